From an optimization exercise on the open Yosys and OpenROAD flow, aimed at small area and few clock cycles per item; shortcuts taken in it are not production practice.
Only simulation tests tie the RTL to the original design; equivalence was not proved.
Order is by start time. A run may have started before the one above it ended, and the first run may already hold edits.
Some runs may be left out. An edit can pass the tests and still lose a function that they never use.
The flow treats the clock pin as an ideal source, which a real chip does not have.
No activity file was given, so power comes from the tool's default toggle rates.

File: run.sh
#!/bin/bash
# synth_recipe.tcl (not shown) runs the flow's synth.tcl, then flattens the netlist and writes it again
# the make line also repeats each setting of config.mk as NAME=value (left out here)
make -C /OpenROAD-flow-scripts/flow DESIGN_CONFIG=/design/flow/config.mk WORK_HOME=/design/flow/orfs CLKGATE_MAP_FILE= SYNTH_SCRIPT=/design/flow/synth_recipe.tcl finish
File: design.v
module accore_classifier #(
    parameter [23:0] REF_MARK      = 24'd465,
    parameter [23:0] REF_HDR_MARK  = 24'd3500,
    parameter [23:0] REF_SHORT     = 24'd417,
    parameter [23:0] REF_LONG      = 24'd1275,
    parameter [23:0] REF_HDR_SPACE = 24'd1715,
    parameter [23:0] REF_SEP       = 24'd9935,
    parameter [23:0] DELTA         = 24'd200
) (
    input  wire [23:0] dur,
    output reg  [2:0]  mark_code,
    output reg  [2:0]  space_code
);
    function [23:0] absdiff(input [23:0] a, input [23:0] b);
        absdiff = (a >= b) ? (a - b) : (b - a);
    endfunction
    reg [23:0] d_mark, d_hmark;
    reg [23:0] d_short, d_long, d_hspace, d_sep;
    reg [23:0] best;
    reg [2:0]  cls;
    always @* begin
        d_mark  = absdiff(dur, REF_MARK);
        d_hmark = absdiff(dur, REF_HDR_MARK);
        if (d_mark <= d_hmark) begin
            best = d_mark;
            cls  = 3'd0;
        end else begin
            best = d_hmark;
            cls  = 3'd1;
        end
        mark_code = (best > DELTA) ? 3'd7 : cls;
        d_short  = absdiff(dur, REF_SHORT);
        d_long   = absdiff(dur, REF_LONG);
        d_hspace = absdiff(dur, REF_HDR_SPACE);
        d_sep    = absdiff(dur, REF_SEP);
        best = d_short;
        cls  = 3'd0;
        if (d_long < best) begin
            best = d_long;
            cls  = 3'd1;
        end
        if (d_hspace < best) begin
            best = d_hspace;
            cls  = 3'd3;
        end
        if (d_sep < best) begin
            best = d_sep;
            cls  = 3'd2;
        end
        space_code = (best > DELTA) ? 3'd7 : cls;
    end
endmodule
module accore_df (
    input  wire        clk,
    input  wire        rst,           
    input  wire        cmd_valid,
    input  wire [31:0] cmd_data,
    output wire        cmd_ready,
    input  wire [2:0]  reg_addr,
    output reg  [31:0] reg_rdata,
    output wire        tx_valid,
    output wire        tx_kind,       
    output wire [23:0] tx_dur,
    input  wire        tx_ready,
    output wire        fault_o
);
    localparam [23:0] REF_MARK      = 24'd465;
    localparam [23:0] REF_HDR_MARK  = 24'd3500;
    localparam [23:0] REF_SHORT     = 24'd417;
    localparam [23:0] REF_LONG      = 24'd1275;
    localparam [23:0] REF_HDR_SPACE = 24'd1715;
    localparam [23:0] REF_SEP       = 24'd9935;
    localparam [63:0]  TEMPLATE_A = {8'h06, 8'h00, 8'h00, 8'h00, 8'h04, 8'hE0, 8'h20, 8'h02};
    localparam [151:0] TEMPLATE_B = {120'd0, 8'h04, 8'hE0, 8'h20, 8'h02};
    localparam [31:0] CONFIG = 32'h0040_9841;
    localparam MODE_NIB_POS = 44;    
    localparam MISC_POS     = 40;    
    localparam TEMP_POS     = 48;    
    localparam HALF_POS     = 56;    
    localparam LIMIT_POS    = 57;    
    localparam SWING_POS    = 64;    
    localparam FAN_POS      = 68;    
    localparam CK_POS       = 144;   
    localparam [5:0] OP_NOP = 6'h00, OP_CAPSTART = 6'h01, OP_PULSE = 6'h02,
                     OP_SPACE = 6'h03, OP_TIMEOUT = 6'h04, OP_POPCMD = 6'h05,
                     OP_CHKLEAD = 6'h06, OP_CLSM = 6'h08, OP_CLSS = 6'h09,
                     OP_NEWF = 6'h10, OP_GETR = 6'h11, OP_SETR = 6'h12,
                     OP_GETB = 6'h13, OP_SETB = 6'h14,
                     OP_SETTEMP = 6'h20, OP_GETTEMP = 6'h21,
                     OP_SETMODE = 6'h22, OP_GETMODE = 6'h23,
                     OP_SETFPWR = 6'h24, OP_GETFPWR = 6'h25,
                     OP_SETFANG = 6'h26, OP_GETFANG = 6'h27,
                     OP_SETFAN = 6'h28, OP_GETFAN = 6'h29,
                     OP_SETSWING = 6'h2A, OP_GETSWING = 6'h2B,
                     OP_CKGEN = 6'h30, OP_CKCHK = 6'h31, OP_GETCK = 6'h32,
                     OP_EMIT = 6'h38;
    localparam [3:0] F_AMBIGUOUS = 4'd1, F_MALFORMED = 4'd2, F_PAIR = 4'd3,
                     F_BITOUT = 4'd4, F_OVERFLOW = 4'd5, F_LENGTH = 4'd6,
                     F_QUEUE = 4'd7, F_RANGE = 4'd8, F_ILLCMD = 4'd9,
                     F_ILLOP = 4'd10, F_CKSUM = 4'd11, F_VARIANT = 4'd12,
                     F_UNINIT = 4'd13;
    localparam [1:0] S_AWAIT_HEADER = 2'd0, S_IN_FRAME = 2'd1, S_AWAIT_NEXT = 2'd2;
    localparam [1:0] M_IDLE = 2'd0, M_SETR = 2'd1, M_EMIT = 2'd2;
    function [3:0] mode_pat(input [2:0] i);
        case (i)
            3'd0: mode_pat = 4'd0;    
            3'd1: mode_pat = 4'd2;    
            3'd2: mode_pat = 4'd3;    
            3'd3: mode_pat = 4'd4;    
            default: mode_pat = 4'd6;  
        endcase
    endfunction
    function [3:0] fan_pat(input [2:0] i);
        case (i)
            3'd0: fan_pat = 4'd10;    
            3'd1: fan_pat = 4'd3;     
            3'd2: fan_pat = 4'd4;     
            3'd3: fan_pat = 4'd5;     
            3'd4: fan_pat = 4'd6;     
            default: fan_pat = 4'd7;  
        endcase
    endfunction
    function [3:0] swing_pat(input [2:0] i);
        case (i)
            3'd0: swing_pat = 4'd15;    
            3'd1: swing_pat = 4'd1;     
            3'd2: swing_pat = 4'd2;     
            3'd3: swing_pat = 4'd3;     
            3'd4: swing_pat = 4'd4;     
            default: swing_pat = 4'd5;  
        endcase
    endfunction
    function [7:0] mode_idx(input [3:0] p);
        case (p)
            4'd0: mode_idx = 8'd0;
            4'd2: mode_idx = 8'd1;
            4'd3: mode_idx = 8'd2;
            4'd4: mode_idx = 8'd3;
            4'd6: mode_idx = 8'd4;
            default: mode_idx = 8'hFF;
        endcase
    endfunction
    function [7:0] fan_idx(input [3:0] p);
        case (p)
            4'd10: fan_idx = 8'd0;
            4'd3:  fan_idx = 8'd1;
            4'd4:  fan_idx = 8'd2;
            4'd5:  fan_idx = 8'd3;
            4'd6:  fan_idx = 8'd4;
            4'd7:  fan_idx = 8'd5;
            default: fan_idx = 8'hFF;
        endcase
    endfunction
    function [7:0] swing_idx(input [3:0] p);
        case (p)
            4'd15: swing_idx = 8'd0;
            4'd1:  swing_idx = 8'd1;
            4'd2:  swing_idx = 8'd2;
            4'd3:  swing_idx = 8'd3;
            4'd4:  swing_idx = 8'd4;
            4'd5:  swing_idx = 8'd5;
            default: swing_idx = 8'hFF;
        endcase
    endfunction
    reg  [1:0]   mode;
    reg  [31:0]  setr_word;
    reg  [1:0]   sync;
    reg          act;           
    reg          pend;
    reg          pmark;
    reg  [63:0]  abuf_a;
    reg  [151:0] abuf_b;
    reg  [6:0]   cnt_a;
    reg  [7:0]   cnt_b;
    reg          done_a;
    reg  [63:0]  q_fa [0:3];
    reg  [151:0] q_fb [0:3];
    reg  [3:0]   q_pb;
    reg  [1:0]   q_head;
    reg  [2:0]   qlen;
    reg  [63:0]  w_a;
    reg  [151:0] w_b;
    reg          wv_a;
    reg          wv_b;
    reg  [31:0]  evcnt;
    reg  [3:0]   fcode;
    reg  [31:0]  fpos;
    reg  [31:0]  res;
    reg          emit_frame;    
    reg  [8:0]   emit_pos;
    assign cmd_ready = (mode != M_EMIT);
    wire        accept   = cmd_valid && cmd_ready;
    wire [31:0] word     = (mode == M_SETR) ? setr_word : cmd_data;
    wire        exec_en  = accept && !(mode == M_IDLE && cmd_data[31:26] == OP_SETR);
    wire [5:0]  op   = word[31:26];
    wire [1:0]  fsel = word[25:24];
    wire [7:0]  idx  = word[23:16];
    wire [5:0]  len  = word[13:8];
    wire [7:0]  val  = word[7:0];
    wire        rflag = word[25];
    wire [23:0] dur  = word[23:0];
    wire [31:0] data = cmd_data;
    wire [2:0] mark_code, space_code;
    accore_classifier u_cls (
        .dur        (dur),
        .mark_code  (mark_code),
        .space_code (space_code)
    );
    reg [7:0] ck_sum;
    integer k;
    always @* begin
        ck_sum = 8'd0;
        for (k = 0; k < 18; k = k + 1)
            ck_sum = ck_sum + w_b[8*k +: 8];
    end
    reg          illegal;
    reg          is_event;
    reg          discard;
    reg          fault;
    reg  [3:0]   fault_code;
    reg  [1:0]   n_sync;
    reg          n_act, n_pend, n_pmark, n_done_a;
    reg  [63:0]  n_abuf_a;
    reg  [151:0] n_abuf_b;
    reg  [6:0]   n_cnt_a;
    reg  [7:0]   n_cnt_b;
    reg  [63:0]  n_w_a;
    reg  [151:0] n_w_b;
    reg          n_wv_a, n_wv_b;
    reg  [31:0]  n_res;
    reg          do_capstart;
    reg          do_push, push_pb;
    reg          do_pop;
    reg          do_emit;
    reg          sel_a;         
    reg          sel_ok;
    reg  [8:0]   flen;
    reg  [8:0]   rng_end;
    reg  [31:0]  mask;
    reg  [63:0]  rd_a;
    reg  [151:0] rd_b;
    reg  [1:0]   sym;           
    reg          sym_ok;
    reg          close_full;
    reg  [7:0]   t2c;
    reg          t_limit;
    reg  [7:0]   bytev;
    reg  [3:0]   pat;
    always @* begin
        illegal     = 1'b0;
        is_event    = 1'b0;
        discard     = 1'b0;
        fault       = 1'b0;
        fault_code  = 4'd0;
        n_sync   = sync;
        n_act    = act;
        n_pend   = pend;
        n_pmark  = pmark;
        n_done_a = done_a;
        n_abuf_a = abuf_a;
        n_abuf_b = abuf_b;
        n_cnt_a  = cnt_a;
        n_cnt_b  = cnt_b;
        n_w_a    = w_a;
        n_w_b    = w_b;
        n_wv_a   = wv_a;
        n_wv_b   = wv_b;
        n_res    = 32'd0;
        do_capstart = 1'b0;
        do_push     = 1'b0;
        push_pb     = 1'b0;
        do_pop      = 1'b0;
        do_emit     = 1'b0;
        sel_a = 1'b0; sel_ok = 1'b0; flen = 9'd0; rng_end = 9'd0; mask = 32'd0;
        rd_a = 64'd0; rd_b = 152'd0;
        sym = 2'd0; sym_ok = 1'b0; close_full = 1'b0;
        t2c = 8'd0; t_limit = 1'b0; bytev = 8'd0; pat = 4'd0;
        case (op)
            OP_NOP, OP_CAPSTART, OP_TIMEOUT, OP_POPCMD, OP_CHKLEAD, OP_NEWF,
            OP_GETTEMP, OP_GETMODE, OP_GETFPWR, OP_GETFANG, OP_GETFAN, OP_GETSWING,
            OP_CKGEN, OP_CKCHK, OP_GETCK, OP_EMIT:
                illegal = (word[25:0] != 26'd0);
            OP_PULSE, OP_SPACE, OP_CLSM, OP_CLSS:
                illegal = (word[25:24] != 2'd0);
            OP_GETR, OP_SETR:
                illegal = (word[15:14] != 2'd0) || (val != 8'd0);
            OP_GETB:
                illegal = (word[15:14] != 2'd0) || (len != 6'd0) || (val != 8'd0);
            OP_SETB:
                illegal = (word[15:14] != 2'd0) || (len != 6'd0);
            OP_SETTEMP:
                illegal = (word[25:8] != 18'd0);
            OP_SETMODE, OP_SETFPWR, OP_SETFANG, OP_SETFAN, OP_SETSWING:
                illegal = (word[24:8] != 17'd0);
            default:
                illegal = 1'b1;
        endcase
        if (fsel == 2'd1) begin
            sel_a = 1'b1; sel_ok = 1'b1; flen = 9'd64;
        end else if (fsel == 2'd2) begin
            sel_a = 1'b0; sel_ok = 1'b1; flen = 9'd152;
        end
        rng_end = {1'b0, idx} + {3'b0, len};
        mask    = (len >= 6'd32) ? 32'hFFFF_FFFF : ((32'd1 << len) - 32'd1);
        if (illegal) begin
            fault = 1'b1;
            fault_code = F_ILLCMD;
        end else begin
            case (op)
            OP_NOP: n_res = 32'd0;
            OP_CAPSTART: begin
                do_capstart = 1'b1;
                n_sync = S_AWAIT_HEADER; n_act = 1'b0;
                n_pend = 1'b0; n_pmark = 1'b0;
                n_cnt_a = 7'd0; n_cnt_b = 8'd0; n_done_a = 1'b0;
                n_res = 32'd0;
            end
            OP_PULSE: begin
                if (fcode != 4'd0) discard = 1'b1;
                else begin
                    is_event = 1'b1;
                    if (pend) begin
                        fault = 1'b1; fault_code = F_MALFORMED;
                    end else if (mark_code == 3'd7) begin
                        fault = 1'b1; fault_code = F_AMBIGUOUS;
                    end else begin
                        n_pend  = 1'b1;
                        n_pmark = mark_code[0];
                        n_res   = {31'd0, mark_code[0]};
                    end
                end
            end
            OP_SPACE: begin
                if (fcode != 4'd0) discard = 1'b1;
                else begin
                    is_event = 1'b1;
                    if (pmark == 1'b1 && space_code == 3'd3) begin
                        sym = 2'd0; sym_ok = 1'b1;
                    end else if (pmark == 1'b0 && space_code == 3'd0) begin
                        sym = 2'd2; sym_ok = 1'b1;
                    end else if (pmark == 1'b0 && space_code == 3'd1) begin
                        sym = 2'd3; sym_ok = 1'b1;
                    end else if (pmark == 1'b0 && space_code == 3'd2) begin
                        sym = 2'd1; sym_ok = 1'b1;
                    end
                    if (!pend) begin
                        fault = 1'b1; fault_code = F_MALFORMED;
                    end else if (space_code == 3'd7) begin
                        fault = 1'b1; fault_code = F_AMBIGUOUS;
                    end else if (!sym_ok) begin
                        fault = 1'b1; fault_code = F_PAIR;
                    end else begin
                        case (sym)
                        2'd0: n_sync = S_IN_FRAME;
                        2'd2, 2'd3: begin
                            if (sync != S_IN_FRAME) begin
                                fault = 1'b1; fault_code = F_BITOUT;
                            end else if (act == 1'b0) begin
                                if (cnt_a == 7'd64) begin
                                    fault = 1'b1; fault_code = F_OVERFLOW;
                                end else begin
                                    n_abuf_a[cnt_a[5:0]] = sym[0];
                                    n_cnt_a = cnt_a + 7'd1;
                                end
                            end else begin
                                if (cnt_b == 8'd152) begin
                                    fault = 1'b1; fault_code = F_OVERFLOW;
                                end else begin
                                    n_abuf_b[cnt_b] = sym[0];
                                    n_cnt_b = cnt_b + 8'd1;
                                end
                            end
                        end
                        default: begin    
                            if (act == 1'b0) begin
                                if (cnt_a != 7'd0 && cnt_a != 7'd64) begin
                                    fault = 1'b1; fault_code = F_LENGTH;
                                end else if (cnt_a == 7'd64) begin
                                    n_done_a = 1'b1; n_act = 1'b1; n_cnt_b = 8'd0;
                                end
                            end else begin
                                if (cnt_b != 8'd0 && cnt_b != 8'd152) begin
                                    fault = 1'b1; fault_code = F_LENGTH;
                                end else if (cnt_b == 8'd152) begin
                                    if (qlen == 3'd4) begin
                                        fault = 1'b1; fault_code = F_QUEUE;
                                    end else begin
                                        do_push = 1'b1; push_pb = 1'b1;
                                        n_cnt_a = 7'd0; n_cnt_b = 8'd0;
                                        n_done_a = 1'b0; n_act = 1'b0;
                                    end
                                end
                            end
                            n_sync = S_AWAIT_NEXT;
                        end
                        endcase
                        n_pend  = 1'b0;
                        n_pmark = 1'b0;
                        n_res   = {30'd0, sym};
                    end
                end
            end
            OP_TIMEOUT: begin
                if (fcode != 4'd0) discard = 1'b1;
                else begin
                    is_event = 1'b1;
                    if (act == 1'b0) begin
                        if (cnt_a != 7'd0 && cnt_a != 7'd64) begin
                            fault = 1'b1; fault_code = F_LENGTH;
                        end
                        close_full = (cnt_a == 7'd64);
                    end else begin
                        if (cnt_b != 8'd0 && cnt_b != 8'd152) begin
                            fault = 1'b1; fault_code = F_LENGTH;
                        end
                        close_full = (cnt_b == 8'd152);
                    end
                    if (!fault) begin
                        if (act == 1'b1 || close_full) begin
                            if (qlen == 3'd4) begin
                                fault = 1'b1; fault_code = F_QUEUE;
                            end else begin
                                do_push = 1'b1;
                                push_pb = act && close_full;
                                n_res   = 32'd1;
                            end
                        end
                        n_pend = 1'b0; n_pmark = 1'b0;
                        n_cnt_a = 7'd0; n_cnt_b = 8'd0; n_done_a = 1'b0;
                        n_act = 1'b0; n_sync = S_AWAIT_HEADER;
                    end
                end
            end
            OP_POPCMD: begin
                if (qlen != 3'd0) begin
                    do_pop = 1'b1;
                    n_wv_a = 1'b1;
                    n_w_a  = q_fa[q_head];
                    n_wv_b = q_pb[q_head];
                    if (q_pb[q_head]) n_w_b = q_fb[q_head];
                    n_res  = {29'd0, q_pb[q_head], 2'b11};
                end
            end
            OP_CHKLEAD: begin
                if (!wv_a) begin
                    fault = 1'b1; fault_code = F_UNINIT;
                end else
                    n_res = {31'd0, (w_a == TEMPLATE_A)};
            end
            OP_CLSM: n_res = {29'd0, mark_code};
            OP_CLSS: n_res = {29'd0, space_code};
            OP_NEWF: begin
                n_w_a = TEMPLATE_A; n_w_b = TEMPLATE_B;
                n_wv_a = 1'b1; n_wv_b = 1'b1;
            end
            OP_GETR, OP_SETR: begin
                if (len > 6'd32 || !sel_ok) begin
                    fault = 1'b1; fault_code = F_ILLOP;
                end else if (sel_a ? !wv_a : !wv_b) begin
                    fault = 1'b1; fault_code = F_UNINIT;
                end else if (rng_end > flen) begin
                    fault = 1'b1; fault_code = F_RANGE;
                end else if (op == OP_GETR) begin
                    if (sel_a) begin
                        rd_a  = w_a >> idx;
                        n_res = rd_a[31:0] & mask;
                    end else begin
                        rd_b  = w_b >> idx;
                        n_res = rd_b[31:0] & mask;
                    end
                end else begin
                    if (sel_a)
                        n_w_a = (w_a & ~({32'd0, mask} << idx)) | ({32'd0, data & mask} << idx);
                    else
                        n_w_b = (w_b & ~({120'd0, mask} << idx)) | ({120'd0, data & mask} << idx);
                end
            end
            OP_GETB, OP_SETB: begin
                if (!sel_ok) begin
                    fault = 1'b1; fault_code = F_ILLOP;
                end else if (sel_a ? !wv_a : !wv_b) begin
                    fault = 1'b1; fault_code = F_UNINIT;
                end else if (idx == 8'd0 || idx > (sel_a ? 8'd8 : 8'd19)) begin
                    fault = 1'b1; fault_code = F_RANGE;
                end else if (op == OP_GETB) begin
                    if (sel_a) n_res = {24'd0, w_a[8*(idx-1) +: 8]};
                    else       n_res = {24'd0, w_b[8*(idx-1) +: 8]};
                end else begin
                    if (sel_a) n_w_a[8*(idx-1) +: 8] = val;
                    else       n_w_b[8*(idx-1) +: 8] = val;
                end
            end
            OP_SETTEMP: begin
                if (!wv_b) begin
                    fault = 1'b1; fault_code = F_UNINIT;
                end else begin
                    if (val <= 8'd32) begin
                        t2c = 8'd32; t_limit = 1'b1;
                    end else if (val >= 8'd60) begin
                        t2c = 8'd60; t_limit = 1'b1;
                    end else begin
                        t2c = val; t_limit = 1'b0;
                    end
                    n_w_b[TEMP_POS +: 8] = {1'b0, t2c[7:1]};
                    n_w_b[HALF_POS]      = t2c[0];
                    n_w_b[LIMIT_POS]     = t_limit;
                    n_res = {14'd0, t_limit, t2c[0], 8'd0, t2c};
                end
            end
            OP_GETTEMP: begin
                if (!wv_b) begin
                    fault = 1'b1; fault_code = F_UNINIT;
                end else begin
                    bytev = w_b[TEMP_POS +: 8];
                    n_res = {14'd0, w_b[LIMIT_POS], w_b[HALF_POS], 7'd0,
                             bytev, w_b[HALF_POS]};
                end
            end
            OP_SETMODE: begin
                if (rflag ? (val >= 8'd16) : (val >= 8'd5)) begin
                    fault = 1'b1; fault_code = F_ILLOP;
                end else if (!wv_b) begin
                    fault = 1'b1; fault_code = F_UNINIT;
                end else begin
                    pat = rflag ? val[3:0] : mode_pat(val[2:0]);
                    n_w_b[MODE_NIB_POS +: 4] = pat;
                    if (!rflag) begin
                        if (val == 8'd1 || val == 8'd2) n_w_b[MISC_POS] = 1'b1;    
                        else if (val == 8'd3)           n_w_b[MISC_POS] = 1'b0;    
                    end
                    n_res = {28'd0, pat};
                end
            end
            OP_GETMODE: begin
                if (!wv_b) begin
                    fault = 1'b1; fault_code = F_UNINIT;
                end else
                    n_res = {16'd0, mode_idx(w_b[MODE_NIB_POS +: 4]), 4'd0, w_b[MODE_NIB_POS +: 4]};
            end
            OP_SETFPWR, OP_GETFPWR, OP_SETFANG, OP_GETFANG: begin
                fault = 1'b1; fault_code = F_VARIANT;
            end
            OP_SETFAN, OP_SETSWING: begin
                if (rflag ? (val >= 8'd16) : (val >= 8'd6)) begin
                    fault = 1'b1; fault_code = F_ILLOP;
                end else if (!wv_b) begin
                    fault = 1'b1; fault_code = F_UNINIT;
                end else begin
                    if (op == OP_SETFAN) begin
                        pat = rflag ? val[3:0] : fan_pat(val[2:0]);
                        n_w_b[FAN_POS +: 4] = pat;
                    end else begin
                        pat = rflag ? val[3:0] : swing_pat(val[2:0]);
                        n_w_b[SWING_POS +: 4] = pat;
                    end
                    n_res = {28'd0, pat};
                end
            end
            OP_GETFAN: begin
                if (!wv_b) begin
                    fault = 1'b1; fault_code = F_UNINIT;
                end else
                    n_res = {16'd0, fan_idx(w_b[FAN_POS +: 4]), 4'd0, w_b[FAN_POS +: 4]};
            end
            OP_GETSWING: begin
                if (!wv_b) begin
                    fault = 1'b1; fault_code = F_UNINIT;
                end else
                    n_res = {16'd0, swing_idx(w_b[SWING_POS +: 4]), 4'd0, w_b[SWING_POS +: 4]};
            end
            OP_CKGEN: begin
                if (!wv_b) begin
                    fault = 1'b1; fault_code = F_UNINIT;
                end else begin
                    n_w_b[CK_POS +: 8] = ck_sum;
                    n_res = {23'd0, 1'b1, ck_sum};
                end
            end
            OP_CKCHK: begin
                if (!wv_b) begin
                    fault = 1'b1; fault_code = F_UNINIT;
                end else if (w_b[CK_POS +: 8] != ck_sum) begin
                    fault = 1'b1; fault_code = F_CKSUM;
                end else
                    n_res = {23'd0, 1'b1, ck_sum};
            end
            OP_GETCK: begin
                if (!wv_b) begin
                    fault = 1'b1; fault_code = F_UNINIT;
                end else
                    n_res = {24'd0, w_b[CK_POS +: 8]};
            end
            OP_EMIT: begin
                if (!wv_a || !wv_b) begin
                    fault = 1'b1; fault_code = F_UNINIT;
                end else begin
                    do_emit = 1'b1;
                    n_res = 32'd440;
                end
            end
            default: ;
            endcase
        end
    end
    wire [8:0] emit_last = emit_frame ? 9'd307 : 9'd131;    
    wire [7:0] emit_bit  = emit_pos[8:1] - 8'd1;             
    wire       emit_data = emit_frame ? w_b[emit_bit] : w_a[emit_bit[5:0]];
    assign tx_valid = (mode == M_EMIT);
    assign tx_kind  = emit_pos[0];
    assign tx_dur   = (emit_pos == 9'd0)      ? REF_HDR_MARK  :
                      (emit_pos == 9'd1)      ? REF_HDR_SPACE :
                      (!emit_pos[0])          ? REF_MARK      :
                      (emit_pos == emit_last) ? REF_SEP       :
                      (emit_data ? REF_LONG : REF_SHORT);
    wire [1:0] q_tail = q_head + qlen[1:0];
    always @(posedge clk) begin
        if (rst) begin
            mode    <= M_IDLE;
            sync    <= S_AWAIT_HEADER;
            act     <= 1'b0;
            pend    <= 1'b0;
            pmark   <= 1'b0;
            cnt_a   <= 7'd0;
            cnt_b   <= 8'd0;
            done_a  <= 1'b0;
            q_head  <= 2'd0;
            qlen    <= 3'd0;
            wv_a    <= 1'b0;
            wv_b    <= 1'b0;
            evcnt   <= 32'd0;
            fcode   <= 4'd0;
            fpos    <= 32'd0;
            res     <= 32'd0;
            emit_frame <= 1'b0;
            emit_pos   <= 9'd0;
        end else begin
            if (mode == M_EMIT) begin
                if (tx_ready) begin
                    if (emit_pos == emit_last) begin
                        emit_pos <= 9'd0;
                        if (emit_frame) mode <= M_IDLE;
                        emit_frame <= 1'b1;
                    end else
                        emit_pos <= emit_pos + 9'd1;
                end
            end else if (accept && !exec_en) begin
                setr_word <= cmd_data;
                mode      <= M_SETR;
            end else if (exec_en) begin
                mode <= M_IDLE;
                if (discard) begin
                end else if (fault) begin
                    if (is_event) evcnt <= evcnt + 32'd1;
                    if (fcode == 4'd0) begin
                        fcode <= fault_code;
                        fpos  <= is_event ? (evcnt + 32'd1) : 32'd0;
                    end
                end else begin
                    if (is_event) evcnt <= evcnt + 32'd1;
                    sync   <= n_sync;
                    act    <= n_act;
                    pend   <= n_pend;
                    pmark  <= n_pmark;
                    done_a <= n_done_a;
                    abuf_a <= n_abuf_a;
                    abuf_b <= n_abuf_b;
                    cnt_a  <= n_cnt_a;
                    cnt_b  <= n_cnt_b;
                    w_a    <= n_w_a;
                    w_b    <= n_w_b;
                    wv_a   <= n_wv_a;
                    wv_b   <= n_wv_b;
                    res    <= n_res;
                    if (do_capstart) begin
                        evcnt  <= 32'd0;
                        fcode  <= 4'd0;
                        fpos   <= 32'd0;
                        q_head <= 2'd0;
                        qlen   <= 3'd0;
                    end
                    if (do_push) begin
                        q_fa[q_tail] <= abuf_a;
                        q_fb[q_tail] <= abuf_b;
                        q_pb[q_tail] <= push_pb;
                        qlen <= qlen + 3'd1;
                    end
                    if (do_pop) begin
                        q_head <= q_head + 2'd1;
                        qlen   <= qlen - 3'd1;
                    end
                    if (do_emit) begin
                        mode       <= M_EMIT;
                        emit_frame <= 1'b0;
                        emit_pos   <= 9'd0;
                    end
                end
            end
        end
    end
    wire [31:0] status = {(fcode != 4'd0), 3'd0, fcode, 4'd0, 1'b0, qlen,
                          (act ? cnt_b : {1'b0, cnt_a}),
                          wv_b, wv_a, done_a, (pmark & pend), pend, act, sync};
    always @* begin
        case (reg_addr)
            3'd0: reg_rdata = status;
            3'd1: reg_rdata = res;
            3'd2: reg_rdata = fpos;
            3'd3: reg_rdata = evcnt;
            3'd4: reg_rdata = CONFIG;
            default: reg_rdata = 32'd0;
        endcase
    end
    assign fault_o = (fcode != 4'd0);
endmodule
File: config.mk
export PLATFORM = sky130hd
export DESIGN_NAME = accore_df
export DESIGN_NICKNAME = accore_df
export VERILOG_FILES = /design/flow/design.v
export SDC_FILE = /design/flow/constraint.sdc
export NUM_CORES = 4
export LEC_CHECK = 0
export CAP_MARGIN = 20
export CORE_MARGIN = 2
export CORE_UTILIZATION = 25
export GPL_ROUTABILITY_DRIVEN = 1
export PLACE_DENSITY = 0.4
export SLEW_MARGIN = 20
File: constraint.sdc
create_clock -name core_clock -period 16.0 [get_ports {clk}]
set_input_delay 3.2000 -clock core_clock [delete_from_list [all_inputs] [get_ports {clk}]]
set_output_delay 3.2000 -clock core_clock [all_outputs]
set_load 0.01 [all_outputs]
==> flow_summary.toml, run 1 <==
[timing]
slew_headroom = 0.1065
max_freq_ghz = 0.06513
worst_pin_slew_ns = 1.314
rsz0062_at_grt = "no"
fin_crit_sh = 0.9596
hold_violations = 0
drv_slew = 0
finClkSkew_ns = 0.1023
final-setup-viol-count = 0
post-route-min-period_ns = 15.35

[power]
total_power_mw = 10.25
internal_power_mw = 7.040
switching_share = 0.3129
pwr-share-comb = 0.190
power_density_nw_per_um2 = 87.30
vdd_drop_max_mv = 0.08035
leakagePower_nw = 41.33
p_seq_frac = 0.404
clockPowerShare = 0.406
switchingPower_mw = 3.206

[global_routing]
grt_pass1_vias = 89560
grt_overflow_total = 0
gr-usage-all-layers = 0.3163
antenna_found_initial = 77
grt_max_degree = 116
grt_first_pass_wirelength_mm = 867.8

[routing]
dr.pass1.iters = 6
routedWlPerCell_um = 42.45
antenna_left = 0
vias = 94140
first_iter_violations = 13990
drc_errors = 0
routed_wl_mm = 661.5
viasPerCell = 6.041

[die]
row_count = 231
dieHeight_um = 635.1
die_w_um = 635.1
core-area_um2 = 396300
start_util = 0.2513
ios = 99
design.die.area_um2 = 403400

[synthesis]
synthFlopType = "edfxtp_1"
yosysWarningCount = 2
yosys-top-cells-area = "edfxtp_1 40%, mux4_2 9.8%, o21ai_0 5.2%"
yosys.area.top_type = "edfxtp_1"
async_flop_share = 0
synth_top_area_frac = 0.4017
ys_seq_area_frac = 0.4302
ys_seq_elements = 1474
synth_cell_types = 106
syn_avg_cell_area_um2 = 10.08
synth-edff-count = 1332
synth_area_um2 = 99580
synthCells = 9880

[clock_tree]
postCtsHoldBufs = 0
cts_buffer_depth = 4
htree_levels = 4
cts.sinks = 1474
cts.repair.resized = 0
clk_latency_ns = 0.96
cts_root_buffer = "clkbuf_16"
numCtsBuffers = 181
post_cts_buffers = 0
clk_pin_slew_worst_paths_ns = 0.06
cts_tree = "built"

[critical_path]
r2r_cells = 53
r2r_end = "abuf_b[88]"
cpMostUsedCell = "buf_4"
worstSetupEndpointType = "flip-flop"
worstSetupPathType = "input pin to flip-flop"
crit_slowest_cell = "a2111oi_0"
required_ns = 16.58
path_max_fanout = 21
max_stage_delay_ns = 1.06
r2r-start = "mode[1]"
crit_arrival_ns = 15.93
startpoint_type = "input pin"
rrSetupSlack_ns = 1.96

[min_path]
hold_path_class = "flip-flop to flip-flop"
min-delay-start = "res[20]"
worst_hold_path.endpoint = "res[20]"
whs_path_depth = 2

[run]
maxCapViolCount = 0

[cells_and_area]
nets = 10460
final_layout_size_suffix_gt1_frac = 0.1705
final_util = 0.2962
fill_cells = 41170
multi_input_area_um2 = 53980
area_growth_pct = 17.86
layout.area.seq_um2 = 42850

[placed_design]
place_congestion = 1.057
dpl.hpwl_mm = 511.7
port_buffers = 86

[status]
status = "finished clean"
## worst max-delay path by stage
| stage | to | slack [ns] | start | cells after the start |
|---|---|---|---|---|
| 2_1_floorplan | w_b[0] | -2.23 | cmd_data[16] | 62 |
| 3_3_place_gp | abuf_b[88] | 0.04 | cmd_data[1] | 48 |
| 3_5_place_dp | abuf_b[88] | 0.16 | cmd_data[1] | 46 |
| 4_1_cts | abuf_b[88] | 1.00 | cmd_data[1] | 46 |
| 5_1_grt | abuf_b[88] | 0.38 | cmd_data[1] | 52 |
| 6_report | abuf_b[88] | 0.65 | cmd_data[1] | 52 |
## cells in the mapped netlist, types with 56 or more instances
cell type / number
fa_1: 100
o211ai_1: 158
clkbuf_1: 596
nand3_1: 415
xnor2_1: 196
nor3_1: 199
o21ai_0: 1027
o31ai_1: 99
o22ai_1: 70
nand2b_1: 65
inv_1: 176
mux2i_1: 465
a31oi_1: 83
mux2_2: 56
nor2_1: 855
nand2_1: 1217
ha_1: 166
a21o_1: 56
or3_1: 71
dfxtp_1: 142
nand4_1: 86
a22oi_1: 146
mux4_2: 435
edfxtp_1: 1332
buf_1: 127
a21oi_1: 562
## final cells by class
| class | instances | share of cell area |
|---|---|---|
| Inverter | 189 | 0.006300 |
| Timing Repair Buffer | 858 | 0.06265 |
| Clock inverter | 105 | 0.008496 |
| Antenna cell | 40 | 0.0008528 |
| Sequential cell | 1474 | 0.3651 |
| Clock buffer | 221 | 0.04084 |
| Multi-Input combinational cell | 7455 | 0.4599 |
| Tap cell | 5242 | 0.05588 |
## sequential cells by signal, summed over array words and instances (netlist names), 3 cells and up, named ones only
name       flops
evcnt         32
fcode          4
emit_pos       9
setr_word     32
q_fa         256
q_fb         608
fpos          32
abuf_a        64
q_pb           4
w_b          152
cnt_a          7
res           32
qlen           3
abuf_b       152
cnt_b          8
w_a           64
## per-stage QoR
step | instances | TNS (ns) | setup slack, ns | hold slack (ns) | area (µm²)
after floorplan | 9890 | -1354.29 | -2.234 | 0.4316 | 100000
after global placement | 15220 | 0 | 0.04403 | 0.4484 | 111400
after global routing | 15550 | 0 | 0.3800 | 0.4745 | 117300
after detailed placement | 15220 | 0 | 0.1636 | 0.4500 | 111500
final | 15580 | 0 | 0.6460 | 0.4558 | 117400
after CTS | 15540 | 0 | 1.000 | 0.4571 | 117300
## worst max-delay path, delay by kind of cell
family          cells  cell delay, ns
xor+xnor            1            0.59
simple gates       15            3.70
buf+inv            12            2.78
compound gates     20            4.30
fa+ha+maj           4            1.18
## power groups by stage
stage / combinational, mW / clock [mW] / sequential [mW]
detailed placement: 1.85 / 0 / 4.23
global route: 1.96 / 4.38 / 4.14
finish: 1.94 / 4.16 / 4.14
global placement: 1.86 / 0 / 4.23
CTS: 1.86 / 4.24 / 4.14
floorplan: 0.908 / 0 / 4.22
## layout by cell type, fill, tap and decap left out, types with 39 or more instances in the layout
master / n
fa_1: 100
mux2_2: 55
buf_4: 716
clkinv_1: 39
clkbuf_16: 184
clkdlybuf4s50_1: 84
a22oi_1: 146
nor3_1: 187
a31oi_1: 80
or3_1: 70
o21ai_0: 1001
edfxtp_1: 1332
a221oi_1: 47
a21o_1: 56
o31ai_1: 94
nand2_1: 1210
mux4_2: 435
a21oi_1: 546
nor4_1: 50
ha_1: 163
buf_12: 56
and3_1: 42
dfxtp_1: 139
o22ai_1: 70
xnor2_1: 190
nand2b_1: 63
a211oi_1: 51
o211ai_1: 158
nor2_1: 835
mux2i_1: 441
inv_1: 172
nand3_1: 413
diode_2: 40
nand4_1: 86
o21a_1: 53
## routing by layer
layer / vias up / global-route usage / part of all wire
met2: 5709 / 0.4761 / 0.43
met1: 48610 / 0.4090 / 0.41
li1: 38320 / - / -
met4: 26 / 0.2024 / 0.079
met3: 1468 / 0.07069 / 0.087
met5: - / 0 / 0.00051
## cell families after synthesis
family	Yosys count	synth area share
simple gates	3227	0.1460
buf+inv	961	0.03749
flops	1474	0.4302
fa+ha+maj	270	0.04136
compound gates	2750	0.1719
xor+xnor	237	0.02112
mux	959	0.1519
other cells	2	0.00007541
Testbench counts, summed over its fixed seeds: cycles 52,344, commands 31,224.
==> run 2: changes to the inputs <==
==> design.v (replaced) <==
module accore_classifier #(
    parameter [23:0] REF_MARK      = 24'd465,
    parameter [23:0] REF_HDR_MARK  = 24'd3500,
    parameter [23:0] REF_SHORT     = 24'd417,
    parameter [23:0] REF_LONG      = 24'd1275,
    parameter [23:0] REF_HDR_SPACE = 24'd1715,
    parameter [23:0] REF_SEP       = 24'd9935,
    parameter [23:0] DELTA         = 24'd200
) (
    input  wire [23:0] dur,
    output wire [2:0]  mark_code,
    output wire [2:0]  space_code
);
    function win(input [23:0] d, input [23:0] r);
        win = (d >= r - DELTA) && (d <= r + DELTA);
    endfunction
    wire in_mark  = win(dur, REF_MARK);
    wire in_hmark = win(dur, REF_HDR_MARK);
    wire in_short = win(dur, REF_SHORT);
    wire in_long  = win(dur, REF_LONG);
    wire in_hsp   = win(dur, REF_HDR_SPACE);
    wire in_sep   = win(dur, REF_SEP);
    assign mark_code  = in_mark  ? 3'd0 : in_hmark ? 3'd1 : 3'd7;
    assign space_code = in_short ? 3'd0 : in_long  ? 3'd1 :
                        in_hsp   ? 3'd3 : in_sep   ? 3'd2 : 3'd7;
endmodule
module accore_df (
    input  wire        clk,
    input  wire        rst,           
    input  wire        cmd_valid,
    input  wire [31:0] cmd_data,
    output wire        cmd_ready,
    input  wire [2:0]  reg_addr,
    output reg  [31:0] reg_rdata,
    output wire        tx_valid,
    output wire        tx_kind,       
    output wire [23:0] tx_dur,
    input  wire        tx_ready,
    output wire        fault_o
);
    localparam [23:0] REF_MARK      = 24'd465;
    localparam [23:0] REF_HDR_MARK  = 24'd3500;
    localparam [23:0] REF_LONG      = 24'd1275;
    localparam [23:0] REF_SHORT     = 24'd417;
    localparam [23:0] REF_HDR_SPACE = 24'd1715;
    localparam [23:0] REF_SEP       = 24'd9935;
    localparam [63:0]  TEMPLATE_A = {8'h06, 8'h00, 8'h00, 8'h00, 8'h04, 8'hE0, 8'h20, 8'h02};
    localparam [151:0] TEMPLATE_B = {120'd0, 8'h04, 8'hE0, 8'h20, 8'h02};
    localparam [215:0] TEMPLATE_W = {TEMPLATE_B, TEMPLATE_A};
    localparam [31:0] CONFIG = 32'h0040_9841;
    localparam [4:0] WB_MODE  = 5'd13;   
    localparam [4:0] WB_TEMP  = 5'd14;   
    localparam [4:0] WB_FLAGS = 5'd15;   
    localparam [4:0] WB_FAN   = 5'd16;   
    localparam [4:0] WB_CK    = 5'd26;   
    localparam [5:0] OP_NOP = 6'h00, OP_CAPSTART = 6'h01, OP_PULSE = 6'h02,
                     OP_SPACE = 6'h03, OP_TIMEOUT = 6'h04, OP_POPCMD = 6'h05,
                     OP_CHKLEAD = 6'h06, OP_CLSM = 6'h08, OP_CLSS = 6'h09,
                     OP_NEWF = 6'h10, OP_GETR = 6'h11, OP_SETR = 6'h12,
                     OP_GETB = 6'h13, OP_SETB = 6'h14,
                     OP_SETTEMP = 6'h20, OP_GETTEMP = 6'h21,
                     OP_SETMODE = 6'h22, OP_GETMODE = 6'h23,
                     OP_SETFPWR = 6'h24, OP_GETFPWR = 6'h25,
                     OP_SETFANG = 6'h26, OP_GETFANG = 6'h27,
                     OP_SETFAN = 6'h28, OP_GETFAN = 6'h29,
                     OP_SETSWING = 6'h2A, OP_GETSWING = 6'h2B,
                     OP_CKGEN = 6'h30, OP_CKCHK = 6'h31, OP_GETCK = 6'h32,
                     OP_EMIT = 6'h38;
    localparam [3:0] F_AMBIGUOUS = 4'd1, F_MALFORMED = 4'd2, F_PAIR = 4'd3,
                     F_BITOUT = 4'd4, F_OVERFLOW = 4'd5, F_LENGTH = 4'd6,
                     F_QUEUE = 4'd7, F_RANGE = 4'd8, F_ILLCMD = 4'd9,
                     F_ILLOP = 4'd10, F_CKSUM = 4'd11, F_VARIANT = 4'd12,
                     F_UNINIT = 4'd13;
    localparam [1:0] S_AWAIT_HEADER = 2'd0, S_IN_FRAME = 2'd1, S_AWAIT_NEXT = 2'd2;
    localparam [2:0] E_IDLE = 3'd0, E_SETR = 3'd1, E_EMIT = 3'd2, E_POP = 3'd3,
                     E_CK = 3'd4, E_GETR = 3'd5, E_SETRX = 3'd6;
    function [3:0] mode_pat(input [2:0] i);
        case (i)
            3'd0: mode_pat = 4'd0;
            3'd1: mode_pat = 4'd2;
            3'd2: mode_pat = 4'd3;
            3'd3: mode_pat = 4'd4;
            default: mode_pat = 4'd6;
        endcase
    endfunction
    function [3:0] fan_pat(input [2:0] i);
        case (i)
            3'd0: fan_pat = 4'd10;
            3'd1: fan_pat = 4'd3;
            3'd2: fan_pat = 4'd4;
            3'd3: fan_pat = 4'd5;
            3'd4: fan_pat = 4'd6;
            default: fan_pat = 4'd7;
        endcase
    endfunction
    function [3:0] swing_pat(input [2:0] i);
        case (i)
            3'd0: swing_pat = 4'd15;
            3'd1: swing_pat = 4'd1;
            3'd2: swing_pat = 4'd2;
            3'd3: swing_pat = 4'd3;
            3'd4: swing_pat = 4'd4;
            default: swing_pat = 4'd5;
        endcase
    endfunction
    function [7:0] mode_idx(input [3:0] p);
        case (p)
            4'd0: mode_idx = 8'd0;
            4'd2: mode_idx = 8'd1;
            4'd3: mode_idx = 8'd2;
            4'd4: mode_idx = 8'd3;
            4'd6: mode_idx = 8'd4;
            default: mode_idx = 8'hFF;
        endcase
    endfunction
    function [7:0] fan_idx(input [3:0] p);
        case (p)
            4'd10: fan_idx = 8'd0;
            4'd3:  fan_idx = 8'd1;
            4'd4:  fan_idx = 8'd2;
            4'd5:  fan_idx = 8'd3;
            4'd6:  fan_idx = 8'd4;
            4'd7:  fan_idx = 8'd5;
            default: fan_idx = 8'hFF;
        endcase
    endfunction
    function [7:0] swing_idx(input [3:0] p);
        case (p)
            4'd15: swing_idx = 8'd0;
            4'd1:  swing_idx = 8'd1;
            4'd2:  swing_idx = 8'd2;
            4'd3:  swing_idx = 8'd3;
            4'd4:  swing_idx = 8'd4;
            4'd5:  swing_idx = 8'd5;
            default: swing_idx = 8'hFF;
        endcase
    endfunction
    function [7:0] thermo8(input [5:0] n);
        integer q;
        for (q = 0; q < 8; q = q + 1)
            thermo8[q] = (n > q);
    endfunction
    reg  [2:0]   eng;
    reg  [2:0]   ecnt;
    reg  [2:0]   ph;            
    reg  [1:0]   sync;
    reg          act;           
    reg          pend;
    reg          pmark;
    reg  [7:0]   cnt;           
    reg  [4:0]   q_pb;
    reg  [2:0]   q_head;        
    reg  [2:0]   qlen;          
    reg  [215:0] w;             
    reg          wv_a;
    reg          wv_b;
    reg  [31:0]  evcnt;
    reg  [3:0]   fcode;
    reg          fpos_ev;       
    reg  [31:0]  res;
    reg  [1:0]   o_f;
    reg  [7:0]   o_idx;
    reg  [5:0]   o_len;
    reg          o_ill;
    reg  [7:0]   xs;            
    reg  [7:0]   col0, col1;
    reg          colsel;
    reg          jb_act;
    reg  [2:0]   jb_cnt;
    reg  [2:0]   jb_slot;
    reg  [4:0]   jb_ring;
    reg          jb_col;
    reg  [2:0]   p_slot;        
    reg          p_run;
    reg          ck_gen;        
    reg  [4:0]   ck_c;          
    reg          ck_mis;
    reg          emit_frame;
    reg  [8:0]   emit_pos;
    wire        in_setr  = (eng == E_SETR);
    assign cmd_ready = (eng == E_IDLE) || in_setr;
    wire        accept   = cmd_valid && cmd_ready;
    wire [31:0] word     = in_setr ? {OP_SETR, o_f, o_idx, 1'b0, o_ill, o_len, 8'd0} : cmd_data;
    wire        exec_en  = accept && !(!in_setr && cmd_data[31:26] == OP_SETR);
    wire [5:0]  op   = word[31:26];
    wire [1:0]  fsel = word[25:24];
    wire [7:0]  idx  = word[23:16];
    wire [5:0]  len  = word[13:8];
    wire [7:0]  val  = word[7:0];
    wire        rflag = word[25];
    wire [23:0] dur  = word[23:0];
    wire [2:0] mark_code, space_code;
    accore_classifier u_cls (
        .dur        (dur),
        .mark_code  (mark_code),
        .space_code (space_code)
    );
    wire [7:0] emit_bit = emit_pos[8:1] - 8'd1;
    wire [4:0] getb_addr = (fsel == 2'd2 ? 5'd8 : 5'd0) + (idx[4:0] - 5'd1);
    wire [4:0] eng_addr  = (o_f == 2'd2 ? 5'd8 : 5'd0) + o_idx[7:3];
    wire [4:0] emit_addr = emit_frame ? (5'd8 + emit_bit[7:3]) : {2'b00, emit_bit[5:3]};
    reg  [4:0] raddr;
    always @* begin
        case (eng)
            E_EMIT:          raddr = emit_addr;
            E_GETR, E_SETRX: raddr = eng_addr;
            default:         raddr = getb_addr;
        endcase
    end
    wire [7:0] rbyte = (raddr <= 5'd26) ? w[8*raddr +: 8] : 8'd0;
    wire [7:0] b_mode  = w[8*WB_MODE  +: 8];
    wire [7:0] b_temp  = w[8*WB_TEMP  +: 8];
    wire [7:0] b_flags = w[8*WB_FLAGS +: 8];
    wire [7:0] b_fan   = w[8*WB_FAN   +: 8];
    wire [7:0] b_ck    = w[8*WB_CK    +: 8];
    reg          illegal;
    reg          is_event;
    reg          discard;
    reg          fault;
    reg  [3:0]   fault_code;
    reg  [1:0]   n_sync;
    reg          n_act, n_pend, n_pmark;
    reg  [7:0]   n_cnt;
    reg          n_wv_a, n_wv_b;
    reg  [31:0]  n_res;
    reg          do_capstart;
    reg          do_push, push_pb;
    reg          do_pop;
    reg          do_app;
    reg          st_emit, st_ck, st_getr, st_setr;
    reg          w_newf;
    reg          w_bwe;         
    reg  [4:0]   w_waddr;
    reg  [7:0]   w_wbus;
    reg          w_temp;        
    reg          sel_a;
    reg          sel_ok;
    reg  [8:0]   flen;
    reg  [8:0]   rng_end;
    reg  [1:0]   sym;
    reg          sym_ok;
    reg          close_full;
    reg  [7:0]   t2c;
    reg          t_limit;
    reg  [3:0]   pat;
    always @* begin
        illegal     = 1'b0;
        is_event    = 1'b0;
        discard     = 1'b0;
        fault       = 1'b0;
        fault_code  = 4'd0;
        n_sync   = sync;
        n_act    = act;
        n_pend   = pend;
        n_pmark  = pmark;
        n_cnt    = cnt;
        n_wv_a   = wv_a;
        n_wv_b   = wv_b;
        n_res    = 32'd0;
        do_capstart = 1'b0;
        do_push     = 1'b0;
        push_pb     = 1'b0;
        do_pop      = 1'b0;
        do_app      = 1'b0;
        st_emit     = 1'b0;
        st_ck       = 1'b0;
        st_getr     = 1'b0;
        st_setr     = 1'b0;
        w_newf      = 1'b0;
        w_bwe       = 1'b0;
        w_waddr     = getb_addr;
        w_wbus      = val;
        w_temp      = 1'b0;
        sel_a = 1'b0; sel_ok = 1'b0; flen = 9'd0;
        sym = 2'd0; sym_ok = 1'b0; close_full = 1'b0;
        t2c = 8'd0; t_limit = 1'b0; pat = 4'd0;
        case (op)
            OP_NOP, OP_CAPSTART, OP_TIMEOUT, OP_POPCMD, OP_CHKLEAD, OP_NEWF,
            OP_GETTEMP, OP_GETMODE, OP_GETFPWR, OP_GETFANG, OP_GETFAN, OP_GETSWING,
            OP_CKGEN, OP_CKCHK, OP_GETCK, OP_EMIT:
                illegal = (word[25:0] != 26'd0);
            OP_PULSE, OP_SPACE, OP_CLSM, OP_CLSS:
                illegal = (word[25:24] != 2'd0);
            OP_GETR, OP_SETR:
                illegal = (word[15:14] != 2'd0) || (val != 8'd0);
            OP_GETB:
                illegal = (word[15:14] != 2'd0) || (len != 6'd0) || (val != 8'd0);
            OP_SETB:
                illegal = (word[15:14] != 2'd0) || (len != 6'd0);
            OP_SETTEMP:
                illegal = (word[25:8] != 18'd0);
            OP_SETMODE, OP_SETFPWR, OP_SETFANG, OP_SETFAN, OP_SETSWING:
                illegal = (word[24:8] != 17'd0);
            default:
                illegal = 1'b1;
        endcase
        if (fsel == 2'd1) begin
            sel_a = 1'b1; sel_ok = 1'b1; flen = 9'd64;
        end else if (fsel == 2'd2) begin
            sel_a = 1'b0; sel_ok = 1'b1; flen = 9'd152;
        end
        rng_end = {1'b0, idx} + {3'b0, len};
        if (illegal) begin
            fault = 1'b1;
            fault_code = F_ILLCMD;
        end else begin
            case (op)
            OP_NOP: n_res = 32'd0;
            OP_CAPSTART: begin
                do_capstart = 1'b1;
                n_sync = S_AWAIT_HEADER; n_act = 1'b0;
                n_pend = 1'b0; n_pmark = 1'b0;
                n_cnt = 8'd0;
            end
            OP_PULSE: begin
                if (fcode != 4'd0) discard = 1'b1;
                else begin
                    is_event = 1'b1;
                    if (pend) begin
                        fault = 1'b1; fault_code = F_MALFORMED;
                    end else if (mark_code == 3'd7) begin
                        fault = 1'b1; fault_code = F_AMBIGUOUS;
                    end else begin
                        n_pend  = 1'b1;
                        n_pmark = mark_code[0];
                        n_res   = {31'd0, mark_code[0]};
                    end
                end
            end
            OP_SPACE: begin
                if (fcode != 4'd0) discard = 1'b1;
                else begin
                    is_event = 1'b1;
                    if (pmark == 1'b1 && space_code == 3'd3) begin
                        sym = 2'd0; sym_ok = 1'b1;
                    end else if (pmark == 1'b0 && space_code == 3'd0) begin
                        sym = 2'd2; sym_ok = 1'b1;
                    end else if (pmark == 1'b0 && space_code == 3'd1) begin
                        sym = 2'd3; sym_ok = 1'b1;
                    end else if (pmark == 1'b0 && space_code == 3'd2) begin
                        sym = 2'd1; sym_ok = 1'b1;
                    end
                    if (!pend) begin
                        fault = 1'b1; fault_code = F_MALFORMED;
                    end else if (space_code == 3'd7) begin
                        fault = 1'b1; fault_code = F_AMBIGUOUS;
                    end else if (!sym_ok) begin
                        fault = 1'b1; fault_code = F_PAIR;
                    end else begin
                        case (sym)
                        2'd0: n_sync = S_IN_FRAME;
                        2'd2, 2'd3: begin
                            if (sync != S_IN_FRAME) begin
                                fault = 1'b1; fault_code = F_BITOUT;
                            end else if (act ? (cnt == 8'd152) : (cnt == 8'd64)) begin
                                fault = 1'b1; fault_code = F_OVERFLOW;
                            end else begin
                                do_app = 1'b1;
                                n_cnt  = cnt + 8'd1;
                            end
                        end
                        default: begin    
                            if (act == 1'b0) begin
                                if (cnt != 8'd0 && cnt != 8'd64) begin
                                    fault = 1'b1; fault_code = F_LENGTH;
                                end else if (cnt == 8'd64) begin
                                    n_act = 1'b1; n_cnt = 8'd0;
                                end
                            end else begin
                                if (cnt != 8'd0 && cnt != 8'd152) begin
                                    fault = 1'b1; fault_code = F_LENGTH;
                                end else if (cnt == 8'd152) begin
                                    if (qlen == 3'd4) begin
                                        fault = 1'b1; fault_code = F_QUEUE;
                                    end else begin
                                        do_push = 1'b1; push_pb = 1'b1;
                                        n_cnt = 8'd0; n_act = 1'b0;
                                    end
                                end
                            end
                            n_sync = S_AWAIT_NEXT;
                        end
                        endcase
                        n_pend  = 1'b0;
                        n_pmark = 1'b0;
                        n_res   = {30'd0, sym};
                    end
                end
            end
            OP_TIMEOUT: begin
                if (fcode != 4'd0) discard = 1'b1;
                else begin
                    is_event = 1'b1;
                    if (act == 1'b0) begin
                        if (cnt != 8'd0 && cnt != 8'd64) begin
                            fault = 1'b1; fault_code = F_LENGTH;
                        end
                        close_full = (cnt == 8'd64);
                    end else begin
                        if (cnt != 8'd0 && cnt != 8'd152) begin
                            fault = 1'b1; fault_code = F_LENGTH;
                        end
                        close_full = (cnt == 8'd152);
                    end
                    if (!fault) begin
                        if (act == 1'b1 || close_full) begin
                            if (qlen == 3'd4) begin
                                fault = 1'b1; fault_code = F_QUEUE;
                            end else begin
                                do_push = 1'b1;
                                push_pb = act && close_full;
                                n_res   = 32'd1;
                            end
                        end
                        n_pend = 1'b0; n_pmark = 1'b0;
                        n_cnt = 8'd0;
                        n_act = 1'b0; n_sync = S_AWAIT_HEADER;
                    end
                end
            end
            OP_POPCMD: begin
                if (qlen != 3'd0) begin
                    do_pop = 1'b1;
                    n_wv_a = 1'b1;
                    n_wv_b = q_pb[q_head];
                    n_res  = {29'd0, q_pb[q_head], 2'b11};
                end
            end
            OP_CHKLEAD: begin
                if (!wv_a) begin
                    fault = 1'b1; fault_code = F_UNINIT;
                end else
                    n_res = {31'd0, (w[63:0] == TEMPLATE_A)};
            end
            OP_CLSM: n_res = {29'd0, mark_code};
            OP_CLSS: n_res = {29'd0, space_code};
            OP_NEWF: begin
                w_newf = 1'b1;
                n_wv_a = 1'b1; n_wv_b = 1'b1;
            end
            OP_GETR, OP_SETR: begin
                if (len > 6'd32 || !sel_ok) begin
                    fault = 1'b1; fault_code = F_ILLOP;
                end else if (sel_a ? !wv_a : !wv_b) begin
                    fault = 1'b1; fault_code = F_UNINIT;
                end else if (rng_end > flen) begin
                    fault = 1'b1; fault_code = F_RANGE;
                end else if (op == OP_GETR) begin
                    st_getr = 1'b1;
                end else begin
                    st_setr = 1'b1;
                end
            end
            OP_GETB, OP_SETB: begin
                if (!sel_ok) begin
                    fault = 1'b1; fault_code = F_ILLOP;
                end else if (sel_a ? !wv_a : !wv_b) begin
                    fault = 1'b1; fault_code = F_UNINIT;
                end else if (idx == 8'd0 || idx > (sel_a ? 8'd8 : 8'd19)) begin
                    fault = 1'b1; fault_code = F_RANGE;
                end else if (op == OP_GETB) begin
                    n_res = {24'd0, rbyte};
                end else begin
                    w_bwe = 1'b1;
                end
            end
            OP_SETTEMP: begin
                if (!wv_b) begin
                    fault = 1'b1; fault_code = F_UNINIT;
                end else begin
                    if (val <= 8'd32) begin
                        t2c = 8'd32; t_limit = 1'b1;
                    end else if (val >= 8'd60) begin
                        t2c = 8'd60; t_limit = 1'b1;
                    end else begin
                        t2c = val; t_limit = 1'b0;
                    end
                    w_bwe   = 1'b1;
                    w_waddr = WB_TEMP;
                    w_wbus  = {1'b0, t2c[7:1]};
                    w_temp  = 1'b1;
                    n_res = {14'd0, t_limit, t2c[0], 8'd0, t2c};
                end
            end
            OP_GETTEMP: begin
                if (!wv_b) begin
                    fault = 1'b1; fault_code = F_UNINIT;
                end else
                    n_res = {14'd0, b_flags[1], b_flags[0], 7'd0, b_temp, b_flags[0]};
            end
            OP_SETMODE: begin
                if (rflag ? (val >= 8'd16) : (val >= 8'd5)) begin
                    fault = 1'b1; fault_code = F_ILLOP;
                end else if (!wv_b) begin
                    fault = 1'b1; fault_code = F_UNINIT;
                end else begin
                    pat = rflag ? val[3:0] : mode_pat(val[2:0]);
                    w_bwe   = 1'b1;
                    w_waddr = WB_MODE;
                    w_wbus  = {pat, b_mode[3:0]};
                    if (!rflag) begin
                        if (val == 8'd1 || val == 8'd2) w_wbus[0] = 1'b1;
                        else if (val == 8'd3)           w_wbus[0] = 1'b0;
                    end
                    n_res = {28'd0, pat};
                end
            end
            OP_GETMODE: begin
                if (!wv_b) begin
                    fault = 1'b1; fault_code = F_UNINIT;
                end else
                    n_res = {16'd0, mode_idx(b_mode[7:4]), 4'd0, b_mode[7:4]};
            end
            OP_SETFPWR, OP_GETFPWR, OP_SETFANG, OP_GETFANG: begin
                fault = 1'b1; fault_code = F_VARIANT;
            end
            OP_SETFAN, OP_SETSWING: begin
                if (rflag ? (val >= 8'd16) : (val >= 8'd6)) begin
                    fault = 1'b1; fault_code = F_ILLOP;
                end else if (!wv_b) begin
                    fault = 1'b1; fault_code = F_UNINIT;
                end else begin
                    w_bwe   = 1'b1;
                    w_waddr = WB_FAN;
                    if (op == OP_SETFAN) begin
                        pat = rflag ? val[3:0] : fan_pat(val[2:0]);
                        w_wbus = {pat, b_fan[3:0]};
                    end else begin
                        pat = rflag ? val[3:0] : swing_pat(val[2:0]);
                        w_wbus = {b_fan[7:4], pat};
                    end
                    n_res = {28'd0, pat};
                end
            end
            OP_GETFAN: begin
                if (!wv_b) begin
                    fault = 1'b1; fault_code = F_UNINIT;
                end else
                    n_res = {16'd0, fan_idx(b_fan[7:4]), 4'd0, b_fan[7:4]};
            end
            OP_GETSWING: begin
                if (!wv_b) begin
                    fault = 1'b1; fault_code = F_UNINIT;
                end else
                    n_res = {16'd0, swing_idx(b_fan[3:0]), 4'd0, b_fan[3:0]};
            end
            OP_CKGEN, OP_CKCHK: begin
                if (!wv_b) begin
                    fault = 1'b1; fault_code = F_UNINIT;
                end else
                    st_ck = 1'b1;
            end
            OP_GETCK: begin
                if (!wv_b) begin
                    fault = 1'b1; fault_code = F_UNINIT;
                end else
                    n_res = {24'd0, b_ck};
            end
            OP_EMIT: begin
                if (!wv_a || !wv_b) begin
                    fault = 1'b1; fault_code = F_UNINIT;
                end else begin
                    st_emit = 1'b1;
                    n_res = 32'd440;
                end
            end
            default: ;
            endcase
        end
    end
    wire commit = exec_en && !discard && !fault;
    wire [2:0] off = o_idx[2:0];
    wire       st_first = (ecnt == 3'd0);
    wire [3:0] fsh      = (eng == E_GETR) ? {1'b0, off} : (4'd8 - {1'b0, off});
    wire [15:0] fin     = (eng == E_GETR) ? {rbyte, xs} : {res[7:0], xs};
    wire [7:0] funnel   = fin >> fsh;
    wire [7:0] fmask    = thermo8(o_len) & ((eng == E_SETRX && st_first) ? ~thermo8({3'd0, off}) : 8'hFF);
    wire [7:0] g_chunk  = funnel & fmask;
    wire [7:0] s_byte   = (rbyte & ~fmask) | (funnel & fmask);
    wire [5:0] len_dec  = (o_len > 6'd8) ? (o_len - 6'd8) : 6'd0;
    reg  [4:0] ck_pop;
    integer b;
    always @* begin
        ck_pop = 5'd0;
        for (b = 8; b < 26; b = b + 1)
            ck_pop = ck_pop + {4'd0, w[8*b]};
    end
    wire [5:0] ck_t   = {1'b0, ck_c} + {1'b0, ck_pop};
    wire       ck_bit = ck_t[0];
    wire       ck_last = (ecnt == 3'd7);
    wire jb_conf   = jb_act && (jb_slot == p_slot);
    wire pop_sh    = (eng == E_POP) && (p_run || (ph == 3'd0 && !jb_conf));
    wire ck_rot    = (eng == E_CK);
    wire [134:0] qt;                   
    wire jtap = jb_col ? col1[0] : col0[0];
    genvar gs, gk;
    generate
        for (gs = 0; gs < 5; gs = gs + 1) begin : g_slot
            for (gk = 0; gk < 27; gk = gk + 1) begin : g_ring
                reg  [7:0] r;
                wire wr = jb_act && (jb_slot == gs) && (jb_ring == gk);
                always @(posedge clk)
                    r <= {(wr ? jtap : r[0]), r[7:1]};
                assign qt[gs*27 + gk] = r[0];
            end
        end
    endgenerate
    reg [26:0] qtap;
    always @* begin
        case (p_slot)
            3'd0: qtap = qt[26:0];
            3'd1: qtap = qt[53:27];
            3'd2: qtap = qt[80:54];
            3'd3: qtap = qt[107:81];
            default: qtap = qt[134:108];
        endcase
    end
    wire [2:0] q_sum  = q_head + qlen;
    wire [2:0] q_tail = (q_sum >= 3'd5) ? (q_sum - 3'd5) : q_sum;
    wire [2:0] q_next = (q_head == 3'd4) ? 3'd0 : (q_head + 3'd1);
    wire [2:0] c_pos = cnt[2:0] - ph - 3'd1;
    wire       app_bit = sym[0];
    wire       app = commit && do_app;
    wire [8:0] emit_last = emit_frame ? 9'd307 : 9'd131;
    wire       emit_data = rbyte[emit_bit[2:0]];
    assign tx_valid = (eng == E_EMIT);
    assign tx_kind  = emit_pos[0];
    assign tx_dur   = (emit_pos == 9'd0)      ? REF_HDR_MARK  :
                      (emit_pos == 9'd1)      ? REF_HDR_SPACE :
                      (!emit_pos[0])          ? REF_MARK      :
                      (emit_pos == emit_last) ? REF_SEP       :
                      (emit_data ? REF_LONG : REF_SHORT);
    always @(posedge clk) begin
        col0 <= {col0[0], col0[7:1]};
        col1 <= {col1[0], col1[7:1]};
        if (app && !colsel) col0[c_pos] <= app_bit;
        if (app &&  colsel) col1[c_pos] <= app_bit;
        if (app && cnt[2:0] == 3'd7)
            colsel <= !colsel;
    end
    always @(posedge clk) begin
        if (rst) begin
            jb_act <= 1'b0;
        end else if (app && cnt[2:0] == 3'd7) begin
            jb_act  <= 1'b1;
            jb_cnt  <= 3'd0;
            jb_slot <= q_tail;
            jb_ring <= act ? (5'd8 + cnt[7:3]) : {2'b00, cnt[5:3]};
            jb_col  <= colsel;
        end else if (jb_act) begin
            jb_cnt <= jb_cnt + 3'd1;
            if (jb_cnt == 3'd7) jb_act <= 1'b0;
        end
    end
    wire [4:0] w_waddr_eff = (eng == E_SETRX) ? eng_addr : w_waddr;
    integer n;
    always @(posedge clk) begin
        for (n = 0; n < 27; n = n + 1) begin
            if (pop_sh || (ck_rot && n >= 8)) begin
                if (pop_sh)
                    w[8*n +: 8] <= {qtap[n], w[8*n+1 +: 7]};
                else if (n == WB_CK && ck_gen)
                    w[8*n +: 8] <= {ck_bit, w[8*n+1 +: 7]};
                else
                    w[8*n +: 8] <= {w[8*n], w[8*n+1 +: 7]};
            end else if (commit && w_newf) begin
                w[8*n +: 8] <= TEMPLATE_W[8*n +: 8];
            end else if ((commit && w_bwe || eng == E_SETRX) && w_waddr_eff == n) begin
                w[8*n +: 8] <= (eng == E_SETRX) ? s_byte : w_wbus;
            end else if (n == WB_FLAGS && commit && w_temp) begin
                w[8*n +: 2] <= {t_limit, t2c[0]};
            end
        end
    end
    always @(posedge clk) begin
        if (rst) begin
            eng     <= E_IDLE;
            ph      <= 3'd0;
            sync    <= S_AWAIT_HEADER;
            act     <= 1'b0;
            pend    <= 1'b0;
            pmark   <= 1'b0;
            cnt     <= 8'd0;
            q_head  <= 3'd0;
            qlen    <= 3'd0;
            wv_a    <= 1'b0;
            wv_b    <= 1'b0;
            evcnt   <= 32'd0;
            fcode   <= 4'd0;
            fpos_ev <= 1'b0;
            res     <= 32'd0;
            p_run   <= 1'b0;
            emit_frame <= 1'b0;
            emit_pos   <= 9'd0;
        end else begin
            ph <= ph + 3'd1;
            case (eng)
            E_EMIT: begin
                if (tx_ready) begin
                    if (emit_pos == emit_last) begin
                        emit_pos <= 9'd0;
                        if (emit_frame) eng <= E_IDLE;
                        emit_frame <= 1'b1;
                    end else
                        emit_pos <= emit_pos + 9'd1;
                end
            end
            E_POP: begin
                if (pop_sh) begin
                    p_run <= 1'b1;
                    if (ph == 3'd7) begin
                        p_run <= 1'b0;
                        eng   <= E_IDLE;
                    end
                end
            end
            E_CK: begin
                ecnt <= ecnt + 3'd1;
                ck_c <= ck_t[5:1];
                if (!ck_gen && ck_bit != w[8*WB_CK]) ck_mis <= 1'b1;
                if (ck_last) begin
                    eng <= E_IDLE;
                    if (!ck_gen && (ck_mis || ck_bit != w[8*WB_CK])) begin
                        if (fcode == 4'd0) begin
                            fcode   <= F_CKSUM;
                            fpos_ev <= 1'b0;
                        end
                    end else
                        res <= {23'd0, 1'b1, (ck_gen ? ck_bit : w[8*WB_CK]), b_ck[7:1]};
                end
            end
            E_GETR, E_SETRX: begin
                ecnt  <= ecnt + 3'd1;
                o_idx <= o_idx + 8'd8;
                if (eng == E_SETRX || !st_first) o_len <= len_dec;
                xs    <= (eng == E_GETR) ? rbyte : res[7:0];
                if (eng == E_SETRX || !st_first)
                    res <= {((eng == E_GETR) ? g_chunk : 8'd0), res[31:8]};
                if (ecnt == 3'd4) eng <= E_IDLE;
            end
            default: begin    
                if (accept && !exec_en) begin
                    o_f   <= cmd_data[25:24];
                    o_idx <= cmd_data[23:16];
                    o_len <= cmd_data[13:8];
                    o_ill <= (cmd_data[15:14] != 2'd0) || (cmd_data[7:0] != 8'd0);
                    eng   <= E_SETR;
                end else if (exec_en) begin
                    eng <= E_IDLE;
                    if (discard) begin
                    end else if (fault) begin
                        if (is_event) evcnt <= evcnt + 32'd1;
                        if (fcode == 4'd0) begin
                            fcode   <= fault_code;
                            fpos_ev <= is_event;
                        end
                    end else begin
                        if (is_event) evcnt <= evcnt + 32'd1;
                        sync   <= n_sync;
                        act    <= n_act;
                        pend   <= n_pend;
                        pmark  <= n_pmark;
                        cnt    <= n_cnt;
                        wv_a   <= n_wv_a;
                        wv_b   <= n_wv_b;
                        if (!(st_ck || st_getr || st_setr)) res <= n_res;
                        if (do_capstart) begin
                            evcnt   <= 32'd0;
                            fcode   <= 4'd0;
                            fpos_ev <= 1'b0;
                            q_head  <= 3'd0;
                            qlen    <= 3'd0;
                        end
                        if (do_push) begin
                            q_pb[q_tail] <= push_pb;
                            qlen <= qlen + 3'd1;
                        end
                        if (do_pop) begin
                            p_slot <= q_head;
                            q_head <= q_next;
                            qlen   <= qlen - 3'd1;
                            eng    <= E_POP;
                        end
                        if (st_emit) begin
                            eng        <= E_EMIT;
                            emit_frame <= 1'b0;
                            emit_pos   <= 9'd0;
                        end
                        if (st_ck) begin
                            eng    <= E_CK;
                            ecnt   <= 3'd0;
                            ck_gen <= (op == OP_CKGEN);
                            ck_c   <= 5'd0;
                            ck_mis <= 1'b0;
                        end
                        if (st_getr || st_setr) begin
                            eng   <= st_getr ? E_GETR : E_SETRX;
                            ecnt  <= 3'd0;
                            o_f   <= fsel;
                            o_idx <= idx;
                            o_len <= st_getr ? len : (len + {3'd0, idx[2:0]});
                            xs    <= 8'd0;
                            if (st_setr) res <= cmd_data;
                        end
                    end
                end
            end
            endcase
        end
    end
    wire [31:0] status = {(fcode != 4'd0), 3'd0, fcode, 4'd0, 1'b0, qlen,
                          cnt,
                          wv_b, wv_a, act, pmark, pend, act, sync};
    always @* begin
        case (reg_addr)
            3'd0: reg_rdata = status;
            3'd1: reg_rdata = res;
            3'd2: reg_rdata = fpos_ev ? evcnt : 32'd0;
            3'd3: reg_rdata = evcnt;
            3'd4: reg_rdata = CONFIG;
            default: reg_rdata = 32'd0;
        endcase
    end
    assign fault_o = (fcode != 4'd0);
endmodule
==> flow_summary.toml, run 2 <==
[synthesis]
yosys.area.top_type = "dfxtp_1"
synthFlopType = "dfxtp_1"
synth_top_area_frac = 0.4559
ys_top_cells_by_count = "1204 x dfxtp_1, 498 x nor2_1, 337 x nand2_1"
ys_seq_elements = 1476
ys_seq_area_frac = 0.6104
synthCells = 4905
yosysWarningCount = 2
async_flop_share = 0
yosys-top-cells-area = "dfxtp_1 46%, edfxtp_1 15%, nor2_1 3.5%"
synth-edff-count = 272
syn_avg_cell_area_um2 = 10.78
yosysMostFrequentCell = "dfxtp_1"
synth_cell_types = 121
synth_area_um2 = 52860

[routing]
dr.pass1.iters = 7
routed_wl_mm = 186.5
drc_errors = 0
first_iter_violations = 3607
routedWlPerCell_um = 23.61
viasPerCell = 4.847
vias = 38290
antenna_left = 0

[clock_tree]
clk_latency_ns = 0.79
cts_buffer_depth = 3
cts_tree = "built"
clk_pin_slew_worst_paths_ns = 0.06
htree_levels = 4
cts_root_buffer = "clkbuf_16"
numCtsBuffers = 155
postCtsHoldBufs = 0
cts.repair.resized = 0
post_cts_buffers = 0
cts.sinks = 1476

[die]
dieHeight_um = 463.8
design.die.area_um2 = 215200
core-area_um2 = 210000
die_w_um = 463.8
start_util = 0.2517
row_count = 168
ios = 99

[timing]
final-setup-viol-count = 0
slew_headroom = 0.2417
hold_violations = 0
rsz0062_at_grt = "no"
finalSetupTns_ns = 0
postLayoutSetupSlackWorst_ns = 3.100
max_freq_ghz = 0.07752
finClkSkew_ns = 0.03851
drv_slew = 0
post-route-min-period_ns = 12.90
worst_pin_slew_ns = 1.134
fin_crit_sh = 0.8062

[global_routing]
grt_max_degree = 136
gr-usage-all-layers = 0.1695
antenna_found_initial = 6
grt_first_pass_wirelength_mm = 271.1
grt_overflow_total = 0
grt_pass1_vias = 37400

[critical_path]
path_max_fanout = 10
worstSetupEndpointType = "primary output"
startpoint_type = "input pin"
crit_arrival_ns = 9.70
worstSetupPathType = "input pin to primary output"
required_ns = 12.80

[placed_design]
place_ws_ns = 3.270
placed_area_um2 = 56820
place_congestion = 0.8946
port_buffers = 86
dpl.hpwl_mm = 133.6

[status]
status = "finished clean"

[cells_and_area]
largestRegisters = "g_slot.g_ring.r: 1080 flops, w: 216 flops"
area_growth_pct = 17.70
fill_cells = 21610
layout.area.seq_um2 = 32270
regMostFlops = "g_slot.g_ring.r"
final_layout_size_suffix_gt1_frac = 0.09311
final_util = 0.2963
multi_input_area_um2 = 18880
design_area_um2 = 62220
layout_commonest_cell = "dfxtp_1"
final_cell_mix = "1204 x dfxtp_1, 495 x nor2_1, 336 x nand2_1"
nets = 5088
largest_register_ffs = 1080

[min_path]
hold_path_class = "flip-flop to flip-flop"

[power]
vdd_drop_max_mv = 0.08415
power_density_nw_per_um2 = 127.3
leakagePower_nw = 23.15

[run]
maxCapViolCount = 0
run 2: cell count changes in the layout (fill, tap and decap cells not counted), sizes merged, moves of 162 or more:
cell	before	now
mux4	435	2
o21ai	1041	236
dfxtp	142	1204
nand2	1217	337
buf	774	111
nor2	859	501
a21oi	565	338
edfxtp	1332	272
xnor2	196	34
nand3	416	98
mux2i	468	92
run 2: worst max-delay path: stages:
cell             delay [ns]
clkdlybuf4s50_1        0.67
mux2i_1                0.69
inv_1                  0.25
ha_1                   0.29
inv_1                  0.13
ha_1                   0.25
inv_1                  0.06
ha_1                   0.24
a21oi_1                0.35
xor2_1                 0.16
a311o_1                0.43
nor3_1                 0.77
a32oi_1                0.20
o21ai_2                0.31
mux2i_1                0.16
and3_1                 0.21
a311o_1                0.47
o221ai_1               0.25
clkdlybuf4s50_1        0.57
run 2: logic make-up after synthesis:
kind of cell | share of synthesized area
compound gates | 0.1706
xor+xnor | 0.01290
fa+ha+maj | 0.02433
buf+inv | 0.03543
flops | 0.6104
mux | 0.02282
other cells | 0.0001421
simple gates | 0.1234
run 2: routing by layer:
layer | GRT usage | wire length (µm)
met3 | 0.02711 | 9709
met4 | 0.06979 | 7700
met1 | 0.2284 | 84810
met2 | 0.2690 | 84270
met5 | 0 | 20
run 2: where the power goes:
part	switching, mW	leakage (nW)	internal, mW
sequential	0.00835	12.2	3.79
combinational	0.267	8.32	0.125
clock	1.54	2.65	2.20
total	1.81	23.1	6.11
run 2: worst paths after layout:
kind | end | startpoint | slack (ns) | cells after the start
max | tx_dur[8] | cmd_data[25] | 3.10 | 19
min | g_slot[0].g_ring[26].r[5] | g_slot[0].g_ring[26].r[6] | 0.30 | 0
max reg2reg | res[29] | eng[0] | 6.96 | 27
min reg2reg | g_slot[0].g_ring[26].r[5] | g_slot[0].g_ring[26].r[6] | 0.30 | 0
run 2: layout make-up:
type	count	share of cell area
antenna	4	0.0001609
sequential	1476	0.5187
timing repair buffer	196	0.02727
clock inverter	67	0.01367
inverter	131	0.007903
clock buffer	222	0.07255
tap	2805	0.05641
multi-input combinational	2999	0.3034
run 2: through the flow:
step / power, mW / hold WS (ns) / cells
6_report: 7.917 / 0.3026 / 7900
5_1_grt: 8.212 / 0.3098 / 7896
4_1_cts: 8.032 / 0.2970 / 7895
3_5_place_dp: 4.258 / 0.3121 / 7606
3_3_place_gp: 4.253 / 0.3096 / 7605
2_1_floorplan: 4.114 / 0.3096 / 4915
Testbench counts for the RTL of run 2, summed over its fixed seeds: cycles 54,376, commands 31,224.
==> run 3: changes to the inputs <==
--- a/config.mk
+++ b/config.mk
@@ -7,7 +7,10 @@
 export LEC_CHECK = 0
 export CAP_MARGIN = 20
 export CORE_MARGIN = 2
-export CORE_UTILIZATION = 25
+export CORE_UTILIZATION = 50
+export CTS_BUF_LIST = sky130_fd_sc_hd__clkbuf_16
+export CTS_CLUSTER_DIAMETER = 60
+export CTS_CLUSTER_SIZE = 30
 export GPL_ROUTABILITY_DRIVEN = 1
-export PLACE_DENSITY = 0.4
+export PLACE_DENSITY = 0.65
 export SLEW_MARGIN = 20
==> flow_summary.toml, run 3 <==
[status]
status = "finished clean"

[die]
start_util = 0.5029
core-area_um2 = 105100
design.die.area_um2 = 108300
ios = 99
dieHeight_um = 329.2
row_count = 119
die_w_um = 329.2

[clock_tree]
post_cts_buffers = 0
clk_latency_ns = 0.72
cts_root_buffer = "clkbuf_16"
numCtsBuffers = 91
cts_tree = "built"
clk_pin_slew_worst_paths_ns = 0.10
cts.repair.resized = 0
htree_levels = 3
postCtsHoldBufs = 0
cts_buffer_depth = 3
cts.sinks = 1476

[critical_path]
worstSetupPathType = "input pin to primary output"
r2r_cells = 26
r2r_end = "res[29]"
path_cells = "clkdlybuf4s50_1, mux2i_1, inv_1, ha_1, inv_1, ha_1, inv_1, ha_1, a21oi_1, xor2_1, a311o_1, or2_2, a2111oi_0, a211oi_2, nand2_1, o21ai_0, a311o_1, o311a_1, clkdlybuf4s50_1"
worstSetupEndpointType = "primary output"
critPathBufInv = 5
startpoint_type = "input pin"
crit_arrival_ns = 9.64
cp-startpoint = "cmd_data[25]"
rrSetupSlack_ns = 7.44
crit_slowest_cell = "a2111oi_0"
max_stage_delay_ns = 0.66
r2r-start = "eng[0]"
required_ns = 12.80
path_max_fanout = 11
path_delay_family = "compound AO/OA/AOI/OAI gates"

[global_routing]
grt_max_degree = 136
grt_first_pass_wirelength_mm = 236.5
grt_overflow_total = 0
gr-usage-all-layers = 0.2904
antenna_found_initial = 4
grt_pass1_vias = 36010

[min_path]
hold_path_class = "flip-flop to flip-flop"
min-delay-start = "g_slot[1].g_ring[0].r[6]"
whs_path_depth = 0
worst_hold_path.endpoint = "g_slot[1].g_ring[0].r[5]"

[routing]
drc_errors = 0
first_iter_violations = 4387
viasPerCell = 6.039
antenna_left = 0
routed_wl_mm = 159.6
dr.pass1.iters = 9
routedWlPerCell_um = 25.15
vias = 38320

[placed_design]
dpl.hpwl_mm = 113.3
placed_cells = 6176
place_ws_ns = 3.267
port_buffers = 86
place_congestion = 1.020
placed_area_um2 = 54930

[synthesis]
synthFlopType = "dfxtp_1"
yosysWarningCount = 2
yosys-top-cells-area = "dfxtp_1 46%, edfxtp_1 15%, nor2_1 3.5%"
ys_top_cells_by_count = "1204 x dfxtp_1, 498 x nor2_1, 337 x nand2_1"
syn_avg_cell_area_um2 = 10.78
ys_seq_area_frac = 0.6104
synth_cell_types = 121
ys_seq_elements = 1476
yosysMostFrequentCell = "dfxtp_1"
yosys.area.top_type = "dfxtp_1"
synth-edff-count = 272
synth_area_um2 = 52860
synthCells = 4905
async_flop_share = 0
synth_top_area_frac = 0.4559

[power]
total_power_mw = 6.766
vdd_drop_max_mv = 0.1040
power_density_nw_per_um2 = 116.2
leakagePower_nw = 22.01

[timing]
final-setup-viol-count = 0
rsz0062_at_grt = "no"
hold_slack_ns = 0.3164
worst_pin_slew_ns = 1.204
post-route-min-period_ns = 12.84
fin_crit_sh = 0.8026
max_freq_ghz = 0.07788
finClkSkew_ns = 0.03985
hold_violations = 0
slew_headroom = 0.1892
finalSetupTns_ns = 0
drv_slew = 0
postLayoutSetupSlackWorst_ns = 3.159

[cells_and_area]
final_cell_mix = "1204 x dfxtp_1, 494 x nor2_1, 336 x nand2_1"
area_growth_pct = 10.13
final_util = 0.5539
final_cells = 6345
design_area_um2 = 58220
largest_register_ffs = 1080
layout_commonest_cell = "dfxtp_1"
largestRegisters = "g_slot.g_ring.r: 1080 flops, w: 216 flops"
final_layout_size_suffix_gt1_frac = 0.07410
regMostFlops = "g_slot.g_ring.r"
nets = 5007

[run]
maxCapViolCount = 0
## run 3: how the worst max path moves through the flow
stage / endpoint / slack (ns) / cells after the start
floorplan: tx_dur[4] / 5.38 / 20
global placement: tx_dur[4] / 3.40 / 19
detailed placement: tx_dur[4] / 3.27 / 19
CTS: tx_dur[4] / 3.25 / 19
global route: tx_dur[8] / 2.80 / 19
finish: tx_dur[4] / 3.16 / 19
## run 3: report_power, final
group | switching [mW] | total, mW | internal [mW]
logic | 0.258 | 0.381 | 0.123
clock network | 1.40 | 2.59 | 1.20
registers | 0.00930 | 3.79 | 3.78
total | 1.67 | 6.77 | 5.10
## run 3: final cells by class
type / count / area [µm²]
multi-input combinational: 2999 / 18880
antenna: 1 / 2.502
tap: 1391 / 1740
inverter: 131 / 491.7
clock inverter: 73 / 892.1
timing repair buffer: 179 / 1567
sequential: 1476 / 32270
fill: 9182 / 46900
clock buffer: 95 / 2377
## run 3: cell families after synthesis
family                     synth area share
DFF                                  0.6104
and+or+nand+nor                      0.1234
AOI/OAI and AO/OA                    0.1706
buffers and inverters               0.03543
muxes                               0.02282
adders and majority gates           0.02433
xor gates and xnor gates            0.01290
other                             0.0001421
## run 3: metal layers
metal / up-vias / wire length [µm] / global-route usage
li1: 17580 / - / -
met1: 18540 / 67060 / 0.3936
met2: 1778 / 69690 / 0.4451
met3: 419 / 13530 / 0.05600
met4: 4 / 9249 / 0.1456
met5: - / 32 / 0
==> run 4: changes to the inputs <==
--- a/config.mk
+++ b/config.mk
@@ -8,9 +8,9 @@
 export CAP_MARGIN = 20
 export CORE_MARGIN = 2
 export CORE_UTILIZATION = 50
-export CTS_BUF_LIST = sky130_fd_sc_hd__clkbuf_16
-export CTS_CLUSTER_DIAMETER = 60
-export CTS_CLUSTER_SIZE = 30
+export CTS_BUF_LIST = sky130_fd_sc_hd__clkbuf_8
+export CTS_CLUSTER_DIAMETER = 50
+export CTS_CLUSTER_SIZE = 20
 export GPL_ROUTABILITY_DRIVEN = 1
 export PLACE_DENSITY = 0.65
 export SLEW_MARGIN = 20
==> flow_summary.toml, run 4 <==
[power]
leakagePower_nw = 21.64
total_power_mw = 6.213
vdd_drop_max_mv = 0.06632
power_density_nw_per_um2 = 108.5

[timing]
final-setup-viol-count = 0
max_freq_ghz = 0.07802
post-route-min-period_ns = 12.82
drv_slew = 0
hold_violations = 0
finClkSkew_ns = 0.05156
rsz0062_at_grt = "no"
fin_crit_sh = 0.8011
worst_pin_slew_ns = 1.260
finalSetupTns_ns = 0
slew_headroom = 0.1513

[cells_and_area]
regMostFlops = "g_slot.g_ring.r"
nets = 5031
largest_register_ffs = 1080
largestRegisters = "g_slot.g_ring.r: 1080 flops, w: 216 flops"
layout_commonest_cell = "dfxtp_1"
final_cell_mix = "1204 x dfxtp_1, 494 x nor2_1, 336 x nand2_1"
area_growth_pct = 8.303
final_layout_size_suffix_gt1_frac = 0.07603

[global_routing]
grt_overflow_total = 0
antenna_found_initial = 4
gr-usage-all-layers = 0.2892
grt_pass1_vias = 35960
grt_max_degree = 136
grt_first_pass_wirelength_mm = 235.5

[clock_tree]
cts_buffer_depth = 3
post_cts_buffers = 0
clk_latency_ns = 0.83
cts.sinks = 1476
numCtsBuffers = 114
cts_tree = "built"
cts_root_buffer = "clkbuf_8"
postCtsHoldBufs = 0
clk_pin_slew_worst_paths_ns = 0.11
cts.repair.resized = 0
htree_levels = 3

[status]
status = "finished clean"

[placed_design]
port_buffers = 86
place_congestion = 1.020
dpl.hpwl_mm = 113.3

[synthesis]
synth_area_um2 = 52860
yosys.area.top_type = "dfxtp_1"
yosysMostFrequentCell = "dfxtp_1"
synthCells = 4905
async_flop_share = 0
ys_top_cells_by_count = "1204 x dfxtp_1, 498 x nor2_1, 337 x nand2_1"
synthFlopType = "dfxtp_1"
ys_seq_area_frac = 0.6104
yosysWarningCount = 2
syn_avg_cell_area_um2 = 10.78
ys_seq_elements = 1476
yosys-top-cells-area = "dfxtp_1 46%, edfxtp_1 15%, nor2_1 3.5%"
synth_cell_types = 121
synth-edff-count = 272
synth_top_area_frac = 0.4559

[routing]
dr.pass1.iters = 9
drc_errors = 0
vias = 38470
first_iter_violations = 4541
antenna_left = 0
viasPerCell = 6.044
routed_wl_mm = 159.5
routedWlPerCell_um = 25.07

[critical_path]
crit_arrival_ns = 9.62
required_ns = 12.80
cp-startpoint = "cmd_data[25]"
rrSetupSlack_ns = 7.42
path_max_fanout = 11
worstSetupPathType = "input pin to primary output"
startpoint_type = "input pin"
worstSetupEndpointType = "primary output"
r2r-start = "eng[0]"

[run]
maxCapViolCount = 0

[die]
ios = 99
core-area_um2 = 105100
die_w_um = 329.2
design.die.area_um2 = 108300
dieHeight_um = 329.2
start_util = 0.5029
row_count = 119

[min_path]
min-delay-start = "g_slot[0].g_ring[10].r[5]"
hold_path_class = "flip-flop to flip-flop"
## run 4: worst paths after layout
kind / endpoint / cells after the start
max: tx_dur[4] / 19
min: g_slot[0].g_ring[10].r[4] / 0
max reg2reg: res[29] / 26
min reg2reg: g_slot[0].g_ring[10].r[4] / 0
## run 4: kinds of logic (layout without fill, tap and decap cells)
logic type | after synthesis | after routing | share of synthesized area
compound gates | 1332 | 1332 | 0.1706
flops | 1476 | 1476 | 0.6104
simple gates | 1369 | 1369 | 0.1234
mux | 115 | 115 | 0.02282
xor+xnor | 77 | 77 | 0.01290
fa+ha+maj | 94 | 94 | 0.02433
buf+inv | 440 | 497 | 0.03543
other cells | 2 | 13 | 0.0001421
## run 4: through the flow
| step | utilization | cell area (µm²) | std cells | hold WS, ns | setup slack (ns) |
|---|---|---|---|---|---|
| after floorplan | - | 52900 | 4915 | 0.3096 | 5.382 |
| after global placement | 0.5225 | 54920 | 6176 | 0.3096 | 3.398 |
| after detailed placement | 0.5225 | 54930 | 6176 | 0.3121 | 3.267 |
| after CTS | 0.5444 | 57220 | 6362 | 0.3050 | 3.252 |
| after global routing | 0.5447 | 57250 | 6364 | 0.2987 | 2.800 |
| final | 0.5447 | 57250 | 6364 | 0.3158 | 3.182 |
## run 4: report_power, final
group | switching, mW | internal, mW
clock | 1.25 | 0.787
sequential | 0.00939 | 3.78
combinational | 0.258 | 0.123
## run 4: final cells by class
cell class | instances | area [µm²]
diodes | 1 | 2.502
clock buffers | 122 | 1679
clock inverters | 64 | 616.8
fillers | 9327 | 47860
inverters | 131 | 491.7
multi-input cells | 2999 | 18870
flip-flops and latches | 1476 | 32270
well taps | 1391 | 1740
repair buffers | 180 | 1578
## run 4: worst max-delay path: stages
cell,delay (ns)
clkdlybuf4s50_1,0.66
mux2i_1,0.63
inv_1,0.23
ha_1,0.29
inv_1,0.12
ha_1,0.24
inv_1,0.07
ha_1,0.24
a21oi_1,0.35
xor2_1,0.17
a311o_1,0.49
or2_2,0.46
a2111oi_0,0.66
a211oi_2,0.30
nand2_1,0.13
o21ai_0,0.08
a311o_1,0.49
o311a_1,0.33
clkdlybuf4s50_1,0.48
## run 4: metal layers
| layer | wire length, µm | vias to the layer above | GRT usage |
|---|---|---|---|
| li1 | - | 17580 | - |
| met1 | 67030 | 18670 | 0.3931 |
| met2 | 70290 | 1801 | 0.4450 |
| met3 | 13360 | 409 | 0.05167 |
| met4 | 8829 | 4 | 0.1456 |
| met5 | 24 | - | 0 |
==> run 5: changes to the inputs <==
--- a/design.v
+++ b/design.v
@@ -151,7 +151,7 @@
     reg  [4:0]   q_pb;
     reg  [2:0]   q_head;        
     reg  [2:0]   qlen;          
-    reg  [215:0] w;             
+    wire [215:0] w;             
     reg          wv_a;
     reg          wv_b;
     reg  [31:0]  evcnt;
@@ -175,6 +175,8 @@
     reg          ck_gen;        
     reg  [4:0]   ck_c;          
     reg          ck_mis;
+    reg          ck_v;          
+    reg          ck_m;
     reg          emit_frame;
     reg  [8:0]   emit_pos;
     wire        in_setr  = (eng == E_SETR);
@@ -196,18 +198,20 @@
         .space_code (space_code)
     );
     wire [7:0] emit_bit = emit_pos[8:1] - 8'd1;
-    wire [4:0] getb_addr = (fsel == 2'd2 ? 5'd8 : 5'd0) + (idx[4:0] - 5'd1);
-    wire [4:0] eng_addr  = (o_f == 2'd2 ? 5'd8 : 5'd0) + o_idx[7:3];
-    wire [4:0] emit_addr = emit_frame ? (5'd8 + emit_bit[7:3]) : {2'b00, emit_bit[5:3]};
-    reg  [4:0] raddr;
+    reg        p_b;
+    reg  [4:0] p_n;
     always @* begin
         case (eng)
-            E_EMIT:          raddr = emit_addr;
-            E_GETR, E_SETRX: raddr = eng_addr;
-            default:         raddr = getb_addr;
+            E_EMIT:          begin p_b = emit_frame;    p_n = emit_bit[7:3]; end
+            E_GETR, E_SETRX: begin p_b = (o_f == 2'd2); p_n = o_idx[7:3];    end
+            default:         begin p_b = (fsel == 2'd2); p_n = idx[4:0] - 5'd1; end
         endcase
     end
-    wire [7:0] rbyte = (raddr <= 5'd26) ? w[8*raddr +: 8] : 8'd0;
+    wire [63:0]  w_a = w[63:0];
+    wire [151:0] w_b = w[215:64];
+    wire [7:0] rbyte_a = w_a[8*p_n[2:0] +: 8];
+    wire [7:0] rbyte_b = (p_n <= 5'd18) ? w_b[8*p_n +: 8] : 8'd0;
+    wire [7:0] rbyte   = p_b ? rbyte_b : rbyte_a;
     wire [7:0] b_mode  = w[8*WB_MODE  +: 8];
     wire [7:0] b_temp  = w[8*WB_TEMP  +: 8];
     wire [7:0] b_flags = w[8*WB_FLAGS +: 8];
@@ -230,7 +234,8 @@
     reg          st_emit, st_ck, st_getr, st_setr;
     reg          w_newf;
     reg          w_bwe;         
-    reg  [4:0]   w_waddr;
+    reg          w_fld;         
+    reg  [4:0]   w_fn;
     reg  [7:0]   w_wbus;
     reg          w_temp;        
     reg          sel_a;
@@ -268,7 +273,8 @@
         st_setr     = 1'b0;
         w_newf      = 1'b0;
         w_bwe       = 1'b0;
-        w_waddr     = getb_addr;
+        w_fld       = 1'b0;
+        w_fn        = 5'd0;
         w_wbus      = val;
         w_temp      = 1'b0;
         sel_a = 1'b0; sel_ok = 1'b0; flen = 9'd0;
@@ -476,7 +482,7 @@
                         t2c = val; t_limit = 1'b0;
                     end
                     w_bwe   = 1'b1;
-                    w_waddr = WB_TEMP;
+                    w_fld = 1'b1; w_fn = 5'd6;
                     w_wbus  = {1'b0, t2c[7:1]};
                     w_temp  = 1'b1;
                     n_res = {14'd0, t_limit, t2c[0], 8'd0, t2c};
@@ -496,7 +502,7 @@
                 end else begin
                     pat = rflag ? val[3:0] : mode_pat(val[2:0]);
                     w_bwe   = 1'b1;
-                    w_waddr = WB_MODE;
+                    w_fld = 1'b1; w_fn = 5'd5;
                     w_wbus  = {pat, b_mode[3:0]};
                     if (!rflag) begin
                         if (val == 8'd1 || val == 8'd2) w_wbus[0] = 1'b1;
@@ -521,7 +527,7 @@
                     fault = 1'b1; fault_code = F_UNINIT;
                 end else begin
                     w_bwe   = 1'b1;
-                    w_waddr = WB_FAN;
+                    w_fld = 1'b1; w_fn = 5'd8;
                     if (op == OP_SETFAN) begin
                         pat = rflag ? val[3:0] : fan_pat(val[2:0]);
                         w_wbus = {pat, b_fan[3:0]};
@@ -547,6 +553,11 @@
             OP_CKGEN, OP_CKCHK: begin
                 if (!wv_b) begin
                     fault = 1'b1; fault_code = F_UNINIT;
+                end else if (op == OP_CKCHK && ck_v) begin
+                    if (!ck_m) begin
+                        fault = 1'b1; fault_code = F_CKSUM;
+                    end else
+                        n_res = {23'd0, 1'b1, b_ck};
                 end else
                     st_ck = 1'b1;
             end
@@ -583,7 +594,7 @@
     always @* begin
         ck_pop = 5'd0;
         for (b = 8; b < 26; b = b + 1)
-            ck_pop = ck_pop + {4'd0, w[8*b]};
+            ck_pop = ck_pop + {4'd0, w_top[b]};
     end
     wire [5:0] ck_t   = {1'b0, ck_c} + {1'b0, ck_pop};
     wire       ck_bit = ck_t[0];
@@ -591,6 +602,13 @@
     wire jb_conf   = jb_act && (jb_slot == p_slot);
     wire pop_sh    = (eng == E_POP) && (p_run || (ph == 3'd0 && !jb_conf));
     wire ck_rot    = (eng == E_CK);
+    reg  [26:0] w_top;
+    integer t;
+    always @* begin
+        for (t = 0; t < 27; t = t + 1)
+            w_top[t] = pop_sh ? qtap[t] : w[8*t];
+        if (!pop_sh && ck_gen) w_top[26] = ck_bit;
+    end
     wire [134:0] qt;                   
     wire jtap = jb_col ? col1[0] : col0[0];
     genvar gs, gk;
@@ -652,26 +670,34 @@
             if (jb_cnt == 3'd7) jb_act <= 1'b0;
         end
     end
-    wire [4:0] w_waddr_eff = (eng == E_SETRX) ? eng_addr : w_waddr;
-    integer n;
-    always @(posedge clk) begin
-        for (n = 0; n < 27; n = n + 1) begin
-            if (pop_sh || (ck_rot && n >= 8)) begin
-                if (pop_sh)
-                    w[8*n +: 8] <= {qtap[n], w[8*n+1 +: 7]};
-                else if (n == WB_CK && ck_gen)
-                    w[8*n +: 8] <= {ck_bit, w[8*n+1 +: 7]};
-                else
-                    w[8*n +: 8] <= {w[8*n], w[8*n+1 +: 7]};
-            end else if (commit && w_newf) begin
-                w[8*n +: 8] <= TEMPLATE_W[8*n +: 8];
-            end else if ((commit && w_bwe || eng == E_SETRX) && w_waddr_eff == n) begin
-                w[8*n +: 8] <= (eng == E_SETRX) ? s_byte : w_wbus;
-            end else if (n == WB_FLAGS && commit && w_temp) begin
-                w[8*n +: 2] <= {t_limit, t2c[0]};
+    wire       wr_x    = (eng == E_SETRX);
+    wire       wr_any  = (commit && (w_bwe || w_fld)) || wr_x;
+    wire       wr_b    = (commit && w_fld) || p_b;
+    wire [4:0] wr_n    = (commit && w_fld) ? w_fn : p_n;
+    wire [7:0] wr_bus  = wr_x ? s_byte : w_wbus;
+    wire       nf      = commit && w_newf;
+    wire [7:0] wd0     = nf ? 8'h00 : wr_bus;
+    wire [7:0] wd1     = nf ? 8'hFF : wr_bus;
+    wire       tf      = commit && w_temp;
+    wire       wr_wb   = nf || tf || (wr_any && wr_b);    
+    genvar gn, gj;
+    generate
+        for (gn = 0; gn < 27; gn = gn + 1) begin : g_wbyte
+            wire sh  = pop_sh || (ck_rot && gn >= 8);
+            wire sel = wr_any && ((gn < 8) ? (!wr_b && wr_n[2:0] == gn) : (wr_b && wr_n == gn - 8));
+            for (gj = 0; gj < 8; gj = gj + 1) begin : g_wbit
+                wire nb = (gj == 7) ? w_top[gn] : w[8*gn + gj + 1];
+                wire wd = TEMPLATE_W[8*gn + gj] ? wd1[gj] : wd0[gj];
+                wire tb = (gn == WB_FLAGS && gj < 2) && tf;
+                wire tv = (gj == 0) ? t2c[0] : t_limit;
+                reg  q;
+                always @(posedge clk)
+                    if (sh || nf || sel || tb)
+                        q <= sh ? nb : (tb ? tv : wd);
+                assign w[8*gn + gj] = q;
             end
         end
-    end
+    endgenerate
     always @(posedge clk) begin
         if (rst) begin
             eng     <= E_IDLE;
@@ -708,9 +734,13 @@
             E_POP: begin
                 if (pop_sh) begin
                     p_run <= 1'b1;
+                    ck_c  <= ck_t[5:1];
+                    if (ck_bit != qtap[26]) ck_mis <= 1'b1;
                     if (ph == 3'd7) begin
                         p_run <= 1'b0;
                         eng   <= E_IDLE;
+                        ck_v  <= 1'b1;
+                        ck_m  <= !(ck_mis || ck_bit != qtap[26]);
                     end
                 end
             end
@@ -720,6 +750,8 @@
                 if (!ck_gen && ck_bit != w[8*WB_CK]) ck_mis <= 1'b1;
                 if (ck_last) begin
                     eng <= E_IDLE;
+                    ck_v <= 1'b1;
+                    ck_m <= ck_gen || !(ck_mis || ck_bit != w[8*WB_CK]);
                     if (!ck_gen && (ck_mis || ck_bit != w[8*WB_CK])) begin
                         if (fcode == 4'd0) begin
                             fcode   <= F_CKSUM;
@@ -730,6 +762,7 @@
                 end
             end
             E_GETR, E_SETRX: begin
+                if (eng == E_SETRX && p_b) ck_v <= 1'b0;
                 ecnt  <= ecnt + 3'd1;
                 o_idx <= o_idx + 8'd8;
                 if (eng == E_SETRX || !st_first) o_len <= len_dec;
@@ -763,6 +796,7 @@
                         cnt    <= n_cnt;
                         wv_a   <= n_wv_a;
                         wv_b   <= n_wv_b;
+                        if (wr_wb) ck_v <= 1'b0;
                         if (!(st_ck || st_getr || st_setr)) res <= n_res;
                         if (do_capstart) begin
                             evcnt   <= 32'd0;
@@ -776,6 +810,9 @@
                             qlen <= qlen + 3'd1;
                         end
                         if (do_pop) begin
+                            ck_gen <= 1'b0;
+                            ck_c   <= 5'd0;
+                            ck_mis <= 1'b0;
                             p_slot <= q_head;
                             q_head <= q_next;
                             qlen   <= qlen - 3'd1;
==> flow_summary.toml, run 5 <==
[synthesis]
synthCells = 5029
ys_seq_elements = 1478
ys_seq_area_frac = 0.6025
synthFlopType = "dfxtp_1"
synth-edff-count = 274
async_flop_share = 0
yosysWarningCount = 2
synth_top_area_frac = 0.4492
yosys-top-cells-area = "dfxtp_1 45%, edfxtp_1 15%, nor2_1 3.9%"
yosys.area.top_type = "dfxtp_1"
synth_cell_types = 124
syn_avg_cell_area_um2 = 10.67
yosysMostFrequentCell = "dfxtp_1"
synth_area_um2 = 53660
ys_top_cells_by_count = "1204 x dfxtp_1, 561 x nor2_1, 354 x a21oi_1"

[global_routing]
grt_pass1_vias = 37130
gr-usage-all-layers = 0.3066
grt_max_degree = 77
grt_overflow_total = 0
antenna_found_initial = 6
grt_first_pass_wirelength_mm = 252.0

[power]
switching_share = 0.2457
switchingPower_mw = 1.537
clockPowerShare = 0.338
internal_power_mw = 4.717
leakagePower_nw = 22.07
power_density_nw_per_um2 = 107.2
p_seq_frac = 0.608
vdd_drop_max_mv = 0.1008
pwr-share-comb = 0.055

[min_path]
hold_path_class = "flip-flop to flip-flop"

[placed_design]
port_buffers = 86
placed_cells = 6330
dpl.hpwl_mm = 125.7
place_ws_ns = 3.969
place_congestion = 0.9925

[critical_path]
startpoint_type = "input pin"
path_max_fanout = 65
required_ns = 12.80
worstSetupPathType = "input pin to primary output"
crit_arrival_ns = 8.93
worstSetupEndpointType = "primary output"

[die]
row_count = 120
start_util = 0.5027
ios = 99
design.die.area_um2 = 110000
dieHeight_um = 331.6
die_w_um = 331.6
core-area_um2 = 106800

[clock_tree]
cts_root_buffer = "clkbuf_8"
postCtsHoldBufs = 0
htree_levels = 3
cts.sinks = 1478
post_cts_buffers = 0
clk_pin_slew_worst_paths_ns = 0.11
cts.repair.resized = 0
cts_tree = "built"
numCtsBuffers = 116
cts_buffer_depth = 3
clk_latency_ns = 0.87

[cells_and_area]
final_layout_size_suffix_gt1_frac = 0.08727
largest_register_ffs = 1080
nets = 5171
area_growth_pct = 8.753
final_cells = 6532
largestRegisters = "g_slot.g_ring.r: 1080 flops, g_wbyte.g_wbit.q: 216 flops"
regMostFlops = "g_slot.g_ring.r"
final_cell_mix = "1204 x dfxtp_1, 555 x nor2_1, 352 x a21oi_1"
layout_commonest_cell = "dfxtp_1"

[timing]
post-route-min-period_ns = 12.13
max_freq_ghz = 0.08243
fin_crit_sh = 0.7582
rsz0062_at_grt = "no"
final-setup-viol-count = 0
finClkSkew_ns = 0.06546
postLayoutSetupSlackWorst_ns = 3.869
drv_slew = 0
slew_headroom = 0.2021
finalSetupTns_ns = 0
worst_pin_slew_ns = 1.197
hold_violations = 0

[routing]
antenna_left = 0
vias = 39520
first_iter_violations = 4083
routedWlPerCell_um = 26.45
routed_wl_mm = 172.7
dr.pass1.iters = 7
drc_errors = 0
viasPerCell = 6.051

[run]
maxCapViolCount = 0

[status]
status = "finished clean"
run 5: cell count changes in the layout (fill, tap and decap cells not counted), moves of 19 or more:
| cell | change |
|---|---|
| nor2_1 | +61 |
| inv_1 | -24 |
| buf_4 | +21 |
| o21ai_0 | +50 |
| a22oi_1 | -24 |
| and3_1 | +19 |
| a21oi_1 | +19 |
| a2111oi_0 | -22 |
| a21o_1 | -28 |
run 5: final timing paths:
kind                                                start                         to  slack (ns)  depth (start not counted)
worst max-delay path                         cmd_data[17]                 tx_dur[10]        3.87                         16
worst min-delay path            g_slot[4].g_ring[23].r[3]  g_slot[4].g_ring[23].r[2]        0.29                          0
worst max register to register                     eng[0]     g_wbyte[6].g_wbit[0].q        6.64                         30
worst min register to register  g_slot[4].g_ring[23].r[3]  g_slot[4].g_ring[23].r[2]        0.29                          0
run 5: cell type report:
type	instances	area [µm²]
antenna	7	17.52
inverter	111	421.7
multi-input combinational	3137	19690
timing repair buffer	203	1739
clock buffer	122	1679
tap	1403	1755
sequential	1478	32330
fill	9367	48400
clock inverter	71	721.9
run 5: routing by layer:
layer  wire length, µm  up-vias  GRT usage
li1                  -    18110          -
met5                16        -          0
met4              8910        2     0.1438
met3             12080      364    0.04461
met1             73760    19310     0.4172
met2             77980     1735     0.4837
run 5: cell families (layout without fill, tap and decap cells):
family                   after synthesis  count (layout)  share of synthesized area
AND/OR/NAND/NOR                     1510            1510                     0.1347
flip-flops                          1478            1478                     0.6025
AO/OA/AOI/OAI                       1310            1310                     0.1615
buffers and inverters                424             507                    0.03423
multiplexers                         147             147                    0.03297
adder cells (fa/ha/maj)               91              91                    0.02306
XOR/XNOR                              67              67                    0.01094
other                                  2              19                  0.0001400
run 5: worst max-delay path, stage by stage:
cell	delay [ns]
clkdlybuf4s50_1	0.70
nand2_1	0.08
o21ai_0	0.13
inv_1	0.14
ha_1	0.38
o32a_4	0.55
nand2_4	0.71
mux4_2	0.60
and3_1	0.20
a21oi_1	0.35
o211a_1	0.39
mux2_2	0.22
nand2_1	0.07
a31o_2	0.32
a211o_1	0.31
clkdlybuf4s50_1	0.48
run 5: power groups by stage:
stage               sequential, mW  clock, mW  combinational (mW)
finish                        3.80       2.11               0.342
global route                  3.80       2.29               0.362
CTS                           3.80       2.15               0.334
detailed placement            3.88          0               0.333
global placement              3.88          0               0.332
floorplan                     3.88          0               0.211
run 5: per-stage QoR:
stage / total power, mW / hold WS [ns] / cell area [µm²] / util
2_1_floorplan: 4.091 / 0.3096 / 53700 / -
3_3_place_gp: 4.216 / 0.3096 / 55890 / 0.5235
3_5_place_dp: 4.217 / 0.3121 / 55910 / 0.5238
4_1_cts: 6.288 / 0.2812 / 58310 / 0.5462
5_1_grt: 6.453 / 0.2988 / 58350 / 0.5466
6_report: 6.254 / 0.2922 / 58360 / 0.5467
Testbench counts for the RTL of run 5, summed over its fixed seeds: cycles 53,832, commands 31,224.
==> run 6: changes to the inputs <==
==> design.v: back to that of run 2 <==
==> config.mk (replaced) <==
export PLATFORM = sky130hd
export DESIGN_NAME = accore_df
export DESIGN_NICKNAME = accore_df
export VERILOG_FILES = /design/flow/design.v
export SDC_FILE = /design/flow/constraint.sdc
export NUM_CORES = 4
export LEC_CHECK = 0
export CAP_MARGIN = 0
export CORE_MARGIN = 2
export CORE_UTILIZATION = 65
export CTS_BUF_LIST = sky130_fd_sc_hd__clkbuf_8
export CTS_CLUSTER_DIAMETER = 50
export CTS_CLUSTER_SIZE = 20
export GPL_ROUTABILITY_DRIVEN = 1
export PLACE_DENSITY = 0.8
export SLEW_MARGIN = 0
==> flow_summary.toml, run 6 <==
[synthesis]
ys_top_cells_by_count = "1204 x dfxtp_1, 498 x nor2_1, 337 x nand2_1"
syn_avg_cell_area_um2 = 10.78
ys_seq_elements = 1476
synth_top_area_frac = 0.4559
synth_cell_types = 121
synth-xor-area-share = 0.01290
synth_comb_area_leader = "compound AO/OA/AOI/OAI gates"
yosys.area.top_type = "dfxtp_1"
synthFlopType = "dfxtp_1"
yosysMostFrequentCell = "dfxtp_1"
yosys-top-cells-area = "dfxtp_1 46%, edfxtp_1 15%, nor2_1 3.5%"
async_flop_share = 0
synth_area_um2 = 52860
synth_compound_area_frac = 0.1706
ys_seq_area_frac = 0.6104
synth_simple_gate_area_share = 0.1234
synthCells = 4905
synth-adder-area-share = 0.02433
synth-edff-count = 272
yosysWarningCount = 2
synthMuxAreaShare = 0.02282

[timing]
postLayoutSetupSlackWorst_ns = 2.819
finClkSkew_ns = 0.05473
final-setup-viol-count = 0
rsz0062_at_grt = "no"
slew_headroom = 0.06546
finalSetupTns_ns = 0
worst_pin_slew_ns = 1.402
drv_slew = 0
fin_crit_sh = 0.8238
post-route-min-period_ns = 13.18
max_freq_ghz = 0.07587
hold_violations = 0

[critical_path]
r2r_cells = 26
cp_num_cells = 19
rrSetupSlack_ns = 7.34
path_cells = "clkdlybuf4s50_1, mux2i_1, inv_1, ha_1, inv_1, ha_1, inv_1, ha_1, a21oi_1, xor2_1, a311o_1, nor2_1, a211oi_1, a22oi_1, mux2i_1, a211oi_1, a311o_1, o221a_2, clkdlybuf4s50_1"
max_stage_delay_ns = 0.85
endpoint = "tx_dur[1]"
required_ns = 12.80
worstSetupEndpointType = "primary output"
cp-startpoint = "cmd_data[25]"
critPathBufInv = 5
crit_arrival_ns = 9.98
startpoint_type = "input pin"
r2r_end = "res[29]"
path_delay_family = "compound AO/OA/AOI/OAI gates"
r2r-start = "eng[0]"
worstSetupPathType = "input pin to primary output"
path_max_fanout = 14
crit_slowest_cell = "nor2_1"

[power]
power_density_nw_per_um2 = 108.2
leakagePower_nw = 21.47
vdd_drop_max_mv = 0.1095

[routing]
dr.pass1.iters = 15
wl_met3_mm = 17.58
routed.top_layer = "met5"
first_iter_violations = 4968
viasPerCell = 6.607
drt-met1-wl_mm = 64.68
routedWlPerCell_um = 27.54
routed_wl_mm = 165.3
vias = 39670
antenna_left = 0
drc_errors = 0
wl_met2_mm = 72.80

[clock_tree]
postCtsHoldBufs = 0
cts.repair.resized = 0
cts.sinks = 1476
clk_latency_ns = 0.81
numCtsBuffers = 105
cts_buffer_depth = 3
htree_levels = 3
cts_root_buffer = "clkbuf_8"
clk_pin_slew_worst_paths_ns = 0.11
post_cts_buffers = 0
cts_tree = "built"

[min_path]
hold_path_class = "flip-flop to flip-flop"

[cells_and_area]
fill_cells = 5495
final_cell_mix = "1204 x dfxtp_1, 494 x nor2_1, 336 x nand2_1"
area_growth_pct = 6.992
largestRegisters = "g_slot.g_ring.r: 1080 flops, w: 216 flops"
regMostFlops = "g_slot.g_ring.r"
final_layout_size_suffix_gt1_frac = 0.07043
layout_commonest_cell = "dfxtp_1"
nets = 5013
largest_register_ffs = 1080

[die]
core-area_um2 = 80550
ios = 99
design.die.area_um2 = 83630
start_util = 0.6563
row_count = 104
dieHeight_um = 289.2
die_w_um = 289.2

[status]
status = "finished clean"

[placed_design]
dpl.hpwl_mm = 118.0
place_congestion = 1.051
place_ws_ns = 3.065
port_buffers = 86

[global_routing]
antenna_found_initial = 7
grt_max_degree = 83
grt_overflow_total = 0
grt_first_pass_wirelength_mm = 241.5
grt_pass1_vias = 37710
gr-usage-all-layers = 0.3877

[run]
maxCapViolCount = 0
-- run 6: cell count changes after synthesis, sizes merged, moves of 11 or more --
cell     before  now
o21ai       272  236
nor2        565  501
a2111oi      14   33
and3         61   41
a21oi       358  338
a21o        131  160
or3          33   21
nand3       117   98
mux4         20    2
inv         108  128
a22oi        34   57
o31ai        33   22
-- run 6: how the worst min path moves through the flow --
stage	start	end	slack [ns]	depth (start not counted)
6_report	g_slot[0].g_ring[19].r[5]	g_slot[0].g_ring[19].r[4]	0.31	0
3_5_place_dp	g_slot[2].g_ring[8].r[1]	g_slot[2].g_ring[8].r[0]	0.31	0
5_1_grt	g_slot[3].g_ring[7].r[5]	g_slot[3].g_ring[7].r[4]	0.31	0
3_3_place_gp	g_slot[0].g_ring[25].r[4]	g_slot[0].g_ring[25].r[3]	0.31	0
2_1_floorplan	g_slot[0].g_ring[0].r[1]	g_slot[0].g_ring[0].r[0]	0.31	0
4_1_cts	g_slot[3].g_ring[7].r[5]	g_slot[3].g_ring[7].r[4]	0.31	0
-- run 6: stage by stage --
stage | cell area (µm²) | util | hold WS (ns) | cells | total power [mW]
6_report | 56560 | 0.7022 | 0.3145 | 6004 | 6.123
5_1_grt | 56560 | 0.7022 | 0.3141 | 6003 | 6.270
4_1_cts | 56550 | 0.7021 | 0.3086 | 6001 | 6.120
3_5_place_dp | 54460 | 0.6761 | 0.3121 | 5837 | 4.238
3_3_place_gp | 54460 | 0.6761 | 0.3095 | 5837 | 4.233
2_1_floorplan | 52900 | - | 0.3096 | 4915 | 4.114
-- run 6: layer usage --
layer / up-vias / global-route usage
li1: 17520 / -
met2: 2445 / 0.5895
met1: 19130 / 0.5207
met5: - / 0
met3: 565 / 0.08449
met4: 6 / 0.2090
-- run 6: power breakdown --
part | leakage [nW] | switching (mW) | internal (mW)
logic | 8.18 | 0.258 | 0.121
clock network | 1.12 | 1.23 | 0.720
registers | 12.2 | 0.00971 | 3.78
-- run 6: layout make-up --
class / count / area [µm²] / share of cell area
Clock buffer: 110 / 1514 / 0.02677
Timing Repair Buffer: 171 / 1494 / 0.02641
Multi-Input combinational cell: 2999 / 18880 / 0.3337
Clock inverter: 54 / 580.6 / 0.01026
Antenna cell: 3 / 7.507 / 0.0001327
Sequential cell: 1476 / 32270 / 0.5706
Inverter: 131 / 491.7 / 0.008694
Tap cell: 1060 / 1326 / 0.02345
-- run 6: kinds of logic (layout without fill, tap and decap cells) --
logic type / Yosys count / in the layout
buffers and inverters: 440 / 466
AO/OA/AOI/OAI: 1332 / 1332
multiplexers: 115 / 115
flip-flops: 1476 / 1476
AND/OR/NAND/NOR: 1369 / 1369
adder cells (fa/ha/maj): 94 / 94
other: 2 / 15
XOR/XNOR: 77 / 77
Testbench counts for the RTL of run 6, summed over its fixed seeds: cycles 54,376, commands 31,224.
==> run 7: changes to the inputs <==
==> flow/run.sh (new file) <==
#!/bin/bash
set -o pipefail
cp standard.sh standard.sh.txt
export BUFFER_PORTS_ARGS="-buffer_cell sky130_fd_sc_hd__buf_1"
export CTS_ARGS="-sink_clustering_enable -repair_clock_nets -buf_list sky130_fd_sc_hd__clkbuf_8 -sink_clustering_size 20 -sink_clustering_max_diameter 50 -dont_use_dummy_load"
bash standard.sh 2>&1 | tee standard.log
==> standard.sh (new file) <==
#!/bin/bash
# synth_recipe.tcl (not shown) runs the flow's synth.tcl, then flattens the netlist and writes it again
# the make line also repeats each setting of config.mk as NAME=value (left out here)
make -C /OpenROAD-flow-scripts/flow DESIGN_CONFIG=/design/flow/config.mk WORK_HOME=/design/flow/orfs CLKGATE_MAP_FILE= SYNTH_SCRIPT=/design/flow/synth_recipe.tcl "${@:-finish}"
==> config.mk (replaced) <==
export PLATFORM = sky130hd
export DESIGN_NAME = accore_df
export DESIGN_NICKNAME = accore_df
export VERILOG_FILES = /design/flow/design.v
export SDC_FILE = /design/flow/constraint.sdc
export NUM_CORES = 4
export LEC_CHECK = 0
export CAP_MARGIN = 20
export CORE_MARGIN = 2
export CORE_UTILIZATION = 50
export CTS_BUF_LIST = sky130_fd_sc_hd__clkbuf_8
export CTS_CLUSTER_DIAMETER = 50
export CTS_CLUSTER_SIZE = 20
export GPL_ROUTABILITY_DRIVEN = 1
export PLACE_DENSITY = 0.65
export SLEW_MARGIN = 20
removed: run.sh
==> flow_summary.toml, run 7 <==
[die]
die_w_um = 329.2
design.die.area_um2 = 108300
ios = 99
dieHeight_um = 329.2
row_count = 119
core-area_um2 = 105100
start_util = 0.5029

[routing]
drc_errors = 0
vias = 38300
routed_wl_mm = 161.9
dr.pass1.iters = 15
first_iter_violations = 4399
viasPerCell = 6.078
antenna_left = 0
routedWlPerCell_um = 25.70

[clock_tree]
cts_root_buffer = "clkbuf_8"
clk_latency_ns = 0.85
cts_buffer_depth = 3
clk_pin_slew_worst_paths_ns = 0.11
cts.repair.resized = 0
numCtsBuffers = 113
cts.sinks = 1476
htree_levels = 3
postCtsHoldBufs = 0
cts_tree = "built"
post_cts_buffers = 0

[cells_and_area]
regMostFlops = "g_slot.g_ring.r"
layout_commonest_cell = "dfxtp_1"
largestRegisters = "g_slot.g_ring.r: 1080 flops, w: 216 flops"
largest_register_ffs = 1080
final_layout_size_suffix_gt1_frac = 0.06645
nets = 5037
fill_cells = 9350
final_cell_mix = "1204 x dfxtp_1, 494 x nor2_1, 336 x nand2_1"
design_area_um2 = 56030
area_growth_pct = 5.986

[synthesis]
synthCells = 4905
synthFlopType = "dfxtp_1"
ys_top_cells_by_count = "1204 x dfxtp_1, 498 x nor2_1, 337 x nand2_1"
ys_seq_area_frac = 0.6104
synth_cell_types = 121
synth_area_um2 = 52860
synth-edff-count = 272
yosys.area.top_type = "dfxtp_1"
yosys-top-cells-area = "dfxtp_1 46%, edfxtp_1 15%, nor2_1 3.5%"
async_flop_share = 0
syn_avg_cell_area_um2 = 10.78
yosysWarningCount = 2
ys_seq_elements = 1476
synth_top_area_frac = 0.4559
yosysMostFrequentCell = "dfxtp_1"

[critical_path]
worstSetupPathType = "input pin to primary output"
worstSetupEndpointType = "primary output"
max_stage_delay_ns = 0.70
required_ns = 12.80
startpoint_type = "input pin"
path_max_fanout = 11
path_cells = "buf_1, mux2i_1, inv_1, ha_1, inv_1, ha_1, inv_1, ha_1, a21oi_1, xor2_1, a311o_1, or2_2, a2111oi_0, a211oi_2, nand2_1, o21ai_0, a311o_1, o311a_1, buf_1"
crit_slowest_cell = "a2111oi_0"
crit_arrival_ns = 8.93

[power]
total_power_mw = 5.891
leakagePower_nw = 21.04
vdd_drop_max_mv = 0.08541
power_density_nw_per_um2 = 105.2

[timing]
max_freq_ghz = 0.08243
rsz0062_at_grt = "no"
post-route-min-period_ns = 12.13
hold_violations = 0
finalSetupTns_ns = 0
slew_headroom = 0.2100
drv_slew = 0
worst_pin_slew_ns = 1.177
final-setup-viol-count = 0
fin_crit_sh = 0.7582
finClkSkew_ns = 0.1337

[global_routing]
grt_overflow_total = 0
gr-usage-all-layers = 0.2935
antenna_found_initial = 3
grt_first_pass_wirelength_mm = 238.7
grt_pass1_vias = 36100
grt_max_degree = 93

[placed_design]
port_buffers = 86
dpl.hpwl_mm = 115.6
placed_area_um2 = 54440
place_congestion = 1.009

[run]
maxCapViolCount = 0

[status]
status = "finished clean"

[min_path]
hold_path_class = "flip-flop to flip-flop"
run 7: changes by cell type in the layout (fill, tap and decap cells not counted), sizes merged:
cell | previous run | this run
diode | 3 | 4
clkdlybuf4s50 | 85 | 0
bufinv | 2 | 0
clkinv | 15 | 3
buf | 86 | 186
clkinvlp | 1 | 0
inv | 167 | 128
clkbuf | 110 | 114
run 7: layout make-up:
class,instances,area [µm²],area share
clock buffers,113,1555,0.02776
repair buffers,187,1090,0.01945
well taps,1391,1740,0.03106
flip-flops and latches,1476,32270,0.5760
inverters,131,491.7,0.008776
multi-input cells,2999,18870,0.3368
diodes,4,10.01,0.0001787
run 7: report_power, final:
group	total (mW)	internal (mW)	switching [mW]
combinational	0.382	0.117	0.265
sequential	3.79	3.78	0.00963
clock	1.72	0.626	1.09
run 7: cell families (layout without fill, tap and decap cells):
group                    Yosys count  in the layout  share of synthesized area
AND/OR/NAND/NOR                 1369           1369                     0.1234
flip-flops                      1476           1476                     0.6104
buffers and inverters            440            431                    0.03543
XOR/XNOR                          77             77                    0.01290
other                              2             16                  0.0001421
AO/OA/AOI/OAI                   1332           1332                     0.1706
multiplexers                     115            115                    0.02282
adder cells (fa/ha/maj)           94             94                    0.02433
run 7: critical path: cells and delay by family:
family,cells,cell delay (ns)
muxes,1,0.60
and+or+nand+nor,2,0.61
buffers and inverters,5,0.81
AOI/OAI and AO/OA,7,2.76
adders and majority gates,3,0.78
xor gates and xnor gates,1,0.16
run 7: per-layer routing:
metal	global-route usage	wire [µm]	vias up
li1	-	-	17500
met1	0.4025	69140	18670
met2	0.4481	70730	1703
met3	0.04516	12240	424
met4	0.1578	9826	0
met5	0	0	-
run 7: worst paths after layout:
path / startpoint / end / slack (ns) / cells past startpoint
worst min-delay path: g_slot[4].g_ring[24].r[1] / g_slot[4].g_ring[24].r[0] / 0.26 / 0
worst max register to register: eng[0] / res[29] / 7.16 / 26
worst min register to register: g_slot[4].g_ring[24].r[1] / g_slot[4].g_ring[24].r[0] / 0.26 / 0
worst max-delay path: cmd_data[25] / tx_dur[4] / 3.87 / 19
run 7: through the flow:
stage / std cells / utilization / hold slack, ns / setup slack (ns)
floorplan: 4915 / - / 0.3096 / 5.382
global placement: 6178 / 0.5176 / 0.3095 / 4.108
detailed placement: 6182 / 0.5179 / 0.3121 / 3.938
CTS: 6295 / 0.5327 / 0.2524 / 3.947
global route: 6300 / 0.5330 / 0.2649 / 3.638
finish: 6301 / 0.5330 / 0.2631 / 3.868
==> run 8: changes to the inputs <==
--- a/design.v
+++ b/design.v
@@ -73,7 +73,7 @@
                      F_UNINIT = 4'd13;
     localparam [1:0] S_AWAIT_HEADER = 2'd0, S_IN_FRAME = 2'd1, S_AWAIT_NEXT = 2'd2;
     localparam [2:0] E_IDLE = 3'd0, E_SETR = 3'd1, E_EMIT = 3'd2, E_POP = 3'd3,
-                     E_CK = 3'd4, E_GETR = 3'd5, E_SETRX = 3'd6;
+                     E_TEMP = 3'd4, E_GETR = 3'd5, E_SETRX = 3'd6;
     function [3:0] mode_pat(input [2:0] i);
         case (i)
             3'd0: mode_pat = 4'd0;
@@ -142,7 +142,7 @@
     endfunction
     reg  [2:0]   eng;
     reg  [2:0]   ecnt;
-    reg  [2:0]   ph;            
+    reg  [4:0]   ph;            
     reg  [1:0]   sync;
     reg          act;           
     reg          pend;
@@ -151,7 +151,7 @@
     reg  [4:0]   q_pb;
     reg  [2:0]   q_head;        
     reg  [2:0]   qlen;          
-    reg  [215:0] w;             
+    wire [215:0] w;             
     reg          wv_a;
     reg          wv_b;
     reg  [31:0]  evcnt;
@@ -161,26 +161,21 @@
     reg  [1:0]   o_f;
     reg  [7:0]   o_idx;
     reg  [5:0]   o_len;
-    reg          o_ill;
+    reg  [3:0]   o_fc;          
     reg  [7:0]   xs;            
-    reg  [7:0]   col0, col1;
-    reg          colsel;
-    reg          jb_act;
-    reg  [2:0]   jb_cnt;
-    reg  [2:0]   jb_slot;
-    reg  [4:0]   jb_ring;
-    reg          jb_col;
+    reg  [7:0]   c0, c1, c2;
+    reg  [1:0]   cur;
+    reg  [2:0]   pnd;
+    reg  [4:0]   pk0, pk1, pk2;
+    reg  [2:0]   ps0, ps1, ps2;
     reg  [2:0]   p_slot;        
-    reg          p_run;
-    reg          ck_gen;        
-    reg  [4:0]   ck_c;          
-    reg          ck_mis;
-    reg          emit_frame;
-    reg  [8:0]   emit_pos;
+    reg  [7:0]   ck_s;          
+    reg          e_kind;
+    reg  [1:0]   e_st;
     wire        in_setr  = (eng == E_SETR);
     assign cmd_ready = (eng == E_IDLE) || in_setr;
     wire        accept   = cmd_valid && cmd_ready;
-    wire [31:0] word     = in_setr ? {OP_SETR, o_f, o_idx, 1'b0, o_ill, o_len, 8'd0} : cmd_data;
+    wire [31:0] word     = cmd_data;
     wire        exec_en  = accept && !(!in_setr && cmd_data[31:26] == OP_SETR);
     wire [5:0]  op   = word[31:26];
     wire [1:0]  fsel = word[25:24];
@@ -195,19 +190,27 @@
         .mark_code  (mark_code),
         .space_code (space_code)
     );
-    wire [7:0] emit_bit = emit_pos[8:1] - 8'd1;
-    wire [4:0] getb_addr = (fsel == 2'd2 ? 5'd8 : 5'd0) + (idx[4:0] - 5'd1);
-    wire [4:0] eng_addr  = (o_f == 2'd2 ? 5'd8 : 5'd0) + o_idx[7:3];
-    wire [4:0] emit_addr = emit_frame ? (5'd8 + emit_bit[7:3]) : {2'b00, emit_bit[5:3]};
-    reg  [4:0] raddr;
+    wire       fld_op = (cmd_data[31:26] == OP_SETTEMP) || (cmd_data[31:26] == OP_SETMODE) ||
+                        (cmd_data[31:26] == OP_SETFAN)  || (cmd_data[31:26] == OP_SETSWING);
+    wire [4:0] fld_n  = (cmd_data[31:26] == OP_SETTEMP) ? 5'd6 :
+                        (cmd_data[31:26] == OP_SETMODE) ? 5'd5 : 5'd8;
+    reg        p_b;
+    reg  [4:0] p_n;
     always @* begin
         case (eng)
-            E_EMIT:          raddr = emit_addr;
-            E_GETR, E_SETRX: raddr = eng_addr;
-            default:         raddr = getb_addr;
+            E_EMIT, E_GETR, E_SETRX:
+                             begin p_b = (o_f == 2'd2); p_n = o_idx[7:3];    end
+            E_TEMP:          begin p_b = 1'b1;          p_n = 5'd7;          end
+            default:
+                if (fld_op)  begin p_b = 1'b1;          p_n = fld_n;         end
+                else         begin p_b = (fsel == 2'd2); p_n = idx[4:0] - 5'd1; end
         endcase
     end
-    wire [7:0] rbyte = (raddr <= 5'd26) ? w[8*raddr +: 8] : 8'd0;
+    wire [63:0]  w_a = w[63:0];
+    wire [151:0] w_b = w[215:64];
+    wire [7:0] rbyte_a = w_a[8*p_n[2:0] +: 8];
+    wire [7:0] rbyte_b = (p_n <= 5'd18) ? w_b[8*p_n +: 8] : 8'd0;
+    wire [7:0] rbyte   = p_b ? rbyte_b : rbyte_a;
     wire [7:0] b_mode  = w[8*WB_MODE  +: 8];
     wire [7:0] b_temp  = w[8*WB_TEMP  +: 8];
     wire [7:0] b_flags = w[8*WB_FLAGS +: 8];
@@ -227,12 +230,12 @@
     reg          do_push, push_pb;
     reg          do_pop;
     reg          do_app;
-    reg          st_emit, st_ck, st_getr, st_setr;
+    reg          st_emit, st_temp, st_getr, st_setr;
     reg          w_newf;
     reg          w_bwe;         
-    reg  [4:0]   w_waddr;
+    reg          w_fld;         
+    reg  [4:0]   w_fn;
     reg  [7:0]   w_wbus;
-    reg          w_temp;        
     reg          sel_a;
     reg          sel_ok;
     reg  [8:0]   flen;
@@ -263,14 +266,14 @@
         do_pop      = 1'b0;
         do_app      = 1'b0;
         st_emit     = 1'b0;
-        st_ck       = 1'b0;
+        st_temp     = 1'b0;
         st_getr     = 1'b0;
         st_setr     = 1'b0;
         w_newf      = 1'b0;
         w_bwe       = 1'b0;
-        w_waddr     = getb_addr;
+        w_fld       = 1'b0;
+        w_fn        = 5'd0;
         w_wbus      = val;
-        w_temp      = 1'b0;
         sel_a = 1'b0; sel_ok = 1'b0; flen = 9'd0;
         sym = 2'd0; sym_ok = 1'b0; close_full = 1'b0;
         t2c = 8'd0; t_limit = 1'b0; pat = 4'd0;
@@ -300,7 +303,13 @@
             sel_a = 1'b0; sel_ok = 1'b1; flen = 9'd152;
         end
         rng_end = {1'b0, idx} + {3'b0, len};
-        if (illegal) begin
+        if (in_setr) begin
+            if (o_fc != 4'd0) begin
+                fault = 1'b1;
+                fault_code = o_fc;
+            end else
+                st_setr = 1'b1;
+        end else if (illegal) begin
             fault = 1'b1;
             fault_code = F_ILLCMD;
         end else begin
@@ -476,9 +485,9 @@
                         t2c = val; t_limit = 1'b0;
                     end
                     w_bwe   = 1'b1;
-                    w_waddr = WB_TEMP;
+                    w_fld = 1'b1; w_fn = 5'd6;
                     w_wbus  = {1'b0, t2c[7:1]};
-                    w_temp  = 1'b1;
+                    st_temp = 1'b1;
                     n_res = {14'd0, t_limit, t2c[0], 8'd0, t2c};
                 end
             end
@@ -496,7 +505,7 @@
                 end else begin
                     pat = rflag ? val[3:0] : mode_pat(val[2:0]);
                     w_bwe   = 1'b1;
-                    w_waddr = WB_MODE;
+                    w_fld = 1'b1; w_fn = 5'd5;
                     w_wbus  = {pat, b_mode[3:0]};
                     if (!rflag) begin
                         if (val == 8'd1 || val == 8'd2) w_wbus[0] = 1'b1;
@@ -521,7 +530,7 @@
                     fault = 1'b1; fault_code = F_UNINIT;
                 end else begin
                     w_bwe   = 1'b1;
-                    w_waddr = WB_FAN;
+                    w_fld = 1'b1; w_fn = 5'd8;
                     if (op == OP_SETFAN) begin
                         pat = rflag ? val[3:0] : fan_pat(val[2:0]);
                         w_wbus = {pat, b_fan[3:0]};
@@ -547,8 +556,16 @@
             OP_CKGEN, OP_CKCHK: begin
                 if (!wv_b) begin
                     fault = 1'b1; fault_code = F_UNINIT;
-                end else
-                    st_ck = 1'b1;
+                end else if (op == OP_CKCHK && ck_s != b_ck) begin
+                    fault = 1'b1; fault_code = F_CKSUM;
+                end else begin
+                    if (op == OP_CKGEN) begin
+                        w_bwe  = 1'b1;
+                        w_fld  = 1'b1; w_fn = 5'd18;
+                        w_wbus = ck_s;
+                    end
+                    n_res = {23'd0, 1'b1, ck_s};
+                end
             end
             OP_GETCK: begin
                 if (!wv_b) begin
@@ -578,104 +595,112 @@
     wire [7:0] g_chunk  = funnel & fmask;
     wire [7:0] s_byte   = (rbyte & ~fmask) | (funnel & fmask);
     wire [5:0] len_dec  = (o_len > 6'd8) ? (o_len - 6'd8) : 6'd0;
-    reg  [4:0] ck_pop;
-    integer b;
-    always @* begin
-        ck_pop = 5'd0;
-        for (b = 8; b < 26; b = b + 1)
-            ck_pop = ck_pop + {4'd0, w[8*b]};
-    end
-    wire [5:0] ck_t   = {1'b0, ck_c} + {1'b0, ck_pop};
-    wire       ck_bit = ck_t[0];
-    wire       ck_last = (ecnt == 3'd7);
-    wire jb_conf   = jb_act && (jb_slot == p_slot);
-    wire pop_sh    = (eng == E_POP) && (p_run || (ph == 3'd0 && !jb_conf));
-    wire ck_rot    = (eng == E_CK);
-    wire [134:0] qt;                   
-    wire jtap = jb_col ? col1[0] : col0[0];
+    wire       pop_wr  = (eng == E_POP);
+    wire       m0 = pnd[0] && (pk0 == ph);
+    wire       m1 = pnd[1] && (pk1 == ph);
+    wire       m2 = pnd[2] && (pk2 == ph);
+    wire       wany  = m0 || m1 || m2;
+    wire [7:0] wdat  = m0 ? c0  : m1 ? c1  : c2;
+    wire [2:0] wslot = m0 ? ps0 : m1 ? ps1 : ps2;
+    wire [39:0] qt;                    
     genvar gs, gk;
     generate
         for (gs = 0; gs < 5; gs = gs + 1) begin : g_slot
-            for (gk = 0; gk < 27; gk = gk + 1) begin : g_ring
-                reg  [7:0] r;
-                wire wr = jb_act && (jb_slot == gs) && (jb_ring == gk);
+            wire wr = wany && (wslot == gs);
+            for (gk = 0; gk < 8; gk = gk + 1) begin : g_ring
+                reg  [26:0] r;
                 always @(posedge clk)
-                    r <= {(wr ? jtap : r[0]), r[7:1]};
-                assign qt[gs*27 + gk] = r[0];
+                    r <= {(wr ? wdat[gk] : r[0]), r[26:1]};
+                assign qt[gs*8 + gk] = r[0];
             end
         end
     endgenerate
-    reg [26:0] qtap;
+    reg [7:0] qtap;
     always @* begin
         case (p_slot)
-            3'd0: qtap = qt[26:0];
-            3'd1: qtap = qt[53:27];
-            3'd2: qtap = qt[80:54];
-            3'd3: qtap = qt[107:81];
-            default: qtap = qt[134:108];
+            3'd0: qtap = qt[7:0];
+            3'd1: qtap = qt[15:8];
+            3'd2: qtap = qt[23:16];
+            3'd3: qtap = qt[31:24];
+            default: qtap = qt[39:32];
         endcase
     end
+    wire [7:0] qbyte = (wany && wslot == p_slot) ? wdat : qtap;
     wire [2:0] q_sum  = q_head + qlen;
     wire [2:0] q_tail = (q_sum >= 3'd5) ? (q_sum - 3'd5) : q_sum;
     wire [2:0] q_next = (q_head == 3'd4) ? 3'd0 : (q_head + 3'd1);
-    wire [2:0] c_pos = cnt[2:0] - ph - 3'd1;
     wire       app_bit = sym[0];
     wire       app = commit && do_app;
-    wire [8:0] emit_last = emit_frame ? 9'd307 : 9'd131;
-    wire       emit_data = rbyte[emit_bit[2:0]];
+    wire       emit_data = rbyte[o_idx[2:0]];
+    wire       emit_lastbit = (o_idx == (p_b ? 8'd151 : 8'd63));
     assign tx_valid = (eng == E_EMIT);
-    assign tx_kind  = emit_pos[0];
-    assign tx_dur   = (emit_pos == 9'd0)      ? REF_HDR_MARK  :
-                      (emit_pos == 9'd1)      ? REF_HDR_SPACE :
-                      (!emit_pos[0])          ? REF_MARK      :
-                      (emit_pos == emit_last) ? REF_SEP       :
+    assign tx_kind  = e_kind;
+    assign tx_dur   = !e_kind ? ((e_st == 2'd0) ? REF_HDR_MARK : REF_MARK) :
+                      (e_st == 2'd0) ? REF_HDR_SPACE :
+                      (e_st == 2'd2) ? REF_SEP       :
                       (emit_data ? REF_LONG : REF_SHORT);
+    wire       c_done = app && (cnt[2:0] == 3'd7);
+    wire [4:0] c_k    = act ? (5'd8 + cnt[7:3]) : {2'b00, cnt[5:3]};
     always @(posedge clk) begin
-        col0 <= {col0[0], col0[7:1]};
-        col1 <= {col1[0], col1[7:1]};
-        if (app && !colsel) col0[c_pos] <= app_bit;
-        if (app &&  colsel) col1[c_pos] <= app_bit;
-        if (app && cnt[2:0] == 3'd7)
-            colsel <= !colsel;
+        if (app && cur == 2'd0) c0 <= {app_bit, c0[7:1]};
+        if (app && cur == 2'd1) c1 <= {app_bit, c1[7:1]};
+        if (app && cur == 2'd2) c2 <= {app_bit, c2[7:1]};
+        if (c_done) begin
+            case (cur)
+                2'd0: begin pk0 <= c_k; ps0 <= q_tail; end
+                2'd1: begin pk1 <= c_k; ps1 <= q_tail; end
+                default: begin pk2 <= c_k; ps2 <= q_tail; end
+            endcase
+        end
     end
     always @(posedge clk) begin
         if (rst) begin
-            jb_act <= 1'b0;
-        end else if (app && cnt[2:0] == 3'd7) begin
-            jb_act  <= 1'b1;
-            jb_cnt  <= 3'd0;
-            jb_slot <= q_tail;
-            jb_ring <= act ? (5'd8 + cnt[7:3]) : {2'b00, cnt[5:3]};
-            jb_col  <= colsel;
-        end else if (jb_act) begin
-            jb_cnt <= jb_cnt + 3'd1;
-            if (jb_cnt == 3'd7) jb_act <= 1'b0;
+            pnd <= 3'd0;
+            cur <= 2'd0;
+        end else begin
+            if (c_done)
+                cur <= (cur == 2'd2) ? 2'd0 : (cur + 2'd1);
+            if (m0) pnd[0] <= 1'b0;
+            if (m1) pnd[1] <= 1'b0;
+            if (m2) pnd[2] <= 1'b0;
+            if (c_done) begin
+                if (pnd[0] && pk0 == c_k && ps0 == q_tail) pnd[0] <= 1'b0;
+                if (pnd[1] && pk1 == c_k && ps1 == q_tail) pnd[1] <= 1'b0;
+                if (pnd[2] && pk2 == c_k && ps2 == q_tail) pnd[2] <= 1'b0;
+                pnd[cur] <= 1'b1;
+            end
         end
     end
-    wire [4:0] w_waddr_eff = (eng == E_SETRX) ? eng_addr : w_waddr;
-    integer n;
-    always @(posedge clk) begin
-        for (n = 0; n < 27; n = n + 1) begin
-            if (pop_sh || (ck_rot && n >= 8)) begin
-                if (pop_sh)
-                    w[8*n +: 8] <= {qtap[n], w[8*n+1 +: 7]};
-                else if (n == WB_CK && ck_gen)
-                    w[8*n +: 8] <= {ck_bit, w[8*n+1 +: 7]};
-                else
-                    w[8*n +: 8] <= {w[8*n], w[8*n+1 +: 7]};
-            end else if (commit && w_newf) begin
-                w[8*n +: 8] <= TEMPLATE_W[8*n +: 8];
-            end else if ((commit && w_bwe || eng == E_SETRX) && w_waddr_eff == n) begin
-                w[8*n +: 8] <= (eng == E_SETRX) ? s_byte : w_wbus;
-            end else if (n == WB_FLAGS && commit && w_temp) begin
-                w[8*n +: 2] <= {t_limit, t2c[0]};
+    wire       wr_x    = (eng == E_SETRX);
+    wire       wr_t    = (eng == E_TEMP);
+    wire       wr_any  = (commit && (w_bwe || w_fld)) || wr_x || wr_t || pop_wr;
+    wire       wr_b    = (commit && w_fld) || p_b;
+    wire [4:0] wr_n    = (commit && w_fld) ? w_fn : p_n;
+    wire [4:0] wr_u    = pop_wr ? ph : (wr_b ? (5'd8 + wr_n) : {2'b00, wr_n[2:0]});
+    wire [7:0] wr_bus  = pop_wr ? qbyte : wr_x ? s_byte : wr_t ? {b_flags[7:2], xs[1:0]} : w_wbus;
+    wire       nf      = commit && w_newf;
+    wire [7:0] wd0     = nf ? 8'h00 : wr_bus;
+    wire [7:0] wd1     = nf ? 8'hFF : wr_bus;
+    wire       s_in    = wr_any && (wr_u >= 5'd8) && (wr_u <= 5'd25);
+    wire [7:0] s_old   = pop_wr ? 8'd0 : rbyte;
+    genvar gn, gj;
+    generate
+        for (gn = 0; gn < 27; gn = gn + 1) begin : g_wbyte
+            wire sel = wr_any && (wr_u == gn);
+            for (gj = 0; gj < 8; gj = gj + 1) begin : g_wbit
+                wire wd = TEMPLATE_W[8*gn + gj] ? wd1[gj] : wd0[gj];
+                reg  q;
+                always @(posedge clk)
+                    if (nf || sel)
+                        q <= wd;
+                assign w[8*gn + gj] = q;
             end
         end
-    end
+    endgenerate
     always @(posedge clk) begin
         if (rst) begin
             eng     <= E_IDLE;
-            ph      <= 3'd0;
+            ph      <= 5'd0;
             sync    <= S_AWAIT_HEADER;
             act     <= 1'b0;
             pend    <= 1'b0;
@@ -689,46 +714,36 @@
             fcode   <= 4'd0;
             fpos_ev <= 1'b0;
             res     <= 32'd0;
-            p_run   <= 1'b0;
-            emit_frame <= 1'b0;
-            emit_pos   <= 9'd0;
         end else begin
-            ph <= ph + 3'd1;
+            ph <= (ph == 5'd26) ? 5'd0 : (ph + 5'd1);
             case (eng)
             E_EMIT: begin
                 if (tx_ready) begin
-                    if (emit_pos == emit_last) begin
-                        emit_pos <= 9'd0;
-                        if (emit_frame) eng <= E_IDLE;
-                        emit_frame <= 1'b1;
-                    end else
-                        emit_pos <= emit_pos + 9'd1;
-                end
-            end
-            E_POP: begin
-                if (pop_sh) begin
-                    p_run <= 1'b1;
-                    if (ph == 3'd7) begin
-                        p_run <= 1'b0;
-                        eng   <= E_IDLE;
+                    e_kind <= !e_kind;
+                    if (e_kind) begin
+                        case (e_st)
+                        2'd0: begin
+                            e_st  <= 2'd1;
+                            o_idx <= 8'd0;
+                        end
+                        2'd1: begin
+                            o_idx <= o_idx + 8'd1;
+                            if (emit_lastbit) e_st <= 2'd2;
+                        end
+                        default: begin
+                            e_st <= 2'd0;
+                            o_f  <= 2'd2;
+                            if (p_b) eng <= E_IDLE;
+                        end
+                        endcase
                     end
                 end
             end
-            E_CK: begin
-                ecnt <= ecnt + 3'd1;
-                ck_c <= ck_t[5:1];
-                if (!ck_gen && ck_bit != w[8*WB_CK]) ck_mis <= 1'b1;
-                if (ck_last) begin
-                    eng <= E_IDLE;
-                    if (!ck_gen && (ck_mis || ck_bit != w[8*WB_CK])) begin
-                        if (fcode == 4'd0) begin
-                            fcode   <= F_CKSUM;
-                            fpos_ev <= 1'b0;
-                        end
-                    end else
-                        res <= {23'd0, 1'b1, (ck_gen ? ck_bit : w[8*WB_CK]), b_ck[7:1]};
-                end
+            E_POP: begin
+                o_idx <= o_idx + 8'd1;
+                if (o_idx == 8'd26) eng <= E_IDLE;
             end
+            E_TEMP: eng <= E_IDLE;
             E_GETR, E_SETRX: begin
                 ecnt  <= ecnt + 3'd1;
                 o_idx <= o_idx + 8'd8;
@@ -743,7 +758,7 @@
                     o_f   <= cmd_data[25:24];
                     o_idx <= cmd_data[23:16];
                     o_len <= cmd_data[13:8];
-                    o_ill <= (cmd_data[15:14] != 2'd0) || (cmd_data[7:0] != 8'd0);
+                    o_fc  <= fault ? fault_code : 4'd0;
                     eng   <= E_SETR;
                 end else if (exec_en) begin
                     eng <= E_IDLE;
@@ -763,7 +778,7 @@
                         cnt    <= n_cnt;
                         wv_a   <= n_wv_a;
                         wv_b   <= n_wv_b;
-                        if (!(st_ck || st_getr || st_setr)) res <= n_res;
+                        if (!(st_getr || st_setr)) res <= n_res;
                         if (do_capstart) begin
                             evcnt   <= 32'd0;
                             fcode   <= 4'd0;
@@ -776,29 +791,31 @@
                             qlen <= qlen + 3'd1;
                         end
                         if (do_pop) begin
+                            o_idx  <= 8'd0;
                             p_slot <= q_head;
                             q_head <= q_next;
                             qlen   <= qlen - 3'd1;
                             eng    <= E_POP;
                         end
                         if (st_emit) begin
-                            eng        <= E_EMIT;
-                            emit_frame <= 1'b0;
-                            emit_pos   <= 9'd0;
-                        end
-                        if (st_ck) begin
-                            eng    <= E_CK;
-                            ecnt   <= 3'd0;
-                            ck_gen <= (op == OP_CKGEN);
-                            ck_c   <= 5'd0;
-                            ck_mis <= 1'b0;
+                            eng    <= E_EMIT;
+                            e_kind <= 1'b0;
+                            e_st   <= 2'd0;
+                            o_f    <= 2'd1;
+                        end
+                        if (st_temp) begin
+                            eng <= E_TEMP;
+                            xs  <= {6'd0, t_limit, t2c[0]};
                         end
                         if (st_getr || st_setr) begin
                             eng   <= st_getr ? E_GETR : E_SETRX;
                             ecnt  <= 3'd0;
-                            o_f   <= fsel;
-                            o_idx <= idx;
-                            o_len <= st_getr ? len : (len + {3'd0, idx[2:0]});
+                            if (st_getr) begin
+                                o_f   <= fsel;
+                                o_idx <= idx;
+                                o_len <= len;
+                            end else
+                                o_len <= o_len + {3'd0, o_idx[2:0]};
                             xs    <= 8'd0;
                             if (st_setr) res <= cmd_data;
                         end
@@ -808,6 +825,14 @@
             endcase
         end
     end
+    always @(posedge clk) begin
+        if (commit && do_pop)
+            ck_s <= 8'd0;
+        else if (nf)
+            ck_s <= 8'h06;      
+        else if (s_in)
+            ck_s <= ck_s + wr_bus - s_old;
+    end
     wire [31:0] status = {(fcode != 4'd0), 3'd0, fcode, 4'd0, 1'b0, qlen,
                           cnt,
                           wv_b, wv_a, act, pmark, pend, act, sync};
==> flow/run.sh (replaced) <==
#!/bin/bash
# The standard layout (standard.sh, unchanged synthesis and steps) with two
# settings passed to the ORFS scripts through their environment variables:
# - buffer_ports puts the smallest buffer cell on every input and output port;
# - clock_tree_synthesis builds the tree without dummy loads.
# The whole make output goes to standard.log in this folder.
set -o pipefail
export BUFFER_PORTS_ARGS="-buffer_cell sky130_fd_sc_hd__buf_1"
export CTS_ARGS="-sink_clustering_enable -repair_clock_nets -buf_list sky130_fd_sc_hd__clkbuf_8 -sink_clustering_size 16 -sink_clustering_max_diameter 45 -dont_use_dummy_load"
bash standard.sh > standard.log 2>&1
--- a/config.mk
+++ b/config.mk
@@ -7,10 +7,11 @@
 export LEC_CHECK = 0
 export CAP_MARGIN = 20
 export CORE_MARGIN = 2
-export CORE_UTILIZATION = 50
+export CORE_UTILIZATION = 55
 export CTS_BUF_LIST = sky130_fd_sc_hd__clkbuf_8
-export CTS_CLUSTER_DIAMETER = 50
-export CTS_CLUSTER_SIZE = 20
+export CTS_CLUSTER_DIAMETER = 45
+export CTS_CLUSTER_SIZE = 16
 export GPL_ROUTABILITY_DRIVEN = 1
-export PLACE_DENSITY = 0.65
+export GPL_TIMING_DRIVEN = 0
+export PLACE_DENSITY = 0.7
 export SLEW_MARGIN = 20
==> flow_summary.toml, run 8 <==
[status]
status = "finished clean"

[clock_tree]
cts_tree = "built"
clk_latency_ns = 0.84
cts.sinks = 1497
clk_pin_slew_worst_paths_ns = 0.09
cts.repair.resized = 0
numCtsBuffers = 137
postCtsHoldBufs = 0
post_cts_buffers = 0

[global_routing]
grt_max_degree = 28
gr-usage-all-layers = 0.3104
grt_pass1_vias = 32850
grt_first_pass_wirelength_mm = 213.2
grt_overflow_total = 0
antenna_found_initial = 5

[min_path]
hold_path_class = "flip-flop to flip-flop"

[routing]
wl_met3_mm = 14.56
viasPerCell = 6.182
antenna_left = 0
first_iter_violations = 4567
drc_errors = 0
vias = 34170
routed.top_layer = "met5"
routed_wl_mm = 145.3
dr.pass1.iters = 8
drt-met1-wl_mm = 58.41
routedWlPerCell_um = 26.30
wl_met2_mm = 62.54

[synthesis]
ys_seq_elements = 1497
async_flop_share = 0
yosysWarningCount = 2
ys_seq_area_frac = 0.6678
yosys-top-cells-area = "dfxtp_1 48%, edfxtp_1 19%, nand2_1 2.3%"
synth-edff-count = 306
syn_avg_cell_area_um2 = 12.04
synthCells = 4109
synth_cell_types = 116
yosys.area.top_type = "dfxtp_1"
synth_area_um2 = 49460
synth_top_area_frac = 0.4820
ys_top_cells_by_count = "1191 x dfxtp_1, 306 x edfxtp_1, 303 x nand2_1"
synthFlopType = "dfxtp_1"
yosysMostFrequentCell = "dfxtp_1"

[critical_path]
max_stage_delay_ns = 1.06
r2r-start = "eng[1]"
crit_arrival_ns = 9.20
r2r_cells = 27
path_max_fanout = 10
crit_slowest_cell = "o21ai_0"
rrSetupSlack_ns = 6.62
startpoint_type = "input pin"
path_delay_family = "compound AO/OA/AOI/OAI gates"
cp_num_cells = 14
worstSetupEndpointType = "primary output"
endpoint = "tx_dur[4]"
worstSetupPathType = "input pin to primary output"
r2r_end = "ck_s[7]"
path_cells = "buf_1, nor4b_1, a211oi_1, a21oi_2, clkbuf_1, a221oi_1, o21ai_0, o2111ai_1, o21ai_0, mux4_2, mux2i_4, and3_1, nor2_1, buf_1"
cp-startpoint = "cmd_data[30]"
critPathBufInv = 3
required_ns = 12.80

[timing]
fin_crit_sh = 0.7752
hold_violations = 0
max_freq_ghz = 0.08063
rsz0062_at_grt = "no"
worst_pin_slew_ns = 1.343
slew_headroom = 0.09769
drv_slew = 0
finalSetupTns_ns = 0
finClkSkew_ns = 0.09086
final-setup-viol-count = 0
post-route-min-period_ns = 12.40
postLayoutSetupSlackWorst_ns = 3.598

[placed_design]
place_ws_ns = 3.816
port_buffers = 79
place_congestion = 1.037
dpl.hpwl_mm = 108.2
placed_cells = 5386

[cells_and_area]
largest_register_ffs = 1080
largestRegisters = "g_slot.g_ring.r: 1080 flops, g_wbyte.g_wbit.q: 216 flops"
final_cell_mix = "1191 x dfxtp_1, 306 x edfxtp_1, 302 x nand2_1"
regMostFlops = "g_slot.g_ring.r"
final_cells = 5527
fill_cells = 7148
final_layout_size_suffix_gt1_frac = 0.08351
nets = 4472
layout_commonest_cell = "dfxtp_1"
area_growth_pct = 8.198

[power]
leakagePower_nw = 19.71
vdd_drop_max_mv = 0.1203
p_seq_frac = 0.629
switchingPower_mw = 1.410
total_power_mw = 6.144
clockPowerShare = 0.306
power_density_nw_per_um2 = 114.8
switching_share = 0.2294
pwr-share-comb = 0.065
internal_power_mw = 4.734

[die]
row_count = 109
design.die.area_um2 = 92350
start_util = 0.5571
die_w_um = 303.9
dieHeight_um = 303.9
core-area_um2 = 88780
ios = 99

[run]
maxCapViolCount = 0
[run 8: layer usage]
| metal | track usage | vias to the layer above |
|---|---|---|
| li1 | - | 15210 |
| met1 | 0.4077 | 16480 |
| met2 | 0.4703 | 1972 |
| met3 | 0.07347 | 507 |
| met4 | 0.1832 | 4 |
| met5 | 0 | - |
[run 8: logic make-up after synthesis]
family | share of synthesized area
compound gates | 0.1257
xor+xnor | 0.01965
fa+ha+maj | 0.02013
buf+inv | 0.02747
flops | 0.6678
mux | 0.02985
other cells | 0.0001518
simple gates | 0.1093
[run 8: layout make-up]
type / count / area (µm²) / share of cell area
Inverter: 123 / 461.7 / 0.008627
Tap cell: 1165 / 1458 / 0.02724
Buffer: 209 / 897.1 / 0.01676
Antenna cell: 3 / 7.507 / 0.0001403
Clock buffer: 137 / 1886 / 0.03523
Multi-Input combinational cell: 2290 / 15270 / 0.2852
Sequential cell: 1497 / 33030 / 0.6172
Timing Repair Buffer: 103 / 513.0 / 0.009585
[run 8: worst min path at each step]
stage | startpoint | end | depth (start not counted)
after detailed placement | g_slot[2].g_ring[7].r[21] | g_slot[2].g_ring[7].r[20] | 0
final | g_slot[4].g_ring[1].r[13] | g_slot[4].g_ring[1].r[12] | 0
after global placement | g_slot[4].g_ring[6].r[5] | g_slot[4].g_ring[6].r[4] | 0
after CTS | g_slot[2].g_ring[0].r[2] | g_slot[2].g_ring[0].r[1] | 0
after global routing | g_slot[4].g_ring[0].r[17] | g_slot[4].g_ring[0].r[16] | 0
after floorplan | g_slot[0].g_ring[0].r[1] | g_slot[0].g_ring[0].r[0] | 0
[run 8: worst reg2reg max path, stage by stage (launching register included)]
cell and delay, ns:
dfxtp_1 0.29, clkbuf_1 0.18, nand2b_1 0.11, clkbuf_1 0.42, o211ai_1 0.41, o21ai_2 0.54, buf_2 0.37, buf_2 0.44
a211oi_1 0.14, o21ai_0 0.38, o2111ai_1 0.39, o21ai_1 0.93, a211oi_1 0.31, o31ai_1 0.90, a31o_2 0.75, inv_1 0.21
fa_1 0.52, inv_1 0.04, ha_1 0.33, a21oi_1 0.26, o21bai_1 0.10, a21oi_1 0.23, o21bai_1 0.09, a21oi_1 0.18
xnor2_1 0.11, xnor2_1 0.35, o221a_1 0.24, o31ai_1 0.06
[run 8: through the flow]
step / utilization / cell area (µm²) / hold WS, ns
detailed placement: 0.5812 / 51600 / 0.3121
floorplan: - / 49500 / 0.3096
finish: 0.6028 / 53520 / 0.2913
global placement: 0.5773 / 51260 / 0.3098
global route: 0.6028 / 53520 / 0.2956
CTS: 0.6024 / 53490 / 0.2938
[run 8: power by group through the flow]
| stage | Clock (mW) | Combinational, mW | Sequential, mW |
|---|---|---|---|
| after global routing | 2.05 | 0.423 | 3.86 |
| after floorplan | 0 | 0.247 | 3.94 |
| after global placement | 0 | 0.379 | 3.95 |
| after detailed placement | 0 | 0.384 | 3.95 |
| after CTS | 1.93 | 0.386 | 3.86 |
| final | 1.88 | 0.401 | 3.86 |
Testbench counts for the RTL of run 8, summed over its fixed seeds: cycles 54,568, commands 31,224.
==> run 9: changes to the inputs <==
--- a/flow/run.sh
+++ b/flow/run.sh
@@ -6,5 +6,5 @@
 # The whole make output goes to standard.log in this folder.
 set -o pipefail
 export BUFFER_PORTS_ARGS="-buffer_cell sky130_fd_sc_hd__buf_1"
-export CTS_ARGS="-sink_clustering_enable -repair_clock_nets -buf_list sky130_fd_sc_hd__clkbuf_8 -sink_clustering_size 16 -sink_clustering_max_diameter 45 -dont_use_dummy_load"
+export CTS_ARGS="-sink_clustering_enable -repair_clock_nets -buf_list sky130_fd_sc_hd__clkbuf_4 -sink_clustering_size 10 -sink_clustering_max_diameter 25 -dont_use_dummy_load"
 bash standard.sh > standard.log 2>&1
==> flow_summary.toml, run 9 <==
[status]
status = "finished clean"

[timing]
fin_crit_sh = 0.7762
worst_pin_slew_ns = 1.254
rsz0062_at_grt = "no"
drv_slew = 0
max_freq_ghz = 0.08052
hold_violations = 0
finClkSkew_ns = 0.1445
final-setup-viol-count = 0
hold_slack_ns = 0.2627
finalSetupTns_ns = 0
post-route-min-period_ns = 12.42
slew_headroom = 0.1642

[critical_path]
worstSetupPathType = "input pin to primary output"
worstSetupEndpointType = "primary output"
cp-startpoint = "cmd_data[30]"
path_max_fanout = 10
required_ns = 12.80
r2r-start = "eng[1]"
rrSetupSlack_ns = 6.40
startpoint_type = "input pin"
crit_arrival_ns = 9.22

[synthesis]
syn_avg_cell_area_um2 = 12.04
ys_seq_area_frac = 0.6678
yosysMostFrequentCell = "dfxtp_1"
ys_seq_elements = 1497
synth-edff-count = 306
ys_top_cells_by_count = "1191 x dfxtp_1, 306 x edfxtp_1, 303 x nand2_1"
synth_top_area_frac = 0.4820
synthFlopType = "dfxtp_1"
yosysWarningCount = 2
synthCells = 4109
yosys.area.top_type = "dfxtp_1"
synth_cell_types = 116
yosys-top-cells-area = "dfxtp_1 48%, edfxtp_1 19%, nand2_1 2.3%"
synth_area_um2 = 49460
async_flop_share = 0

[die]
die_w_um = 303.9
ios = 99
design.die.area_um2 = 92350
start_util = 0.5571
dieHeight_um = 303.9
row_count = 109
core-area_um2 = 88780

[clock_tree]
post_cts_buffers = 0
cts.sinks = 1497
clk_pin_slew_worst_paths_ns = 0.08
numCtsBuffers = 300
clk_latency_ns = 1.17
postCtsHoldBufs = 0
cts_tree = "built"
cts.repair.resized = 0

[run]
maxCapViolCount = 0

[cells_and_area]
final_layout_size_suffix_gt1_frac = 0.1165
layout_commonest_cell = "dfxtp_1"
final_cells = 5694
final_cell_mix = "1191 x dfxtp_1, 306 x edfxtp_1, 302 x nand2_1"
regMostFlops = "g_slot.g_ring.r"
area_growth_pct = 8.959
largestRegisters = "g_slot.g_ring.r: 1080 flops, g_wbyte.g_wbit.q: 216 flops"
nets = 4635
largest_register_ffs = 1080
design_area_um2 = 53900
final_util = 0.6071

[routing]
viasPerCell = 6.160
routed_wl_mm = 146.0
vias = 35070
dr.pass1.iters = 11
first_iter_violations = 4261
routedWlPerCell_um = 25.64
drc_errors = 0
antenna_left = 0

[global_routing]
antenna_found_initial = 6
gr-usage-all-layers = 0.3133
grt_max_degree = 28
grt_pass1_vias = 34110
grt_overflow_total = 0
grt_first_pass_wirelength_mm = 215.9

[min_path]
hold_path_class = "flip-flop to flip-flop"
min-delay-start = "g_slot[4].g_ring[6].r[6]"

[power]
vdd_drop_max_mv = 0.1101
power_density_nw_per_um2 = 116.8
leakagePower_nw = 20.10

[placed_design]
port_buffers = 79
place_congestion = 1.037
placed_cells = 5386
placed_area_um2 = 51600
dpl.hpwl_mm = 108.2
-- run 9: cell counts after synthesis --
Identical to the previous run, type by type.
-- run 9: worst max-delay path, cell delays in order --
cell       delay [ns]
buf_1            0.19
nor4b_1          0.96
a211oi_1         0.40
a21oi_2          0.71
clkbuf_1         0.62
a221oi_1         0.13
o21ai_0          0.39
o2111ai_1        0.42
o21ai_0          1.08
mux4_2           0.47
mux2i_4          0.12
and3_1           0.22
nor2_1           0.11
buf_1            0.17
-- run 9: power by group --
part           internal (mW)  switching (mW)  leakage [nW]  total [mW]
Clock                  0.857            1.17          1.38        2.03
Sequential              3.85          0.0167          12.3        3.87
Combinational          0.123           0.278          6.38       0.401
-- run 9: worst paths after layout --
kind | to | depth (start not counted)
max | tx_dur[4] | 14
min | g_slot[4].g_ring[6].r[5] | 0
min reg2reg | g_slot[4].g_ring[6].r[5] | 0
max reg2reg | ck_s[7] | 27
-- run 9: area by class of cell --
| class | count | area (µm²) |
|---|---|---|
| Antenna cell | 7 | 17.52 |
| Buffer | 209 | 897.1 |
| Clock buffer | 300 | 2252 |
| Fill cell | 7176 | 34890 |
| Inverter | 123 | 461.7 |
| Multi-Input combinational cell | 2290 | 15270 |
| Sequential cell | 1497 | 33030 |
| Tap cell | 1165 | 1458 |
| Timing Repair Buffer | 103 | 513.0 |
-- run 9: cells by family after synthesis --
family                     Yosys count  share of synthesized area
buffers and inverters              332                    0.02747
other                                2                  0.0001518
AOI/OAI and AO/OA                  894                     0.1257
DFF                               1497                     0.6678
adders and majority gates           74                    0.02013
xor gates and xnor gates           111                    0.01965
and+or+nand+nor                   1073                     0.1093
muxes                              126                    0.02985
-- run 9: layer usage --
| layer | global-route usage | up-vias | part of all wire |
|---|---|---|---|
| li1 | - | 15640 | - |
| met1 | 0.4080 | 16780 | 0.40 |
| met2 | 0.4709 | 2111 | 0.44 |
| met3 | 0.07863 | 538 | 0.10 |
| met4 | 0.1952 | 4 | 0.066 |
| met5 | 0 | - | 0.00016 |
-- run 9: per-stage QoR --
step	total power [mW]	setup WS [ns]
after global placement	4.329	3.631
after global routing	6.549	3.702
after CTS	6.345	3.998
after floorplan	4.187	6.433
after detailed placement	4.334	3.816
final	6.295	3.580
==> run 10: changes to the inputs <==
==> flow/run.sh (replaced) <==
#!/bin/bash
# The standard layout (standard.sh: unchanged synthesis and steps) with
# settings passed to the ORFS scripts through their environment variables:
# - the buffers ABC put in the netlist are removed at floorplan (placement
#   is not timing driven, so global placement does not remove them);
# - buffer_ports puts the smallest buffer cell on every input and output port;
# - clock_tree_synthesis builds the tree without dummy loads.
# The whole make output goes to standard.log in this folder.
set -o pipefail
export REMOVE_ABC_BUFFERS=1
export BUFFER_PORTS_ARGS="-buffer_cell sky130_fd_sc_hd__buf_1"
export CTS_ARGS="-sink_clustering_enable -repair_clock_nets -buf_list sky130_fd_sc_hd__clkbuf_8 -sink_clustering_size 16 -sink_clustering_max_diameter 45 -dont_use_dummy_load"
bash standard.sh > standard.log 2>&1
==> flow_summary.toml, run 10 <==
[synthesis]
ys_seq_area_frac = 0.6678
syn_avg_cell_area_um2 = 12.04
async_flop_share = 0
synth_top_area_frac = 0.4820
synthCells = 4109
ys_top_cells_by_count = "1191 x dfxtp_1, 306 x edfxtp_1, 303 x nand2_1"
yosysWarningCount = 2
yosys.area.top_type = "dfxtp_1"
ys_seq_elements = 1497
synth_area_um2 = 49460
synth-edff-count = 306
yosys-top-cells-area = "dfxtp_1 48%, edfxtp_1 19%, nand2_1 2.3%"
synth_cell_types = 116
yosysMostFrequentCell = "dfxtp_1"
synthFlopType = "dfxtp_1"

[power]
pwr-share-comb = 0.062
switching_share = 0.2246
switchingPower_mw = 1.366
leakagePower_nw = 19.52
p_seq_frac = 0.636
clockPowerShare = 0.302
internal_power_mw = 4.717
power_density_nw_per_um2 = 114.5
vdd_drop_max_mv = 0.08802

[die]
row_count = 109
start_util = 0.5571
die_w_um = 303.9
ios = 99
core-area_um2 = 88780
design.die.area_um2 = 92350
dieHeight_um = 303.9

[clock_tree]
postCtsHoldBufs = 0
clk_pin_slew_worst_paths_ns = 0.09
cts_tree = "built"
cts.sinks = 1497
clk_latency_ns = 0.86
numCtsBuffers = 134
post_cts_buffers = 0
cts.repair.resized = 0

[timing]
max_freq_ghz = 0.08065
drv_slew = 0
worst_pin_slew_ns = 1.283
post-route-min-period_ns = 12.40
finalSetupTns_ns = 0
final-setup-viol-count = 0
finClkSkew_ns = 0.1171
hold_violations = 0
rsz0062_at_grt = "no"
slew_headroom = 0.1430
fin_crit_sh = 0.7750

[critical_path]
required_ns = 12.80
worstSetupEndpointType = "primary output"
crit_arrival_ns = 9.20
r2r-start = "eng[1]"
startpoint_type = "input pin"
rrSetupSlack_ns = 6.33
r2r_end = "ck_s[7]"
path_max_fanout = 33
cp-startpoint = "cmd_data[27]"
r2r_cells = 23
worstSetupPathType = "input pin to primary output"

[routing]
antenna_left = 0
wl_met2_mm = 55.57
drt-met1-wl_mm = 58.16
routedWlPerCell_um = 24.76
viasPerCell = 6.134
dr.pass1.iters = 14
routed.top_layer = "met5"
vias = 32790
wl_met3_mm = 13.05
routed_wl_mm = 132.4
drc_errors = 0
first_iter_violations = 4025

[global_routing]
grt_max_degree = 41
antenna_found_initial = 7
grt_pass1_vias = 30530
grt_first_pass_wirelength_mm = 194.8
gr-usage-all-layers = 0.2808
grt_overflow_total = 0

[cells_and_area]
final_layout_size_suffix_gt1_frac = 0.08575
largest_register_ffs = 1080
largestRegisters = "g_slot.g_ring.r: 1080 flops, g_wbyte.g_wbit.q: 216 flops"
nets = 4288
final_cell_mix = "1191 x dfxtp_1, 306 x edfxtp_1, 301 x nand2_1"
regMostFlops = "g_slot.g_ring.r"
layout_commonest_cell = "dfxtp_1"
area_growth_pct = 7.424
final_cells = 5346
fill_cells = 7098

[min_path]
whs_path_depth = 0
worst_hold_path.endpoint = "g_slot[4].g_ring[0].r[12]"
min-delay-start = "g_slot[4].g_ring[0].r[13]"
hold_path_class = "flip-flop to flip-flop"

[placed_design]
dpl.hpwl_mm = 95.38
port_buffers = 86
place_congestion = 1.002
placed_cells = 5203

[status]
status = "finished clean"

[run]
maxCapViolCount = 0
run 10: per-layer routing:
| metal | global-route usage | up-vias |
|---|---|---|
| met5 | 0 | - |
| met4 | 0.1196 | 4 |
| met3 | 0.06240 | 323 |
| met2 | 0.4071 | 1725 |
| met1 | 0.4060 | 15890 |
| li1 | - | 14850 |
run 10: layout make-up:
cell class | instances | area [µm²] | area share
inverters | 123 | 461.7 | 0.008689
clock buffers | 134 | 1844 | 0.03471
diodes | 6 | 15.01 | 0.0002826
multi-input cells | 2290 | 15390 | 0.2896
repair buffers | 131 | 937.1 | 0.01764
flip-flops and latches | 1497 | 33030 | 0.6216
well taps | 1165 | 1458 | 0.02743
run 10: power groups by stage:
stage / registers, mW / clock network [mW] / logic (mW)
after floorplan: 3.94 / 0 / 0.222
after global placement: 3.95 / 0 / 0.346
after detailed placement: 3.95 / 0 / 0.363
after CTS: 3.87 / 1.90 / 0.364
after global routing: 3.87 / 2.03 / 0.399
final: 3.87 / 1.84 / 0.378
run 10: worst max-delay path by stage:
stage	endpoint	slack, ns
floorplan	tx_dur[8]	5.14
finish	tx_dur[4]	3.60
CTS	tx_dur[4]	3.92
global placement	ck_s[7]	1.08
global route	tx_dur[6]	3.74
detailed placement	tx_dur[4]	3.91
run 10: logic make-up (layout without fill, tap and decap cells):
| group | count (synthesis) | in the layout | synth area share |
|---|---|---|---|
| AOI/OAI and AO/OA | 894 | 894 | 0.1257 |
| xor gates and xnor gates | 111 | 111 | 0.01965 |
| adders and majority gates | 74 | 74 | 0.02013 |
| buffers and inverters | 332 | 388 | 0.02747 |
| DFF | 1497 | 1497 | 0.6678 |
| muxes | 126 | 126 | 0.02985 |
| other | 2 | 18 | 0.0001518 |
| and+or+nand+nor | 1073 | 1073 | 0.1093 |
run 10: per-stage QoR:
step / hold WS (ns) / area, µm² / utilization / setup WS [ns] / total power, mW
2_1_floorplan: 0.3096 / 48610 / - / 5.141 / 4.164
3_3_place_gp: 0.3096 / 50390 / 0.5675 / 1.076 / 4.299
3_5_place_dp: 0.3121 / 51230 / 0.5771 / 3.906 / 4.315
5_1_grt: 0.2689 / 53130 / 0.5984 / 3.740 / 6.298
6_report: 0.2804 / 53140 / 0.5985 / 3.600 / 6.084
4_1_cts: 0.2689 / 53080 / 0.5978 / 3.917 / 6.134
run 10: critical path: stages:
cell and delay, ns:
buf_2 0.51, nor2b_1 1.07, nand3_1 0.65, a21oi_4 0.84
mux2i_1 0.29, a2111oi_0 0.20, o41ai_2 0.67, nand3_1 0.46
mux4_2 0.60, mux2i_4 0.27, and3_1 0.22, nor2_1 0.05
buf_1 0.12
==> run 11: changes to the inputs <==
--- a/flow/run.sh
+++ b/flow/run.sh
@@ -9,5 +9,5 @@
 set -o pipefail
 export REMOVE_ABC_BUFFERS=1
 export BUFFER_PORTS_ARGS="-buffer_cell sky130_fd_sc_hd__buf_1"
-export CTS_ARGS="-sink_clustering_enable -repair_clock_nets -buf_list sky130_fd_sc_hd__clkbuf_8 -sink_clustering_size 16 -sink_clustering_max_diameter 45 -dont_use_dummy_load"
+export CTS_ARGS="-sink_clustering_enable -repair_clock_nets -buf_list sky130_fd_sc_hd__clkbuf_8 -sink_clustering_size 20 -sink_clustering_max_diameter 50 -dont_use_dummy_load"
 bash standard.sh > standard.log 2>&1
--- a/config.mk
+++ b/config.mk
@@ -9,8 +9,8 @@
 export CORE_MARGIN = 2
 export CORE_UTILIZATION = 55
 export CTS_BUF_LIST = sky130_fd_sc_hd__clkbuf_8
-export CTS_CLUSTER_DIAMETER = 45
-export CTS_CLUSTER_SIZE = 16
+export CTS_CLUSTER_DIAMETER = 50
+export CTS_CLUSTER_SIZE = 20
 export GPL_ROUTABILITY_DRIVEN = 1
 export GPL_TIMING_DRIVEN = 0
 export PLACE_DENSITY = 0.7
==> flow_summary.toml, run 11 <==
[status]
status = "finished clean"

[placed_design]
dpl.hpwl_mm = 95.38
port_buffers = 86
place_congestion = 1.002

[synthesis]
synth_area_um2 = 49460
ys_top_cells_by_count = "1191 x dfxtp_1, 306 x edfxtp_1, 303 x nand2_1"
async_flop_share = 0
yosysMostFrequentCell = "dfxtp_1"
ys_seq_elements = 1497
synth_top_area_frac = 0.4820
yosysWarningCount = 2
syn_avg_cell_area_um2 = 12.04
synth_cell_types = 116
yosys-top-cells-area = "dfxtp_1 48%, edfxtp_1 19%, nand2_1 2.3%"
synth-edff-count = 306
ys_seq_area_frac = 0.6678
synthCells = 4109
synthFlopType = "dfxtp_1"
yosys.area.top_type = "dfxtp_1"

[clock_tree]
cts.sinks = 1497
post_cts_buffers = 0
cts.repair.resized = 0
postCtsHoldBufs = 0
cts_tree = "built"
clk_pin_slew_worst_paths_ns = 0.10
clk_latency_ns = 0.80
numCtsBuffers = 106

[timing]
final-setup-viol-count = 0
finalSetupTns_ns = 0
max_freq_ghz = 0.08148
slew_headroom = 0.1782
finClkSkew_ns = 0.1191
fin_crit_sh = 0.7671
rsz0062_at_grt = "no"
hold_violations = 0
post-route-min-period_ns = 12.27
hold_slack_ns = 0.2913
drv_slew = 0
worst_pin_slew_ns = 1.220

[power]
pwr-share-comb = 0.064
internal_power_mw = 4.562
clockPowerShare = 0.279
p_seq_frac = 0.657
switching_share = 0.2255
power_density_nw_per_um2 = 111.6
switchingPower_mw = 1.328
total_power_mw = 5.889
leakagePower_nw = 19.32
vdd_drop_max_mv = 0.08413

[critical_path]
r2r_cells = 23
crit_arrival_ns = 9.07
required_ns = 12.80
startpoint_type = "input pin"
worstSetupEndpointType = "primary output"
worstSetupPathType = "input pin to primary output"
r2r-start = "eng[2]"
cpMostUsedCell = "nand3_1"
path_cells = "buf_2, nor2b_1, nand3_1, a21oi_4, mux2i_1, a2111oi_0, o41ai_2, nand3_1, mux4_2, mux2i_4, and3_1, nor2_1, buf_1"
rrSetupSlack_ns = 6.40
crit_slowest_cell = "nor2b_1"
r2r_end = "ck_s[7]"
path_max_fanout = 33
max_stage_delay_ns = 1.02

[routing]
drc_errors = 0
routedWlPerCell_um = 24.74
antenna_left = 0
routed_wl_mm = 131.6
vias = 32490
dr.pass1.iters = 7
viasPerCell = 6.110
first_iter_violations = 4175

[cells_and_area]
area_growth_pct = 6.645
largestRegisters = "g_slot.g_ring.r: 1080 flops, g_wbyte.g_wbit.q: 216 flops"
final_cell_mix = "1191 x dfxtp_1, 306 x edfxtp_1, 301 x nand2_1"
regMostFlops = "g_slot.g_ring.r"
nets = 4260
layout_commonest_cell = "dfxtp_1"
final_layout_size_suffix_gt1_frac = 0.07958
largest_register_ffs = 1080

[die]
ios = 99
design.die.area_um2 = 92350
row_count = 109
core-area_um2 = 88780
die_w_um = 303.9
dieHeight_um = 303.9
start_util = 0.5571

[global_routing]
antenna_found_initial = 7
gr-usage-all-layers = 0.2779
grt_overflow_total = 0
grt_max_degree = 41
grt_pass1_vias = 30080
grt_first_pass_wirelength_mm = 193.5

[min_path]
worst_hold_path.endpoint = "g_slot[2].g_ring[4].r[11]"
whs_path_depth = 0
hold_path_class = "flip-flop to flip-flop"
min-delay-start = "g_slot[2].g_ring[4].r[12]"

[run]
maxCapViolCount = 0
run 11: cell counts after synthesis:
No cell type changed its count.
run 11: critical path: cells and delay by family:
family,cells,cell delay (ns)
compound gates,3,1.70
buf+inv,2,0.65
mux,3,1.15
simple gates,5,2.34
run 11: how the worst max path moves through the flow:
stage	from	to	slack, ns	cells past startpoint
6_report	cmd_data[27]	tx_dur[4]	3.73	13
2_1_floorplan	cmd_data[30]	tx_dur[8]	5.14	11
3_5_place_dp	cmd_data[26]	tx_dur[4]	3.91	13
3_3_place_gp	cmd_data[31]	ck_s[7]	1.08	24
5_1_grt	cmd_data[27]	tx_dur[6]	3.79	13
4_1_cts	cmd_data[26]	tx_dur[4]	3.92	13
run 11: logic make-up (layout without fill, tap and decap cells):
group	Yosys count	count (layout)	share of synthesized area
AO/OA/AOI/OAI	894	894	0.1257
XOR/XNOR	111	111	0.01965
adder cells (fa/ha/maj)	74	74	0.02013
buffers and inverters	332	360	0.02747
flip-flops	1497	1497	0.6678
multiplexers	126	126	0.02985
other	2	18	0.0001518
AND/OR/NAND/NOR	1073	1073	0.1093
run 11: area by class of cell:
type / instances / area, µm²
Antenna cell: 6 / 15.01
Timing Repair Buffer: 131 / 937.1
Inverter: 123 / 461.7
Multi-Input combinational cell: 2290 / 15390
Tap cell: 1165 / 1458
Clock buffer: 106 / 1459
Fill cell: 7138 / 36030
Sequential cell: 1497 / 33030
run 11: per-stage QoR:
| stage | setup WS, ns | cells | utilization | area (µm²) |
|---|---|---|---|---|
| after floorplan | 5.141 | 3910 | - | 48610 |
| after global placement | 1.076 | 5161 | 0.5675 | 50390 |
| after detailed placement | 3.906 | 5203 | 0.5771 | 51230 |
| after CTS | 3.917 | 5309 | 0.5935 | 52690 |
| after global routing | 3.793 | 5315 | 0.5941 | 52740 |
| final | 3.726 | 5318 | 0.5942 | 52750 |
run 11: layer usage:
layer  vias to the layer above  global-route usage  share of wire
met4                         4              0.1090          0.041
met2                      1594              0.4044           0.42
met3                       323             0.05822          0.095
met5                         -                   0        0.00024
li1                      14770                   -              -
met1                     15800              0.4065           0.45
run 11: power groups by stage:
| stage | logic (mW) | registers [mW] | clock network, mW |
|---|---|---|---|
| 2_1_floorplan | 0.222 | 3.94 | 0 |
| 3_3_place_gp | 0.346 | 3.95 | 0 |
| 3_5_place_dp | 0.363 | 3.95 | 0 |
| 4_1_cts | 0.364 | 3.87 | 1.70 |
| 5_1_grt | 0.399 | 3.87 | 1.82 |
| 6_report | 0.378 | 3.87 | 1.64 |
==> run 12: changes to the inputs <==
--- a/config.mk
+++ b/config.mk
@@ -5,7 +5,7 @@
 export SDC_FILE = /design/flow/constraint.sdc
 export NUM_CORES = 4
 export LEC_CHECK = 0
-export CAP_MARGIN = 20
+export CAP_MARGIN = 10
 export CORE_MARGIN = 2
 export CORE_UTILIZATION = 55
 export CTS_BUF_LIST = sky130_fd_sc_hd__clkbuf_8
@@ -14,4 +14,4 @@
 export GPL_ROUTABILITY_DRIVEN = 1
 export GPL_TIMING_DRIVEN = 0
 export PLACE_DENSITY = 0.7
-export SLEW_MARGIN = 20
+export SLEW_MARGIN = 10
==> flow_summary.toml, run 12 <==
[status]
status = "finished clean"

[synthesis]
synth-edff-count = 306
syn_avg_cell_area_um2 = 12.04
yosys-top-cells-area = "dfxtp_1 48%, edfxtp_1 19%, nand2_1 2.3%"
synth_area_um2 = 49460
ys_seq_elements = 1497
synthFlopType = "dfxtp_1"
yosys.area.top_type = "dfxtp_1"
synthCells = 4109
async_flop_share = 0
synth_cell_types = 116
ys_top_cells_by_count = "1191 x dfxtp_1, 306 x edfxtp_1, 303 x nand2_1"
synth_top_area_frac = 0.4820
yosysWarningCount = 2
ys_seq_area_frac = 0.6678
yosysMostFrequentCell = "dfxtp_1"

[clock_tree]
clk_latency_ns = 0.80
cts.repair.resized = 0
cts_tree = "built"
numCtsBuffers = 106
postCtsHoldBufs = 0
cts.sinks = 1497
post_cts_buffers = 0
clk_pin_slew_worst_paths_ns = 0.11

[timing]
finalSetupTns_ns = 0
fin_crit_sh = 0.7749
drv_slew = 0
hold_violations = 0
finClkSkew_ns = 0.1195
post-route-min-period_ns = 12.40
worst_pin_slew_ns = 1.414
hold_slack_ns = 0.2762
rsz0062_at_grt = "no"
max_freq_ghz = 0.08066
final-setup-viol-count = 0
postLayoutSetupSlackWorst_ns = 3.602
slew_headroom = 0.05009

[routing]
antenna_left = 0
vias = 32480
routed_wl_mm = 131.2
dr.pass1.iters = 7
drc_errors = 0
first_iter_violations = 3936
viasPerCell = 6.112
routedWlPerCell_um = 24.69

[critical_path]
crit_arrival_ns = 9.20
worstSetupEndpointType = "primary output"
required_ns = 12.80
worstSetupPathType = "input pin to primary output"
r2r-start = "eng[1]"
cp-startpoint = "cmd_data[26]"
startpoint_type = "input pin"
path_max_fanout = 24

[cells_and_area]
largestRegisters = "g_slot.g_ring.r: 1080 flops, g_wbyte.g_wbit.q: 216 flops"
nets = 4257
design_area_um2 = 52670
layout_commonest_cell = "dfxtp_1"
regMostFlops = "g_slot.g_ring.r"
largest_register_ffs = 1080
final_layout_size_suffix_gt1_frac = 0.07674
final_cell_mix = "1191 x dfxtp_1, 306 x edfxtp_1, 303 x nand2_1"
area_growth_pct = 6.483

[die]
row_count = 109
dieHeight_um = 303.9
start_util = 0.5571
ios = 99
core-area_um2 = 88780
die_w_um = 303.9
design.die.area_um2 = 92350

[global_routing]
grt_overflow_total = 0
gr-usage-all-layers = 0.2773
grt_max_degree = 41
antenna_found_initial = 6
grt_pass1_vias = 30140
grt_first_pass_wirelength_mm = 193.2

[power]
leakagePower_nw = 19.28
total_power_mw = 5.881
power_density_nw_per_um2 = 111.7
vdd_drop_max_mv = 0.07937

[placed_design]
port_buffers = 86
dpl.hpwl_mm = 95.39
placed_area_um2 = 51130
place_ws_ns = 3.606
place_congestion = 1.002

[min_path]
min-delay-start = "g_slot[2].g_ring[4].r[10]"
hold_path_class = "flip-flop to flip-flop"

[run]
maxCapViolCount = 0
[run 12: final cells by class]
class | instances | area, µm²
inverters | 123 | 461.7
flip-flops and latches | 1497 | 33030
clock buffers | 106 | 1459
diodes | 6 | 15.01
well taps | 1165 | 1458
fillers | 7155 | 36110
repair buffers | 128 | 899.6
multi-input cells | 2290 | 15350
[run 12: power by group]
| part | switching, mW | internal (mW) | leakage, nW | total, mW |
|---|---|---|---|---|
| Sequential | 0.0191 | 3.85 | 12.3 | 3.87 |
| Clock | 1.05 | 0.591 | 0.762 | 1.64 |
| Combinational | 0.253 | 0.122 | 6.18 | 0.376 |
[run 12: final timing paths]
path | slack [ns] | depth (start not counted) | end
setup reg to reg | 6.62 | 23 | ck_s[7]
hold / removal | 0.28 | 0 | g_slot[2].g_ring[4].r[9]
setup / recovery | 3.60 | 14 | tx_dur[4]
hold reg to reg | 0.28 | 0 | g_slot[2].g_ring[4].r[9]
[run 12: layer usage]
layer	wire [µm]	share of wire	global-route usage	vias up
met5	10	0.000076	0	-
met4	5924	0.045	0.1185	2
met3	13010	0.099	0.05752	337
met2	54240	0.41	0.3960	1705
met1	58040	0.44	0.4087	15660
li1	-	-	-	14780
[run 12: critical path, cell delays in order]
cell and delay, ns:
buf_1 0.48, nor2b_1 1.13, nand3_1 0.63, nand2_1 0.71, buf_16 0.24, a221oi_1 0.10
o21ai_0 0.47, nand4_1 0.27, o21ai_1 0.91, mux4_2 0.46, mux2i_4 0.12, and3_1 0.22
nor2_1 0.09, buf_1 0.15
[run 12: logic make-up (layout without fill, tap and decap cells)]
family,count (synthesis),count (layout),share of synthesized area
flops,1497,1497,0.6678
simple gates,1073,1073,0.1093
compound gates,894,894,0.1257
buf+inv,332,357,0.02747
mux,126,126,0.02985
xor+xnor,111,111,0.01965
fa+ha+maj,74,74,0.02013
other cells,2,18,0.0001518
[run 12: stage by stage]
stage          instances  utilization
6_report            5315       0.5933
5_1_grt             5311       0.5931
3_3_place_gp        5161       0.5675
4_1_cts             5308       0.5924
3_5_place_dp        5202       0.5759
2_1_floorplan       3910            -
==> run 13: changes to the inputs <==
--- a/design.v
+++ b/design.v
@@ -697,6 +697,35 @@
             end
         end
     endgenerate
+    wire res_ld = commit && !(st_getr || st_setr);
+    wire res_sd = commit && st_setr;
+    wire res_sh = (eng == E_SETRX) || (eng == E_GETR && !st_first);
+    always @(posedge clk) begin
+        if (rst)
+            res <= 32'd0;
+        else if (res_ld)
+            res <= n_res;
+        else if (res_sd)
+            res <= cmd_data;
+        else if (res_sh)
+            res <= {((eng == E_GETR) ? g_chunk : 8'd0), res[31:8]};
+    end
+    always @(posedge clk) begin
+        if (rst || (commit && do_capstart)) begin
+            fcode   <= 4'd0;
+            fpos_ev <= 1'b0;
+        end else if (exec_en && !discard && fault && fcode == 4'd0) begin
+            fcode   <= fault_code;
+            fpos_ev <= is_event;
+        end
+    end
+    wire ev_inc = exec_en && !discard && is_event && !(commit && do_capstart);
+    always @(posedge clk) begin
+        if (rst || (commit && do_capstart))
+            evcnt <= 32'd0;
+        else if (ev_inc)
+            evcnt <= evcnt + 32'd1;
+    end
     always @(posedge clk) begin
         if (rst) begin
             eng     <= E_IDLE;
@@ -710,10 +739,6 @@
             qlen    <= 3'd0;
             wv_a    <= 1'b0;
             wv_b    <= 1'b0;
-            evcnt   <= 32'd0;
-            fcode   <= 4'd0;
-            fpos_ev <= 1'b0;
-            res     <= 32'd0;
         end else begin
             ph <= (ph == 5'd26) ? 5'd0 : (ph + 5'd1);
             case (eng)
@@ -749,8 +774,6 @@
                 o_idx <= o_idx + 8'd8;
                 if (eng == E_SETRX || !st_first) o_len <= len_dec;
                 xs    <= (eng == E_GETR) ? rbyte : res[7:0];
-                if (eng == E_SETRX || !st_first)
-                    res <= {((eng == E_GETR) ? g_chunk : 8'd0), res[31:8]};
                 if (ecnt == 3'd4) eng <= E_IDLE;
             end
             default: begin    
@@ -764,13 +787,7 @@
                     eng <= E_IDLE;
                     if (discard) begin
                     end else if (fault) begin
-                        if (is_event) evcnt <= evcnt + 32'd1;
-                        if (fcode == 4'd0) begin
-                            fcode   <= fault_code;
-                            fpos_ev <= is_event;
-                        end
                     end else begin
-                        if (is_event) evcnt <= evcnt + 32'd1;
                         sync   <= n_sync;
                         act    <= n_act;
                         pend   <= n_pend;
@@ -778,11 +795,7 @@
                         cnt    <= n_cnt;
                         wv_a   <= n_wv_a;
                         wv_b   <= n_wv_b;
-                        if (!(st_getr || st_setr)) res <= n_res;
                         if (do_capstart) begin
-                            evcnt   <= 32'd0;
-                            fcode   <= 4'd0;
-                            fpos_ev <= 1'b0;
                             q_head  <= 3'd0;
                             qlen    <= 3'd0;
                         end
@@ -817,7 +830,6 @@
                             end else
                                 o_len <= o_len + {3'd0, o_idx[2:0]};
                             xs    <= 8'd0;
-                            if (st_setr) res <= cmd_data;
                         end
                     end
                 end
--- a/config.mk
+++ b/config.mk
@@ -5,7 +5,7 @@
 export SDC_FILE = /design/flow/constraint.sdc
 export NUM_CORES = 4
 export LEC_CHECK = 0
-export CAP_MARGIN = 10
+export CAP_MARGIN = 20
 export CORE_MARGIN = 2
 export CORE_UTILIZATION = 55
 export CTS_BUF_LIST = sky130_fd_sc_hd__clkbuf_8
@@ -14,4 +14,4 @@
 export GPL_ROUTABILITY_DRIVEN = 1
 export GPL_TIMING_DRIVEN = 0
 export PLACE_DENSITY = 0.7
-export SLEW_MARGIN = 10
+export SLEW_MARGIN = 20
==> flow_summary.toml, run 13 <==
[status]
status = "finished clean"

[synthesis]
ys_seq_elements = 1497
synth_cell_types = 112
async_flop_share = 0
synthCells = 3983
syn_avg_cell_area_um2 = 12.24
synthFlopType = "dfxtp_1"
yosysMostFrequentCell = "dfxtp_1"
ys_top_cells_by_count = "1191 x dfxtp_1, 311 x nand2_1, 306 x edfxtp_1"
synth-edff-count = 306
synth_area_um2 = 48770
yosysWarningCount = 2
yosys.area.top_type = "dfxtp_1"
yosys-top-cells-area = "dfxtp_1 49%, edfxtp_1 19%, nand2_1 2.4%"
synth_top_area_frac = 0.4889
ys_seq_area_frac = 0.6773

[routing]
first_iter_violations = 4466
viasPerCell = 6.041
drc_errors = 0
vias = 31470
routed_wl_mm = 122.4
antenna_left = 0
routedWlPerCell_um = 23.49
dr.pass1.iters = 6

[clock_tree]
postCtsHoldBufs = 0
numCtsBuffers = 109
cts_tree = "built"
cts.sinks = 1497
cts.repair.resized = 0
post_cts_buffers = 0
clk_latency_ns = 0.79
clk_pin_slew_worst_paths_ns = 0.11

[timing]
drv_slew = 0
slew_headroom = 0.1597
postLayoutSetupSlackWorst_ns = 3.724
max_freq_ghz = 0.08146
final-setup-viol-count = 0
worst_pin_slew_ns = 1.261
fin_crit_sh = 0.7672
post-route-min-period_ns = 12.28
rsz0062_at_grt = "no"
hold_violations = 0
finClkSkew_ns = 0.1277

[die]
design.die.area_um2 = 91070
row_count = 109
start_util = 0.5535
die_w_um = 301.8
ios = 99
core-area_um2 = 88100
dieHeight_um = 301.8

[cells_and_area]
regMostFlops = "g_slot.g_ring.r"
nets = 4151
layout.area.seq_um2 = 33030
largest_register_ffs = 1080
final_layout_size_suffix_gt1_frac = 0.08073
layout_commonest_cell = "dfxtp_1"
fill_cells = 7107
multi_input_area_um2 = 14600
final_cell_mix = "1191 x dfxtp_1, 310 x nand2_1, 306 x edfxtp_1"
largestRegisters = "g_slot.g_ring.r: 1080 flops, g_wbyte.g_wbit.q: 216 flops"
final_cells = 5209
area_growth_pct = 6.783

[placed_design]
placed_cells = 5093
place_ws_ns = 3.742
dpl.hpwl_mm = 87.60
place_congestion = 1.004
port_buffers = 86

[global_routing]
antenna_found_initial = 7
grt_pass1_vias = 29390
grt_overflow_total = 0
grt_first_pass_wirelength_mm = 182.8
gr-usage-all-layers = 0.2672
grt_max_degree = 38

[min_path]
min-delay-start = "g_slot[2].g_ring[1].r[4]"
hold_path_class = "flip-flop to flip-flop"

[critical_path]
path_max_fanout = 22
worstSetupEndpointType = "primary output"
crit_arrival_ns = 9.08
required_ns = 12.80
startpoint_type = "input pin"
worstSetupPathType = "input pin to primary output"
cp-startpoint = "cmd_data[30]"
r2r-start = "eng[0]"

[power]
power_density_nw_per_um2 = 112.9
pwr-share-comb = 0.061
clockPowerShare = 0.283
switchingPower_mw = 1.309
switching_share = 0.2225
p_seq_frac = 0.656
leakagePower_nw = 19.48
internal_power_mw = 4.572
vdd_drop_max_mv = 0.1000

[run]
maxCapViolCount = 0
==> run 13: worst paths after layout <==
path | to | slack, ns | cells past startpoint
hold reg to reg | g_slot[2].g_ring[1].r[3] | 0.28 | 0
hold / removal | g_slot[2].g_ring[1].r[3] | 0.28 | 0
setup / recovery | tx_dur[4] | 3.72 | 15
setup reg to reg | ck_s[7] | 7.13 | 27
==> run 13: area by class of cell <==
class	instances	area share
sequential	1497	0.6343
multi-input combinational	2186	0.2804
clock buffer	109	0.02881
tap	1165	0.02799
timing repair buffer	131	0.01989
inverter	115	0.008289
antenna	6	0.0002883
==> run 13: cells by family after synthesis <==
family                   after synthesis  share of synthesized area
buffers and inverters                310                    0.02707
other                                  2                  0.0001540
AND/OR/NAND/NOR                     1032                     0.1044
adder cells (fa/ha/maj)               73                    0.02022
flip-flops                          1497                     0.6773
multiplexers                         133                    0.03217
AO/OA/AOI/OAI                        817                     0.1172
XOR/XNOR                             119                    0.02137
==> run 13: through the flow <==
step                cell area, µm²  power, mW    util  TNS [ns]  hold WS (ns)
floorplan                    47920      4.139       -         0        0.3096
global placement             49700      4.262  0.5641   -0.3020        0.3097
detailed placement           50540      4.288  0.5737         0        0.3121
CTS                          52040      5.917  0.5907         0        0.2751
global route                 52060      6.088  0.5909         0        0.2795
finish                       52080      5.881  0.5911         0        0.2768
==> run 13: critical path, stage by stage <==
cell,delay [ns]
clkbuf_2,0.36
nor4b_4,0.89
a21oi_2,0.38
o21ai_4,0.68
buf_16,0.24
buf_16,0.17
o211ai_1,0.09
a21oi_1,0.50
nand4_1,0.40
o21ai_1,0.90
mux2i_1,0.17
mux4_2,0.61
nor2b_1,0.19
nor2_1,0.10
buf_1,0.16
==> run 13: power by group through the flow <==
stage,Combinational (mW),Clock [mW],Sequential (mW)
floorplan,0.201,0,3.94
global placement,0.317,0,3.95
detailed placement,0.344,0,3.94
CTS,0.345,1.71,3.86
global route,0.379,1.85,3.86
finish,0.357,1.66,3.86
==> run 13: metal layers <==
| layer | wire length, µm | vias to the layer above | global-route usage |
|---|---|---|---|
| met5 | 26 | - | 0 |
| met4 | 5289 | 4 | 0.1116 |
| met3 | 12550 | 352 | 0.05760 |
| met2 | 52100 | 1690 | 0.3938 |
| met1 | 52410 | 15190 | 0.3837 |
| li1 | - | 14230 | - |
Testbench counts for the RTL of run 13, summed over its fixed seeds: cycles 54,568, commands 31,224.
==> run 14: changes to the inputs <==
--- a/design.v
+++ b/design.v
@@ -697,6 +697,39 @@
             end
         end
     endgenerate
+    wire emit_step = (eng == E_EMIT) && tx_ready && e_kind;
+    wire oi_ld   = (accept && !exec_en) || (commit && st_getr);
+    wire oi_zero = (commit && do_pop) || (emit_step && e_st == 2'd0);
+    wire oi_inc8 = (eng == E_GETR) || (eng == E_SETRX);
+    wire oi_inc1 = (eng == E_POP) || (emit_step && e_st == 2'd1);
+    always @(posedge clk) begin
+        if (oi_ld)
+            o_idx <= cmd_data[23:16];
+        else if (oi_zero)
+            o_idx <= 8'd0;
+        else if (oi_inc8)
+            o_idx <= o_idx + 8'd8;
+        else if (oi_inc1)
+            o_idx <= o_idx + 8'd1;
+    end
+    always @(posedge clk) begin
+        if (oi_ld)
+            o_len <= cmd_data[13:8];
+        else if (commit && st_setr)
+            o_len <= o_len + {3'd0, o_idx[2:0]};
+        else if (eng == E_SETRX || (eng == E_GETR && !st_first))
+            o_len <= len_dec;
+    end
+    always @(posedge clk) begin
+        if (commit && (st_getr || st_setr))
+            xs <= 8'd0;
+        else if (commit && st_temp)
+            xs <= {6'd0, t_limit, t2c[0]};
+        else if (eng == E_GETR)
+            xs <= rbyte;
+        else if (eng == E_SETRX)
+            xs <= res[7:0];
+    end
     wire res_ld = commit && !(st_getr || st_setr);
     wire res_sd = commit && st_setr;
     wire res_sh = (eng == E_SETRX) || (eng == E_GETR && !st_first);
@@ -749,10 +782,8 @@
                         case (e_st)
                         2'd0: begin
                             e_st  <= 2'd1;
-                            o_idx <= 8'd0;
                         end
                         2'd1: begin
-                            o_idx <= o_idx + 8'd1;
                             if (emit_lastbit) e_st <= 2'd2;
                         end
                         default: begin
@@ -765,22 +796,16 @@
                 end
             end
             E_POP: begin
-                o_idx <= o_idx + 8'd1;
                 if (o_idx == 8'd26) eng <= E_IDLE;
             end
             E_TEMP: eng <= E_IDLE;
             E_GETR, E_SETRX: begin
                 ecnt  <= ecnt + 3'd1;
-                o_idx <= o_idx + 8'd8;
-                if (eng == E_SETRX || !st_first) o_len <= len_dec;
-                xs    <= (eng == E_GETR) ? rbyte : res[7:0];
                 if (ecnt == 3'd4) eng <= E_IDLE;
             end
             default: begin    
                 if (accept && !exec_en) begin
                     o_f   <= cmd_data[25:24];
-                    o_idx <= cmd_data[23:16];
-                    o_len <= cmd_data[13:8];
                     o_fc  <= fault ? fault_code : 4'd0;
                     eng   <= E_SETR;
                 end else if (exec_en) begin
@@ -804,7 +829,6 @@
                             qlen <= qlen + 3'd1;
                         end
                         if (do_pop) begin
-                            o_idx  <= 8'd0;
                             p_slot <= q_head;
                             q_head <= q_next;
                             qlen   <= qlen - 3'd1;
@@ -818,18 +842,11 @@
                         end
                         if (st_temp) begin
                             eng <= E_TEMP;
-                            xs  <= {6'd0, t_limit, t2c[0]};
                         end
                         if (st_getr || st_setr) begin
                             eng   <= st_getr ? E_GETR : E_SETRX;
                             ecnt  <= 3'd0;
-                            if (st_getr) begin
-                                o_f   <= fsel;
-                                o_idx <= idx;
-                                o_len <= len;
-                            end else
-                                o_len <= o_len + {3'd0, o_idx[2:0]};
-                            xs    <= 8'd0;
+                            if (st_getr) o_f <= fsel;
                         end
                     end
                 end
--- a/config.mk
+++ b/config.mk
@@ -5,7 +5,7 @@
 export SDC_FILE = /design/flow/constraint.sdc
 export NUM_CORES = 4
 export LEC_CHECK = 0
-export CAP_MARGIN = 20
+export CAP_MARGIN = 15
 export CORE_MARGIN = 2
 export CORE_UTILIZATION = 55
 export CTS_BUF_LIST = sky130_fd_sc_hd__clkbuf_8
@@ -14,4 +14,4 @@
 export GPL_ROUTABILITY_DRIVEN = 1
 export GPL_TIMING_DRIVEN = 0
 export PLACE_DENSITY = 0.7
-export SLEW_MARGIN = 20
+export SLEW_MARGIN = 15
==> flow_summary.toml, run 14 <==
[die]
row_count = 108
start_util = 0.5559
die_w_um = 300.3
ios = 99
core-area_um2 = 86890
dieHeight_um = 300.3
design.die.area_um2 = 90210

[clock_tree]
cts.repair.resized = 0
postCtsHoldBufs = 0
clk_pin_slew_worst_paths_ns = 0.11
clk_latency_ns = 0.78
numCtsBuffers = 114
cts.sinks = 1497
cts_tree = "built"
post_cts_buffers = 0

[critical_path]
worstSetupPathType = "input pin to primary output"
r2r-start = "eng[2]"
path_max_fanout = 32
r2r_cells = 24
worstSetupEndpointType = "primary output"
rrSetupSlack_ns = 7.32
startpoint_type = "input pin"
required_ns = 12.80
crit_arrival_ns = 9.53
r2r_end = "ck_s[7]"

[synthesis]
yosys.area.top_type = "dfxtp_1"
synth-edff-count = 298
synthFlopType = "dfxtp_1"
yosysWarningCount = 2
syn_avg_cell_area_um2 = 12.08
synth_cell_types = 94
yosysMostFrequentCell = "dfxtp_1"
synthCells = 3999
ys_seq_elements = 1497
async_flop_share = 0
ys_seq_area_frac = 0.6822
synth_top_area_frac = 0.4969
synth_area_um2 = 48300
ys_top_cells_by_count = "1199 x dfxtp_1, 365 x nand2_1, 298 x edfxtp_1"
yosys-top-cells-area = "dfxtp_1 50%, edfxtp_1 19%, nand2_1 2.8%"

[cells_and_area]
fill_cells = 6971
multi_input_area_um2 = 14430
area_growth_pct = 7.012
layout.area.seq_um2 = 32950
final_layout_size_suffix_gt1_frac = 0.07783
final_cell_mix = "1199 x dfxtp_1, 365 x nand2_1, 298 x edfxtp_1"
largestRegisters = "g_slot.g_ring.r: 1080 flops, g_wbyte.g_wbit.q: 216 flops"
layout_commonest_cell = "dfxtp_1"
largest_register_ffs = 1080
nets = 4186
regMostFlops = "g_slot.g_ring.r"

[timing]
worst_pin_slew_ns = 1.288
finalSetupTns_ns = 0
max_freq_ghz = 0.07853
slew_headroom = 0.1189
drv_slew = 0
finClkSkew_ns = 0.1241
rsz0062_at_grt = "no"
hold_violations = 0
post-route-min-period_ns = 12.73
final-setup-viol-count = 0
fin_crit_sh = 0.7959

[routing]
first_iter_violations = 3608
drc_errors = 0
viasPerCell = 5.908
routed_wl_mm = 121.0
antenna_left = 0
routedWlPerCell_um = 23.13
dr.pass1.iters = 7
vias = 30920

[power]
leakagePower_nw = 19.46
power_density_nw_per_um2 = 113.0
vdd_drop_max_mv = 0.07832
total_power_mw = 5.839

[global_routing]
grt_max_degree = 40
grt_pass1_vias = 28790
antenna_found_initial = 10
grt_first_pass_wirelength_mm = 179.2
gr-usage-all-layers = 0.2649
grt_overflow_total = 0

[min_path]
worst_hold_path.endpoint = "g_slot[2].g_ring[0].r[12]"
whs_path_depth = 0
min-delay-start = "g_slot[2].g_ring[0].r[13]"
hold_path_class = "flip-flop to flip-flop"

[status]
status = "finished clean"

[run]
maxCapViolCount = 0

[placed_design]
dpl.hpwl_mm = 88.04
place_congestion = 1.044
port_buffers = 86
-- run 14: cell types whose count changed in the layout (fill, tap and decap cells not counted), moves of 13 or more --
cell	previous run	this run
nand2_1	310	365
nor2_1	250	290
mux2i_1	72	98
a21oi_1	221	197
a221oi_1	40	17
nand3_1	87	105
o21ai_1	36	19
nor3_1	67	81
a22oi_1	34	21
-- run 14: how the worst max path moves through the flow --
stage	from	to	slack [ns]	cells after the start
global route	cmd_data[31]	tx_dur[3]	3.19	12
global placement	cmd_data[27]	ck_s[7]	-2.05	25
CTS	cmd_data[31]	tx_dur[10]	3.60	14
floorplan	cmd_data[29]	tx_dur[3]	4.64	11
detailed placement	cmd_data[31]	tx_dur[10]	3.65	14
finish	cmd_data[31]	tx_dur[10]	3.27	14
-- run 14: area by class of cell --
| class | count | share of cell area |
|---|---|---|
| repair buffers | 131 | 0.01653 |
| multi-input cells | 2217 | 0.2791 |
| clock buffers | 114 | 0.03036 |
| flip-flops and latches | 1497 | 0.6375 |
| diodes | 5 | 0.0002421 |
| well taps | 1155 | 0.02796 |
| inverters | 114 | 0.008279 |
-- run 14: report_power, final --
group	total, mW	switching (mW)	internal (mW)
Clock	1.69	1.06	0.632
Sequential	3.85	0.00610	3.84
Combinational	0.306	0.206	0.0990
-- run 14: kinds of logic (layout without fill, tap and decap cells) --
family / count (synthesis) / after routing / synth area share
AO/OA/AOI/OAI: 719 / 719 / 0.09945
XOR/XNOR: 123 / 123 / 0.02230
adder cells (fa/ha/maj): 72 / 72 / 0.02021
buffers and inverters: 295 / 359 / 0.02476
flip-flops: 1497 / 1497 / 0.6822
multiplexers: 173 / 173 / 0.04230
other: 2 / 17 / 0.0001555
AND/OR/NAND/NOR: 1118 / 1118 / 0.1086
-- run 14: layer usage --
layer,vias to the layer above,part of all wire,global-route usage
li1,14160,-,-
met1,14880,0.44,0.3798
met2,1533,0.42,0.3853
met3,346,0.097,0.05976
met4,6,0.048,0.1179
met5,-,0.00036,0
-- run 14: through the flow --
step                setup slack, ns  cell area, µm²  hold WS [ns]    util  instances
finish                        3.266           51690        0.2645  0.5949       5233
global route                  3.191           51680        0.2707  0.5948       5230
CTS                           3.601           51620        0.2565  0.5941       5226
detailed placement            3.650           50050        0.3121  0.5761       5112
global placement             -2.049           49340        0.3096  0.5678       5069
floorplan                     4.641           47570        0.3096       -       3828
-- run 14: worst max-delay path, cell delays in order --
cell and delay, ns:
buf_1 0.89, or4b_1 0.65, a211oi_1 0.84, a21bo_4 0.58
o211ai_1 0.17, a21oi_1 0.49, o2111ai_1 0.42, o21ai_0 0.83
mux2i_1 0.34, mux4_2 0.65, nand2_1 0.12, nand2_1 0.09
nand2_1 0.08, buf_1 0.15
Testbench counts for the RTL of run 14, summed over its fixed seeds: cycles 54,568, commands 31,224.
==> run 15: changes to the inputs <==
--- a/config.mk
+++ b/config.mk
@@ -5,7 +5,7 @@
 export SDC_FILE = /design/flow/constraint.sdc
 export NUM_CORES = 4
 export LEC_CHECK = 0
-export CAP_MARGIN = 15
+export CAP_MARGIN = 20
 export CORE_MARGIN = 2
 export CORE_UTILIZATION = 55
 export CTS_BUF_LIST = sky130_fd_sc_hd__clkbuf_8
@@ -14,4 +14,4 @@
 export GPL_ROUTABILITY_DRIVEN = 1
 export GPL_TIMING_DRIVEN = 0
 export PLACE_DENSITY = 0.7
-export SLEW_MARGIN = 15
+export SLEW_MARGIN = 20
==> flow_summary.toml, run 15 <==
[cells_and_area]
largest_register_ffs = 1080
layout_commonest_cell = "dfxtp_1"
final_cell_mix = "1199 x dfxtp_1, 364 x nand2_1, 298 x edfxtp_1"
nets = 4181
area_growth_pct = 7.002
final_cells = 5227
final_layout_size_suffix_gt1_frac = 0.07915
regMostFlops = "g_slot.g_ring.r"
largestRegisters = "g_slot.g_ring.r: 1080 flops, g_wbyte.g_wbit.q: 216 flops"

[timing]
worst_pin_slew_ns = 1.139
rsz0062_at_grt = "no"
slew_headroom = 0.2341
hold_slack_ns = 0.2758
drv_slew = 0
finClkSkew_ns = 0.1473
finalSetupTns_ns = 0
postLayoutSetupSlackWorst_ns = 3.657
hold_violations = 0
post-route-min-period_ns = 12.34
final-setup-viol-count = 0
fin_crit_sh = 0.7715
max_freq_ghz = 0.08102

[clock_tree]
cts.sinks = 1497
cts_tree = "built"
numCtsBuffers = 111
cts.repair.resized = 0
clk_latency_ns = 0.77
post_cts_buffers = 0
clk_pin_slew_worst_paths_ns = 0.10
postCtsHoldBufs = 0

[critical_path]
crit_arrival_ns = 9.14
worstSetupEndpointType = "primary output"
required_ns = 12.80
worstSetupPathType = "input pin to primary output"
path_max_fanout = 17
startpoint_type = "input pin"
r2r_cells = 25

[synthesis]
yosysMostFrequentCell = "dfxtp_1"
yosys-top-cells-area = "dfxtp_1 50%, edfxtp_1 19%, nand2_1 2.8%"
async_flop_share = 0
ys_seq_elements = 1497
yosysWarningCount = 2
synthFlopType = "dfxtp_1"
synth_area_um2 = 48300
ys_seq_area_frac = 0.6822
ys_top_cells_by_count = "1199 x dfxtp_1, 365 x nand2_1, 298 x edfxtp_1"
synth_top_area_frac = 0.4969
synth-edff-count = 298
syn_avg_cell_area_um2 = 12.08
synth_cell_types = 94
synthCells = 3999
yosys.area.top_type = "dfxtp_1"

[routing]
drc_errors = 0
first_iter_violations = 3538
antenna_left = 0
routedWlPerCell_um = 23.18
dr.pass1.iters = 7
viasPerCell = 5.885
routed_wl_mm = 121.2
vias = 30760

[die]
design.die.area_um2 = 90210
ios = 99
row_count = 108
die_w_um = 300.3
dieHeight_um = 300.3
core-area_um2 = 86890
start_util = 0.5559

[power]
power_density_nw_per_um2 = 112.7
total_power_mw = 5.824
vdd_drop_max_mv = 0.1016
leakagePower_nw = 19.46

[run]
maxCapViolCount = 0

[min_path]
hold_path_class = "flip-flop to flip-flop"
whs_path_depth = 0

[placed_design]
dpl.hpwl_mm = 87.93
port_buffers = 86
place_ws_ns = 3.623
place_congestion = 1.044
placed_cells = 5110

[global_routing]
grt_overflow_total = 0
grt_first_pass_wirelength_mm = 179.3
grt_pass1_vias = 28720
grt_max_degree = 40
gr-usage-all-layers = 0.2653
antenna_found_initial = 7

[status]
status = "finished clean"
run 15: cells by family (layout without fill, tap and decap cells):
family	count (synthesis)	count (layout)	share of synthesized area
flip-flops	1497	1497	0.6822
AND/OR/NAND/NOR	1118	1118	0.1086
AO/OA/AOI/OAI	719	719	0.09945
buffers and inverters	295	354	0.02476
multiplexers	173	173	0.04230
XOR/XNOR	123	123	0.02230
adder cells (fa/ha/maj)	72	72	0.02021
other	2	16	0.0001555
run 15: critical path: stages:
cell and delay (ns):
buf_1 0.66, nand2b_1 0.34, o32ai_1 0.67, a21o_1 0.86, o211ai_1 0.18, a21oi_1 0.50, o2111ai_1 0.42, o21ai_0 0.83
mux2i_1 0.36, mux4_2 0.67, nand2_1 0.12, nand2_1 0.09, nand2_1 0.08, buf_1 0.15
run 15: stage by stage:
stage / instance area, µm² / util
finish: 51680 / 0.5948
global route: 51680 / 0.5948
CTS: 51610 / 0.5940
detailed placement: 50090 / 0.5765
global placement: 49340 / 0.5678
floorplan: 47570 / -
run 15: final timing paths:
check                           startpoint                       end  slack (ns)
hold reg to reg   g_slot[3].g_ring[5].r[4]  g_slot[3].g_ring[5].r[3]        0.28
setup / recovery              cmd_data[29]                tx_dur[10]        3.66
hold / removal    g_slot[3].g_ring[5].r[4]  g_slot[3].g_ring[5].r[3]        0.28
setup reg to reg                    eng[2]                   ck_s[7]        6.80
run 15: cell type report:
type	count	area (µm²)
Fill cell	6983	35210
Sequential cell	1497	32950
Multi-Input combinational cell	2217	14460
Clock buffer	111	1528
Tap cell	1155	1445
Timing Repair Buffer	129	864.6
Inverter	114	427.9
Antenna cell	4	10.01
run 15: layer usage:
layer | part of all wire | track usage | up-vias
li1 | - | - | 14110
met1 | 0.44 | 0.3831 | 14810
met2 | 0.42 | 0.3821 | 1498
met3 | 0.096 | 0.06055 | 340
met4 | 0.046 | 0.1180 | 2
met5 | 0.000091 | 0 | -
run 15: where the power goes:
part	total (mW)	internal [mW]	switching (mW)	leakage, nW
logic	0.306	0.0988	0.207	6.25
registers	3.85	3.84	0.00601	12.4
clock network	1.67	0.616	1.06	0.798

afterwards: timing with drivers on the ports:
In the flow no input, the clock included, has a driving cell. The finished layouts below were timed again as built, in two steps. Step 1 sets driving cells, clkbuf_16 on the clock port and buf_2 on the other inputs (assumed; they add their load-dependent delay and slew). Step 2 also shifts input and output timing later by t, the mid clock arrival at the registers, as if the neighbouring blocks saw the same clock. a / b / c = no drivers / after step 1 / after step 2; a / b = the first two.
run	t (ns)	setup WS [ns]	worst setup path at the end	slew at the worst register clock pin (ns)	worst data-port slew with drivers (ns)
run 1	1.011	0.646 / 0.716 / -0.296	input to register	0.08 / 0.08	0.19
run 2	0.863	3.100 / 3.067 / 3.067	input to output	0.07 / 0.07	0.09
run 3	0.773	3.159 / 3.137 / 3.137	input to output	0.10 / 0.10	0.06
run 4	0.873	3.182 / 3.160 / 3.160	input to output	0.11 / 0.11	0.06
run 5	0.901	3.869 / 3.842 / 3.842	input to output	0.12 / 0.12	0.07
run 6	0.851	2.819 / 2.797 / 2.797	input to output	0.12 / 0.12	0.07
run 7	0.841	3.868 / 3.808 / 3.808	input to output	0.12 / 0.12	0.08
run 8	0.853	3.598 / 3.574 / 3.224	input to register	0.10 / 0.10	0.16
run 9	1.157	3.580 / 3.557 / 3.032	input to register	0.10 / 0.10	0.15
run 10	0.861	3.600 / 3.524 / 3.234	input to register	0.09 / 0.09	0.09
run 11	0.804	3.726 / 3.646 / 3.427	input to register	0.12 / 0.12	0.09
run 12	0.808	3.602 / 3.553 / 3.444	input to register	0.11 / 0.11	0.10
run 13	0.785	3.724 / 3.701 / 3.701	input to output	0.11 / 0.11	0.06
run 14	0.787	3.266 / 3.226 / 3.226	input to output	0.11 / 0.11	0.10
run 15	0.769	3.657 / 3.628 / 3.628	input to output	0.11 / 0.11	0.10
With both steps, setup timing fails in run 1, where it was met with ideal ports. For run 1, which loses most, drivers alone change the setup slack by +0.070 ns; drivers and shift together by -0.942 ns.
